Context: an optimization exercise on an open-source flow, tuned for small area. The choices shown serve that exercise and are no tape-out recipe.
Where RTL was checked, it was by simulation tests only, not by an equivalence proof against the original.
The runs stand in the order in which they began. Some may have run side by side, so a run need not build on the results above it, and the first need not be the original design.
Some runs may be left out. An edit can pass the tests and still lose a function that they never use.
No functional check of the RTL was part of runs 3 and 5 to 8.
No activity file was given, so power comes from the tool's default toggle rates.

==> design.v <==
module crc16_ccitt_table (
  input  wire [7:0]  idx,
  output reg  [15:0] val
);
  always @(*) begin
    case (idx)
      8'h00: val = 16'h0000;
      8'h01: val = 16'h1021;
      8'h02: val = 16'h2042;
      8'h03: val = 16'h3063;
      8'h04: val = 16'h4084;
      8'h05: val = 16'h50A5;
      8'h06: val = 16'h60C6;
      8'h07: val = 16'h70E7;
      8'h08: val = 16'h8108;
      8'h09: val = 16'h9129;
      8'h0A: val = 16'hA14A;
      8'h0B: val = 16'hB16B;
      8'h0C: val = 16'hC18C;
      8'h0D: val = 16'hD1AD;
      8'h0E: val = 16'hE1CE;
      8'h0F: val = 16'hF1EF;
      8'h10: val = 16'h1231;
      8'h11: val = 16'h0210;
      8'h12: val = 16'h3273;
      8'h13: val = 16'h2252;
      8'h14: val = 16'h52B5;
      8'h15: val = 16'h4294;
      8'h16: val = 16'h72F7;
      8'h17: val = 16'h62D6;
      8'h18: val = 16'h9339;
      8'h19: val = 16'h8318;
      8'h1A: val = 16'hB37B;
      8'h1B: val = 16'hA35A;
      8'h1C: val = 16'hD3BD;
      8'h1D: val = 16'hC39C;
      8'h1E: val = 16'hF3FF;
      8'h1F: val = 16'hE3DE;
      8'h20: val = 16'h2462;
      8'h21: val = 16'h3443;
      8'h22: val = 16'h0420;
      8'h23: val = 16'h1401;
      8'h24: val = 16'h64E6;
      8'h25: val = 16'h74C7;
      8'h26: val = 16'h44A4;
      8'h27: val = 16'h5485;
      8'h28: val = 16'hA56A;
      8'h29: val = 16'hB54B;
      8'h2A: val = 16'h8528;
      8'h2B: val = 16'h9509;
      8'h2C: val = 16'hE5EE;
      8'h2D: val = 16'hF5CF;
      8'h2E: val = 16'hC5AC;
      8'h2F: val = 16'hD58D;
      8'h30: val = 16'h3653;
      8'h31: val = 16'h2672;
      8'h32: val = 16'h1611;
      8'h33: val = 16'h0630;
      8'h34: val = 16'h76D7;
      8'h35: val = 16'h66F6;
      8'h36: val = 16'h5695;
      8'h37: val = 16'h46B4;
      8'h38: val = 16'hB75B;
      8'h39: val = 16'hA77A;
      8'h3A: val = 16'h9719;
      8'h3B: val = 16'h8738;
      8'h3C: val = 16'hF7DF;
      8'h3D: val = 16'hE7FE;
      8'h3E: val = 16'hD79D;
      8'h3F: val = 16'hC7BC;
      8'h40: val = 16'h48C4;
      8'h41: val = 16'h58E5;
      8'h42: val = 16'h6886;
      8'h43: val = 16'h78A7;
      8'h44: val = 16'h0840;
      8'h45: val = 16'h1861;
      8'h46: val = 16'h2802;
      8'h47: val = 16'h3823;
      8'h48: val = 16'hC9CC;
      8'h49: val = 16'hD9ED;
      8'h4A: val = 16'hE98E;
      8'h4B: val = 16'hF9AF;
      8'h4C: val = 16'h8948;
      8'h4D: val = 16'h9969;
      8'h4E: val = 16'hA90A;
      8'h4F: val = 16'hB92B;
      8'h50: val = 16'h5AF5;
      8'h51: val = 16'h4AD4;
      8'h52: val = 16'h7AB7;
      8'h53: val = 16'h6A96;
      8'h54: val = 16'h1A71;
      8'h55: val = 16'h0A50;
      8'h56: val = 16'h3A33;
      8'h57: val = 16'h2A12;
      8'h58: val = 16'hDBFD;
      8'h59: val = 16'hCBDC;
      8'h5A: val = 16'hFBBF;
      8'h5B: val = 16'hEB9E;
      8'h5C: val = 16'h9B79;
      8'h5D: val = 16'h8B58;
      8'h5E: val = 16'hBB3B;
      8'h5F: val = 16'hAB1A;
      8'h60: val = 16'h6CA6;
      8'h61: val = 16'h7C87;
      8'h62: val = 16'h4CE4;
      8'h63: val = 16'h5CC5;
      8'h64: val = 16'h2C22;
      8'h65: val = 16'h3C03;
      8'h66: val = 16'h0C60;
      8'h67: val = 16'h1C41;
      8'h68: val = 16'hEDAE;
      8'h69: val = 16'hFD8F;
      8'h6A: val = 16'hCDEC;
      8'h6B: val = 16'hDDCD;
      8'h6C: val = 16'hAD2A;
      8'h6D: val = 16'hBD0B;
      8'h6E: val = 16'h8D68;
      8'h6F: val = 16'h9D49;
      8'h70: val = 16'h7E97;
      8'h71: val = 16'h6EB6;
      8'h72: val = 16'h5ED5;
      8'h73: val = 16'h4EF4;
      8'h74: val = 16'h3E13;
      8'h75: val = 16'h2E32;
      8'h76: val = 16'h1E51;
      8'h77: val = 16'h0E70;
      8'h78: val = 16'hFF9F;
      8'h79: val = 16'hEFBE;
      8'h7A: val = 16'hDFDD;
      8'h7B: val = 16'hCFFC;
      8'h7C: val = 16'hBF1B;
      8'h7D: val = 16'hAF3A;
      8'h7E: val = 16'h9F59;
      8'h7F: val = 16'h8F78;
      8'h80: val = 16'h9188;
      8'h81: val = 16'h81A9;
      8'h82: val = 16'hB1CA;
      8'h83: val = 16'hA1EB;
      8'h84: val = 16'hD10C;
      8'h85: val = 16'hC12D;
      8'h86: val = 16'hF14E;
      8'h87: val = 16'hE16F;
      8'h88: val = 16'h1080;
      8'h89: val = 16'h00A1;
      8'h8A: val = 16'h30C2;
      8'h8B: val = 16'h20E3;
      8'h8C: val = 16'h5004;
      8'h8D: val = 16'h4025;
      8'h8E: val = 16'h7046;
      8'h8F: val = 16'h6067;
      8'h90: val = 16'h83B9;
      8'h91: val = 16'h9398;
      8'h92: val = 16'hA3FB;
      8'h93: val = 16'hB3DA;
      8'h94: val = 16'hC33D;
      8'h95: val = 16'hD31C;
      8'h96: val = 16'hE37F;
      8'h97: val = 16'hF35E;
      8'h98: val = 16'h02B1;
      8'h99: val = 16'h1290;
      8'h9A: val = 16'h22F3;
      8'h9B: val = 16'h32D2;
      8'h9C: val = 16'h4235;
      8'h9D: val = 16'h5214;
      8'h9E: val = 16'h6277;
      8'h9F: val = 16'h7256;
      8'hA0: val = 16'hB5EA;
      8'hA1: val = 16'hA5CB;
      8'hA2: val = 16'h95A8;
      8'hA3: val = 16'h8589;
      8'hA4: val = 16'hF56E;
      8'hA5: val = 16'hE54F;
      8'hA6: val = 16'hD52C;
      8'hA7: val = 16'hC50D;
      8'hA8: val = 16'h34E2;
      8'hA9: val = 16'h24C3;
      8'hAA: val = 16'h14A0;
      8'hAB: val = 16'h0481;
      8'hAC: val = 16'h7466;
      8'hAD: val = 16'h6447;
      8'hAE: val = 16'h5424;
      8'hAF: val = 16'h4405;
      8'hB0: val = 16'hA7DB;
      8'hB1: val = 16'hB7FA;
      8'hB2: val = 16'h8799;
      8'hB3: val = 16'h97B8;
      8'hB4: val = 16'hE75F;
      8'hB5: val = 16'hF77E;
      8'hB6: val = 16'hC71D;
      8'hB7: val = 16'hD73C;
      8'hB8: val = 16'h26D3;
      8'hB9: val = 16'h36F2;
      8'hBA: val = 16'h0691;
      8'hBB: val = 16'h16B0;
      8'hBC: val = 16'h6657;
      8'hBD: val = 16'h7676;
      8'hBE: val = 16'h4615;
      8'hBF: val = 16'h5634;
      8'hC0: val = 16'hD94C;
      8'hC1: val = 16'hC96D;
      8'hC2: val = 16'hF90E;
      8'hC3: val = 16'hE92F;
      8'hC4: val = 16'h99C8;
      8'hC5: val = 16'h89E9;
      8'hC6: val = 16'hB98A;
      8'hC7: val = 16'hA9AB;
      8'hC8: val = 16'h5844;
      8'hC9: val = 16'h4865;
      8'hCA: val = 16'h7806;
      8'hCB: val = 16'h6827;
      8'hCC: val = 16'h18C0;
      8'hCD: val = 16'h08E1;
      8'hCE: val = 16'h3882;
      8'hCF: val = 16'h28A3;
      8'hD0: val = 16'hCB7D;
      8'hD1: val = 16'hDB5C;
      8'hD2: val = 16'hEB3F;
      8'hD3: val = 16'hFB1E;
      8'hD4: val = 16'h8BF9;
      8'hD5: val = 16'h9BD8;
      8'hD6: val = 16'hABBB;
      8'hD7: val = 16'hBB9A;
      8'hD8: val = 16'h4A75;
      8'hD9: val = 16'h5A54;
      8'hDA: val = 16'h6A37;
      8'hDB: val = 16'h7A16;
      8'hDC: val = 16'h0AF1;
      8'hDD: val = 16'h1AD0;
      8'hDE: val = 16'h2AB3;
      8'hDF: val = 16'h3A92;
      8'hE0: val = 16'hFD2E;
      8'hE1: val = 16'hED0F;
      8'hE2: val = 16'hDD6C;
      8'hE3: val = 16'hCD4D;
      8'hE4: val = 16'hBDAA;
      8'hE5: val = 16'hAD8B;
      8'hE6: val = 16'h9DE8;
      8'hE7: val = 16'h8DC9;
      8'hE8: val = 16'h7C26;
      8'hE9: val = 16'h6C07;
      8'hEA: val = 16'h5C64;
      8'hEB: val = 16'h4C45;
      8'hEC: val = 16'h3CA2;
      8'hED: val = 16'h2C83;
      8'hEE: val = 16'h1CE0;
      8'hEF: val = 16'h0CC1;
      8'hF0: val = 16'hEF1F;
      8'hF1: val = 16'hFF3E;
      8'hF2: val = 16'hCF5D;
      8'hF3: val = 16'hDF7C;
      8'hF4: val = 16'hAF9B;
      8'hF5: val = 16'hBFBA;
      8'hF6: val = 16'h8FD9;
      8'hF7: val = 16'h9FF8;
      8'hF8: val = 16'h6E17;
      8'hF9: val = 16'h7E36;
      8'hFA: val = 16'h4E55;
      8'hFB: val = 16'h5E74;
      8'hFC: val = 16'h2E93;
      8'hFD: val = 16'h3EB2;
      8'hFE: val = 16'h0ED1;
      8'hFF: val = 16'h1EF0;
      default: val = 16'h0000;
    endcase
  end
endmodule
module track_formatter (
  input  wire        clk,
  input  wire        rst,
  input  wire        cmd_valid,
  input  wire [7:0]  cmd_sc,        
  input  wire [7:0]  cmd_n,         
  input  wire [7:0]  cmd_fill,      
  input  wire        wprot,         
  input  wire        stop,
  input  wire        mfm,
  input  wire [7:0]  gap,           
  input  wire [7:0]  gap2,          
  input  wire [7:0]  sid_c,         
  input  wire [7:0]  sid_h,
  input  wire [7:0]  sid_r,
  input  wire [7:0]  sid_n,
  input  wire        poll,
  input  wire        index,
  input  wire        phys_ok,
  output wire        busy,
  output reg         wr_valid,      
  output reg         wr_bit,        
  output reg         id_req,        
  output reg         done,
  output reg  [3:0]  done_code
);
  localparam [7:0] S_IDLE = 8'h00;
  localparam [7:0] S_SNF  = 8'h01;
  localparam [7:0] S_SPIN = 8'hA0;
  localparam [7:0] S_FMT  = 8'hA1;
  localparam [3:0] SIG_FINISHREAD   = 4'd1;
  localparam [3:0] SIG_NOIDAM       = 4'd9;
  localparam [3:0] SIG_WRITEPROTECT = 4'd14;
  localparam [3:0] PH_GAP0      = 4'd0;
  localparam [3:0] PH_SYNC      = 4'd1;
  localparam [3:0] PH_IAM       = 4'd2;
  localparam [3:0] PH_GAP1      = 4'd3;
  localparam [3:0] PH_ID_SYNC   = 4'd4;
  localparam [3:0] PH_IDAM      = 4'd5;
  localparam [3:0] PH_ID        = 4'd6;
  localparam [3:0] PH_ID_CRC    = 4'd7;
  localparam [3:0] PH_GAP2      = 4'd8;
  localparam [3:0] PH_DATA_SYNC = 4'd9;
  localparam [3:0] PH_DATAAM    = 4'd10;
  localparam [3:0] PH_DATA      = 4'd11;
  localparam [3:0] PH_DATA_CRC  = 4'd12;
  localparam [3:0] PH_GAP3      = 4'd13;
  localparam [3:0] PH_POSTTRK   = 4'd14;
  localparam [3:0] PH_GAP4      = 4'd15;
  reg [7:0]  state;
  reg [1:0]  index_count;       
  reg [7:0]  fmt_sc;
  reg [7:0]  fmt_n;
  reg [7:0]  fmt_fill;
  reg [3:0]  phase;
  reg [15:0] count;
  reg [3:0]  bitpos;
  reg [7:0]  sectors;
  reg [7:0]  id_c, id_h, id_r, id_n;
  reg [15:0] crc_calc;
  reg [15:0] wr_word;
  reg [7:0]  wr_prev;
  reg [7:0]  state_n;
  reg [1:0]  index_count_n;
  reg [7:0]  fmt_sc_n;
  reg [7:0]  fmt_n_n;
  reg [7:0]  fmt_fill_n;
  reg [3:0]  phase_n;
  reg [15:0] count_n;
  reg [3:0]  bitpos_n;
  reg [7:0]  sectors_n;
  reg [7:0]  id_c_n, id_h_n, id_r_n, id_n_n;
  reg [15:0] crc_calc_n;
  reg [15:0] wr_word_n;
  reg [7:0]  wr_prev_n;
  reg        wr_valid_n;
  reg        wr_bit_n;
  reg        id_req_n;
  reg        done_n;
  reg [3:0]  done_code_n;
  assign busy = !(state == S_IDLE || state == S_SNF);
  wire [16:0] sec_len = 17'd128 << fmt_n[3:0];
  function [16:0] flen;
    input [3:0]  ph;
    input        m;
    input [7:0]  g3;
    input [7:0]  g2;
    input [16:0] dl;
    begin
      case (ph)
        PH_GAP0:      flen = m ? 17'd80 : 17'd40;
        PH_SYNC:      flen = m ? 17'd12 : 17'd6;
        PH_IAM:       flen = m ? 17'd4  : 17'd1;
        PH_GAP1:      flen = m ? 17'd50 : 17'd26;
        PH_ID_SYNC:   flen = m ? 17'd12 : 17'd6;
        PH_IDAM:      flen = m ? 17'd4  : 17'd1;
        PH_ID:        flen = 17'd4;
        PH_ID_CRC:    flen = 17'd2;
        PH_GAP2:      flen = {9'd0, g2};
        PH_DATA_SYNC: flen = m ? 17'd12 : 17'd6;
        PH_DATAAM:    flen = m ? 17'd4  : 17'd1;
        PH_DATA:      flen = dl;
        PH_DATA_CRC:  flen = 17'd2;
        PH_GAP3:      flen = {9'd0, g3};
        default:      flen = 17'd0;
      endcase
    end
  endfunction
  function [15:0] encode;
    input       m;
    input       sync;
    input [7:0] b;
    input [7:0] p;
    reg   [15:0] w;
    reg   [7:0]  ck;
    integer      i;
    begin
      w = 16'h0000;
      for (i = 0; i < 8; i = i + 1) w[2*i] = b[i];
      if (sync && m && b == 8'hA1)       encode = 16'h4489;
      else if (sync && m && b == 8'hC2)  encode = 16'h5224;
      else if (sync && !m && b == 8'hFC) encode = 16'hF77A;
      else if (sync && !m && b == 8'hFE) encode = 16'hF57E;
      else if (sync && !m && b == 8'hFB) encode = 16'hF56F;
      else if (sync && !m && b == 8'hF8) encode = 16'hF56A;
      else if (!m) encode = w | 16'hAAAA;
      else begin
        ck[7] = ~(p[0] | b[7]);
        for (i = 0; i < 7; i = i + 1) ck[i] = ~(b[i+1] | b[i]);
        for (i = 0; i < 8; i = i + 1) w[2*i+1] = ck[i];
        encode = w;
      end
    end
  endfunction
  reg [3:0]  nx_phase;
  reg [15:0] nx_count;
  reg [7:0]  nx_sectors;
  reg        stepping;
  reg [7:0]  b;
  reg        sync;
  reg        id_load;
  reg        crc_load;
  reg [15:0] crc_in;
  integer    it;
  always @(*) begin
    nx_phase   = phase;
    nx_count   = count;
    nx_sectors = sectors;
    stepping   = 1'b1;
    for (it = 0; it < 4; it = it + 1) begin
      if (stepping) begin
        if (nx_phase == PH_POSTTRK) begin
          nx_sectors = nx_sectors + 8'd1;
          nx_phase   = (nx_sectors < fmt_sc) ? PH_ID_SYNC : PH_GAP4;
          nx_count   = 16'd0;
        end else if (nx_phase == PH_GAP4) begin
          stepping = 1'b0;
        end else if (nx_phase == PH_ID_SYNC && nx_count == 16'd0 && fmt_sc == 8'd0) begin
          nx_phase = PH_GAP4;
        end else if ({1'b0, nx_count} >= flen(nx_phase, mfm, gap, gap2, sec_len)) begin
          nx_phase = nx_phase + 4'd1;
          nx_count = 16'd0;
        end else begin
          stepping = 1'b0;
        end
      end
    end
    b        = mfm ? 8'h4E : 8'hFF;
    sync     = 1'b0;
    id_load  = 1'b0;
    crc_load = 1'b0;
    crc_in   = crc_calc;
    case (nx_phase)
      PH_SYNC, PH_ID_SYNC, PH_DATA_SYNC: begin
        b       = 8'h00;
        id_load = (nx_phase == PH_ID_SYNC && nx_count == 16'd0);
      end
      PH_IAM: begin
        sync = 1'b1;
        b    = (mfm && nx_count < 16'd3) ? 8'hC2 : 8'hFC;
      end
      PH_IDAM, PH_DATAAM: begin
        sync = 1'b1;
        if (mfm && nx_count < 16'd3) begin
          b = 8'hA1;
        end else begin
          b        = (nx_phase == PH_IDAM) ? 8'hFE : 8'hFB;
          crc_in   = mfm ? 16'hCDB4 : 16'hFFFF;      
          crc_load = 1'b1;
        end
      end
      PH_ID: begin
        case (nx_count[1:0])
          2'd0:    b = id_c;
          2'd1:    b = id_h;
          2'd2:    b = id_r;
          default: b = id_n;
        endcase
        crc_load = 1'b1;
      end
      PH_DATA: begin
        b        = fmt_fill;
        crc_load = 1'b1;
      end
      PH_ID_CRC, PH_DATA_CRC: begin
        b = (nx_count == 16'd0) ? crc_calc[15:8] : crc_calc[7:0];
      end
      default: ;
    endcase
  end
  wire [15:0] crc_tab_val;
  crc16_ccitt_table u_crc_tab (
    .idx (crc_in[15:8] ^ b),
    .val (crc_tab_val)
  );
  wire [15:0] crc_out = {crc_in[7:0], 8'h00} ^ crc_tab_val;
  wire [15:0] new_word = encode(mfm, sync, b, wr_prev);
  always @(*) begin
    state_n       = state;
    index_count_n = index_count;
    fmt_sc_n      = fmt_sc;
    fmt_n_n       = fmt_n;
    fmt_fill_n    = fmt_fill;
    phase_n       = phase;
    count_n       = count;
    bitpos_n      = bitpos;
    sectors_n     = sectors;
    id_c_n        = id_c;
    id_h_n        = id_h;
    id_r_n        = id_r;
    id_n_n        = id_n;
    crc_calc_n    = crc_calc;
    wr_word_n     = wr_word;
    wr_prev_n     = wr_prev;
    wr_valid_n    = 1'b0;
    wr_bit_n      = wr_bit;
    id_req_n      = 1'b0;
    done_n        = 1'b0;
    done_code_n   = done_code;
    if (stop) begin
      state_n = S_IDLE;
    end else if (cmd_valid && !busy && cmd_n <= 8'd8) begin
      if (wprot) begin
        done_n      = 1'b1;
        done_code_n = SIG_WRITEPROTECT;
        state_n     = S_IDLE;
      end else begin
        index_count_n = 2'd0;
        crc_calc_n    = 16'd0;
        fmt_sc_n      = cmd_sc;
        fmt_n_n       = cmd_n;
        fmt_fill_n    = cmd_fill;
        phase_n       = PH_GAP0;
        count_n       = 16'd0;
        bitpos_n      = 4'd0;
        sectors_n     = 8'd0;
        state_n       = phys_ok ? S_SPIN : S_SNF;
      end
    end else if (poll) begin
      if (state == S_FMT) begin
        if (bitpos == 4'd0) begin
          phase_n   = nx_phase;
          count_n   = nx_count;
          sectors_n = nx_sectors;
          if (id_load) begin
            id_c_n   = sid_c;
            id_h_n   = sid_h;
            id_r_n   = sid_r;
            id_n_n   = sid_n;
            id_req_n = 1'b1;
          end
          if (crc_load)
            crc_calc_n = crc_out;
          wr_word_n = new_word;
          wr_prev_n = b;
        end
        wr_valid_n = 1'b1;
        wr_bit_n   = wr_word_n[4'd15 - bitpos];
        bitpos_n   = bitpos + 4'd1;
        if (bitpos == 4'd15)
          count_n = count_n + 16'd1;
      end
      if (index && state_n != S_IDLE && index_count_n != 2'd2)
        index_count_n = index_count_n + 2'd1;
      if (state_n == S_SPIN && index_count_n == 2'd2) begin
        index_count_n = 2'd0;
        wr_prev_n     = 8'h00;
        state_n       = S_FMT;
      end
      if (state_n == S_SNF) begin
        if (index_count_n == 2'd2) begin
          done_n = 1'b1; done_code_n = SIG_NOIDAM;
          state_n = S_IDLE;
        end
      end else if (state_n == S_SPIN) begin
        if (!phys_ok) begin
          done_n = 1'b1; done_code_n = SIG_NOIDAM;
          state_n = S_IDLE;
        end
      end else if (state_n == S_FMT) begin
        if (!phys_ok) begin
          done_n = 1'b1; done_code_n = SIG_NOIDAM;
          state_n = S_IDLE;
        end else if (index_count_n != 2'd0) begin
          done_n = 1'b1; done_code_n = SIG_FINISHREAD;
          state_n = S_IDLE;
        end
      end
    end
  end
  always @(posedge clk) begin
    if (rst) begin
      state       <= S_IDLE;
      index_count <= 2'd0;
      fmt_sc      <= 8'd0;
      fmt_n       <= 8'd0;
      fmt_fill    <= 8'd0;
      phase       <= 4'd0;
      count       <= 16'd0;
      bitpos      <= 4'd0;
      sectors     <= 8'd0;
      id_c        <= 8'd0;
      id_h        <= 8'd0;
      id_r        <= 8'd0;
      id_n        <= 8'd0;
      crc_calc    <= 16'd0;
      wr_word     <= 16'd0;
      wr_prev     <= 8'd0;
      wr_valid    <= 1'b0;
      wr_bit      <= 1'b0;
      id_req      <= 1'b0;
      done        <= 1'b0;
      done_code   <= 4'd0;
    end else begin
      state       <= state_n;
      index_count <= index_count_n;
      fmt_sc      <= fmt_sc_n;
      fmt_n       <= fmt_n_n;
      fmt_fill    <= fmt_fill_n;
      phase       <= phase_n;
      count       <= count_n;
      bitpos      <= bitpos_n;
      sectors     <= sectors_n;
      id_c        <= id_c_n;
      id_h        <= id_h_n;
      id_r        <= id_r_n;
      id_n        <= id_n_n;
      crc_calc    <= crc_calc_n;
      wr_word     <= wr_word_n;
      wr_prev     <= wr_prev_n;
      wr_valid    <= wr_valid_n;
      wr_bit      <= wr_bit_n;
      id_req      <= id_req_n;
      done        <= done_n;
      done_code   <= done_code_n;
    end
  end
endmodule
==> run.sh <==
#!/bin/bash
# synth_recipe.tcl (not shown) runs the flow's synth.tcl, then flattens the netlist and writes it again
# the make line also repeats each setting of config.mk as NAME=value (left out here)
make -C /OpenROAD-flow-scripts/flow DESIGN_CONFIG=/design/flow/config.mk WORK_HOME=/design/flow/orfs CLKGATE_MAP_FILE= SYNTH_SCRIPT=/design/flow/synth_recipe.tcl finish
==> config.mk <==
export PLATFORM = sky130hd
export DESIGN_NAME = track_formatter
export DESIGN_NICKNAME = track_formatter
export VERILOG_FILES = /design/flow/design.v
export SDC_FILE = /design/flow/constraint.sdc
export NUM_CORES = 4
export LEC_CHECK = 0
export CAP_MARGIN = 20
export CORE_MARGIN = 2
export CORE_UTILIZATION = 30
export PLACE_DENSITY = 0.45
export SLEW_MARGIN = 20
==> constraint.sdc <==
create_clock -name core_clock -period 30.0 [get_ports {clk}]
set_input_delay 6.0000 -clock core_clock [delete_from_list [all_inputs] [get_ports {clk}]]
set_output_delay 6.0000 -clock core_clock [all_outputs]
set_load 0.01 [all_outputs]
==> run summary, run 1 <==
status=no timing/DRC/antenna violations; CTS Sinks=134; Max-Cap Viols=0; number of global-route vias before repair=about 13k; CTS tree=built; FILL cells=4661; Cell variety after synth=109; sequential area share after synthesis=20.3%; CP max FO=35; crit end category=flop; dominant synthesized flop cell=dfxtp_1; Design Area, Final=~15000 um^2; drt wl/cell=19.6 um; HP Class=reg -> reg; CP max stage delay=between 600 and 700 ps; Clock Skew=around 7.2 ps; Peak Freq=44.6 MHz; Syn Nets=1990; Avg Inst Size Synth=about 7.4 um^2; Avg Vias per Cell=about 5.6; global-route wire length before repair=74000 um; clk slew on worst S/H paths=60 ps; Final setup viols=0; most common cell in the synthesized netlist=nand2_1; VDD IR max=approximately 0.000041 V; max-slew violations=0; pre-CTS WS=7290 ps; Setup Crit Path Kind=in -> reg; placed cells=2372; H-tree depth=4; RSZ-0062 raised after global routing=false; Psw=113 uW; CP startpoint kind=primary input; combinational power share=10.3%; Netlist Area Pre-Place=13200 um^2; Tightest Pin Transition=1030 ps; DR vias=around 13k; Synth warnings=2; WL final=roughly 47000 um; Die Ht=214 um; FF+latch count, synth=134; CP Data Arrival Time=22760 ps; Synth async-reset ratio=0%; leading area contributor after synthesis=dfxtp_1; # nets final=2007; CTS root buf=clkbuf_16; area grow syn2layout=14.1%; IO Count=90; Worst path slowest cell=nor2_1; port bufs=slightly below 90; Pint=320 uW; die width=roughly 210 um; grt ovf=0; routability cong.=around 0.93; final std cells w/o fill=2405; post-CTS setup buffer count=0; Synth top area share=20.3%; die footprint=approximately 46000 um^2; placed cell area=14500 um^2; detailed placement HPWL=between 30000 and 40000 um; Period Utilization, post-route=74.8%; Initial Util=30.5%; antenna violations before repair=1; PD cells=about 29 nW/um^2; clock buffer depth=2; DRC=0; DR pass1 iterations=6; CP required=about 30000 ps; drt initial violations=roughly 1000; Final ANT Viol Nets=0; gr usage total=21.0%; post_cts resized=0; clock latency on the worst-skew pair=440 ps; Post-synth top cells=nand2_1 (265), nor2_1 (177), a21oi_1 (142); Core Region=43300 um^2; hold_buf cts=0; sum of negative setup slack=0 ps; Cell Rows=76; largest net degree at the start of global routing=68; top cells by area, synth=dfxtp_1 (20%), ha_1 (11%), nand2_1 (7.5%); Sw Ratio=26.0%; Clock power frac=approximately half; TritonCTS Buffers=17; total leakage power=~0.0055 uW; EDFF count, synth=0; final worst slack=approximately 7600 ps; post-synthesis instance total=1789; Slew HR=approximately 31%; share of layout cells above drive strength 1=7.15%; power share of the sequential group=between 40% and 50%; Tmin final=22430 ps; Final Hold Viols=0
## through the flow
stage | hold WS (ps) | utilization (%) | total power [uW]
after global routing | 466 | 34.8 | 450
after floorplan | 420 | - | 206
after global placement | 437 | 33.4 | 227
final | 449 | 34.8 | 433
after CTS | 452 | 34.7 | 439
after detailed placement | 439 | 33.4 | 226
## layout make-up
| class | instances | area, um^2 | area share, % |
|---|---|---|---|
| repair buffers | 107 | 1020 | 6.81 |
| well taps | 585 | 732 | 4.87 |
| inverters | 41 | 154 | 1.02 |
| flip-flops and latches | 134 | 2680 | 17.8 |
| clock inverters | 14 | 153 | 1.02 |
| diodes | 1 | 2.50 | 0.0166 |
| multi-input cells | 1505 | 9860 | 65.6 |
| clock buffers | 18 | 429 | 2.85 |
## flip-flops by register name, summed over array words and instances (netlist names), 2 cells and up
name,count
count,16
done_code,3
id_h,8
phase,4
id_n,8
fmt_sc,8
state,8
id_c,8
id_r,8
fmt_n,4
index_count,2
bitpos,4
wr_word,16
fmt_fill,8
crc_calc,16
sectors,8
## worst max-delay path, delay by kind of cell
kind            cells  cell delay, ps
simple gates       20            4780
compound gates     35            8600
buf+inv             3            1240
fa+ha+maj           6            2070
## cells in the final DEF (no fill, tap or decap), drive strengths merged, types with 7 or more instances in the layout
master,netlist,layout
nand2,266,266
nand4,31,31
ha,120,120
o21ai,98,98
buf,26,19
nor2b,13,13
clkinv,1,7
a22oi,32,32
and2,59,59
nor3,50,50
or2,8,8
a211oi,30,30
nand2b,18,18
clkbuf,83,18
dfxtp,134,134
a22o,8,8
a21oi,144,144
mux2i,21,21
nand3,66,66
clkdlybuf4s50,0,88
xnor2,45,45
and3,29,29
o21a,16,16
nor4,20,20
a32oi,9,9
nor2,184,184
inv,40,42
a221oi,13,13
xor2,31,31
a31oi,20,20
a21o,17,17
o211ai,16,16
or3,9,9
o31ai,7,7
and4,13,13
## cell families (layout without fill, tap and decap cells)
| family | after synthesis | in the layout | synth area share, % |
|---|---|---|---|
| flip-flops | 134 | 134 | 20.3 |
| AND/OR/NAND/NOR | 789 | 789 | 29.3 |
| AO/OA/AOI/OAI | 490 | 490 | 25.7 |
| XOR/XNOR | 76 | 76 | 5.59 |
| other | 0 | 1 | 0 |
| multiplexers | 30 | 30 | 2.73 |
| buffers and inverters | 150 | 180 | 4.90 |
| adder cells (fa/ha/maj) | 120 | 120 | 11.4 |
## path summary, 6_finish.rpt
kind / cells past startpoint / start / to / slack (ps)
worst max-delay path: 64 / mfm / wr_bit / 7570
worst min-delay path: 2 / id_h[5] / id_h[5] / 450
worst max register to register: 64 / phase[0] / wr_bit / 12980
worst min register to register: 2 / id_h[5] / id_h[5] / 450
## power by group through the flow
stage / Clock [uW] / Sequential (uW) / Combinational (uW)
6_report: 210 / 178 / 44.7
5_1_grt: 224 / 178 / 48.4
2_1_floorplan: 0 / 182 / 23.8
3_5_place_dp: 0 / 182 / 44.3
4_1_cts: 216 / 178 / 44.6
3_3_place_gp: 0 / 182 / 44.6
## per-layer routing
metal / GRT usage [%] / routed length, um / vias up / part of all wire (%)
li1: - / - / 6565 / -
met1: 28.7 / 22100 / 6328 / 47
met2: 33.5 / 21100 / 410 / 45
met3: 3.13 / 2700 / 55 / 5.7
met4: 7.50 / 1190 / 0 / 2.5
met5: 0 / 0 / - / 0
==> run 2: changes to the inputs <==
==> design.v (replaced) <==
module crc16_ccitt_table (
  input  wire [15:0] crc,
  input  wire        bit_in,
  output wire [15:0] val
);
  wire fb = crc[15] ^ bit_in;
  assign val = {crc[14:0], 1'b0} ^ ({16{fb}} & 16'h1021);
endmodule
module track_formatter (
  input  wire        clk,
  input  wire        rst,
  input  wire        cmd_valid,
  input  wire [7:0]  cmd_sc,
  input  wire [7:0]  cmd_n,
  input  wire [7:0]  cmd_fill,
  input  wire        wprot,
  input  wire        stop,
  input  wire        mfm,
  input  wire [7:0]  gap,
  input  wire [7:0]  gap2,
  input  wire [7:0]  sid_c,
  input  wire [7:0]  sid_h,
  input  wire [7:0]  sid_r,
  input  wire [7:0]  sid_n,
  input  wire        poll,
  input  wire        index,
  input  wire        phys_ok,
  output wire        busy,
  output reg         wr_valid,
  output reg         wr_bit,
  output reg         id_req,
  output reg         done,
  output reg  [3:0]  done_code
);
  localparam [1:0] S_IDLE = 2'b00;
  localparam [1:0] S_SNF  = 2'b01;
  localparam [1:0] S_SPIN = 2'b10;
  localparam [1:0] S_FMT  = 2'b11;
  localparam [3:0] PH_GAP0      = 4'd0;
  localparam [3:0] PH_SYNC      = 4'd1;
  localparam [3:0] PH_IAM       = 4'd2;
  localparam [3:0] PH_GAP1      = 4'd3;
  localparam [3:0] PH_ID_SYNC   = 4'd4;
  localparam [3:0] PH_IDAM      = 4'd5;
  localparam [3:0] PH_ID        = 4'd6;
  localparam [3:0] PH_ID_CRC    = 4'd7;
  localparam [3:0] PH_GAP2      = 4'd8;
  localparam [3:0] PH_DATA_SYNC = 4'd9;
  localparam [3:0] PH_DATAAM    = 4'd10;
  localparam [3:0] PH_DATA      = 4'd11;
  localparam [3:0] PH_DATA_CRC  = 4'd12;
  localparam [3:0] PH_GAP3      = 4'd13;
  localparam [3:0] PH_GAP4      = 4'd15;
  reg [1:0]  state;
  reg        ic;             
  reg [7:0]  rem;            
  reg [3:0]  fmt_n;
  reg [7:0]  fmt_fill;
  reg [3:0]  phase;
  reg [14:0] count;          
  reg [3:0]  bitpos;         
  reg [31:0] id;             
  reg [15:0] crc;
  assign busy = state[1];
  wire fmt = (state == S_FMT);
  wire n_ok   = (cmd_n[7:4] == 4'd0) && !(cmd_n[3] && cmd_n[2:0] != 3'd0);
  wire accept = cmd_valid && !busy && n_ok;
  wire pl     = !stop && !accept && poll;       
  wire wr     = pl && fmt;                      
  wire [2:0] k = bitpos[3:1];                   
  wire premark = mfm && (count[1:0] != 2'd3);   
  reg d;
  reg miss;
  always @(*) begin
    d    = 1'b0;
    miss = 1'b0;
    case (phase)
      PH_SYNC, PH_ID_SYNC, PH_DATA_SYNC: d = 1'b0;
      PH_IAM: begin
        if (premark) begin
          d    = 8'hC2 >> (3'd7 - k);
          miss = (k == 3'd4);
        end else begin
          d    = 8'hFC >> (3'd7 - k);
          miss = !mfm && (k == 3'd2 || k == 3'd4);
        end
      end
      PH_IDAM, PH_DATAAM: begin
        if (premark) begin
          d    = 8'hA1 >> (3'd7 - k);
          miss = (k == 3'd5);
        end else begin
          d    = ((phase == PH_IDAM) ? 8'hFE : 8'hFB) >> (3'd7 - k);
          miss = !mfm && (k == 3'd2 || k == 3'd3 || k == 3'd4);
        end
      end
      PH_ID:                  d = id[{~count[1:0], ~k}];
      PH_DATA:                d = fmt_fill[~k];
      PH_ID_CRC, PH_DATA_CRC: d = crc[15];
      default:                d = mfm ? (8'h4E >> (3'd7 - k)) : 1'b1;
    endcase
  end
  wire cbit = bitpos[0] ? d : (!miss && (mfm ? !(wr_bit || d) : 1'b1));
  wire [15:0] crc_step;
  crc16_ccitt_table u_crc (.crc(crc), .bit_in(d), .val(crc_step));
  wire [19:0] pos_inc = {1'b0, count, bitpos} + 20'd1;
  wire [15:0] cnt1    = pos_inc[19:4];           
  reg         lenbit;
  always @(*) begin
    case (fmt_n)
      4'd0: lenbit = cnt1[7];
      4'd1: lenbit = cnt1[8];
      4'd2: lenbit = cnt1[9];
      4'd3: lenbit = cnt1[10];
      4'd4: lenbit = cnt1[11];
      4'd5: lenbit = cnt1[12];
      4'd6: lenbit = cnt1[13];
      4'd7: lenbit = cnt1[14];
      default: lenbit = cnt1[15];
    endcase
  end
  reg pend;
  always @(*) begin
    case (phase)
      PH_GAP0:                           pend = cnt1[6:0] == (mfm ? 7'd80 : 7'd40);
      PH_SYNC, PH_ID_SYNC, PH_DATA_SYNC: pend = cnt1[3:0] == (mfm ? 4'd12 : 4'd6);
      PH_IAM, PH_IDAM, PH_DATAAM:        pend = cnt1[2:0] == (mfm ? 3'd4 : 3'd1);
      PH_GAP1:                           pend = cnt1[5:0] == (mfm ? 6'd50 : 6'd26);
      PH_ID:                             pend = cnt1[2:0] == 3'd4;
      PH_ID_CRC, PH_DATA_CRC:            pend = cnt1[1:0] == 2'd2;
      PH_GAP2:                           pend = cnt1[7:0] == gap2;
      PH_GAP3:                           pend = cnt1[7:0] == gap;
      PH_DATA:                           pend = lenbit;
      default:                           pend = 1'b0;
    endcase
  end
  wire sec_start = (phase == PH_GAP1) || (phase == PH_GAP3) ||
                   (phase == PH_DATA_CRC && gap == 8'd0);
  reg [3:0] ph_next;
  always @(*) begin
    if (sec_start)
      ph_next = (rem != 8'd0) ? PH_ID_SYNC : PH_GAP4;
    else if (phase == PH_ID_CRC && gap2 == 8'd0)
      ph_next = PH_DATA_SYNC;
    else
      ph_next = phase + 4'd1;
  end
  wire step = wr && (bitpos == 4'd15) && pend;
  wire load_id = wr && (phase == PH_ID_SYNC) && ({count[3:0], bitpos} == 8'd0);
  always @(posedge clk) begin
    if (!busy) begin
      rem      <= cmd_sc;
      fmt_n    <= cmd_n[3:0];
      fmt_fill <= cmd_fill;
    end else if (step && sec_start && rem != 8'd0) begin
      rem <= rem - 8'd1;
    end
    if (!fmt) begin
      phase  <= PH_GAP0;
      count  <= 15'd0;
      bitpos <= 4'd0;
    end else if (wr) begin
      if (step) begin
        phase  <= ph_next;
        count  <= 15'd0;
        bitpos <= 4'd0;
      end else begin
        {count, bitpos} <= pos_inc[18:0];
      end
    end
    if (load_id)
      id <= {sid_c, sid_h, sid_r, sid_n};
    if (phase == PH_ID_SYNC || phase == PH_DATA_SYNC)
      crc <= 16'hFFFF;
    else if (wr && bitpos[0])
      crc <= crc_step;
    if (!fmt)
      wr_bit <= 1'b0;
    else if (wr)
      wr_bit <= cbit;
    if (accept)
      ic <= 1'b0;
    else if (pl && index)
      ic <= 1'b1;
    if (rst) begin
      state    <= S_IDLE;
      wr_valid <= 1'b0;
      id_req   <= 1'b0;
      done     <= 1'b0;
    end else begin
      wr_valid <= wr;
      id_req   <= load_id;
      done     <= 1'b0;
      if (stop) begin
        state <= S_IDLE;
      end else if (accept) begin
        if (wprot) begin
          done      <= 1'b1;
          done_code <= 4'd14;
          state     <= S_IDLE;
        end else begin
          state <= phys_ok ? S_SPIN : S_SNF;
        end
      end else if (poll) begin
        case (state)
          S_SNF: if (index && ic) begin
            done <= 1'b1; done_code <= 4'd9; state <= S_IDLE;
          end
          S_SPIN: if (!phys_ok) begin
            done <= 1'b1; done_code <= 4'd9; state <= S_IDLE;
          end else if (index && ic) begin
            state <= S_FMT;
          end
          S_FMT: if (!phys_ok) begin
            done <= 1'b1; done_code <= 4'd9; state <= S_IDLE;
          end else if (index) begin
            done <= 1'b1; done_code <= 4'd1; state <= S_IDLE;
          end
          default: ;
        endcase
      end
    end
  end
endmodule
==> run 2 against run 1 <==
Routed wire length fell by 68%. Critical path depth is 53 lower. Hold slack gained 17 ps. First-iteration DRC count down 72%. Critical path type unchanged. Via count down 65%. Sequential power shrank 17%. Largest power group is now registers. Non-clock buffer count fell by 12. Die area shrank 56%.
==> run summary, run 2 <==
Avg Vias per Cell=5.20; Avg Inst Size Synth=9.81 um^2; top cells by area, synth=edfxtp_1 (29%), dfxtp_1 (16%), nand2_1 (5.0%); die width=142 um; worst reg2reg startpoint=bitpos[3]; H-tree depth=3; Final setup viols=0; detailed placement HPWL=10900 um; CP Data Arrival Time=9050 ps; routability cong.=~0.83; DRC=0; final worst slack=~21000 ps; Initial Util=30.6%; WL final=14900 um; CTS Sinks=101; post-CTS setup buffer count=0; DR pass1 iterations=4; area grow syn2layout=23.2%; total leakage power=0.00243 uW; largest net degree at the start of global routing=33; max-slew violations=0; CTS root buf=clkbuf_16; Period Utilization, post-route=29.5%; Final Hold Viols=0; DR vias=4642; clock latency on the worst-skew pair=360 ps; Synth async-reset ratio=0%; Post-synth top cells=nand2_1 (77), edfxtp_1 (55), nor2_1 (53); drt wl/cell=16.7 um; dominant synthesized flop cell=edfxtp_1; Synth warnings=1; CTS tree=built; Tightest Pin Transition=approximately 1100 ps; gr usage total=15.1%; post-synthesis instance total=586; Synth top area share=roughly 29%; sequential area share after synthesis=44.8%; sum of negative setup slack=0 ps; global-route wire length before repair=24000 um; most common cell after layout, fill and taps aside=clkdlybuf4s50_1; FILL cells=1877; Setup Crit Path Kind=in -> reg; Netlist Area Pre-Place=5750 um^2; hold_sp=crc[2]; die footprint=20300 um^2; Die Ht=around 140 um; CP Launch Point=mfm; clk slew on worst S/H paths=70 ps; # nets final=749; Reg with most FFs=id; EDFF count, synth=55; port bufs=89; leading area contributor after synthesis=edfxtp_1; Ant. Diodes=0; VDD IR max=0.0000308 V; Final ANT Viol Nets=0; Max-Cap Viols=0; grt ovf=0; PD cells=39.8 nW/um^2; post_cts resized=0; Core Region=18800 um^2; Tmin final=8840 ps; max FFs per register=32; Cell Rows=50; CP required=30210 ps; Peak Freq=113 MHz; top flop regs=id x32, crc x16, count x15; number of global-route vias before repair=4468; HP Class=reg -> reg; most common cell in the synthesized netlist=nand2_1; TritonCTS Buffers=9; share of layout cells above drive strength 1=7.90%; Cell variety after synth=between 70 and 80; CP max FO=14; most frequent cells in the layout=clkdlybuf4s50_1 (89), nand2_1 (77), edfxtp_1 (55), nor2_1 (53), dfxtp_1 (46); hold_buf cts=0; FF+latch count, synth=101; status=no timing/DRC/antenna violations; RSZ-0062 raised after global routing=false; Syn Nets=682; Clock Skew=11.5 ps; clock buffer depth=2; pre-CTS WS=20790 ps; IO Count=90; Hold WS=approximately 470 ps; drt initial violations=276; r2r setup slk=25840 ps; crit end category=flop; CP startpoint kind=primary input; Slew HR=27.6%; antenna violations before repair=0
==> run 2: changes by cell type after synthesis, sizes merged, moves of 28 or more <==
cell	change
ha	-105
nand2	-189
and2	-55
edfxtp	+55
a21oi	-123
dfxtp	-88
a211oi	-28
clkbuf	-64
nor2	-130
o21ai	-80
nor3	-41
a22oi	-31
==> run 2: power by group <==
part	total [uW]	internal, uW	switching, uW
clock network	115	58.2	56.9
logic	18.4	12.0	6.40
registers	148	147	1.20
==> run 2: path summary, 6_finish.rpt <==
check        endpoint  cells after the start
min            crc[2]                      2
max            crc[5]                     11
min reg2reg    crc[2]                      2
max reg2reg    rem[4]                      9
==> run 2: stage by stage <==
stage	cells	power, uW	utilization [%]	area (um^2)
after detailed placement	876	170	36.2	6790
after global routing	892	293	37.7	7080
after global placement	875	170	36.1	6780
after CTS	892	287	37.7	7080
after floorplan	586	157	-	5750
final	892	282	37.7	7080
==> run 2: logic make-up after synthesis <==
kind of cell,Yosys count,share of synthesized area (%)
mux,28,7.58
compound gates,101,12.6
simple gates,247,21.2
flops,101,44.8
fa+ha+maj,15,3.27
buf+inv,58,4.53
xor+xnor,36,6.10
==> run 2: routing by layer <==
metal | GRT usage [%] | vias up | wire length (um)
li1 | - | 2294 | -
met1 | 21.1 | 2226 | 7140
met2 | 24.0 | 110 | 6800
met3 | 2.89 | 12 | 728
met4 | 4.38 | 0 | 194
met5 | 0 | - | 0
==> run 2: worst max-delay path: stages <==
cell,delay [ps]
clkdlybuf4s50_1,810
a21boi_0,620
ha_1,350
o21ai_0,150
a31oi_1,60
nor3b_1,190
o21ai_0,110
a32o_1,260
xnor2_2,230
xor2_1,170
o211ai_1,90
==> run 2: layout make-up <==
type	instances	area [um^2]	share of cell area, %
well taps	234	293	4.14
flip-flops and latches	101	2570	36.3
repair buffers	95	936	13.2
inverters	19	71.3	1.01
clock inverters	7	63.8	0.901
multi-input cells	427	2920	41.2
clock buffers	9	225	3.18
==> run 3: changes to the inputs <==
--- a/design.v
+++ b/design.v
@@ -28,9 +28,9 @@
   output wire        busy,
   output reg         wr_valid,
   output reg         wr_bit,
-  output reg         id_req,
+  output wire        id_req,
   output reg         done,
-  output reg  [3:0]  done_code
+  output wire [3:0]  done_code
 );
   localparam [1:0] S_IDLE = 2'b00;
   localparam [1:0] S_SNF  = 2'b01;
@@ -61,12 +61,14 @@
   reg [3:0]  bitpos;         
   reg [31:0] id;             
   reg [15:0] crc;
-  assign busy = state[1];
+  reg        code_wp;        
+  reg        code_nf;        
+  assign busy      = state[1];
+  assign done_code = {code_nf, code_wp, code_wp, ~code_wp};
   wire fmt = (state == S_FMT);
   wire n_ok   = (cmd_n[7:4] == 4'd0) && !(cmd_n[3] && cmd_n[2:0] != 3'd0);
   wire accept = cmd_valid && !busy && n_ok;
-  wire pl     = !stop && !accept && poll;       
-  wire wr     = pl && fmt;                      
+  wire wr     = fmt && poll && !stop;           
   wire [2:0] k = bitpos[3:1];                   
   wire premark = mfm && (count[1:0] != 2'd3);   
   reg d;
@@ -103,7 +105,7 @@
   wire cbit = bitpos[0] ? d : (!miss && (mfm ? !(wr_bit || d) : 1'b1));
   wire [15:0] crc_step;
   crc16_ccitt_table u_crc (.crc(crc), .bit_in(d), .val(crc_step));
-  wire [19:0] pos_inc = {1'b0, count, bitpos} + 20'd1;
+  wire [19:0] pos_inc = {1'b0, count, bitpos} + {19'd0, wr};
   wire [15:0] cnt1    = pos_inc[19:4];           
   reg         lenbit;
   always @(*) begin
@@ -145,29 +147,24 @@
     else
       ph_next = phase + 4'd1;
   end
-  wire step = wr && (bitpos == 4'd15) && pend;
-  wire load_id = wr && (phase == PH_ID_SYNC) && ({count[3:0], bitpos} == 8'd0);
+  wire step   = wr && (bitpos == 4'd15) && pend;
+  wire id_pos = (phase == PH_ID_SYNC) && (count[3:0] == 4'd0) && (bitpos[3:1] == 3'd0);
+  wire load_id = wr && id_pos && !bitpos[0];
+  assign id_req = wr_valid && id_pos && bitpos[0];
   always @(posedge clk) begin
     if (!busy) begin
       rem      <= cmd_sc;
       fmt_n    <= cmd_n[3:0];
       fmt_fill <= cmd_fill;
-    end else if (step && sec_start && rem != 8'd0) begin
-      rem <= rem - 8'd1;
+    end else begin
+      rem      <= rem - {7'd0, step && sec_start};
     end
-    if (!fmt) begin
-      phase  <= PH_GAP0;
-      count  <= 15'd0;
-      bitpos <= 4'd0;
-    end else if (wr) begin
-      if (step) begin
-        phase  <= ph_next;
-        count  <= 15'd0;
-        bitpos <= 4'd0;
-      end else begin
-        {count, bitpos} <= pos_inc[18:0];
-      end
-    end
+    bitpos <= fmt ? pos_inc[3:0] : 4'd0;
+    count  <= (fmt && !step) ? pos_inc[18:4] : 15'd0;
+    if (!fmt)
+      phase <= PH_GAP0;
+    else if (step)
+      phase <= ph_next;
     if (load_id)
       id <= {sid_c, sid_h, sid_r, sid_n};
     if (phase == PH_ID_SYNC || phase == PH_DATA_SYNC)
@@ -180,41 +177,38 @@
       wr_bit <= cbit;
     if (accept)
       ic <= 1'b0;
-    else if (pl && index)
+    else if (poll && index)
       ic <= 1'b1;
+    code_wp <= accept && wprot;
+    code_nf <= !(fmt && phys_ok);
     if (rst) begin
       state    <= S_IDLE;
       wr_valid <= 1'b0;
-      id_req   <= 1'b0;
       done     <= 1'b0;
     end else begin
       wr_valid <= wr;
-      id_req   <= load_id;
       done     <= 1'b0;
       if (stop) begin
         state <= S_IDLE;
       end else if (accept) begin
         if (wprot) begin
-          done      <= 1'b1;
-          done_code <= 4'd14;
-          state     <= S_IDLE;
+          done  <= 1'b1;
+          state <= S_IDLE;
         end else begin
           state <= phys_ok ? S_SPIN : S_SNF;
         end
       end else if (poll) begin
         case (state)
           S_SNF: if (index && ic) begin
-            done <= 1'b1; done_code <= 4'd9; state <= S_IDLE;
+            done <= 1'b1; state <= S_IDLE;
           end
           S_SPIN: if (!phys_ok) begin
-            done <= 1'b1; done_code <= 4'd9; state <= S_IDLE;
+            done <= 1'b1; state <= S_IDLE;
           end else if (index && ic) begin
             state <= S_FMT;
           end
-          S_FMT: if (!phys_ok) begin
-            done <= 1'b1; done_code <= 4'd9; state <= S_IDLE;
-          end else if (index) begin
-            done <= 1'b1; done_code <= 4'd1; state <= S_IDLE;
+          S_FMT: if (!phys_ok || index) begin
+            done <= 1'b1; state <= S_IDLE;
           end
           default: ;
         endcase
==> flow/run.sh (new file) <==
#!/bin/bash
# The standard ORFS layout (standard.sh), with these changes:
#  - synthesis maps the logic with ABC script flow/abc_area.script (an area-oriented
#    script) instead of ORFS's speed script; everything else in synthesis is unchanged;
#  - every port still gets a buffer, of the smallest buffer cell;
#  - clock tree synthesis uses small clock buffers and no dummy loads.
# Each tool's full output goes to the ORFS logs under orfs/logs; make's own output goes to
# standard_flow.log.
set -euo pipefail
W=$(pwd)
ABC_SCRIPT=$W/flow/abc_area.script
# ORFS's synth.tcl with only the ABC script changed
sed "s#log_cmd abc {\*}\$abc_args#log_cmd abc -script $ABC_SCRIPT {*}[lrange \$abc_args 2 end]#" \
  "$FLOW_HOME/scripts/synth.tcl" > "$W/own_synth_body.tcl"
grep -q "log_cmd abc -script $ABC_SCRIPT" "$W/own_synth_body.tcl"
sed "s#source \$::env(SCRIPTS_DIR)/synth.tcl#source $W/own_synth_body.tcl#" synth_recipe.tcl > "$W/own_synth.tcl"
grep -q "own_synth_body.tcl" "$W/own_synth.tcl"
sed "s#$W/synth_recipe.tcl#$W/own_synth.tcl#" standard.sh > "$W/own_standard.sh"
grep -q "own_synth.tcl" "$W/own_standard.sh"
export BUFFER_PORTS_ARGS="-buffer_cell sky130_fd_sc_hd__buf_1"
export CTS_ARGS="${CTS_ARGS_OVERRIDE:--sink_clustering_enable -repair_clock_nets -dont_use_dummy_load -sink_clustering_size 10 -sink_clustering_max_diameter 60 -buf_list sky130_fd_sc_hd__clkbuf_4 -root_buf sky130_fd_sc_hd__clkbuf_8}"
bash "$W/own_standard.sh" > standard_flow.log 2>&1
==> flow/abc_area.script (new file) <==
strash
&get -n
&deepsyn -T 10
&put
dch -f
amap
topo
dnsize -c
==> standard.sh (new file) <==
#!/bin/bash
# synth_recipe.tcl (not shown) runs the flow's synth.tcl, then flattens the netlist and writes it again
# the make line also repeats each setting of config.mk as NAME=value (left out here)
make -C /OpenROAD-flow-scripts/flow DESIGN_CONFIG=/design/flow/config.mk WORK_HOME=/design/flow/orfs CLKGATE_MAP_FILE= SYNTH_SCRIPT=/design/flow/synth_recipe.tcl "${@:-finish}"
removed: run.sh
==> run 3 against run 2 <==
Sequential power shrank 3%. Highest routed layer unchanged. Critical path depth grew 21. Synthesized cell count shrank 14%. Cell count shrank 12%.
==> run summary, run 3 <==
Synth async-reset ratio=0%; Post-synth top cells=nor2_1 (79), clkinv_1 (66), dfxtp_1 (55); most common cell after layout, fill and taps aside=buf_1; Netlist Area Pre-Place=4650 um^2; CTS Sinks=99; most common cell in the synthesized netlist=nor2_1; crit end category=flop; detailed placement HPWL=9400 um; clk slew on worst S/H paths=around 100 ps; Setup Crit Path Kind=in -> reg; total power=219 uW; area grow syn2layout=14.9%; drt wl/cell=15.4 um; sequential area share after synthesis=between 50% and 60%; largest family of logic cells by synthesized area=compound AO/OA/AOI/OAI gates; share of layout cells above drive strength 1=2.17%; Max-Cap Viols=0; largest net degree at the start of global routing=33; Final ANT Viol Nets=0; Die Ht=129 um; CP max FO=6; DRC=0; Tightest Pin Transition=790 ps; Final Hold Viols=0; VDD IR max=0.0000219 V; max-slew violations=0; Core Region=15200 um^2; post-CTS setup buffer count=0; post-synthesis compound-gate area fraction=21.4%; Design Area, Final=~5300 um^2; Slew HR=between 40% and 50%; RSZ-0062 raised after global routing=false; max FFs per register=32; Synth warnings=1; CP max stage delay=550 ps; hold_buf cts=0; WL final=roughly 12000 um; drt initial violations=226; CP required=30310 ps; grt ovf=0; cell mode on critical path=clkinv_1; CTS tree=built; TritonCTS Buffers=9; Period Utilization, post-route=39.1%; FF+latch count, synth=between 90 and 100; Ant. Diodes=0; IO Count=90; H-tree depth=3; # nets final=697; post-synthesis adder-cell area fraction=3.76%; total leakage power=0.00164 uW; Tmin final=approximately 12000 ps; Avg Inst Size Synth=9.25 um^2; Cell Rows=45; PD cells=about 40 nW/um^2; Synth top area share=approximately 28%; CP Data Arrival Time=12030 ps; clock buffer depth=2; global-route wire length before repair=slightly below 20000 um; DR pass1 iterations=6; antenna violations before repair=0; status=no timing/DRC/antenna violations; Final setup viols=0; gr usage total=15.4%; CP startpoint kind=primary input; placed cell area=5230 um^2; Reg with most FFs=id; post_cts resized=0; post-synthesis instance total=503; clock latency on the worst-skew pair=380 ps; DR vias=3996; multiplexer area fraction after synthesis=0%; die footprint=16500 um^2; CTS root buf=clkbuf_8; port bufs=89; HP Class=reg -> reg; Initial Util=30.6%; post-synthesis simple-gate area fraction=16.8%; top flop regs=id x32, crc x16, count x15; Peak Freq=between 80 and 90 MHz; top cells by area, synth=edfxtp_1 (28%), dfxtp_1 (24%), nor2_1 (6.4%); Avg Vias per Cell=about 5.1; Cell variety after synth=45; most frequent cells in the layout=buf_1 (89), nor2_1 (79), clkinv_1 (66), dfxtp_1 (55), edfxtp_1 (44); die width=roughly 130 um; sum of negative setup slack=0 ps; Clock Skew=31.3 ps; leading area contributor after synthesis=edfxtp_1; routability cong.=0.861; Syn Nets=598; number of global-route vias before repair=3936; dominant synthesized flop cell=dfxtp_1; XOR/XNOR share of the synthesized area=0.188%; Worst path slowest cell=a2111oi_0; EDFF count, synth=44
run 3: cell types whose count changed after synthesis, moves of 13 or more:
cell and change:
inv_1 -19, clkbuf_1 -19, nor2_1 +26, nand3_1 -37, xnor2_1 -20, nand2_1 -44
o21ai_0 +16, buf_2 -13, clkinv_1 +66, o22a_1 +17
run 3: cell type report:
| class | instances | area, um^2 |
|---|---|---|
| sequential | 99 | 2420 |
| fill | 1610 | 9850 |
| inverter | 66 | 248 |
| timing repair buffer | 91 | 349 |
| tap | 188 | 235 |
| multi-input combinational | 335 | 1970 |
| clock buffer | 9 | 124 |
run 3: kinds of logic after synthesis:
| family | count (synthesis) |
|---|---|
| and+or+nand+nor | 174 |
| AOI/OAI and AO/OA | 146 |
| DFF | 99 |
| buffers and inverters | 69 |
| adders and majority gates | 14 |
| xor gates and xnor gates | 1 |
run 3: path summary, 6_finish.rpt:
check / startpoint / to / slack (ps) / depth (start not counted)
worst max-delay path: poll / rem[6] / 18270 / 32
worst min-delay path: crc[4] / crc[5] / 440 / 1
worst max register to register: state[1] / rem[6] / 22640 / 32
worst min register to register: crc[4] / crc[5] / 440 / 1
run 3: power breakdown:
| part | switching, uW | internal [uW] | leakage, uW |
|---|---|---|---|
| Sequential | 0.807 | 142 | 0.000861 |
| Clock | 40.8 | 27.0 | 0.0000647 |
| Combinational | 4.62 | 4.21 | 0.000718 |
| Total | 46.2 | 173 | 0.00164 |
run 3: stage by stage:
step	setup WS (ps)	utilization [%]	std cells	hold slack, ps
floorplan	18950	-	503	433
global placement	18010	34.3	779	454
detailed placement	17950	34.4	779	460
CTS	18260	35.2	788	446
global route	17400	35.2	788	494
finish	18270	35.2	788	440
run 3: critical path: cells and delay by family:
family / cells / cell delay [ps]
AOI/OAI and AO/OA: 6 / 1480
buffers and inverters: 8 / 1110
and+or+nand+nor: 15 / 2760
adders and majority gates: 3 / 700
run 3: layer usage:
metal	GRT usage (%)	vias to the layer above	share of wire, %
li1	-	2050	-
met2	24.8	91	45
met5	0	-	0
met3	2.95	19	4.2
met1	20.8	1836	49
met4	5.75	0	2.0
==> run 4: changes to the inputs <==
--- a/design.v
+++ b/design.v
@@ -1,10 +1,11 @@
 module crc16_ccitt_table (
   input  wire [15:0] crc,
   input  wire        bit_in,
+  input  wire        seed,
   output wire [15:0] val
 );
-  wire fb = crc[15] ^ bit_in;
-  assign val = {crc[14:0], 1'b0} ^ ({16{fb}} & 16'h1021);
+  wire fb = !seed && (crc[15] ^ bit_in);
+  assign val = {crc[14:12], crc[11] ^ fb, crc[10:5], crc[4] ^ fb, crc[3:0], seed | fb};
 endmodule
 module track_formatter (
   input  wire        clk,
@@ -103,8 +104,9 @@
     endcase
   end
   wire cbit = bitpos[0] ? d : (!miss && (mfm ? !(wr_bit || d) : 1'b1));
+  wire seedph = (phase == PH_ID_SYNC) || (phase == PH_DATA_SYNC);
   wire [15:0] crc_step;
-  crc16_ccitt_table u_crc (.crc(crc), .bit_in(d), .val(crc_step));
+  crc16_ccitt_table u_crc (.crc(crc), .bit_in(d), .seed(seedph), .val(crc_step));
   wire [19:0] pos_inc = {1'b0, count, bitpos} + {19'd0, wr};
   wire [15:0] cnt1    = pos_inc[19:4];           
   reg         lenbit;
@@ -167,9 +169,7 @@
       phase <= ph_next;
     if (load_id)
       id <= {sid_c, sid_h, sid_r, sid_n};
-    if (phase == PH_ID_SYNC || phase == PH_DATA_SYNC)
-      crc <= 16'hFFFF;
-    else if (wr && bitpos[0])
+    if (wr && bitpos[0])
       crc <= crc_step;
     if (!fmt)
       wr_bit <= 1'b0;
--- a/flow/run.sh
+++ b/flow/run.sh
@@ -1,7 +1,8 @@
 #!/bin/bash
 # The standard ORFS layout (standard.sh), with these changes:
 #  - synthesis maps the logic with ABC script flow/abc_area.script (an area-oriented
-#    script) instead of ORFS's speed script; everything else in synthesis is unchanged;
+#    script) instead of ORFS's speed script, and leaves adders to ABC instead of mapping
+#    them to adder cells first; everything else in synthesis is unchanged;
 #  - every port still gets a buffer, of the smallest buffer cell;
 #  - clock tree synthesis uses small clock buffers and no dummy loads.
 # Each tool's full output goes to the ORFS logs under orfs/logs; make's own output goes to
@@ -17,6 +18,7 @@
 grep -q "own_synth_body.tcl" "$W/own_synth.tcl"
 sed "s#$W/synth_recipe.tcl#$W/own_synth.tcl#" standard.sh > "$W/own_standard.sh"
 grep -q "own_synth.tcl" "$W/own_standard.sh"
+export ADDER_MAP_FILE=
 export BUFFER_PORTS_ARGS="-buffer_cell sky130_fd_sc_hd__buf_1"
-export CTS_ARGS="${CTS_ARGS_OVERRIDE:--sink_clustering_enable -repair_clock_nets -dont_use_dummy_load -sink_clustering_size 10 -sink_clustering_max_diameter 60 -buf_list sky130_fd_sc_hd__clkbuf_4 -root_buf sky130_fd_sc_hd__clkbuf_8}"
+export CTS_ARGS="-sink_clustering_enable -repair_clock_nets -dont_use_dummy_load -sink_clustering_size 10 -sink_clustering_max_diameter 60 -buf_list sky130_fd_sc_hd__clkbuf_4 -root_buf sky130_fd_sc_hd__clkbuf_8"
 bash "$W/own_standard.sh" > standard_flow.log 2>&1
==> flow/abc_area.script (replaced) <==
strash
&get -n
&deepsyn -T 10
&put
dch -f
amap
strash
dch -f
amap
topo
dnsize -c
==> run 4 against run 3 <==
Largest power group unchanged. Sequential power about the same. Maximum frequency decreased by 3.0%. Cell count decreased by 8.0%. Synthesized cell count decreased by 11%. Hold slack got worse by 53 ps. Count of clock-buffer cells in the layout unchanged. Register-to-register slack got worse by 260 ps. Largest cell class unchanged. Via count decreased by 11%. Clock power increased by 0.7%. Sequential cell count unchanged.
==> run summary, run 4 <==
top cells by area, synth=edfxtp_1 (42%), dfxtp_1 (18%), nor2_1 (7.3%); drt initial violations=about 180; clk slew on worst S/H paths=100 ps; drt wl/cell=14.7 um; CTS Sinks=between 90 and 100; Clock Skew=30.7 ps; clock latency on the worst-skew pair=390 ps; port bufs=89; CP startpoint kind=primary input; CP required=between 30000 and 40000 ps; Avg Inst Size Synth=9.58 um^2; max FFs per register=32; global-route wire length before repair=16900 um; DR vias=3550; gr usage total=between 10% and 20%; Synth top area share=41.9%; PD cells=around 45 nW/um^2; CP max stage delay=270 ps; Peak Freq=a little over 80 MHz; power share of the sequential group=between 60 and 70%; dominant synthesized flop cell=edfxtp_1; Pint=176 uW; grt ovf=0; Slew HR=43.7%; Final ANT Viol Nets=0; Netlist Area Pre-Place=4300 um^2; Post-synth top cells=nor2_1 (84), edfxtp_1 (60), clkinv_1 (55); CP max FO=6; RSZ-0062 raised after global routing=false; post-CTS setup buffer count=0; Setup Crit Path Kind=in -> reg; Worst path slowest cell=and3_1; post_cts resized=0; Clock power frac=around 31%; Avg Vias per Cell=4.90; Ant. Diodes=0; most common cell after layout, fill and taps aside=buf_1; HP Class=reg -> reg; # nets final=628; Tmin final=12100 ps; max-slew violations=0; hold depth=0; clock buffer depth=2; Core Region=13900 um^2; VDD IR max=0.0000219 V; leading area contributor after synthesis=edfxtp_1; Final setup viols=0; CTS tree=built; antenna violations before repair=0; DRC=0; area grow syn2layout=15.7%; Max-Cap Viols=0; die width=124 um; Synth warnings=1; IO Count=90; Tightest Pin Transition=836 ps; Initial Util=30.9%; post-synthesis instance total=~450; sum of negative setup slack=0 ps; worst reg2reg startpoint=state[1]; total leakage power=approximately 0.0015 uW; Reg2Reg Depth=42; Final Hold Viols=0; die footprint=15300 um^2; CTS root buf=clkbuf_8; Die Ht=around 120 um; Worst R2R End=phase[0]; sequential area share after synthesis=60.1%; detailed placement HPWL=8020 um; TritonCTS Buffers=9; Psw=between 40 and 50 uW; total power=223 uW; WL final=roughly 11000 um; CP Data Arrival Time=12400 ps; most frequent cells in the layout=buf_1 (89), nor2_1 (84), edfxtp_1 (60), clkinv_1 (55), dfxtp_1 (39); share of layout cells above drive strength 1=2.02%; hold_sp=crc[1]; top flop regs=id x32, crc x16, count x15; Cell variety after synth=34; status=no timing/DRC/antenna violations; EDFF count, synth=60; Min-Delay Endpoint=crc[2]; hold_buf cts=0; Synth async-reset ratio=0%; FF+latch count, synth=99; most common cell in the synthesized netlist=nor2_1; largest net degree at the start of global routing=33; Reg with most FFs=id; r2r setup slk=22380 ps; Period Utilization, post-route=40.3%; number of global-route vias before repair=~3.4k; H-tree depth=3; combinational power share=4.0%; crit end category=flop; DR pass1 iterations=4; routability cong.=around 0.87; Syn Nets=530; Cell Rows=43; Sw Ratio=21.0%
## run 4: cell count changes after synthesis, sizes merged, moves of 8 or more
cell / previous run / this run
a21oi: 24 / 32
clkinv: 66 / 55
dfxtp: 55 / 39
edfxtp: 44 / 60
ha: 14 / 0
o22a: 18 / 2
## run 4: worst max-delay path by stage
stage	startpoint	endpoint	slack, ps	depth (start not counted)
floorplan	poll	phase[0]	18640	44
global placement	poll	phase[0]	17740	45
detailed placement	poll	phase[0]	17540	45
CTS	poll	phase[0]	17920	45
global route	poll	phase[0]	16780	45
finish	poll	phase[0]	17900	45
## run 4: critical path: cells and delay by family
| family | cells | cell delay, ps |
|---|---|---|
| AOI/OAI and AO/OA | 9 | 1510 |
| buffers and inverters | 12 | 1200 |
| and+or+nand+nor | 24 | 3650 |
## run 4: layout make-up
cell class                 count  area (um^2)
inverter                      55          206
clock buffer                   9          124
tap                          180          225
multi-input combinational    292         1490
fill                        1412         8960
timing repair buffer          90          342
sequential                    99         2580
## run 4: through the flow
| stage | instances | util (%) | cell area (um^2) | setup slack, ps | hold slack [ps] |
|---|---|---|---|---|---|
| floorplan | 449 | - | 4300 | 18640 | 400 |
| global placement | 716 | 34.8 | 4850 | 17740 | 401 |
| detailed placement | 716 | 34.8 | 4850 | 17540 | 406 |
| CTS | 725 | 35.7 | 4970 | 17920 | 399 |
| global route | 725 | 35.7 | 4970 | 16780 | 395 |
| finish | 725 | 35.7 | 4970 | 17900 | 387 |
## run 4: cells by family (layout without fill, tap and decap cells)
kind of cell / after synthesis / in the layout / synth area share (%)
compound gates: 123 / 123 / 17.8
buf+inv: 58 / 154 / 5.32
flops: 99 / 99 / 60.1
simple gates: 169 / 169 / 16.8
## run 4: power by group through the flow
stage                     registers (uW)  clock network (uW)  logic [uW]
final                                146                68.3        9.00
after global routing                 146                77.2        10.3
after CTS                            146                71.7        9.05
after detailed placement             149                   0        8.99
after global placement               149                   0        8.85
after floorplan                      149                   0        3.60
## run 4: metal layers
| metal | share of wire (%) | global-route usage [%] |
|---|---|---|
| met3 | 5.5 | 3.57 |
| met2 | 43 | 21.5 |
| met1 | 49 | 20.6 |
| met4 | 2.4 | 7.17 |
| met5 | 0 | 0 |
==> run 5: changes to the inputs <==
--- a/design.v
+++ b/design.v
@@ -58,7 +58,7 @@
   reg [3:0]  fmt_n;
   reg [7:0]  fmt_fill;
   reg [3:0]  phase;
-  reg [14:0] count;          
+  reg [7:0]  count;          
   reg [3:0]  bitpos;         
   reg [31:0] id;             
   reg [15:0] crc;
@@ -107,20 +107,21 @@
   wire seedph = (phase == PH_ID_SYNC) || (phase == PH_DATA_SYNC);
   wire [15:0] crc_step;
   crc16_ccitt_table u_crc (.crc(crc), .bit_in(d), .seed(seedph), .val(crc_step));
-  wire [19:0] pos_inc = {1'b0, count, bitpos} + {19'd0, wr};
-  wire [15:0] cnt1    = pos_inc[19:4];           
+  wire [12:0] pos_inc = {1'b0, count, bitpos} + {12'd0, wr};
+  wire [7:0]  cnt1    = pos_inc[11:4];           
+  wire [7:0]  hi_inc  = {1'b0, id[6:0]} + {7'd0, pos_inc[12]};
   reg         lenbit;
   always @(*) begin
     case (fmt_n)
       4'd0: lenbit = cnt1[7];
-      4'd1: lenbit = cnt1[8];
-      4'd2: lenbit = cnt1[9];
-      4'd3: lenbit = cnt1[10];
-      4'd4: lenbit = cnt1[11];
-      4'd5: lenbit = cnt1[12];
-      4'd6: lenbit = cnt1[13];
-      4'd7: lenbit = cnt1[14];
-      default: lenbit = cnt1[15];
+      4'd1: lenbit = hi_inc[0];
+      4'd2: lenbit = hi_inc[1];
+      4'd3: lenbit = hi_inc[2];
+      4'd4: lenbit = hi_inc[3];
+      4'd5: lenbit = hi_inc[4];
+      4'd6: lenbit = hi_inc[5];
+      4'd7: lenbit = hi_inc[6];
+      default: lenbit = hi_inc[7];
     endcase
   end
   reg pend;
@@ -162,13 +163,17 @@
       rem      <= rem - {7'd0, step && sec_start};
     end
     bitpos <= fmt ? pos_inc[3:0] : 4'd0;
-    count  <= (fmt && !step) ? pos_inc[18:4] : 15'd0;
+    count  <= (fmt && !step) ? pos_inc[11:4] : 8'd0;
     if (!fmt)
       phase <= PH_GAP0;
     else if (step)
       phase <= ph_next;
     if (load_id)
       id <= {sid_c, sid_h, sid_r, sid_n};
+    else if (phase == PH_DATAAM)
+      id[6:0] <= 7'd0;
+    else if (phase == PH_DATA)
+      id[6:0] <= hi_inc[6:0];
     if (wr && bitpos[0])
       crc <= crc_step;
     if (!fmt)
--- a/config.mk
+++ b/config.mk
@@ -7,6 +7,6 @@
 export LEC_CHECK = 0
 export CAP_MARGIN = 20
 export CORE_MARGIN = 2
-export CORE_UTILIZATION = 30
-export PLACE_DENSITY = 0.45
+export CORE_UTILIZATION = 60
+export PLACE_DENSITY = 0.7
 export SLEW_MARGIN = 20
==> run 5 against run 4 <==
Sequential share of layout area down 0.77 points. Routed wire length fell by 10%. Synthesized cell count fell by 1.1%. Area after synthesis is 2.3% lower. Via count rose by 3.0%. Clock skew grew 2.4 ps. Clock power shrank 7.3%. Setup slack got worse by 580 ps. Non-clock buffer count increased by 1. Global-route usage up 11 points. Cell area down 4.0%. Critical path depth did not move. Critical endpoint unchanged. Largest power group unchanged.
==> run summary, run 5 <==
CTS root buf=clkbuf_8; Period Utilization, post-route=42.2%; Syn Nets=525; top flop regs=id x32, crc x16; CP startpoint kind=primary input; FF+latch count, synth=92; leading area contributor after synthesis=edfxtp_1; post-CTS setup buffer count=0; most common cell in the synthesized netlist=nor2_1; IO Count=90; Avg Inst Size Synth=9.46 um^2; capture point of the critical path=phase[0]; # nets final=624; VDD IR max=roughly 0.000029 V; multiplexer area fraction after synthesis=0%; WL final=9550 um; share of layout cells above drive strength 1=2.22%; CP max FO=20; gr usage total=26.2%; die width=87.7 um; post_cts resized=0; drt wl/cell=15.0 um; Worst path slowest cell=or3_1; hold depth=0; Cell Rows=30; Hold WS=406 ps; area grow syn2layout=13.6%; CP Launch Point=poll; Slew HR=a little over two fifths; DR pass1 iterations=5; crit end category=flop; sum of negative setup slack=0 ps; post-synthesis instance total=444; PD cells=43.6 nW/um^2; total leakage power=0.00149 uW; CTS tree=built; H-tree depth=3; Final Hold Viols=0; Worst R2R End=phase[0]; dominant synthesized flop cell=edfxtp_1; Reg2Reg Depth=44; most frequent cells in the layout=buf_1 (89), nor2_1 (82), edfxtp_1 (60), clkinv_1 (56), nand2_1 (37); clock latency on the worst-skew pair=roughly 360 ps; max-slew violations=0; Netlist Area Pre-Place=between 4000 and 5000 um^2; DRC=0; CP Data Arrival Time=12950 ps; detailed placement HPWL=7180 um; Synth async-reset ratio=0%; FILL cells=546; post-synthesis adder-cell area fraction=0%; clock buffer depth=2; Ant. Diodes=0; grt ovf=0; Tmin final=approximately 13000 ps; Die Ht=87.7 um; port bufs=89; Synth top area share=42.9%; post-synthesis compound-gate area fraction=19.7%; Register Area=2440 um^2; die footprint=7690 um^2; Final ANT Viol Nets=0; Tightest Pin Transition=between 800 and 900 ps; drt initial violations=284; Clock Skew=about 33 ps; multi-input logic area=1530 um^2; HP Class=reg -> reg; r2r setup slk=22620 ps; routability cong.=0.974; largest net degree at the start of global routing=31; RSZ-0062 raised after global routing=false; Cell variety after synth=37; clk slew on worst S/H paths=80 ps; post-synthesis simple-gate area fraction=between 10% and 20%; hold_buf cts=0; status=no timing/DRC/antenna violations; CTS Sinks=92; Avg Vias per Cell=5.74; Post-synth top cells=nor2_1 (83), edfxtp_1 (60), clkinv_1 (56); antenna violations before repair=0; top cells by area, synth=edfxtp_1 (43%), dfxtp_1 (15%), nor2_1 (7.4%); worst reg2reg startpoint=state[1]; global-route wire length before repair=15300 um; cell mode on critical path=nor2_1; CP max stage delay=roughly 400 ps; max FFs per register=32; XOR/XNOR share of the synthesized area=0%; Synth warnings=1; sequential area share after synthesis=58.1%; Max-Cap Viols=0; CP required=between 30000 and 40000 ps; TritonCTS Buffers=9; number of global-route vias before repair=3374; Setup Crit Path Kind=in -> reg; Initial Util=around three fifths; Core Region=6790 um^2; Final setup viols=0; most common cell after layout, fill and taps aside=buf_1; largest family of logic cells by synthesized area=compound AO/OA/AOI/OAI gates; Reg with most FFs=id; DR vias=3655; EDFF count, synth=60; Peak Freq=78.9 MHz
run 5: cell types whose count changed in the layout (fill, tap and decap cells not counted), sizes merged, moves of 4 or more:
cell | before | now
dfxtp | 39 | 32
a31oi | 11 | 5
nand3 | 8 | 3
a2111oi | 2 | 6
nor3 | 17 | 21
or3 | 5 | 1
run 5: worst min-delay path by stage:
stage,slack [ps],startpoint,endpoint
3_3_place_gp,400,crc[5],crc[6]
4_1_cts,410,crc[6],crc[7]
5_1_grt,420,crc[6],crc[7]
3_5_place_dp,410,crc[9],crc[10]
2_1_floorplan,400,crc[9],crc[10]
6_report,410,crc[6],crc[7]
run 5: metal layers:
metal | share of wire, % | track usage [%]
met3 | 6.2 | 5.66
met1 | 46 | 34.8
met2 | 45 | 41.6
met5 | 0 | 0
met4 | 2.7 | 11.7
run 5: cell families after synthesis:
logic type | after synthesis
simple gates | 164
compound gates | 129
flops | 92
buf+inv | 59
run 5: power by group:
group	leakage, uW	switching (uW)	internal [uW]
Combinational	0.000608	4.27	4.17
Clock	0.0000647	36.4	26.9
Sequential	0.000819	0.775	136
Total	0.00149	41.5	167
run 5: area by class of cell:
cell class	count	share of cell area [%]
flip-flops and latches	92	51.2
multi-input cells	293	32.0
repair buffers	91	7.31
inverters	56	4.40
clock buffers	9	2.59
well taps	96	2.52
run 5: critical path: cells and delay by family:
kind	cells	cell delay, ps
compound gates	7	1140
simple gates	25	4220
buf+inv	13	1590
run 5: stage by stage:
step | cells | cell area [um^2] | util [%] | total power (uW) | setup slack, ps
detailed placement | 628 | 4650 | 68.5 | 148 | 17100
global placement | 628 | 4650 | 68.5 | 147 | 17430
finish | 637 | 4770 | 70.3 | 208 | 17330
CTS | 637 | 4770 | 70.3 | 209 | 17450
global route | 637 | 4770 | 70.3 | 215 | 16330
floorplan | 444 | 4200 | - | 142 | 17590
==> run 6: changes to the inputs <==
--- a/flow/run.sh
+++ b/flow/run.sh
@@ -20,5 +20,5 @@
 grep -q "own_synth.tcl" "$W/own_standard.sh"
 export ADDER_MAP_FILE=
 export BUFFER_PORTS_ARGS="-buffer_cell sky130_fd_sc_hd__buf_1"
-export CTS_ARGS="-sink_clustering_enable -repair_clock_nets -dont_use_dummy_load -sink_clustering_size 10 -sink_clustering_max_diameter 60 -buf_list sky130_fd_sc_hd__clkbuf_4 -root_buf sky130_fd_sc_hd__clkbuf_8"
+export CTS_ARGS="-sink_clustering_enable -repair_clock_nets -dont_use_dummy_load -sink_clustering_size 30 -sink_clustering_max_diameter 150 -buf_list sky130_fd_sc_hd__clkbuf_4 -root_buf sky130_fd_sc_hd__clkbuf_8"
 bash "$W/own_standard.sh" > standard_flow.log 2>&1
--- a/config.mk
+++ b/config.mk
@@ -7,6 +7,6 @@
 export LEC_CHECK = 0
 export CAP_MARGIN = 20
 export CORE_MARGIN = 2
-export CORE_UTILIZATION = 60
-export PLACE_DENSITY = 0.7
+export CORE_UTILIZATION = 30
+export PLACE_DENSITY = 0.45
 export SLEW_MARGIN = 20
==> run 6 against run 5 <==
Still clean. Via count down 2.6%. Maximum frequency grew 0.89%. Sequential share of layout area decreased by 1.1 points. Critical path type unchanged.
==> run summary, run 6 <==
Post-synth top cells=nor2_1 (83), edfxtp_1 (60), clkinv_1 (56); area grow syn2layout=16.1%; Clock Skew=28.4 ps; hold_buf cts=0; post_cts resized=0; Tmin final=roughly 13000 ps; gr usage total=15.2%; global-route wire length before repair=17400 um; Avg Inst Size Synth=~9.5 um^2; Max-Cap Viols=0; Psw=44.4 uW; Reg with most FFs=id; Cell Rows=43; CP Data Arrival Time=12840 ps; top routing layer used=met4; die footprint=between 10000 and 15000 um^2; Initial Util=30.5%; Core Region=13800 um^2; FF+latch count, synth=92; power share of the sequential group=between 60 and 70%; number of global-route vias before repair=between 3k and 4k; DRC=0; EDFF count, synth=60; Slew HR=between 40% and 50%; drt initial violations=151; worst reg2reg startpoint=state[1]; IO Count=90; sequential area share after synthesis=58.1%; met2 WL=4930 um; HP Class=reg -> reg; Tightest Pin Transition=861 ps; H-tree depth=3; Final Hold Viols=0; WL final=10900 um; TritonCTS Buffers=9; max FFs per register=32; antenna violations before repair=0; FILL cells=1463; detailed placement HPWL=8230 um; Worst path slowest cell=or3_1; Sw Ratio=21.0%; Peak Freq=79.6 MHz; Period Utilization, post-route=41.9%; Synth async-reset ratio=0%; most common cell in the synthesized netlist=nor2_1; share of layout cells above drive strength 1=2.22%; Clock power frac=31.3%; die width=122 um; CP startpoint kind=primary input; VDD IR max=around 0.000024 V; Final ANT Viol Nets=0; clk slew on worst S/H paths=90 ps; RSZ-0062 raised after global routing=false; Netlist Area Pre-Place=4200 um^2; drt wl/cell=15.1 um; Util after Layout=35.4%; CP Launch Point=poll; cell mode on critical path=nor2_1; max-slew violations=0; status=no timing/DRC/antenna violations; multi-input logic area=1530 um^2; # nets final=624; CTS root buf=clkbuf_8; sum of negative setup slack=0 ps; Setup Crit Path Kind=in -> reg; largest net degree at the start of global routing=31; top flop regs=id x32, crc x16; Register Area=2440 um^2; CP max stage delay=400 ps; most common cell after layout, fill and taps aside=buf_1; top cells by area, synth=edfxtp_1 (43%), dfxtp_1 (15%), nor2_1 (7.4%); hold_sp=crc[2]; PD cells=43.3 nW/um^2; Synth top area share=between 40% and 50%; Syn Nets=about 530; CTS tree=built; routed wire length on met3=591 um; routability cong.=~0.9; Ant. Diodes=0; Cell variety after synth=37; most frequent cells in the layout=buf_1 (89), nor2_1 (82), edfxtp_1 (60), clkinv_1 (56), nand2_1 (37); leading area contributor after synthesis=edfxtp_1; port bufs=slightly below 90; Synth warnings=1; CTS Sinks=92; Final setup viols=0; post-CTS setup buffer count=0; combinational power share=4.1%; clock latency on the worst-skew pair=roughly 380 ps; DR vias=3559; post-synthesis instance total=444; DR pass1 iterations=5; crit end category=flop; CP max FO=20; Die Ht=122 um; dominant synthesized flop cell=edfxtp_1; Avg Vias per Cell=4.94; total leakage power=0.00149 uW; CP required=30280 ps; Metal-1 WL=~5100 um; grt ovf=0; Pint=167 uW; clock buffer depth=2
==> run 6: cell type report <==
type                            instances  area share [%]
Multi-Input combinational cell        293            31.3
Tap cell                              180            4.62
Sequential cell                        92            50.1
Clock buffer                            9            2.54
Timing Repair Buffer                   91            7.15
Inverter                               56            4.31
==> run 6: worst paths after layout <==
path | endpoint | cells after the start | slack (ps)
setup reg to reg | phase[0] | 44 | 22760
setup / recovery | phase[0] | 45 | 17440
hold / removal | crc[3] | 0 | 410
hold reg to reg | crc[3] | 0 | 410
==> run 6: power by group through the flow <==
stage | clock network (uW) | registers (uW) | logic [uW]
floorplan | 0 | 139 | 3.41
global placement | 0 | 139 | 8.49
detailed placement | 0 | 139 | 8.65
CTS | 69.3 | 136 | 8.71
global route | 73.5 | 137 | 9.93
finish | 66.1 | 136 | 8.62
==> run 6: cell families after synthesis <==
group	count (synthesis)	synth area share, %
simple gates	164	16.7
buf+inv	59	5.54
compound gates	129	19.7
flops	92	58.1
==> run 6: metrics by stage <==
stage	hold slack, ps	worst slack (ps)	instance area (um^2)	power, uW	instances
final	409	17440	4880	211	721
after global routing	413	16250	4880	220	721
after CTS	409	17380	4880	214	721
after detailed placement	406	17010	4760	148	712
after global placement	405	17340	4760	148	712
after floorplan	400	17590	4200	142	444
==> run 6: metal layers <==
layer,up-vias,track usage (%)
li1,1824,-
met1,1627,20.3
met2,91,23.7
met3,17,2.97
met5,-,0
met4,0,7.26
==> run 6: worst max-delay path: cells and delay by family <==
family | cells | cell delay (ps)
AND/OR/NAND/NOR | 25 | 4090
buffers and inverters | 13 | 1590
AO/OA/AOI/OAI | 7 | 1140
==> run 7: changes to the inputs <==
--- a/flow/run.sh
+++ b/flow/run.sh
@@ -20,5 +20,5 @@
 grep -q "own_synth.tcl" "$W/own_standard.sh"
 export ADDER_MAP_FILE=
 export BUFFER_PORTS_ARGS="-buffer_cell sky130_fd_sc_hd__buf_1"
-export CTS_ARGS="-sink_clustering_enable -repair_clock_nets -dont_use_dummy_load -sink_clustering_size 30 -sink_clustering_max_diameter 150 -buf_list sky130_fd_sc_hd__clkbuf_4 -root_buf sky130_fd_sc_hd__clkbuf_8"
+export CTS_ARGS="-sink_clustering_enable -repair_clock_nets -dont_use_dummy_load -sink_clustering_size 30 -sink_clustering_max_diameter 200 -buf_list sky130_fd_sc_hd__clkbuf_8 -root_buf sky130_fd_sc_hd__clkbuf_8"
 bash "$W/own_standard.sh" > standard_flow.log 2>&1
==> run 7 against run 6 <==
Still clean. Hold slack stayed put. Core utilization stayed put. Register-to-register slack hardly changed. Die area stayed put. Sequential share of layout area stayed put. Sequential power hardly changed. Clock skew stayed put. Critical path type unchanged. Critical endpoint unchanged. Largest cell class unchanged. Largest power group unchanged. Highest routed layer unchanged.
==> run summary, run 7 <==
status=no timing/DRC/antenna violations; top cells by area, synth=edfxtp_1 (43%), dfxtp_1 (15%), nor2_1 (7.4%); Final Hold Viols=0; Peak Freq=roughly 80 MHz; area grow syn2layout=16.1%; global-route wire length before repair=17400 um; HP Class=reg -> reg; clk slew on worst S/H paths=90 ps; CP startpoint kind=primary input; CTS root buf=clkbuf_8; DR vias=3559; post_cts resized=0; die width=122 um; Reg with most FFs=id; Cell Rows=between 40 and 50; max FFs per register=32; largest net degree at the start of global routing=31; GRT busiest layer=met2; DR pass1 iterations=5; most common cell after layout, fill and taps aside=buf_1; Max-Cap Viols=0; top flop regs=id x32, crc x16; RSZ-0062 raised after global routing=false; routability cong.=0.875; gr usage total=between 10% and 20%; Util after Layout=35.4%; CP delay by family, top=simple AND/OR/NAND/NOR gates; PD cells=between 40 and 50 nW/um^2; Synth async-reset ratio=0%; Tmin final=12560 ps; most frequent cells in the layout=buf_1 (89), nor2_1 (82), edfxtp_1 (60), clkinv_1 (56), nand2_1 (37); CP max FO=20; met1 Use GR=around a fifth; Synth warnings=1; sequential area share after synthesis=58.1%; Slew HR=42.2%; antenna violations before repair=0; Synth top area share=42.9%; port bufs=89; Tightest Pin Transition=between 800 and 900 ps; Final ANT Viol Nets=0; most common cell in the synthesized netlist=nor2_1; drt initial violations=151; Final setup viols=0; TritonCTS Buffers=9; post-synthesis instance total=444; VDD IR max=0.0000245 V; max-slew violations=0; DRC=0; number of global-route vias before repair=between 3k and 4k; dominant synthesized flop cell=edfxtp_1; met2 usage=approximately a quarter; Cell variety after synth=37; Core Region=approximately 14000 um^2; sum of negative setup slack=0 ps; WP buf/inv=13; met3 GRT Util=2.97%; Netlist Area Pre-Place=4200 um^2; hold_buf cts=0; Worst path slowest cell=or3_1; clock latency on the worst-skew pair=380 ps; H-tree depth=3; CP max stage delay=about 400 ps; CTS tree=built; clock buffer depth=2; IO Count=90; post-CTS setup buffer count=0; grt ovf=0; die footprint=15000 um^2; total leakage power=0.00149 uW; Clock Skew=28.4 ps; share of layout cells above drive strength 1=around 2.2%; Avg Vias per Cell=~4.9; Setup Crit Path Kind=in -> reg; cell mode on critical path=nor2_1; FF+latch count, synth=between 90 and 100; Avg Inst Size Synth=9.46 um^2; leading area contributor after synthesis=edfxtp_1; detailed placement HPWL=8230 um; EDFF count, synth=60; WL final=10900 um; Ant. Diodes=0; crit end category=flop; Initial Util=30.5%; Post-synth top cells=nor2_1 (83), edfxtp_1 (60), clkinv_1 (56); Die Ht=122 um; CTS Sinks=92; CP required=30280 ps; CP Data Arrival Time=12840 ps; # nets final=624; Period Utilization, post-route=41.9%; drt wl/cell=15.1 um; Syn Nets=between 500 and 600
-- run 7: cell counts after synthesis --
No cell type changed its count.
-- run 7: through the flow --
step / hold WS [ps] / setup slack [ps] / power [uW] / std cells / cell area, um^2
global route: 413 / 16250 / 220 / 721 / 4880
global placement: 405 / 17340 / 148 / 712 / 4760
finish: 409 / 17440 / 211 / 721 / 4880
detailed placement: 406 / 17010 / 148 / 712 / 4760
CTS: 409 / 17380 / 214 / 721 / 4880
floorplan: 400 / 17590 / 142 / 444 / 4200
-- run 7: per-layer routing --
metal	wire, um	part of all wire (%)
met5	0	0
met4	238	2.2
met3	591	5.4
met2	4930	45
met1	5110	47
-- run 7: final timing paths --
kind | start | end | slack (ps) | cells after the start
worst max-delay path | poll | phase[0] | 17440 | 45
worst min register to register | crc[2] | crc[3] | 410 | 0
worst max register to register | state[1] | phase[0] | 22760 | 44
worst min-delay path | crc[2] | crc[3] | 410 | 0
-- run 7: power by group --
group	switching, uW	internal, uW
Sequential	0.817	136
Combinational	4.45	4.17
Clock	39.2	26.9
Total	44.4	167
-- run 7: worst reg2reg max path, delay by kind of cell (launching register included) --
| family | cells | cell delay [ps] |
|---|---|---|
| flops | 1 | 430 |
| compound gates | 7 | 1140 |
| buf+inv | 11 | 1380 |
| simple gates | 26 | 4210 |
-- run 7: kinds of logic (layout without fill, tap and decap cells) --
logic type	Yosys count	count (layout)	share of synthesized area [%]
buffers and inverters	59	156	5.54
AOI/OAI and AO/OA	129	129	19.7
and+or+nand+nor	164	164	16.7
DFF	92	92	58.1
-- run 7: final cells by class --
type,instances,area [um^2]
inverters,56,210
clock buffers,9,124
multi-input cells,293,1530
well taps,180,225
repair buffers,91,349
fillers,1463,8890
flip-flops and latches,92,2440
==> run 8: changes to the inputs <==
--- a/flow/run.sh
+++ b/flow/run.sh
@@ -20,5 +20,5 @@
 grep -q "own_synth.tcl" "$W/own_standard.sh"
 export ADDER_MAP_FILE=
 export BUFFER_PORTS_ARGS="-buffer_cell sky130_fd_sc_hd__buf_1"
-export CTS_ARGS="-sink_clustering_enable -repair_clock_nets -dont_use_dummy_load -sink_clustering_size 30 -sink_clustering_max_diameter 200 -buf_list sky130_fd_sc_hd__clkbuf_8 -root_buf sky130_fd_sc_hd__clkbuf_8"
+export CTS_ARGS="-sink_clustering_enable -repair_clock_nets -dont_use_dummy_load -buf_list sky130_fd_sc_hd__clkbuf_16 -root_buf sky130_fd_sc_hd__clkbuf_16"
 bash "$W/own_standard.sh" > standard_flow.log 2>&1
==> run 8 against run 7 <==
Still clean. Clock power increased by 44%. First-iteration DRC count increased by 9.9%. Hold slack improved by 0.82 ps. Setup slack got worse by 62 ps. Non-clock buffer count unchanged. Sequential cell count unchanged. Sequential power about the same. Critical path depth unchanged. Via count increased by 0.45%. Critical endpoint unchanged. Largest power group unchanged.
==> run summary, run 8 <==
final std cells w/o fill=721; crit end category=flop; Slew HR=42.0%; RSZ-0062 raised after global routing=false; EDFF count, synth=60; Avg Inst Size Synth=9.46 um^2; WP buf/inv=13; largest net degree at the start of global routing=31; leading area contributor after synthesis=edfxtp_1; Cell variety after synth=37; Max-Cap Viols=0; die footprint=15000 um^2; post_cts resized=0; status=no timing/DRC/antenna violations; Reg with most FFs=id; max-slew violations=0; Worst R2R End=phase[0]; share of layout cells above drive strength 1=2.22%; CTS root buf=clkbuf_16; CTS Sinks=92; total leakage power=0.00154 uW; most common cell in the synthesized netlist=nor2_1; drt wl/cell=between 15 and 20 um; VDD IR max=0.0000289 V; Design Area, Final=approximately 5000 um^2; top cells by area, synth=edfxtp_1 (43%), dfxtp_1 (15%), nor2_1 (7.4%); CP max FO=20; Worst path slowest cell=or3_1; FF+latch count, synth=roughly 90; clock buffer depth=2; Synth top area share=a little over two fifths; Min-Delay Endpoint=crc[3]; gr usage total=about 15%; HP Class=reg -> reg; die width=about 120 um; Syn Nets=roughly 530; routability cong.=0.875; hold_sp=crc[2]; # nets final=624; DRC=0; Initial Util=30.5%; CP required=30250 ps; IO Count=90; cell mode on critical path=nor2_1; Peak Freq=79.2 MHz; hold_buf cts=0; Die Ht=122 um; placed cell area=4760 um^2; Final ANT Viol Nets=0; most frequent cells in the layout=buf_1 (89), nor2_1 (82), edfxtp_1 (60), clkinv_1 (56), nand2_1 (37); max FFs per register=32; Reg2Reg Depth=between 40 and 50; sum of negative setup slack=0 ps; clk slew on worst S/H paths=70 ps; sequential area share after synthesis=58.1%; Clock Skew=18.8 ps; Post-synth top cells=nor2_1 (83), edfxtp_1 (60), clkinv_1 (56); CP delay by family, top=simple AND/OR/NAND/NOR gates; CP max stage delay=400 ps; Tmin final=12620 ps; port bufs=89; CP Data Arrival Time=12870 ps; most common cell after layout, fill and taps aside=buf_1; multi-input logic area=1530 um^2; hold depth=0; grt ovf=0; Synth warnings=1; dominant synthesized flop cell=edfxtp_1; area grow syn2layout=18.6%; Final setup viols=0; Setup Crit Path Kind=in -> reg; post-CTS setup buffer count=0; r2r setup slk=22720 ps; H-tree depth=3; placed cells=712; antenna violations before repair=0; CP startpoint kind=primary input; top flop regs=id x32, crc x16; number of global-route vias before repair=3448; DR pass1 iterations=5; Synth async-reset ratio=0%; Netlist Area Pre-Place=4200 um^2; final worst slack=around 17000 ps; DR vias=3575; WL final=between 10000 and 15000 um; global-route wire length before repair=17400 um; Cell Rows=43; clock latency on the worst-skew pair=between 300 and 400 ps; Ant. Diodes=0; Final Hold Viols=0; drt initial violations=between 150 and 200; Register Area=2440 um^2; Period Utilization, post-route=42.1%; Core Region=13800 um^2; CTS tree=built; pre-CTS WS=about 17000 ps; detailed placement HPWL=8230 um; post-synthesis instance total=around 440; TritonCTS Buffers=9; Tightest Pin Transition=between 800 and 900 ps; PD cells=slightly below 50 nW/um^2; worst reg2reg startpoint=state[1]; Avg Vias per Cell=approximately 5.0; FILL cells=1450
==> run 8: cell counts after synthesis <==
Identical to the previous run, type by type.
==> run 8: cell families after synthesis <==
| kind of cell | Yosys count | share of synthesized area (%) |
|---|---|---|
| buffers and inverters | 59 | 5.54 |
| and+or+nand+nor | 164 | 16.7 |
| AOI/OAI and AO/OA | 129 | 19.7 |
| DFF | 92 | 58.1 |
==> run 8: final cells by class <==
type	count	share of cell area, %
Sequential cell	92	49.0
Multi-Input combinational cell	293	30.7
Timing Repair Buffer	91	7.01
Clock buffer	9	4.52
Tap cell	180	4.52
Inverter	56	4.22
==> run 8: how the worst max path moves through the flow <==
stage / startpoint / end / slack [ps] / cells after the start
floorplan: poll / phase[0] / 17590 / 43
global placement: poll / phase[0] / 17340 / 45
detailed placement: poll / phase[0] / 17010 / 45
CTS: poll / phase[0] / 17340 / 45
global route: poll / phase[0] / 16220 / 45
finish: poll / phase[0] / 17380 / 45
==> run 8: through the flow <==
step | total power [uW] | hold WS (ps) | util, %
after global placement | 148 | 405 | 34.5
final | 241 | 410 | 36.2
after CTS | 244 | 412 | 36.2
after global routing | 250 | 417 | 36.2
after floorplan | 142 | 400 | -
after detailed placement | 148 | 406 | 34.5
==> run 8: per-layer routing <==
metal / vias up / track usage, % / part of all wire (%)
li1: 1826 / - / -
met1: 1624 / 20.5 / 47
met2: 107 / 23.9 / 45
met3: 18 / 2.74 / 5.2
met4: 0 / 7.26 / 2.4
met5: - / 0 / 0
==> run 8: report_power, final <==
group | leakage (uW) | switching (uW) | internal, uW
sequential | 0.000819 | 0.814 | 136
combinational | 0.000608 | 4.45 | 4.17
clock | 0.000111 | 42.5 | 52.8
==> run 9: changes to the inputs <==
--- a/design.v
+++ b/design.v
@@ -62,10 +62,9 @@
   reg [3:0]  bitpos;         
   reg [31:0] id;             
   reg [15:0] crc;
-  reg        code_wp;        
-  reg        code_nf;        
   assign busy      = state[1];
-  assign done_code = {code_nf, code_wp, code_wp, ~code_wp};
+  wire code_wp = ic && !wr_valid;
+  assign done_code = {!(ic && wr_valid), code_wp, code_wp, !code_wp};
   wire fmt = (state == S_FMT);
   wire n_ok   = (cmd_n[7:4] == 4'd0) && !(cmd_n[3] && cmd_n[2:0] != 3'd0);
   wire accept = cmd_valid && !busy && n_ok;
@@ -181,11 +180,9 @@
     else if (wr)
       wr_bit <= cbit;
     if (accept)
-      ic <= 1'b0;
-    else if (poll && index)
-      ic <= 1'b1;
-    code_wp <= accept && wprot;
-    code_nf <= !(fmt && phys_ok);
+      ic <= wprot;
+    else if (poll)
+      ic <= (state == S_SNF || phys_ok) && (fmt ? index : ic ^ index);
     if (rst) begin
       state    <= S_IDLE;
       wr_valid <= 1'b0;
--- a/flow/run.sh
+++ b/flow/run.sh
@@ -20,5 +20,5 @@
 grep -q "own_synth.tcl" "$W/own_standard.sh"
 export ADDER_MAP_FILE=
 export BUFFER_PORTS_ARGS="-buffer_cell sky130_fd_sc_hd__buf_1"
-export CTS_ARGS="-sink_clustering_enable -repair_clock_nets -dont_use_dummy_load -buf_list sky130_fd_sc_hd__clkbuf_16 -root_buf sky130_fd_sc_hd__clkbuf_16"
+export CTS_ARGS="-sink_clustering_enable -repair_clock_nets -dont_use_dummy_load -sink_clustering_size 10 -sink_clustering_max_diameter 60 -buf_list sky130_fd_sc_hd__clkbuf_4 -root_buf sky130_fd_sc_hd__clkbuf_8"
 bash "$W/own_standard.sh" > standard_flow.log 2>&1
==> run 9 against run 8 <==
Via count down 0.22%. Cell count shrank 0.14%. Hold slack gained 2.8 ps. Sequential share of layout area increased by 0.64 points. First-iteration DRC count increased by 20%. Highest routed layer unchanged.
==> run summary, run 9 <==
CP startpoint kind=primary input; Final Hold Viols=0; Cell Rows=43; Avg Inst Size Synth=9.44 um^2; clk slew on worst S/H paths=~80 ps; post-CTS setup buffer count=0; WL final=11100 um; crit end category=flop; Pint=roughly 160 uW; sum of negative setup slack=0 ps; Setup Crit Path Kind=in -> reg; TritonCTS Buffers=9; max FFs per register=32; pre-CTS WS=~18000 ps; CP Data Arrival Time=11800 ps; grt ovf=0; Clock Skew=27.9 ps; number of global-route vias before repair=3400; final std cells w/o fill=720; Synth warnings=1; CP max FO=17; # nets final=623; Sw Ratio=21.4%; DRC=0; IO Count=90; CTS tree=built; DR pass1 iterations=5; PD cells=43.1 nW/um^2; die width=approximately 120 um; Syn Nets=~520; post-synthesis instance total=441; detailed placement HPWL=about 8400 um; Period Utilization, post-route=38.4%; Slew HR=59.7%; Reg2Reg Depth=51; Synth async-reset ratio=0%; leading area contributor after synthesis=edfxtp_1; post_cts resized=0; CP required=30280 ps; drt wl/cell=between 15 and 20 um; antenna violations before repair=0; HP Class=reg -> reg; top flop regs=id x32, crc x16; CP max stage delay=approximately 400 ps; Synth top area share=44.0%; total leakage power=roughly 0.0015 uW; sequential area share after synthesis=just under 60%; most common cell after layout, fill and taps aside=buf_1; Ant. Diodes=0; Die Ht=122 um; hold depth=0; Worst path slowest cell=or3_1; RSZ-0062 raised after global routing=false; port bufs=89; final worst slack=18480 ps; power share of the sequential group=64.0%; CTS Sinks=90; DR vias=3567; Peak Freq=about 87 MHz; Avg Vias per Cell=about 5.0; Tightest Pin Transition=589 ps; VDD IR max=0.0000201 V; Clock power frac=31.4%; Final setup viols=0; hold_buf cts=0; H-tree depth=3; largest net degree at the start of global routing=34; max-slew violations=0; Core Region=13700 um^2; Max-Cap Viols=0; cell mode on critical path=nand2_1; drt initial violations=200; area grow syn2layout=16.7%; clock buffer depth=2; Reg with most FFs=id; status=no timing/DRC/antenna violations; global-route wire length before repair=17700 um; Netlist Area Pre-Place=roughly 4200 um^2; Post-synth top cells=nor2_1 (77), edfxtp_1 (61), clkinv_1 (54); gr usage total=15.7%; Psw=44.7 uW; Cell variety after synth=33; clock latency on the worst-skew pair=370 ps; die footprint=14800 um^2; Initial Util=30.3%; most common cell in the synthesized netlist=nor2_1; Final ANT Viol Nets=0; dominant synthesized flop cell=edfxtp_1; routability cong.=0.847; CTS root buf=clkbuf_8; most frequent cells in the layout=buf_1 (89), nor2_1 (76), edfxtp_1 (61), clkinv_1 (54), nand2_1 (43); top cells by area, synth=edfxtp_1 (44%), dfxtp_1 (14%), nor2_1 (6.9%); FF+latch count, synth=90; share of layout cells above drive strength 1=2.41%; combinational power share=4.6%; placed cells=711; Tmin final=11520 ps; EDFF count, synth=61
==> run 9: kinds of logic (layout without fill, tap and decap cells) <==
logic type             count (synthesis)  count (layout)  share of synthesized area, %
AO/OA/AOI/OAI                        133             133                          20.3
AND/OR/NAND/NOR                      162             162                          16.6
flip-flops                            90              90                          58.0
buffers and inverters                 56             155                          5.23
==> run 9: worst max-delay path: cells and delay by family <==
kind            cells  cell delay (ps)
compound gates      6              800
buf+inv            17             1520
simple gates       29             3450
==> run 9: metal layers <==
layer  routed length, um  GRT usage (%)  up-vias
li1                    -              -     1829
met2                4920           24.2      119
met4                 150           5.39        0
met1                5410           22.1     1611
met3                 596           2.95        8
met5                   0              0        -
==> run 9: final cells by class <==
type	count	area [um^2]
repair buffers	92	357
well taps	180	225
flip-flops and latches	90	2410
multi-input cells	295	1540
inverters	54	203
fillers	1441	8860
clock buffers	9	124
==> run 9: path summary, 6_finish.rpt <==
| path | startpoint | endpoint | slack, ps |
|---|---|---|---|
| hold reg to reg | crc[2] | crc[3] | 410 |
| setup reg to reg | state[1] | phase[0] | 23380 |
| setup / recovery | poll | phase[0] | 18480 |
| hold / removal | crc[2] | crc[3] | 410 |
==> run 9: metrics by stage <==
stage / cell area (um^2) / power [uW] / hold slack (ps) / utilization, %
final: 4860 / 209 / 412 / 35.4
after floorplan: 4160 / 141 / 400 / -
after detailed placement: 4730 / 147 / 406 / 34.5
after CTS: 4860 / 213 / 418 / 35.4
after global placement: 4730 / 147 / 404 / 34.5
after global routing: 4860 / 218 / 436 / 35.4
==> run 9: power groups by stage <==
stage / clock [uW] / combinational (uW) / sequential (uW)
after global placement: 0 / 9.66 / 137
final: 65.7 / 9.69 / 134
after CTS: 68.9 / 9.79 / 134
after global routing: 73.1 / 11.1 / 134
after floorplan: 0 / 4.35 / 137
after detailed placement: 0 / 9.73 / 137
==> run 10: changes to the inputs <==
--- a/flow/run.sh
+++ b/flow/run.sh
@@ -19,6 +19,7 @@
 sed "s#$W/synth_recipe.tcl#$W/own_synth.tcl#" standard.sh > "$W/own_standard.sh"
 grep -q "own_synth.tcl" "$W/own_standard.sh"
 export ADDER_MAP_FILE=
+export SYNTH_INSBUF=0
 export BUFFER_PORTS_ARGS="-buffer_cell sky130_fd_sc_hd__buf_1"
 export CTS_ARGS="-sink_clustering_enable -repair_clock_nets -dont_use_dummy_load -sink_clustering_size 10 -sink_clustering_max_diameter 60 -buf_list sky130_fd_sc_hd__clkbuf_4 -root_buf sky130_fd_sc_hd__clkbuf_8"
 bash "$W/own_standard.sh" > standard_flow.log 2>&1
==> run 10 against run 9 <==
Still clean on timing, DRC and antenna. Hold slack better by 11 ps. Sequential power hardly changed. Clock skew is 4.0 ps lower. Combinational power hardly changed. First-iteration DRC count is 11% higher. Count of clock-buffer cells in the layout stayed put. Synthesized cell count is 0.45% lower. Non-clock buffer count stayed put. Power is 0.22% higher. Cell area is 0.10% lower. Sequential share of layout area is 0.051 points higher. Highest routed layer unchanged.
==> run summary, run 10 <==
top flop regs=id x32, crc x16; die footprint=14800 um^2; CTS tree=built; CTS Sinks=90; Cell Rows=between 40 and 50; Clock Skew=23.9 ps; Reg with most FFs=id; Netlist Area Pre-Place=4150 um^2; DR vias=3511; DR pass1 iterations=4; Hold WS=between 400 and 500 ps; Tmin final=11650 ps; Worst path slowest cell=or3_1; global-route wire length before repair=around 18000 um; total power=210 uW; Avg Inst Size Synth=9.45 um^2; Peak Freq=85.9 MHz; clock latency on the worst-skew pair=about 380 ps; IO Count=90; DRC=0; CP max stage delay=430 ps; Ant. Diodes=0; CTS root buf=clkbuf_8; largest net degree at the start of global routing=34; post-synthesis instance total=439; clock buffer depth=2; clk slew on worst S/H paths=70 ps; CP required=30270 ps; WL final=11000 um; number of global-route vias before repair=3393; most frequent cells in the layout=buf_1 (89), nor2_1 (76), edfxtp_1 (61), clkinv_1 (54), nand2_1 (43); antenna violations before repair=0; status=no timing/DRC/antenna violations; Cell variety after synth=32; grt ovf=0; PD cells=43.3 nW/um^2; Synth top area share=44.2%; total leakage power=0.00146 uW; gr usage total=15.8%; leading area contributor after synthesis=edfxtp_1; die width=122 um; Tightest Pin Transition=approximately 640 ps; Period Utilization, post-route=38.8%; RSZ-0062 raised after global routing=false; Post-synth top cells=nor2_1 (77), edfxtp_1 (61), clkinv_1 (54); Max-Cap Viols=0; max FFs per register=32; H-tree depth=3; Synth warnings=1; Synth async-reset ratio=0%; top cells by area, synth=edfxtp_1 (44%), dfxtp_1 (14%), nor2_1 (7.0%); sequential area share after synthesis=58.2%; Final ANT Viol Nets=0; Final setup viols=0; most common cell in the synthesized netlist=nor2_1; Avg Vias per Cell=4.90; Die Ht=122 um; crit end category=flop; Core Region=13300 um^2; drt initial violations=roughly 220; FF+latch count, synth=90; Slew HR=56.5%; Setup Crit Path Kind=in -> reg; port bufs=89; post_cts resized=0; HP Class=reg -> reg; share of layout cells above drive strength 1=under 10%; post-CTS setup buffer count=0; CP startpoint kind=primary input; dominant synthesized flop cell=edfxtp_1; cell mode on critical path=nand2_1; detailed placement HPWL=8250 um; EDFF count, synth=61; hold_buf cts=0; VDD IR max=approximately 0.000032 V; max-slew violations=0; Syn Nets=520; sum of negative setup slack=0 ps; TritonCTS Buffers=9; # nets final=623; routability cong.=approximately 0.9; Final Hold Viols=0; area grow syn2layout=17.0%; CP max FO=17; most common cell after layout, fill and taps aside=buf_1; drt wl/cell=between 15 and 20 um; Initial Util=between 30% and 40%; CP Data Arrival Time=11910 ps
-- run 10: changes by cell type after synthesis --
cell / delta
buf_4: -2
-- run 10: cells by family after synthesis --
group,after synthesis,synth area share (%)
AND/OR/NAND/NOR,162,16.6
AO/OA/AOI/OAI,133,20.3
flip-flops,90,58.2
buffers and inverters,54,4.89
-- run 10: per-stage QoR --
step	area (um^2)	utilization, %	instances	worst slack [ps]
2_1_floorplan	4150	-	439	18400
3_3_place_gp	4730	35.4	707	18290
3_5_place_dp	4730	35.4	707	17990
4_1_cts	4850	36.3	716	18350
5_1_grt	4850	36.3	716	17380
6_report	4850	36.3	716	18350
-- run 10: cell type report --
type	instances	area [um^2]
fillers	1384	8500
repair buffers	92	357
multi-input cells	295	1540
well taps	176	220
inverters	54	203
flip-flops and latches	90	2410
clock buffers	9	124
-- run 10: power breakdown --
part	switching (uW)	internal, uW
Clock	39.2	26.9
Combinational	5.15	4.55
Sequential	0.803	133
-- run 10: path summary, 6_finish.rpt --
check / end / from / slack (ps) / cells past startpoint
worst min register to register: crc[1] / crc[0] / 420 / 0
worst max register to register: phase[0] / state[1] / 23300 / 51
worst max-delay path: phase[0] / poll / 18350 / 52
worst min-delay path: crc[1] / crc[0] / 420 / 0
-- run 10: critical path: cells and delay by family --
kind | cells | cell delay [ps]
AOI/OAI and AO/OA | 6 | 860
buffers and inverters | 17 | 1550
and+or+nand+nor | 29 | 3500
-- run 10: per-layer routing --
metal / part of all wire (%) / vias to the layer above / GRT usage, %
met1: 50 / 1599 / 22.6
met2: 45 / 83 / 23.7
li1: - / 1818 / -
met5: 0 / - / 0
met3: 4.4 / 11 / 3.04
met4: 1.5 / 0 / 5.82
==> run 11: changes to the inputs <==
==> flow/run.sh (replaced) <==
#!/bin/bash
# The standard ORFS layout (standard.sh), with these changes:
#  - synthesis maps the logic with each of the area-oriented ABC scripts flow/abc_*.script
#    and keeps the smallest result (flow/multi_abc.tcl), instead of ORFS's speed script;
#    adders are left to ABC instead of being mapped to adder cells first, and no buffers
#    are added for outputs that share a net (each port gets its own buffer in placement
#    anyway); everything else in synthesis is unchanged;
#  - every port still gets a buffer, of the smallest buffer cell;
#  - clock tree synthesis uses no dummy loads and smaller clock buffers.
# Each tool's full output goes to the ORFS logs under orfs/logs; make's own output goes to
# standard_flow.log.
set -euo pipefail
W=$(pwd)
# ORFS's synth.tcl with only the ABC step changed
sed 's#log_cmd abc {\*}$abc_args#own_multi_abc $abc_args $lib_args#' \
  "$FLOW_HOME/scripts/synth.tcl" > "$W/own_synth_body.tcl"
grep -q "own_multi_abc" "$W/own_synth_body.tcl"
{
  echo "source $W/flow/multi_abc.tcl"
  echo "set ::own_abc_scripts [list $(ls "$W"/flow/abc_*.script | tr '\n' ' ')]"
  sed "s#source \$::env(SCRIPTS_DIR)/synth.tcl#source $W/own_synth_body.tcl#" synth_recipe.tcl
} > "$W/own_synth.tcl"
grep -q "own_synth_body.tcl" "$W/own_synth.tcl"
sed "s#$W/synth_recipe.tcl#$W/own_synth.tcl#" standard.sh > "$W/own_standard.sh"
grep -q "own_synth.tcl" "$W/own_standard.sh"
export ADDER_MAP_FILE=
export SYNTH_INSBUF=0
export BUFFER_PORTS_ARGS="-buffer_cell sky130_fd_sc_hd__buf_1"
export CTS_ARGS="-sink_clustering_enable -repair_clock_nets -dont_use_dummy_load -sink_clustering_size 10 -sink_clustering_max_diameter 60 -buf_list sky130_fd_sc_hd__clkbuf_4 -root_buf sky130_fd_sc_hd__clkbuf_8"
bash "$W/own_standard.sh" > standard_flow.log 2>&1
==> flow/abc_1.script (new file) <==
strash
&get -n
&deepsyn -T 10 -S 0
&put
dch -f
amap
strash
dch -f
amap
topo
dnsize -c
==> flow/abc_2.script (new file) <==
strash
&get -n
&deepsyn -T 10
&put
dch -f
amap -F 3 -A 8
strash
dch -f
amap -F 3 -A 8
topo
dnsize -c
==> flow/abc_3.script (new file) <==
strash
&get -n
&deepsyn -T 10
&put
&get -n
&deepsyn -T 10 -S 7
&put
dch -f
amap
strash
dch -f
amap
topo
dnsize -c
==> flow/abc_4.script (new file) <==
strash
&get -n
&deepsyn -T 10 -S 2
&put
dch -f
amap
strash
dch -f
amap
topo
dnsize -c
==> flow/multi_abc.tcl (new file) <==
# Maps the logic with each ABC script in own_abc_scripts and keeps the smallest result.
proc own_multi_abc {abc_args lib_args} {
  yosys design -save own_pre_abc
  set best_area 1e18
  set best_i -1
  set i 0
  foreach s $::own_abc_scripts {
    yosys design -load own_pre_abc
    yosys abc -script $s {*}[lrange $abc_args 2 end]
    yosys tee -q -o $::env(OBJECTS_DIR)/own_abc_try.txt stat {*}$lib_args
    set f [open $::env(OBJECTS_DIR)/own_abc_try.txt r]
    set txt [read $f]
    close $f
    regexp {Chip area for module[^:]*:\s*([0-9.eE+]+)} $txt -> area
    puts "own_multi_abc: script $s area $area"
    if { $area < $best_area } {
      set best_area $area
      set best_i $i
      yosys design -save own_best_abc
    }
    incr i
  }
  puts "own_multi_abc: kept script [lindex $::own_abc_scripts $best_i] area $best_area"
  yosys design -load own_best_abc
}
removed: flow/abc_area.script
==> run 11 against run 10 <==
Power down 0.75%. Still clean on timing, DRC and antenna. Routed wire length down 2.0%. Sequential cell count unchanged. Largest cell class unchanged. Highest routed layer unchanged. Non-clock buffer count unchanged. Maximum frequency down 9.1%.
==> run summary, run 11 <==
status=no timing/DRC/antenna violations; Clock Skew=approximately 25 ps; CP max stage delay=just over 400 ps; Synth async-reset ratio=0%; CTS root buf=clkbuf_8; clock buffer depth=2; most common cell after layout, fill and taps aside=buf_1; routability cong.=0.901; CP Data Arrival Time=13110 ps; max-slew violations=0; hold_buf cts=0; FF+latch count, synth=90; Final ANT Viol Nets=0; grt ovf=0; Post-synth top cells=nor2_1 (70), edfxtp_1 (61), clkinv_1 (53); Slew HR=57.0%; dominant synthesized flop cell=edfxtp_1; drt wl/cell=between 15 and 20 um; top cells by area, synth=edfxtp_1 (44%), dfxtp_1 (14%), nor2_1 (6.4%); clk slew on worst S/H paths=around 80 ps; Peak Freq=78.1 MHz; Synth warnings=1; FILL cells=1422; cell mode on critical path=clkinv_1; antenna violations before repair=0; CP startpoint kind=primary input; top flop regs=id x32, crc x16; Period Utilization, post-route=a little over two fifths; pre-CTS WS=around 17000 ps; Core Region=13300 um^2; Final Hold Viols=0; RSZ-0062 raised after global routing=false; clock latency on the worst-skew pair=370 ps; VDD IR max=around 0.000024 V; gr usage total=15.4%; largest net degree at the start of global routing=34; port bufs=89; Reg with most FFs=id; total leakage power=~0.0015 uW; post-CTS setup buffer count=0; DRC=0; DR pass1 iterations=5; post-synthesis instance total=425; Synth top area share=44.3%; Syn Nets=between 500 and 600; Design Area, Final=4840 um^2; WP buf/inv=17; die width=121 um; most frequent cells in the layout=buf_1 (89), nor2_1 (69), edfxtp_1 (61), clkinv_1 (53), o21ai_0 (45); share of layout cells above drive strength 1=2.47%; Ant. Diodes=0; Cell variety after synth=37; H-tree depth=3; Max-Cap Viols=0; HP Class=reg -> reg; Tmin final=12810 ps; leading area contributor after synthesis=edfxtp_1; IO Count=90; CP required=about 30000 ps; sum of negative setup slack=0 ps; Die Ht=121 um; CP max FO=18; WL final=roughly 11000 um; TritonCTS Buffers=9; EDFF count, synth=61; placed cell area=4710 um^2; CP delay by family, top=simple AND/OR/NAND/NOR gates; PD cells=43.0 nW/um^2; max FFs per register=32; number of global-route vias before repair=~3.3k; final worst slack=17190 ps; Initial Util=31.0%; CTS Sinks=90; DR vias=3524; most common cell in the synthesized netlist=nor2_1; crit end category=flop; global-route wire length before repair=17300 um; post_cts resized=0; Avg Inst Size Synth=about 10 um^2; Util after Layout=36.2%; detailed placement HPWL=8110 um; Tightest Pin Transition=between 600 and 700 ps; Cell Rows=42; die footprint=14700 um^2; # nets final=609; area grow syn2layout=17.0%; Worst path slowest cell=or3_1; Avg Vias per Cell=5.02; Netlist Area Pre-Place=4140 um^2; Setup Crit Path Kind=in -> reg; CTS tree=built; sequential area share after synthesis=58.3%; Final setup viols=0; drt initial violations=159
[run 11: layout make-up]
| class | count | area, um^2 | area share, % |
|---|---|---|---|
| Sequential cell | 90 | 2410 | 49.9 |
| Multi-Input combinational cell | 282 | 1530 | 31.5 |
| Timing Repair Buffer | 92 | 357 | 7.37 |
| Tap cell | 176 | 220 | 4.55 |
| Inverter | 53 | 199 | 4.11 |
| Clock buffer | 9 | 124 | 2.56 |
[run 11: metal layers]
layer	wire length [um]	GRT usage (%)
met5	0	0
met4	188	5.60
met3	554	3.38
met2	4810	23.5
met1	5190	21.5
[run 11: path summary, 6_finish.rpt]
check | start | end | slack [ps] | depth (start not counted)
worst min register to register | crc[2] | crc[3] | 420 | 0
worst max-delay path | poll | phase[0] | 17190 | 50
worst min-delay path | crc[2] | crc[3] | 420 | 0
worst max register to register | state[1] | phase[0] | 22310 | 49
[run 11: where the power goes]
part | leakage [uW] | total (uW) | switching [uW] | internal (uW)
Combinational | 0.000588 | 9.30 | 4.93 | 4.37
Sequential | 0.000805 | 134 | 0.786 | 133
Clock | 0.0000647 | 65.0 | 38.1 | 26.9
[run 11: metrics by stage]
step	total power [uW]	std cells	hold slack (ps)
floorplan	140	425	400
global placement	146	693	406
detailed placement	146	693	406
CTS	212	702	420
global route	219	702	415
finish	208	702	415
[run 11: kinds of logic (layout without fill, tap and decap cells)]
kind of cell / count (synthesis) / in the layout / synth area share [%]
AO/OA/AOI/OAI: 142 / 142 / 22.6
buffers and inverters: 53 / 154 / 4.81
flip-flops: 90 / 90 / 58.3
AND/OR/NAND/NOR: 140 / 140 / 14.3
[run 11: worst register-to-register path, delay by kind of cell (launching register included)]
kind            cells  cell delay (ps)
compound gates      6             1180
flops               1              490
simple gates       28             4450
buf+inv            15             1540
==> run 12: changes to the inputs <==
--- a/design.v
+++ b/design.v
@@ -58,7 +58,7 @@
   reg [3:0]  fmt_n;
   reg [7:0]  fmt_fill;
   reg [3:0]  phase;
-  reg [7:0]  count;          
+  reg [3:0]  count;          
   reg [3:0]  bitpos;         
   reg [31:0] id;             
   reg [15:0] crc;
@@ -106,23 +106,27 @@
   wire seedph = (phase == PH_ID_SYNC) || (phase == PH_DATA_SYNC);
   wire [15:0] crc_step;
   crc16_ccitt_table u_crc (.crc(crc), .bit_in(d), .seed(seedph), .val(crc_step));
-  wire [12:0] pos_inc = {1'b0, count, bitpos} + {12'd0, wr};
-  wire [7:0]  cnt1    = pos_inc[11:4];           
-  wire [7:0]  hi_inc  = {1'b0, id[6:0]} + {7'd0, pos_inc[12]};
+  wire [8:0]  pos_inc = {1'b0, count, bitpos} + {8'd0, wr};
+  wire [11:0] hi_inc  = {1'b0, id[10:0]} + {11'd0, pos_inc[8]};
+  wire [7:0]  cnt1    = {hi_inc[3:0], pos_inc[7:4]};    
   reg         lenbit;
   always @(*) begin
     case (fmt_n)
-      4'd0: lenbit = cnt1[7];
-      4'd1: lenbit = hi_inc[0];
-      4'd2: lenbit = hi_inc[1];
-      4'd3: lenbit = hi_inc[2];
-      4'd4: lenbit = hi_inc[3];
-      4'd5: lenbit = hi_inc[4];
-      4'd6: lenbit = hi_inc[5];
-      4'd7: lenbit = hi_inc[6];
-      default: lenbit = hi_inc[7];
+      4'd0: lenbit = hi_inc[3];
+      4'd1: lenbit = hi_inc[4];
+      4'd2: lenbit = hi_inc[5];
+      4'd3: lenbit = hi_inc[6];
+      4'd4: lenbit = hi_inc[7];
+      4'd5: lenbit = hi_inc[8];
+      4'd6: lenbit = hi_inc[9];
+      4'd7: lenbit = hi_inc[10];
+      default: lenbit = hi_inc[11];
     endcase
   end
+  wire hi_clear = !fmt || phase == PH_IAM || phase == PH_ID_CRC || phase == PH_DATAAM ||
+                  phase == PH_DATA_CRC;
+  wire hi_count = phase == PH_GAP0 || phase == PH_GAP1 || phase == PH_GAP2 ||
+                  phase == PH_GAP3 || phase == PH_DATA;
   reg pend;
   always @(*) begin
     case (phase)
@@ -150,7 +154,7 @@
       ph_next = phase + 4'd1;
   end
   wire step   = wr && (bitpos == 4'd15) && pend;
-  wire id_pos = (phase == PH_ID_SYNC) && (count[3:0] == 4'd0) && (bitpos[3:1] == 3'd0);
+  wire id_pos = (phase == PH_ID_SYNC) && (count == 4'd0) && (bitpos[3:1] == 3'd0);
   wire load_id = wr && id_pos && !bitpos[0];
   assign id_req = wr_valid && id_pos && bitpos[0];
   always @(posedge clk) begin
@@ -162,17 +166,17 @@
       rem      <= rem - {7'd0, step && sec_start};
     end
     bitpos <= fmt ? pos_inc[3:0] : 4'd0;
-    count  <= (fmt && !step) ? pos_inc[11:4] : 8'd0;
+    count  <= (fmt && !step) ? pos_inc[7:4] : 4'd0;
     if (!fmt)
       phase <= PH_GAP0;
     else if (step)
       phase <= ph_next;
     if (load_id)
       id <= {sid_c, sid_h, sid_r, sid_n};
-    else if (phase == PH_DATAAM)
-      id[6:0] <= 7'd0;
-    else if (phase == PH_DATA)
-      id[6:0] <= hi_inc[6:0];
+    else if (hi_clear)
+      id[10:0] <= 11'd0;
+    else if (hi_count)
+      id[10:0] <= hi_inc[10:0];
     if (wr && bitpos[0])
       crc <= crc_step;
     if (!fmt)
==> run 12 against run 11 <==
Sequential share of layout area down 1.5 points. Area after synthesis down 0.39%. Register-to-register slack worse by 110 ps. Clock power down 2%. Sequential cell count down 4. Largest power group unchanged. Maximum frequency up 3.0%. First-iteration DRC count up 37%. Core utilization down 0.12 points.
==> run summary, run 12 <==
number of global-route vias before repair=3453; most frequent cells in the layout=buf_1 (89), nor2_1 (72), edfxtp_1 (61), clkinv_1 (51), o21ai_0 (45); CP startpoint kind=primary input; CP max FO=18; combinational power share=4.8%; PD cells=between 40 and 50 nW/um^2; Period Utilization, post-route=slightly above 40%; Die Ht=121 um; Psw=42.6 uW; clock buffer depth=2; HP Class=reg -> reg; Slew HR=52.9%; routability cong.=between 0.8 and 0.9; Clock power frac=31.4%; Core Region=roughly 13000 um^2; Synth top area share=44.5%; sequential area share after synthesis=56.6%; area grow syn2layout=17.1%; H-tree depth=3; Tightest Pin Transition=700 ps; Tmin final=12430 ps; drt wl/cell=15.4 um; DRC=0; port bufs=a little under 90; VDD IR max=0.0000269 V; # nets final=626; post_cts resized=0; Post-synth top cells=nor2_1 (73), edfxtp_1 (61), clkinv_1 (51); RSZ-0062 raised after global routing=false; hold_buf cts=0; die footprint=14700 um^2; Syn Nets=523; CP Data Arrival Time=12700 ps; CP required=30260 ps; IO Count=90; max-slew violations=0; Final Hold Viols=0; clock latency on the worst-skew pair=370 ps; final worst slack=17570 ps; Synth warnings=1; WL final=11100 um; Peak Freq=80.4 MHz; post-synthesis instance total=442; Initial Util=a little over 30%; top flop regs=id x32, crc x16; clk slew on worst S/H paths=70 ps; DR pass1 iterations=4; CTS root buf=clkbuf_8; Sw Ratio=21.1%; post-CTS setup buffer count=0; cell mode on critical path=nand2_1; die width=between 100 and 150 um; Worst path slowest cell=nor4_1; power share of the sequential group=63.8%; most common cell in the synthesized netlist=nor2_1; Netlist Area Pre-Place=4120 um^2; Ant. Diodes=0; Setup Crit Path Kind=in -> reg; CTS tree=built; gr usage total=between 10% and 20%; leading area contributor after synthesis=edfxtp_1; grt ovf=0; Final setup viols=0; Cell Rows=42; Avg Vias per Cell=5.11; Final ANT Viol Nets=0; sum of negative setup slack=0 ps; CTS Sinks=86; TritonCTS Buffers=9; pre-CTS WS=17230 ps; antenna violations before repair=0; status=no timing/DRC/antenna violations; dominant synthesized flop cell=edfxtp_1; Max-Cap Viols=0; Avg Inst Size Synth=just over 9 um^2; Reg with most FFs=id; global-route wire length before repair=between 15000 and 20000 um; top cells by area, synth=edfxtp_1 (44%), dfxtp_1 (12%), nor2_1 (6.7%); largest net degree at the start of global routing=32; drt initial violations=218; crit end category=flop; Synth async-reset ratio=0%; EDFF count, synth=about 60; Cell variety after synth=36; DR vias=3677; max FFs per register=32; Clock Skew=roughly 28 ps; total leakage power=0.00146 uW; Pint=approximately 160 uW; FF+latch count, synth=86; most common cell after layout, fill and taps aside=buf_1; share of layout cells above drive strength 1=2.39%; detailed placement HPWL=8370 um; CP max stage delay=roughly 430 ps
## run 12: cell types whose count changed in the layout (fill, tap and decap cells not counted), moves of 3 or more
cell / change
a21oi_1: +13
nor4_1: +6
a31oi_1: +4
dfxtp_1: -4
nand2_1: +4
a2111oi_0: -3
nor2_1: +3
nor3_1: +3
o21a_1: -3
o31ai_1: +3
## run 12: cell type report
type                            count  area (um^2)
Tap cell                          176          220
Fill cell                        1438         8530
Inverter                           51          191
Multi-Input combinational cell    305         1600
Clock buffer                        9          124
Sequential cell                    86         2330
Timing Repair Buffer               92          357
## run 12: power by group through the flow
stage	logic (uW)	clock network (uW)	registers, uW
after floorplan	4.07	0	131
after global routing	10.9	70.7	129
after CTS	9.74	66.7	129
after global placement	9.51	0	131
after detailed placement	9.68	0	131
final	9.68	63.4	129
## run 12: critical path: cells and delay by family
family / cells / cell delay (ps)
AO/OA/AOI/OAI: 7 / 1520
buffers and inverters: 11 / 1410
AND/OR/NAND/NOR: 22 / 3730
## run 12: through the flow
step	hold WS [ps]	cells	power, uW	util, %	cell area [um^2]
global placement	404	710	141	35.2	4700
global route	433	719	211	36.1	4820
floorplan	400	442	135	-	4120
detailed placement	405	710	141	35.2	4700
finish	410	719	202	36.1	4820
CTS	408	719	205	36.1	4820
## run 12: layer usage
| metal | global-route usage (%) | wire [um] | vias to the layer above |
|---|---|---|---|
| li1 | - | - | 1837 |
| met1 | 22.0 | 5360 | 1719 |
| met4 | 6.32 | 238 | 0 |
| met5 | 0 | 0 | - |
| met3 | 3.34 | 569 | 18 |
| met2 | 23.5 | 4920 | 103 |
## run 12: kinds of logic after synthesis
family	count (synthesis)	share of synthesized area, %
DFF	86	56.6
AOI/OAI and AO/OA	145	21.8
xor gates and xnor gates	1	0.213
and+or+nand+nor	159	16.7
buffers and inverters	51	4.65
## run 12: path summary, 6_finish.rpt
kind / slack (ps) / cells past startpoint / endpoint / from
min: 410 / 0 / crc[2] / crc[1]
max: 17570 / 40 / phase[1] / poll
min reg2reg: 410 / 0 / crc[2] / crc[1]
max reg2reg: 22200 / 41 / phase[1] / state[1]
==> run 13: changes to the inputs <==
==> design.v: back to that of run 9 <==
--- a/config.mk
+++ b/config.mk
@@ -5,8 +5,8 @@
 export SDC_FILE = /design/flow/constraint.sdc
 export NUM_CORES = 4
 export LEC_CHECK = 0
-export CAP_MARGIN = 20
+export CAP_MARGIN = 0
 export CORE_MARGIN = 2
 export CORE_UTILIZATION = 30
 export PLACE_DENSITY = 0.45
-export SLEW_MARGIN = 20
+export SLEW_MARGIN = 0
==> run 13 against run 12 <==
First-iteration DRC count decreased by 27%. Die area up 0.38%. Cell area grew 0.34%. Count of clock-buffer cells in the layout is the same. Synthesized cell count is 3.8% lower. Hold slack gained 5.6 ps. Combinational power decreased by 3.9%. Sequential power grew 4%. Area after synthesis increased by 0.39%.
==> run summary, run 13 <==
status=no timing/DRC/antenna violations; met2 WL=around 4800 um; CP required=30300 ps; Tmin final=approximately 13000 ps; final worst slack=17190 ps; Core Region=13300 um^2; pre-CTS WS=16850 ps; Ant. Diodes=0; sequential area share after synthesis=approximately three fifths; max FFs per register=32; Netlist Area Pre-Place=just over 4000 um^2; Reg2Reg Depth=49; CTS Sinks=90; Cell Rows=42; CP max FO=18; share of layout cells above drive strength 1=around 2.5%; Period Utilization, post-route=between 40 and 50%; Synth async-reset ratio=0%; post-synthesis instance total=425; XOR/XNOR share of the synthesized area=0%; most frequent cells in the layout=buf_1 (89), nor2_1 (69), edfxtp_1 (61), clkinv_1 (53), o21ai_0 (45); Initial Util=31.0%; PD cells=43.0 nW/um^2; # nets final=between 600 and 700; antenna violations before repair=0; number of global-route vias before repair=3301; WP buf/inv=17; clk slew on worst S/H paths=80 ps; Avg Vias per Cell=5.02; Hold WS=approximately 420 ps; Avg Inst Size Synth=slightly below 10 um^2; dominant synthesized flop cell=edfxtp_1; DR vias=3524; top flop regs=id x32, crc x16; sum of negative setup slack=0 ps; hold depth=0; detailed placement HPWL=about 8100 um; clock buffer depth=2; post_cts resized=0; EDFF count, synth=61; post-synthesis simple-gate area fraction=approximately 14%; DR pass1 iterations=5; Die Ht=121 um; CTS root buf=clkbuf_8; CTS tree=built; post-synthesis compound-gate area fraction=22.6%; post-CTS setup buffer count=0; total leakage power=0.00146 uW; global-route wire length before repair=17300 um; Worst path slowest cell=or3_1; IO Count=90; Worst R2R End=phase[0]; drt initial violations=between 150 and 200; Final setup viols=0; HP Class=reg -> reg; Post-synth top cells=nor2_1 (70), edfxtp_1 (61), clkinv_1 (53); CP Data Arrival Time=roughly 13000 ps; hold_sp=crc[2]; Setup Crit Path Kind=in -> reg; cell mode on critical path=clkinv_1; routability cong.=around 0.9; CP delay by family, top=simple AND/OR/NAND/NOR gates; WL final=10700 um; Max-Cap Viols=0; VDD IR max=0.0000243 V; port bufs=89; FILL cells=1422; Min-Delay Endpoint=crc[3]; Reg with most FFs=id; worst reg2reg startpoint=state[1]; top cells by area, synth=edfxtp_1 (44%), dfxtp_1 (14%), nor2_1 (6.4%); Final Hold Viols=0; Metal-1 WL=5190 um; most common cell after layout, fill and taps aside=buf_1; RSZ-0062 raised after global routing=false; die width=121 um; Syn Nets=506; clock latency on the worst-skew pair=370 ps; most common cell in the synthesized netlist=nor2_1; Peak Freq=around 78 MHz; area grow syn2layout=17.0%; die footprint=between 10000 and 15000 um^2; Slew HR=57.0%; Cell variety after synth=37; gr usage total=15.4%; leading area contributor after synthesis=edfxtp_1; max-slew violations=0; drt wl/cell=15.3 um; largest family of logic cells by synthesized area=compound AO/OA/AOI/OAI gates; post-synthesis adder-cell area fraction=0%; hold_buf cts=0; Synth warnings=1; multiplexer area fraction after synthesis=0%; placed cell area=4710 um^2; CP max stage delay=between 400 and 500 ps; crit end category=flop; FF+latch count, synth=90; DRC=0; TritonCTS Buffers=9; CP startpoint kind=primary input; Tightest Pin Transition=629 ps; Synth top area share=around 44%; grt ovf=0; Final ANT Viol Nets=0; Clock Skew=~25 ps; top routing layer used=met4; total power=~210 uW; r2r setup slk=22310 ps; routed wire length on met3=554 um; H-tree depth=3; largest net degree at the start of global routing=34; Design Area, Final=4840 um^2
==> run 13: changes by cell type in the layout (fill, tap and decap cells not counted), sizes merged, moves of 4 or more <==
| cell | change |
|---|---|
| a31oi | -4 |
| a21oi | -13 |
| dfxtp | +4 |
| nand2 | -4 |
| nor4 | -6 |
==> run 13: power by group <==
group / internal (uW) / switching [uW]
Combinational: 4.37 / 4.93
Clock: 26.9 / 38.1
Sequential: 133 / 0.786
==> run 13: cells by family (layout without fill, tap and decap cells) <==
logic type / count (synthesis) / in the layout
simple gates: 140 / 140
compound gates: 142 / 142
buf+inv: 53 / 154
flops: 90 / 90
==> run 13: cell type report <==
cell class                 instances  area, um^2  share of cell area (%)
multi-input combinational        282        1530                    31.5
tap                              176         220                    4.55
clock buffer                       9         124                    2.56
timing repair buffer              92         357                    7.37
sequential                        90        2410                    49.9
inverter                          53         199                    4.11
==> run 13: worst reg2reg max path: cells and delay by family (launching register included) <==
family,cells,cell delay [ps]
buffers and inverters,15,1540
DFF,1,490
and+or+nand+nor,28,4450
AOI/OAI and AO/OA,6,1180
==> run 13: routing by layer <==
layer / global-route usage (%) / up-vias
met3: 3.38 / 16
met2: 23.5 / 91
met1: 21.5 / 1628
met4: 5.60 / 0
li1: - / 1789
met5: 0 / -
==> run 13: per-stage QoR <==
stage / utilization (%) / instances
after floorplan: - / 425
after global placement: 35.3 / 693
after detailed placement: 35.3 / 693
after CTS: 36.2 / 702
after global routing: 36.2 / 702
final: 36.2 / 702
==> run 13: worst max path at each step <==
stage | startpoint | endpoint | slack, ps | cells past startpoint
after global placement | poll | phase[0] | 17170 | 50
after detailed placement | poll | phase[0] | 16850 | 50
after CTS | poll | phase[0] | 17210 | 50
final | poll | phase[0] | 17190 | 50
after global routing | poll | phase[0] | 16130 | 50
after floorplan | poll | phase[0] | 17470 | 48
==> run 14: changes to the inputs <==
--- a/config.mk
+++ b/config.mk
@@ -5,8 +5,9 @@
 export SDC_FILE = /design/flow/constraint.sdc
 export NUM_CORES = 4
 export LEC_CHECK = 0
-export CAP_MARGIN = 0
+export CAP_MARGIN = 20
 export CORE_MARGIN = 2
 export CORE_UTILIZATION = 30
+export GPL_TIMING_DRIVEN = 0
 export PLACE_DENSITY = 0.45
-export SLEW_MARGIN = 0
+export SLEW_MARGIN = 20
==> run 14 against run 13 <==
Still clean. Hold slack better by 6.4 ps. Sequential power about the same. First-iteration DRC count up 19%. Synthesized cell count unchanged. Sequential cell count stayed put. Largest power group unchanged.
==> run summary, run 14 <==
most common cell in the synthesized netlist=nor2_1; Synth top area share=44.3%; Avg Inst Size Synth=~9.7 um^2; drt wl/cell=15.2 um; Final Hold Viols=0; number of global-route vias before repair=3387; largest net degree at the start of global routing=27; die footprint=around 15000 um^2; WL final=between 10000 and 15000 um; clk slew on worst S/H paths=70 ps; sum of negative setup slack=0 ps; total leakage power=0.00145 uW; CP max FO=18; FF+latch count, synth=90; # nets final=607; DRC=0; CTS tree=built; CTS Sinks=90; area grow syn2layout=17.3%; CP delay by family, top=simple AND/OR/NAND/NOR gates; detailed placement HPWL=8000 um; WP buf/inv=16; CP required=30300 ps; post_cts resized=0; DR pass1 iterations=4; routability cong.=0.818; Cell Rows=42; dominant synthesized flop cell=edfxtp_1; TritonCTS Buffers=9; Period Utilization, post-route=45.0%; Avg Vias per Cell=approximately 5; DR vias=3556; CP startpoint kind=primary input; Synth warnings=1; Tightest Pin Transition=844 ps; global-route wire length before repair=17400 um; most common cell after layout, fill and taps aside=buf_1; drt initial violations=between 150 and 200; placed cell area=4730 um^2; status=no timing/DRC/antenna violations; CTS root buf=clkbuf_8; Netlist Area Pre-Place=4140 um^2; leading area contributor after synthesis=edfxtp_1; Syn Nets=506; hold_buf cts=0; Post-synth top cells=nor2_1 (70), edfxtp_1 (61), clkinv_1 (53); H-tree depth=3; Slew HR=43.7%; Ant. Diodes=0; clock buffer depth=2; post-CTS setup buffer count=0; multi-input logic area=1530 um^2; most frequent cells in the layout=buf_1 (89), nor2_1 (68), edfxtp_1 (61), clkinv_1 (53), o21ai_0 (45); Register Area=2410 um^2; cell mode on critical path=clkinv_1; antenna violations before repair=0; top flop regs=id x32, crc x16; EDFF count, synth=61; VDD IR max=0.0000265 V; HP Class=reg -> reg; IO Count=90; Die Ht=around 120 um; max FFs per register=32; Max-Cap Viols=0; Final setup viols=0; share of layout cells above drive strength 1=2.29%; Synth async-reset ratio=0%; CP Data Arrival Time=13810 ps; Cell variety after synth=37; Clock Skew=24.5 ps; Tmin final=13510 ps; port bufs=89; RSZ-0062 raised after global routing=false; Setup Crit Path Kind=in -> reg; FILL cells=1434; top cells by area, synth=edfxtp_1 (44%), dfxtp_1 (14%), nor2_1 (6.4%); die width=121 um; grt ovf=0; Worst path slowest cell=nor2_2; Initial Util=slightly above 30%; clock latency on the worst-skew pair=~380 ps; Design Area, Final=4850 um^2; sequential area share after synthesis=58.3%; gr usage total=15.5%; Util after Layout=36.3%; crit end category=flop; Reg with most FFs=id; max-slew violations=0; post-synthesis instance total=425; PD cells=roughly 43 nW/um^2; Final ANT Viol Nets=0; CP max stage delay=about 660 ps; Core Region=13300 um^2; Peak Freq=74.0 MHz
-- run 14: metal layers --
layer	GRT usage, %	vias to the layer above	wire length, um
li1	-	1799	-
met1	21.1	1637	5090
met2	24.2	104	4770
met3	2.58	16	538
met4	6.97	0	233
met5	0	-	0
-- run 14: path summary, 6_finish.rpt --
path | depth (start not counted) | startpoint | slack (ps) | to
worst max-delay path | 49 | poll | 16490 | phase[0]
worst min-delay path | 0 | crc[14] | 420 | crc[15]
worst max register to register | 48 | state[1] | 21620 | phase[0]
worst min register to register | 0 | crc[14] | 420 | crc[15]
-- run 14: cell type report --
type / instances / share of cell area, %
well taps: 176 / 4.54
repair buffers: 90 / 7.45
multi-input cells: 282 / 31.6
flip-flops and latches: 90 / 49.7
clock buffers: 9 / 2.55
inverters: 53 / 4.10
-- run 14: kinds of logic after synthesis --
logic type	synth area share, %
AO/OA/AOI/OAI	22.6
buffers and inverters	4.81
flip-flops	58.3
AND/OR/NAND/NOR	14.3
-- run 14: worst reg2reg max path: cells and delay by family, from the launching register on --
kind	cells	cell delay (ps)
flip-flops	1	500
AND/OR/NAND/NOR	28	5080
buffers and inverters	14	1430
AO/OA/AOI/OAI	6	1320
-- run 14: through the flow --
step           instances  power (uW)  setup WS, ps  hold WS [ps]
5_1_grt              700         217         15260           428
6_report             700         209         16490           422
3_3_place_gp         690         146         15680           405
3_5_place_dp         691         146         16060           405
4_1_cts              700         212         16450           424
2_1_floorplan        425         140         17470           400
-- run 14: report_power, final --
part	internal [uW]	total [uW]	switching [uW]	leakage, uW
Clock	26.9	65.7	38.8	0.0000647
Sequential	133	134	0.789	0.000805
Combinational	4.36	9.23	4.87	0.000584
==> run 15: changes to the inputs <==
--- a/design.v
+++ b/design.v
@@ -29,9 +29,9 @@
   output wire        busy,
   output reg         wr_valid,
   output reg         wr_bit,
-  output wire        id_req,
+  output reg         id_req,
   output reg         done,
-  output wire [3:0]  done_code
+  output reg  [3:0]  done_code
 );
   localparam [1:0] S_IDLE = 2'b00;
   localparam [1:0] S_SNF  = 2'b01;
@@ -58,13 +58,11 @@
   reg [3:0]  fmt_n;
   reg [7:0]  fmt_fill;
   reg [3:0]  phase;
-  reg [7:0]  count;          
+  reg [3:0]  count;          
   reg [3:0]  bitpos;         
   reg [31:0] id;             
   reg [15:0] crc;
   assign busy      = state[1];
-  wire code_wp = ic && !wr_valid;
-  assign done_code = {!(ic && wr_valid), code_wp, code_wp, !code_wp};
   wire fmt = (state == S_FMT);
   wire n_ok   = (cmd_n[7:4] == 4'd0) && !(cmd_n[3] && cmd_n[2:0] != 3'd0);
   wire accept = cmd_valid && !busy && n_ok;
@@ -106,23 +104,27 @@
   wire seedph = (phase == PH_ID_SYNC) || (phase == PH_DATA_SYNC);
   wire [15:0] crc_step;
   crc16_ccitt_table u_crc (.crc(crc), .bit_in(d), .seed(seedph), .val(crc_step));
-  wire [12:0] pos_inc = {1'b0, count, bitpos} + {12'd0, wr};
-  wire [7:0]  cnt1    = pos_inc[11:4];           
-  wire [7:0]  hi_inc  = {1'b0, id[6:0]} + {7'd0, pos_inc[12]};
+  wire [8:0]  pos_inc = {1'b0, count, bitpos} + {8'd0, wr};
+  wire [11:0] hi_inc  = {1'b0, id[10:0]} + {11'd0, pos_inc[8]};
+  wire [7:0]  cnt1    = {hi_inc[3:0], pos_inc[7:4]};    
   reg         lenbit;
   always @(*) begin
     case (fmt_n)
-      4'd0: lenbit = cnt1[7];
-      4'd1: lenbit = hi_inc[0];
-      4'd2: lenbit = hi_inc[1];
-      4'd3: lenbit = hi_inc[2];
-      4'd4: lenbit = hi_inc[3];
-      4'd5: lenbit = hi_inc[4];
-      4'd6: lenbit = hi_inc[5];
-      4'd7: lenbit = hi_inc[6];
-      default: lenbit = hi_inc[7];
+      4'd0: lenbit = hi_inc[3];
+      4'd1: lenbit = hi_inc[4];
+      4'd2: lenbit = hi_inc[5];
+      4'd3: lenbit = hi_inc[6];
+      4'd4: lenbit = hi_inc[7];
+      4'd5: lenbit = hi_inc[8];
+      4'd6: lenbit = hi_inc[9];
+      4'd7: lenbit = hi_inc[10];
+      default: lenbit = hi_inc[11];
     endcase
   end
+  wire hi_clear = !fmt || phase == PH_IAM || phase == PH_ID_CRC || phase == PH_DATAAM ||
+                  phase == PH_DATA_CRC;
+  wire hi_count = phase == PH_GAP0 || phase == PH_GAP1 || phase == PH_GAP2 ||
+                  phase == PH_GAP3 || phase == PH_DATA;
   reg pend;
   always @(*) begin
     case (phase)
@@ -150,9 +152,8 @@
       ph_next = phase + 4'd1;
   end
   wire step   = wr && (bitpos == 4'd15) && pend;
-  wire id_pos = (phase == PH_ID_SYNC) && (count[3:0] == 4'd0) && (bitpos[3:1] == 3'd0);
+  wire id_pos = (phase == PH_ID_SYNC) && (count == 4'd0) && (bitpos[3:1] == 3'd0);
   wire load_id = wr && id_pos && !bitpos[0];
-  assign id_req = wr_valid && id_pos && bitpos[0];
   always @(posedge clk) begin
     if (!busy) begin
       rem      <= cmd_sc;
@@ -162,17 +163,17 @@
       rem      <= rem - {7'd0, step && sec_start};
     end
     bitpos <= fmt ? pos_inc[3:0] : 4'd0;
-    count  <= (fmt && !step) ? pos_inc[11:4] : 8'd0;
+    count  <= (fmt && !step) ? pos_inc[7:4] : 4'd0;
     if (!fmt)
       phase <= PH_GAP0;
     else if (step)
       phase <= ph_next;
     if (load_id)
       id <= {sid_c, sid_h, sid_r, sid_n};
-    else if (phase == PH_DATAAM)
-      id[6:0] <= 7'd0;
-    else if (phase == PH_DATA)
-      id[6:0] <= hi_inc[6:0];
+    else if (hi_clear)
+      id[10:0] <= 11'd0;
+    else if (hi_count)
+      id[10:0] <= hi_inc[10:0];
     if (wr && bitpos[0])
       crc <= crc_step;
     if (!fmt)
@@ -180,15 +181,18 @@
     else if (wr)
       wr_bit <= cbit;
     if (accept)
-      ic <= wprot;
+      ic <= 1'b0;
     else if (poll)
-      ic <= (state == S_SNF || phys_ok) && (fmt ? index : ic ^ index);
+      ic <= (state == S_SNF || phys_ok) && (ic ^ index);
+    done_code <= {!(fmt && phys_ok), accept && wprot, accept && wprot, !(accept && wprot)};
     if (rst) begin
       state    <= S_IDLE;
       wr_valid <= 1'b0;
+      id_req   <= 1'b0;
       done     <= 1'b0;
     end else begin
       wr_valid <= wr;
+      id_req   <= load_id;
       done     <= 1'b0;
       if (stop) begin
         state <= S_IDLE;
--- a/config.mk
+++ b/config.mk
@@ -8,6 +8,5 @@
 export CAP_MARGIN = 20
 export CORE_MARGIN = 2
 export CORE_UTILIZATION = 30
-export GPL_TIMING_DRIVEN = 0
 export PLACE_DENSITY = 0.45
 export SLEW_MARGIN = 20
==> run 15 against run 14 <==
Power about the same. Via count up 4.6%. Global-route usage up 0.50 points. Hold slack better by 4.7 ps. Highest routed layer unchanged. Still clean. Non-clock buffer count up 2. Sequential share of layout area down 0.89 points. Largest power group unchanged. Area after synthesis up 1.8%. Die area up 1.7%. Clock skew down 4.2 ps. Critical path depth down 5.
==> run summary, run 15 <==
post_cts resized=0; drt initial violations=325; routability cong.=0.864; PD cells=42.5 nW/um^2; CTS root buf=clkbuf_8; antenna violations before repair=0; Setup Crit Path Kind=in -> reg; Peak Freq=78.5 MHz; Avg Vias per Cell=5.16; FILL cells=1468; IO Count=90; Pint=164 uW; gr usage total=16.0%; drt wl/cell=16.0 um; Netlist Area Pre-Place=between 4000 and 5000 um^2; Worst path slowest cell=or3_1; post-synthesis instance total=440; Post-synth top cells=nor2_1 (62), clkinv_1 (61), edfxtp_1 (60); CP startpoint kind=primary input; die footprint=15000 um^2; clk slew on worst S/H paths=80 ps; max-slew violations=0; Sw Ratio=21.4%; Reg with most FFs=id; sequential area share after synthesis=around 57%; Tmin final=around 13000 ps; total leakage power=0.00150 uW; H-tree depth=3; dominant synthesized flop cell=edfxtp_1; Final ANT Viol Nets=0; largest net degree at the start of global routing=32; detailed placement HPWL=8580 um; top flop regs=id x32, crc x16; sum of negative setup slack=0 ps; number of global-route vias before repair=3616; Clock power frac=31.6%; global-route wire length before repair=18200 um; CP Data Arrival Time=13000 ps; multi-input logic area=between 1500 and 2000 um^2; placed cells=712; RSZ-0062 raised after global routing=false; top cells by area, synth=edfxtp_1 (43%), dfxtp_1 (14%), nor2_1 (5.5%); Final setup viols=0; die width=122 um; HP Class=reg -> reg; grt ovf=0; power share of the sequential group=64.1%; Slew HR=36.9%; CTS Sinks=90; Cell variety after synth=41; DRC=0; CP max FO=17; CP max stage delay=roughly 480 ps; status=no timing/DRC/antenna violations; hold_buf cts=0; Syn Nets=521; Avg Inst Size Synth=9.56 um^2; Clock Skew=roughly 20 ps; Initial Util=30.6%; Synth async-reset ratio=0%; post-CTS setup buffer count=0; Cell Rows=43; Period Utilization, post-route=42.4%; port bufs=89; Tightest Pin Transition=about 940 ps; DR vias=between 3k and 4k; clock buffer depth=2; Synth top area share=42.8%; Register Area=between 2000 and 2500 um^2; Die Ht=122 um; DR pass1 iterations=5; EDFF count, synth=60; WL final=11500 um; # nets final=roughly 620; most common cell after layout, fill and taps aside=buf_1; clock latency on the worst-skew pair=370 ps; FF+latch count, synth=90; share of layout cells above drive strength 1=2.40%; Max-Cap Viols=0; Synth warnings=1; Psw=44.8 uW; most common cell in the synthesized netlist=nor2_1; CP required=30270 ps; final std cells w/o fill=721; Core Region=about 14000 um^2; most frequent cells in the layout=buf_1 (89), nor2_1 (62), clkinv_1 (61), edfxtp_1 (60), o21ai_0 (42); max FFs per register=32; leading area contributor after synthesis=edfxtp_1; combinational power share=4.4%; area grow syn2layout=16.9%; crit end category=flop; TritonCTS Buffers=9; Final Hold Viols=0; cell mode on critical path=nor2_1; VDD IR max=0.0000177 V; CTS tree=built; Ant. Diodes=0
-- run 15: critical path: cells and delay by family --
| kind | cells | cell delay, ps |
|---|---|---|
| buffers and inverters | 12 | 1340 |
| AO/OA/AOI/OAI | 5 | 740 |
| AND/OR/NAND/NOR | 27 | 4930 |
-- run 15: layer usage --
layer / up-vias / share of wire (%) / track usage (%)
li1: 1848 / - / -
met1: 1741 / 48 / 21.5
met2: 119 / 44 / 25.0
met3: 13 / 6.3 / 4.60
met4: 0 / 1.5 / 4.53
met5: - / 0 / 0
-- run 15: path summary, 6_finish.rpt --
kind / from / endpoint / slack (ps) / cells after the start
setup / recovery: poll / phase[0] / 17270 / 44
hold / removal: crc[7] / crc[8] / 430 / 0
setup reg to reg: state[1] / phase[0] / 21690 / 45
hold reg to reg: crc[7] / crc[8] / 430 / 0
-- run 15: through the flow --
stage	area [um^2]	total power, uW	utilization (%)	hold slack, ps	setup WS (ps)
final	4920	209	35.7	426	17270
after global routing	4920	218	35.7	440	16250
after CTS	4920	213	35.7	430	17300
after detailed placement	4790	146	34.8	409	16900
after global placement	4790	146	34.8	404	17180
after floorplan	4210	140	-	400	17440
-- run 15: final cells by class --
cell class / count / share of cell area [%]
inverters: 61 / 4.66
multi-input cells: 289 / 32.2
clock buffers: 9 / 2.52
repair buffers: 92 / 7.25
flip-flops and latches: 90 / 48.8
well taps: 180 / 4.58
-- run 15: logic make-up (layout without fill, tap and decap cells) --
family	Yosys count	count (layout)	synth area share, %
buffers and inverters	61	162	5.44
xor gates and xnor gates	1	1	0.208
and+or+nand+nor	145	145	15.1
DFF	90	90	57.1
AOI/OAI and AO/OA	143	143	22.2
-- run 15: power groups by stage --
stage / clock [uW] / combinational, uW / sequential, uW
after detailed placement: 0 / 9.10 / 137
after CTS: 69.7 / 9.22 / 134
after floorplan: 0 / 3.56 / 137
after global routing: 74.0 / 10.4 / 134
after global placement: 0 / 8.87 / 137
final: 66.0 / 9.13 / 134

[afterwards: timing with drivers on the ports]
The results above use ideal ports. As a check the final layouts listed here were re-extracted and re-timed, cells and wires unchanged. Step 1 (the two cells are an assumption about what drives the block):
set clk [get_ports {clk}]
set_driving_cell -lib_cell sky130_fd_sc_hd__clkbuf_16 $clk
set_driving_cell -lib_cell sky130_fd_sc_hd__buf_2 [delete_from_list [all_inputs] $clk]
Step 2 also shifts input and output timing later by t, the mid clock arrival at the registers, as if the neighbouring blocks saw the same clock. a / b / c = ideal ports / drivers / drivers and shift; a / b = the first two.
run | t, ns | setup slack, ns | hold WS [ns]
run 1 | 0.486 | 7.567 / 7.590 / 7.104 | 0.449 / 0.449 / 0.449
run 2 | 0.391 | 21.159 / 21.168 / 20.777 | 0.467 / 0.467 / 0.467
run 3 | 0.396 | 18.271 / 18.273 / 17.877 | 0.440 / 0.440 / 0.440
run 4 | 0.409 | 17.904 / 17.914 / 17.504 | 0.387 / 0.387 / 0.387
run 5 | 0.382 | 17.327 / 17.339 / 16.957 | 0.406 / 0.406 / 0.406
run 6 | 0.398 | 17.439 / 17.450 / 17.052 | 0.409 / 0.409 / 0.409
run 7 | 0.398 | 17.439 / 17.450 / 17.052 | 0.409 / 0.409 / 0.409
run 8 | 0.378 | 17.377 / 17.393 / 17.016 | 0.410 / 0.410 / 0.410
run 9 | 0.386 | 18.485 / 18.493 / 18.107 | 0.412 / 0.412 / 0.412
run 10 | 0.397 | 18.353 / 18.360 / 17.963 | 0.423 / 0.423 / 0.423
run 11 | 0.393 | 17.188 / 17.199 / 16.807 | 0.415 / 0.415 / 0.415
run 12 | 0.395 | 17.566 / 17.580 / 17.185 | 0.410 / 0.410 / 0.410
run 13 | 0.393 | 17.188 / 17.199 / 16.807 | 0.415 / 0.415 / 0.415
run 14 | 0.396 | 16.492 / 16.501 / 16.105 | 0.422 / 0.422 / 0.422
run 15 | 0.396 | 17.267 / 17.279 / 16.883 | 0.426 / 0.426 / 0.426
After both steps every run listed still meets setup and hold. The setup slack of run 1, which loses most, moves by +0.023 ns with the drivers and by -0.463 ns with both steps.
